Background: an optimization exercise with open tools, aiming at small area, a short achievable clock period and few clock cycles per item. Do not read the settings as production practice.
RTL that was checked went through simulation tests only; none was proved equivalent to the original.
The runs stand in the order in which they began. Some may have run side by side, so a run need not build on the results above it, and the first need not be the original design.
Some runs may be left out. An edit can pass the tests and still lose a function that they never use.
Function not checked in runs 2 to 11, 13, 14, 17 and 18: the RTL went through the layout flow alone.

<file path="constraint.sdc">
create_clock -name core_clock -period 10.0 [get_ports {clk}]
set_input_delay 2.0000 -clock core_clock [delete_from_list [all_inputs] [get_ports {clk}]]
set_output_delay 2.0000 -clock core_clock [all_outputs]
set_load 0.01 [all_outputs]
</file>
<file path="config.mk">
export PLATFORM = sky130hd
export DESIGN_NAME = aes128_cipher
export DESIGN_NICKNAME = aes128_cipher
export VERILOG_FILES = /design/flow/design.v
export SDC_FILE = /design/flow/constraint.sdc
export NUM_CORES = 4
export LEC_CHECK = 0
export CAP_MARGIN = 20
export CELL_PAD_IN_SITES_DETAIL_PLACEMENT = 2
export CELL_PAD_IN_SITES_GLOBAL_PLACEMENT = 2
export CORE_MARGIN = 2
export CORE_UTILIZATION = 15
export PLACE_DENSITY = 0.35
export SLEW_MARGIN = 20
</file>
<file path="run.sh">
#!/bin/bash
# synth_recipe.tcl (not shown) runs the flow's synth.tcl, then flattens the netlist and writes it again
# the make line also repeats each setting of config.mk as NAME=value (left out here)
make -C /OpenROAD-flow-scripts/flow DESIGN_CONFIG=/design/flow/config.mk WORK_HOME=/design/flow/orfs CLKGATE_MAP_FILE= SYNTH_SCRIPT=/design/flow/synth_recipe.tcl finish
</file>
<file path="design.v">
module aes_sbox (
    input  wire [7:0] a,
    output reg  [7:0] y
);
    always @(*) begin
        case (a)
            8'h00: y = 8'h63;
            8'h01: y = 8'h7c;
            8'h02: y = 8'h77;
            8'h03: y = 8'h7b;
            8'h04: y = 8'hf2;
            8'h05: y = 8'h6b;
            8'h06: y = 8'h6f;
            8'h07: y = 8'hc5;
            8'h08: y = 8'h30;
            8'h09: y = 8'h01;
            8'h0a: y = 8'h67;
            8'h0b: y = 8'h2b;
            8'h0c: y = 8'hfe;
            8'h0d: y = 8'hd7;
            8'h0e: y = 8'hab;
            8'h0f: y = 8'h76;
            8'h10: y = 8'hca;
            8'h11: y = 8'h82;
            8'h12: y = 8'hc9;
            8'h13: y = 8'h7d;
            8'h14: y = 8'hfa;
            8'h15: y = 8'h59;
            8'h16: y = 8'h47;
            8'h17: y = 8'hf0;
            8'h18: y = 8'had;
            8'h19: y = 8'hd4;
            8'h1a: y = 8'ha2;
            8'h1b: y = 8'haf;
            8'h1c: y = 8'h9c;
            8'h1d: y = 8'ha4;
            8'h1e: y = 8'h72;
            8'h1f: y = 8'hc0;
            8'h20: y = 8'hb7;
            8'h21: y = 8'hfd;
            8'h22: y = 8'h93;
            8'h23: y = 8'h26;
            8'h24: y = 8'h36;
            8'h25: y = 8'h3f;
            8'h26: y = 8'hf7;
            8'h27: y = 8'hcc;
            8'h28: y = 8'h34;
            8'h29: y = 8'ha5;
            8'h2a: y = 8'he5;
            8'h2b: y = 8'hf1;
            8'h2c: y = 8'h71;
            8'h2d: y = 8'hd8;
            8'h2e: y = 8'h31;
            8'h2f: y = 8'h15;
            8'h30: y = 8'h04;
            8'h31: y = 8'hc7;
            8'h32: y = 8'h23;
            8'h33: y = 8'hc3;
            8'h34: y = 8'h18;
            8'h35: y = 8'h96;
            8'h36: y = 8'h05;
            8'h37: y = 8'h9a;
            8'h38: y = 8'h07;
            8'h39: y = 8'h12;
            8'h3a: y = 8'h80;
            8'h3b: y = 8'he2;
            8'h3c: y = 8'heb;
            8'h3d: y = 8'h27;
            8'h3e: y = 8'hb2;
            8'h3f: y = 8'h75;
            8'h40: y = 8'h09;
            8'h41: y = 8'h83;
            8'h42: y = 8'h2c;
            8'h43: y = 8'h1a;
            8'h44: y = 8'h1b;
            8'h45: y = 8'h6e;
            8'h46: y = 8'h5a;
            8'h47: y = 8'ha0;
            8'h48: y = 8'h52;
            8'h49: y = 8'h3b;
            8'h4a: y = 8'hd6;
            8'h4b: y = 8'hb3;
            8'h4c: y = 8'h29;
            8'h4d: y = 8'he3;
            8'h4e: y = 8'h2f;
            8'h4f: y = 8'h84;
            8'h50: y = 8'h53;
            8'h51: y = 8'hd1;
            8'h52: y = 8'h00;
            8'h53: y = 8'hed;
            8'h54: y = 8'h20;
            8'h55: y = 8'hfc;
            8'h56: y = 8'hb1;
            8'h57: y = 8'h5b;
            8'h58: y = 8'h6a;
            8'h59: y = 8'hcb;
            8'h5a: y = 8'hbe;
            8'h5b: y = 8'h39;
            8'h5c: y = 8'h4a;
            8'h5d: y = 8'h4c;
            8'h5e: y = 8'h58;
            8'h5f: y = 8'hcf;
            8'h60: y = 8'hd0;
            8'h61: y = 8'hef;
            8'h62: y = 8'haa;
            8'h63: y = 8'hfb;
            8'h64: y = 8'h43;
            8'h65: y = 8'h4d;
            8'h66: y = 8'h33;
            8'h67: y = 8'h85;
            8'h68: y = 8'h45;
            8'h69: y = 8'hf9;
            8'h6a: y = 8'h02;
            8'h6b: y = 8'h7f;
            8'h6c: y = 8'h50;
            8'h6d: y = 8'h3c;
            8'h6e: y = 8'h9f;
            8'h6f: y = 8'ha8;
            8'h70: y = 8'h51;
            8'h71: y = 8'ha3;
            8'h72: y = 8'h40;
            8'h73: y = 8'h8f;
            8'h74: y = 8'h92;
            8'h75: y = 8'h9d;
            8'h76: y = 8'h38;
            8'h77: y = 8'hf5;
            8'h78: y = 8'hbc;
            8'h79: y = 8'hb6;
            8'h7a: y = 8'hda;
            8'h7b: y = 8'h21;
            8'h7c: y = 8'h10;
            8'h7d: y = 8'hff;
            8'h7e: y = 8'hf3;
            8'h7f: y = 8'hd2;
            8'h80: y = 8'hcd;
            8'h81: y = 8'h0c;
            8'h82: y = 8'h13;
            8'h83: y = 8'hec;
            8'h84: y = 8'h5f;
            8'h85: y = 8'h97;
            8'h86: y = 8'h44;
            8'h87: y = 8'h17;
            8'h88: y = 8'hc4;
            8'h89: y = 8'ha7;
            8'h8a: y = 8'h7e;
            8'h8b: y = 8'h3d;
            8'h8c: y = 8'h64;
            8'h8d: y = 8'h5d;
            8'h8e: y = 8'h19;
            8'h8f: y = 8'h73;
            8'h90: y = 8'h60;
            8'h91: y = 8'h81;
            8'h92: y = 8'h4f;
            8'h93: y = 8'hdc;
            8'h94: y = 8'h22;
            8'h95: y = 8'h2a;
            8'h96: y = 8'h90;
            8'h97: y = 8'h88;
            8'h98: y = 8'h46;
            8'h99: y = 8'hee;
            8'h9a: y = 8'hb8;
            8'h9b: y = 8'h14;
            8'h9c: y = 8'hde;
            8'h9d: y = 8'h5e;
            8'h9e: y = 8'h0b;
            8'h9f: y = 8'hdb;
            8'ha0: y = 8'he0;
            8'ha1: y = 8'h32;
            8'ha2: y = 8'h3a;
            8'ha3: y = 8'h0a;
            8'ha4: y = 8'h49;
            8'ha5: y = 8'h06;
            8'ha6: y = 8'h24;
            8'ha7: y = 8'h5c;
            8'ha8: y = 8'hc2;
            8'ha9: y = 8'hd3;
            8'haa: y = 8'hac;
            8'hab: y = 8'h62;
            8'hac: y = 8'h91;
            8'had: y = 8'h95;
            8'hae: y = 8'he4;
            8'haf: y = 8'h79;
            8'hb0: y = 8'he7;
            8'hb1: y = 8'hc8;
            8'hb2: y = 8'h37;
            8'hb3: y = 8'h6d;
            8'hb4: y = 8'h8d;
            8'hb5: y = 8'hd5;
            8'hb6: y = 8'h4e;
            8'hb7: y = 8'ha9;
            8'hb8: y = 8'h6c;
            8'hb9: y = 8'h56;
            8'hba: y = 8'hf4;
            8'hbb: y = 8'hea;
            8'hbc: y = 8'h65;
            8'hbd: y = 8'h7a;
            8'hbe: y = 8'hae;
            8'hbf: y = 8'h08;
            8'hc0: y = 8'hba;
            8'hc1: y = 8'h78;
            8'hc2: y = 8'h25;
            8'hc3: y = 8'h2e;
            8'hc4: y = 8'h1c;
            8'hc5: y = 8'ha6;
            8'hc6: y = 8'hb4;
            8'hc7: y = 8'hc6;
            8'hc8: y = 8'he8;
            8'hc9: y = 8'hdd;
            8'hca: y = 8'h74;
            8'hcb: y = 8'h1f;
            8'hcc: y = 8'h4b;
            8'hcd: y = 8'hbd;
            8'hce: y = 8'h8b;
            8'hcf: y = 8'h8a;
            8'hd0: y = 8'h70;
            8'hd1: y = 8'h3e;
            8'hd2: y = 8'hb5;
            8'hd3: y = 8'h66;
            8'hd4: y = 8'h48;
            8'hd5: y = 8'h03;
            8'hd6: y = 8'hf6;
            8'hd7: y = 8'h0e;
            8'hd8: y = 8'h61;
            8'hd9: y = 8'h35;
            8'hda: y = 8'h57;
            8'hdb: y = 8'hb9;
            8'hdc: y = 8'h86;
            8'hdd: y = 8'hc1;
            8'hde: y = 8'h1d;
            8'hdf: y = 8'h9e;
            8'he0: y = 8'he1;
            8'he1: y = 8'hf8;
            8'he2: y = 8'h98;
            8'he3: y = 8'h11;
            8'he4: y = 8'h69;
            8'he5: y = 8'hd9;
            8'he6: y = 8'h8e;
            8'he7: y = 8'h94;
            8'he8: y = 8'h9b;
            8'he9: y = 8'h1e;
            8'hea: y = 8'h87;
            8'heb: y = 8'he9;
            8'hec: y = 8'hce;
            8'hed: y = 8'h55;
            8'hee: y = 8'h28;
            8'hef: y = 8'hdf;
            8'hf0: y = 8'h8c;
            8'hf1: y = 8'ha1;
            8'hf2: y = 8'h89;
            8'hf3: y = 8'h0d;
            8'hf4: y = 8'hbf;
            8'hf5: y = 8'he6;
            8'hf6: y = 8'h42;
            8'hf7: y = 8'h68;
            8'hf8: y = 8'h41;
            8'hf9: y = 8'h99;
            8'hfa: y = 8'h2d;
            8'hfb: y = 8'h0f;
            8'hfc: y = 8'hb0;
            8'hfd: y = 8'h54;
            8'hfe: y = 8'hbb;
            8'hff: y = 8'h16;
            default: y = 8'h00;
        endcase
    end
endmodule
module aes_gf_inv (
    input  wire [7:0] a,
    output reg  [7:0] y
);
    always @(*) begin
        case (a)
            8'h00: y = 8'h00;
            8'h01: y = 8'h01;
            8'h02: y = 8'h8d;
            8'h03: y = 8'hf6;
            8'h04: y = 8'hcb;
            8'h05: y = 8'h52;
            8'h06: y = 8'h7b;
            8'h07: y = 8'hd1;
            8'h08: y = 8'he8;
            8'h09: y = 8'h4f;
            8'h0a: y = 8'h29;
            8'h0b: y = 8'hc0;
            8'h0c: y = 8'hb0;
            8'h0d: y = 8'he1;
            8'h0e: y = 8'he5;
            8'h0f: y = 8'hc7;
            8'h10: y = 8'h74;
            8'h11: y = 8'hb4;
            8'h12: y = 8'haa;
            8'h13: y = 8'h4b;
            8'h14: y = 8'h99;
            8'h15: y = 8'h2b;
            8'h16: y = 8'h60;
            8'h17: y = 8'h5f;
            8'h18: y = 8'h58;
            8'h19: y = 8'h3f;
            8'h1a: y = 8'hfd;
            8'h1b: y = 8'hcc;
            8'h1c: y = 8'hff;
            8'h1d: y = 8'h40;
            8'h1e: y = 8'hee;
            8'h1f: y = 8'hb2;
            8'h20: y = 8'h3a;
            8'h21: y = 8'h6e;
            8'h22: y = 8'h5a;
            8'h23: y = 8'hf1;
            8'h24: y = 8'h55;
            8'h25: y = 8'h4d;
            8'h26: y = 8'ha8;
            8'h27: y = 8'hc9;
            8'h28: y = 8'hc1;
            8'h29: y = 8'h0a;
            8'h2a: y = 8'h98;
            8'h2b: y = 8'h15;
            8'h2c: y = 8'h30;
            8'h2d: y = 8'h44;
            8'h2e: y = 8'ha2;
            8'h2f: y = 8'hc2;
            8'h30: y = 8'h2c;
            8'h31: y = 8'h45;
            8'h32: y = 8'h92;
            8'h33: y = 8'h6c;
            8'h34: y = 8'hf3;
            8'h35: y = 8'h39;
            8'h36: y = 8'h66;
            8'h37: y = 8'h42;
            8'h38: y = 8'hf2;
            8'h39: y = 8'h35;
            8'h3a: y = 8'h20;
            8'h3b: y = 8'h6f;
            8'h3c: y = 8'h77;
            8'h3d: y = 8'hbb;
            8'h3e: y = 8'h59;
            8'h3f: y = 8'h19;
            8'h40: y = 8'h1d;
            8'h41: y = 8'hfe;
            8'h42: y = 8'h37;
            8'h43: y = 8'h67;
            8'h44: y = 8'h2d;
            8'h45: y = 8'h31;
            8'h46: y = 8'hf5;
            8'h47: y = 8'h69;
            8'h48: y = 8'ha7;
            8'h49: y = 8'h64;
            8'h4a: y = 8'hab;
            8'h4b: y = 8'h13;
            8'h4c: y = 8'h54;
            8'h4d: y = 8'h25;
            8'h4e: y = 8'he9;
            8'h4f: y = 8'h09;
            8'h50: y = 8'hed;
            8'h51: y = 8'h5c;
            8'h52: y = 8'h05;
            8'h53: y = 8'hca;
            8'h54: y = 8'h4c;
            8'h55: y = 8'h24;
            8'h56: y = 8'h87;
            8'h57: y = 8'hbf;
            8'h58: y = 8'h18;
            8'h59: y = 8'h3e;
            8'h5a: y = 8'h22;
            8'h5b: y = 8'hf0;
            8'h5c: y = 8'h51;
            8'h5d: y = 8'hec;
            8'h5e: y = 8'h61;
            8'h5f: y = 8'h17;
            8'h60: y = 8'h16;
            8'h61: y = 8'h5e;
            8'h62: y = 8'haf;
            8'h63: y = 8'hd3;
            8'h64: y = 8'h49;
            8'h65: y = 8'ha6;
            8'h66: y = 8'h36;
            8'h67: y = 8'h43;
            8'h68: y = 8'hf4;
            8'h69: y = 8'h47;
            8'h6a: y = 8'h91;
            8'h6b: y = 8'hdf;
            8'h6c: y = 8'h33;
            8'h6d: y = 8'h93;
            8'h6e: y = 8'h21;
            8'h6f: y = 8'h3b;
            8'h70: y = 8'h79;
            8'h71: y = 8'hb7;
            8'h72: y = 8'h97;
            8'h73: y = 8'h85;
            8'h74: y = 8'h10;
            8'h75: y = 8'hb5;
            8'h76: y = 8'hba;
            8'h77: y = 8'h3c;
            8'h78: y = 8'hb6;
            8'h79: y = 8'h70;
            8'h7a: y = 8'hd0;
            8'h7b: y = 8'h06;
            8'h7c: y = 8'ha1;
            8'h7d: y = 8'hfa;
            8'h7e: y = 8'h81;
            8'h7f: y = 8'h82;
            8'h80: y = 8'h83;
            8'h81: y = 8'h7e;
            8'h82: y = 8'h7f;
            8'h83: y = 8'h80;
            8'h84: y = 8'h96;
            8'h85: y = 8'h73;
            8'h86: y = 8'hbe;
            8'h87: y = 8'h56;
            8'h88: y = 8'h9b;
            8'h89: y = 8'h9e;
            8'h8a: y = 8'h95;
            8'h8b: y = 8'hd9;
            8'h8c: y = 8'hf7;
            8'h8d: y = 8'h02;
            8'h8e: y = 8'hb9;
            8'h8f: y = 8'ha4;
            8'h90: y = 8'hde;
            8'h91: y = 8'h6a;
            8'h92: y = 8'h32;
            8'h93: y = 8'h6d;
            8'h94: y = 8'hd8;
            8'h95: y = 8'h8a;
            8'h96: y = 8'h84;
            8'h97: y = 8'h72;
            8'h98: y = 8'h2a;
            8'h99: y = 8'h14;
            8'h9a: y = 8'h9f;
            8'h9b: y = 8'h88;
            8'h9c: y = 8'hf9;
            8'h9d: y = 8'hdc;
            8'h9e: y = 8'h89;
            8'h9f: y = 8'h9a;
            8'ha0: y = 8'hfb;
            8'ha1: y = 8'h7c;
            8'ha2: y = 8'h2e;
            8'ha3: y = 8'hc3;
            8'ha4: y = 8'h8f;
            8'ha5: y = 8'hb8;
            8'ha6: y = 8'h65;
            8'ha7: y = 8'h48;
            8'ha8: y = 8'h26;
            8'ha9: y = 8'hc8;
            8'haa: y = 8'h12;
            8'hab: y = 8'h4a;
            8'hac: y = 8'hce;
            8'had: y = 8'he7;
            8'hae: y = 8'hd2;
            8'haf: y = 8'h62;
            8'hb0: y = 8'h0c;
            8'hb1: y = 8'he0;
            8'hb2: y = 8'h1f;
            8'hb3: y = 8'hef;
            8'hb4: y = 8'h11;
            8'hb5: y = 8'h75;
            8'hb6: y = 8'h78;
            8'hb7: y = 8'h71;
            8'hb8: y = 8'ha5;
            8'hb9: y = 8'h8e;
            8'hba: y = 8'h76;
            8'hbb: y = 8'h3d;
            8'hbc: y = 8'hbd;
            8'hbd: y = 8'hbc;
            8'hbe: y = 8'h86;
            8'hbf: y = 8'h57;
            8'hc0: y = 8'h0b;
            8'hc1: y = 8'h28;
            8'hc2: y = 8'h2f;
            8'hc3: y = 8'ha3;
            8'hc4: y = 8'hda;
            8'hc5: y = 8'hd4;
            8'hc6: y = 8'he4;
            8'hc7: y = 8'h0f;
            8'hc8: y = 8'ha9;
            8'hc9: y = 8'h27;
            8'hca: y = 8'h53;
            8'hcb: y = 8'h04;
            8'hcc: y = 8'h1b;
            8'hcd: y = 8'hfc;
            8'hce: y = 8'hac;
            8'hcf: y = 8'he6;
            8'hd0: y = 8'h7a;
            8'hd1: y = 8'h07;
            8'hd2: y = 8'hae;
            8'hd3: y = 8'h63;
            8'hd4: y = 8'hc5;
            8'hd5: y = 8'hdb;
            8'hd6: y = 8'he2;
            8'hd7: y = 8'hea;
            8'hd8: y = 8'h94;
            8'hd9: y = 8'h8b;
            8'hda: y = 8'hc4;
            8'hdb: y = 8'hd5;
            8'hdc: y = 8'h9d;
            8'hdd: y = 8'hf8;
            8'hde: y = 8'h90;
            8'hdf: y = 8'h6b;
            8'he0: y = 8'hb1;
            8'he1: y = 8'h0d;
            8'he2: y = 8'hd6;
            8'he3: y = 8'heb;
            8'he4: y = 8'hc6;
            8'he5: y = 8'h0e;
            8'he6: y = 8'hcf;
            8'he7: y = 8'had;
            8'he8: y = 8'h08;
            8'he9: y = 8'h4e;
            8'hea: y = 8'hd7;
            8'heb: y = 8'he3;
            8'hec: y = 8'h5d;
            8'hed: y = 8'h50;
            8'hee: y = 8'h1e;
            8'hef: y = 8'hb3;
            8'hf0: y = 8'h5b;
            8'hf1: y = 8'h23;
            8'hf2: y = 8'h38;
            8'hf3: y = 8'h34;
            8'hf4: y = 8'h68;
            8'hf5: y = 8'h46;
            8'hf6: y = 8'h03;
            8'hf7: y = 8'h8c;
            8'hf8: y = 8'hdd;
            8'hf9: y = 8'h9c;
            8'hfa: y = 8'h7d;
            8'hfb: y = 8'ha0;
            8'hfc: y = 8'hcd;
            8'hfd: y = 8'h1a;
            8'hfe: y = 8'h41;
            8'hff: y = 8'h1c;
            default: y = 8'h00;
        endcase
    end
endmodule
module aes128_cipher (
    input  wire         clk,
    input  wire         rst,           
    input  wire         in_valid,
    output wire         in_ready,
    input  wire         in_decrypt,    
    input  wire [127:0] in_key,
    input  wire [127:0] in_block,
    output reg          out_valid,
    output wire [127:0] out_block
);
    function [7:0] xtime;
        input [7:0] a;
        xtime = {a[6:0], 1'b0} ^ (a[7] ? 8'h1b : 8'h00);
    endfunction
    function [31:0] mix_col;
        input [31:0] c;
        reg [7:0] a0, a1, a2, a3;
        begin
            a0 = c[31:24]; a1 = c[23:16]; a2 = c[15:8]; a3 = c[7:0];
            mix_col[31:24] = xtime(a0) ^ (xtime(a1) ^ a1) ^ a2 ^ a3;
            mix_col[23:16] = a0 ^ xtime(a1) ^ (xtime(a2) ^ a2) ^ a3;
            mix_col[15:8]  = a0 ^ a1 ^ xtime(a2) ^ (xtime(a3) ^ a3);
            mix_col[7:0]   = (xtime(a0) ^ a0) ^ a1 ^ a2 ^ xtime(a3);
        end
    endfunction
    function [31:0] inv_mix_col;
        input [31:0] c;
        reg [7:0] a0, a1, a2, a3;
        reg [7:0] a0x2, a1x2, a2x2, a3x2;
        reg [7:0] a0x4, a1x4, a2x4, a3x4;
        reg [7:0] a0x8, a1x8, a2x8, a3x8;
        reg [7:0] a0x9, a1x9, a2x9, a3x9;
        reg [7:0] a0xb, a1xb, a2xb, a3xb;
        reg [7:0] a0xd, a1xd, a2xd, a3xd;
        reg [7:0] a0xe, a1xe, a2xe, a3xe;
        begin
            a0 = c[31:24]; a1 = c[23:16]; a2 = c[15:8]; a3 = c[7:0];
            a0x2 = xtime(a0);   a1x2 = xtime(a1);   a2x2 = xtime(a2);   a3x2 = xtime(a3);
            a0x4 = xtime(a0x2); a1x4 = xtime(a1x2); a2x4 = xtime(a2x2); a3x4 = xtime(a3x2);
            a0x8 = xtime(a0x4); a1x8 = xtime(a1x4); a2x8 = xtime(a2x4); a3x8 = xtime(a3x4);
            a0x9 = a0x8 ^ a0;          a1x9 = a1x8 ^ a1;          a2x9 = a2x8 ^ a2;          a3x9 = a3x8 ^ a3;
            a0xb = a0x8 ^ a0x2 ^ a0;   a1xb = a1x8 ^ a1x2 ^ a1;   a2xb = a2x8 ^ a2x2 ^ a2;   a3xb = a3x8 ^ a3x2 ^ a3;
            a0xd = a0x8 ^ a0x4 ^ a0;   a1xd = a1x8 ^ a1x4 ^ a1;   a2xd = a2x8 ^ a2x4 ^ a2;   a3xd = a3x8 ^ a3x4 ^ a3;
            a0xe = a0x8 ^ a0x4 ^ a0x2; a1xe = a1x8 ^ a1x4 ^ a1x2; a2xe = a2x8 ^ a2x4 ^ a2x2; a3xe = a3x8 ^ a3x4 ^ a3x2;
            inv_mix_col[31:24] = a0xe ^ a1xb ^ a2xd ^ a3x9;
            inv_mix_col[23:16] = a0x9 ^ a1xe ^ a2xb ^ a3xd;
            inv_mix_col[15:8]  = a0xd ^ a1x9 ^ a2xe ^ a3xb;
            inv_mix_col[7:0]   = a0xb ^ a1xd ^ a2x9 ^ a3xe;
        end
    endfunction
    reg [127:0] st;       
    reg [127:0] rk;       
    reg [3:0]   round;
    reg         busy;
    reg         dec;      
    reg         kexp;     
    reg [7:0]   rcon;
    always @(*) begin
        case (round)
            4'd1:    rcon = 8'h01;
            4'd2:    rcon = 8'h02;
            4'd3:    rcon = 8'h04;
            4'd4:    rcon = 8'h08;
            4'd5:    rcon = 8'h10;
            4'd6:    rcon = 8'h20;
            4'd7:    rcon = 8'h40;
            4'd8:    rcon = 8'h80;
            4'd9:    rcon = 8'h1b;
            4'd10:   rcon = 8'h36;
            default: rcon = 8'h00;
        endcase
    end
    assign in_ready  = !busy;
    assign out_block = st;
    wire accept = in_valid && in_ready;
    wire [31:0] w0 = rk[127:96];
    wire [31:0] w1 = rk[95:64];
    wire [31:0] w2 = rk[63:32];
    wire [31:0] w3 = rk[31:0];
    wire        key_fwd = !dec || kexp;
    wire [31:0] w3_back = w3 ^ w2;                      
    wire [31:0] ks_in   = key_fwd ? w3 : w3_back;
    wire [31:0] ks_rot  = {ks_in[23:0], ks_in[31:24]};  
    wire [31:0] ks_sub;                                 
    genvar g;
    generate
        for (g = 0; g < 4; g = g + 1) begin : g_ks_sbox
            aes_sbox u_sbox (.a(ks_rot[8*g +: 8]), .y(ks_sub[8*g +: 8]));
        end
    endgenerate
    wire [31:0] ks_t = ks_sub ^ {rcon, 24'h0};
    wire [31:0] f0 = w0 ^ ks_t;
    wire [31:0] f1 = w1 ^ f0;
    wire [31:0] f2 = w2 ^ f1;
    wire [31:0] f3 = w3 ^ f2;
    wire [127:0] rk_fwd = {f0, f1, f2, f3};
    wire [127:0] rk_back = {w0 ^ ks_t, w1 ^ w0, w2 ^ w1, w3_back};
    wire [127:0] sb;
    wire [127:0] sr;
    wire [127:0] mc;
    wire [127:0] isr;
    wire [127:0] isb;
    wire [127:0] iark = isb ^ rk_back;
    wire [127:0] imc;
    function [7:0] rotl8;
        input [7:0] b;
        input [2:0] n;
        rotl8 = (b << n) | (b >> (4'd8 - n));
    endfunction
    function [7:0] aff;
        input [7:0] b;
        aff = b ^ rotl8(b, 3'd1) ^ rotl8(b, 3'd2) ^ rotl8(b, 3'd3) ^ rotl8(b, 3'd4) ^ 8'h63;
    endfunction
    function [7:0] aff_inv;
        input [7:0] x;
        aff_inv = rotl8(x, 3'd1) ^ rotl8(x, 3'd3) ^ rotl8(x, 3'd6) ^ 8'h05;
    endfunction
    wire dec_round = dec && !kexp;
    genvar r, c;
    generate
        for (g = 0; g < 16; g = g + 1) begin : g_sbox
            wire [7:0] inv_in  = dec_round ? aff_inv(isr[127-8*g -: 8]) : st[127-8*g -: 8];
            wire [7:0] inv_out;
            aes_gf_inv u_inv (.a(inv_in), .y(inv_out));
            assign sb[127-8*g -: 8]  = aff(inv_out);
            assign isb[127-8*g -: 8] = inv_out;
        end
        for (c = 0; c < 4; c = c + 1) begin : g_col
            for (r = 0; r < 4; r = r + 1) begin : g_row
                assign sr[127-8*(r+4*c) -: 8]  = sb[127-8*(r+4*((c+r)%4)) -: 8];
                assign isr[127-8*(r+4*c) -: 8] = st[127-8*(r+4*((c+4-r)%4)) -: 8];
            end
            assign mc[127-32*c -: 32]  = mix_col(sr[127-32*c -: 32]);
            assign imc[127-32*c -: 32] = inv_mix_col(iark[127-32*c -: 32]);
        end
    endgenerate
    wire [127:0] enc_next = ((round == 4'd10) ? sr : mc) ^ rk_fwd;
    wire [127:0] dec_next = (round == 4'd1) ? iark : imc;
    always @(posedge clk) begin
        if (rst) begin
            busy      <= 1'b0;
            out_valid <= 1'b0;
        end else begin
            out_valid <= 1'b0;
            if (accept) begin
                busy  <= 1'b1;
                dec   <= in_decrypt;
                kexp  <= in_decrypt;
                round <= 4'd1;
                rk    <= in_key;
                st    <= in_decrypt ? in_block : (in_block ^ in_key);
            end else if (busy) begin
                if (!dec) begin
                    rk <= rk_fwd;
                    st <= enc_next;
                    if (round == 4'd10) begin
                        busy      <= 1'b0;
                        out_valid <= 1'b1;
                    end else begin
                        round <= round + 4'd1;
                    end
                end else if (kexp) begin
                    rk <= rk_fwd;
                    if (round == 4'd10) begin
                        st   <= st ^ rk_fwd;
                        kexp <= 1'b0;
                    end else begin
                        round <= round + 4'd1;
                    end
                end else begin
                    rk <= rk_back;
                    st <= dec_next;
                    if (round == 4'd1) begin
                        busy      <= 1'b0;
                        out_valid <= 1'b1;
                    end else begin
                        round <= round - 4'd1;
                    end
                end
            end
        end
    end
endmodule
</file>
==> results of run 1 <==
## sequential cells by signal (all words and copies together), names as in the netlist
register and cells:
busy 1, dec 1, kexp 1, out_valid 1, rcon 8, rk 128, round 4, st 128
## worst max path at each step
| stage | start | endpoint | slack (ps) | cells after the start |
|---|---|---|---|---|
| 2_1_floorplan | in_valid | st[0] | 460 | 5 |
| 3_3_place_gp | kexp | st[106] | 820 | 18 |
| 3_5_place_dp | kexp | st[117] | 1340 | 18 |
| 4_1_cts | kexp | st[117] | 1290 | 18 |
| 5_1_grt | kexp | st[117] | 1050 | 22 |
| 6_report | kexp | st[3] | 1150 | 17 |
## area by class of cell
cell class | instances | area [um^2] | share of cell area (%)
multi-input combinational | 14180 | 103600 | 73.83
tap | 10560 | 13210 | 9.413
timing repair buffer | 1549 | 13100 | 9.331
sequential | 272 | 8068 | 5.747
clock buffer | 52 | 1151 | 0.8200
inverter | 202 | 768.2 | 0.5473
clock inverter | 30 | 380.4 | 0.2710
antenna | 23 | 57.56 | 0.04100
## worst max-delay path, cell delays in order (launching register included)
cell and delay, ps:
edfxtp_1 520, nor2b_4 610, buf_16 240, buf_12 260
mux2_2 590, ha_1 880, nand2b_1 730, a221oi_1 220
a31o_2 270, nor4_1 740, or4_1 770, xor2_1 820
xnor2_2 350, xor2_1 290, xnor3_1 420, a21oi_1 380
xnor2_1 120, o21ba_1 180
## cells by family (layout without fill, tap and decap cells)
family | count (synthesis) | count (layout) | share of synthesized area, %
AOI/OAI and AO/OA | 5966 | 5966 | 35.58
xor gates and xnor gates | 2657 | 2657 | 23.80
adders and majority gates | 319 | 319 | 3.333
buffers and inverters | 1925 | 1833 | 8.017
DFF | 272 | 272 | 6.745
muxes | 454 | 454 | 4.278
other | 0 | 23 | 0
and+or+nand+nor | 4779 | 4779 | 18.25
## layout by cell type (no fill, tap or decap), types with 80 or more instances in the layout
| cell type | n |
|---|---|
| xnor2_2 | 158 |
| mux2_2 | 108 |
| a22oi_1 | 107 |
| edfxtp_1 | 262 |
| a31oi_1 | 307 |
| a211o_1 | 80 |
| mux2i_1 | 240 |
| o22ai_1 | 199 |
| o21ai_0 | 1016 |
| o221ai_1 | 220 |
| nand3_1 | 440 |
| nor3_1 | 452 |
| nand2b_1 | 162 |
| a21oi_1 | 1188 |
| nand2_1 | 1586 |
| o2111ai_1 | 146 |
| xor2_1 | 541 |
| o311ai_0 | 176 |
| o31ai_1 | 132 |
| xnor2_1 | 1611 |
| a221oi_1 | 290 |
| a311oi_1 | 161 |
| o211ai_1 | 350 |
| buf_4 | 1117 |
| ha_1 | 317 |
| nor2b_1 | 92 |
| and2_1 | 110 |
| inv_1 | 147 |
| nand4_1 | 89 |
| a211oi_1 | 329 |
| xnor3_1 | 161 |
| clkdlybuf4s50_1 | 388 |
| xor3_1 | 94 |
| a32oi_1 | 116 |
| a2111oi_0 | 112 |
| nor2_1 | 1380 |
## metrics by stage
step | utilization, % | hold slack, ps
global placement | 17.40 | 599.2
CTS | 17.62 | 618.4
detailed placement | 17.43 | 609.3
global route | 17.62 | 661.5
finish | 17.63 | 614.5
floorplan | - | 485.4
## per-layer routing
metal  track usage, %  vias to the layer above  wire length, um
met5                0                        -              112
met4            10.60                       16            54720
met3            2.372                      841            51570
met2            42.91                     5011           506300
met1            35.99                    78270           502800
li1                 -                    61620                -
==> run notes, run 1 <==
Fmax: 112.9 MHz
Synth Warn #: 3
Max Cap Viol: 0
H-tree Lvls: 2
Total Wirelength: 1,115,000 um
Main synth FF type: edfxtp_1
Synthesized flop and latch total: 272
Reg2reg setup slack: 1150 ps
Port bufs: 389
Seq/Total Area, Yosys: 6.745%
Routability cong.: 0.9323
Post-synth EDFFs: 262
Nature of the critical path endpoint: register
Slew @ Worst Pin: 1327 ps
Crit path DAT: 9320 ps
First-pass GRT wire length: 1,480,000 um
Grt ovf: 0
CTS Buffer Depth: 3
Most frequent cell after synthesis: xnor2_1
Die Y: 897.0 um
Average cell area after synthesis: 7.306 um^2
CTS sink count: 272
Final Cycle Share: 88.54%
Worst Hold Class: register to register
Cell row count: 328
Final Net Count: 16,820
Top-area cell type share of the netlist area: 12.27%
Critical path launch point type: register
Status: timing/DRC/antenna clean
CP Class: register to register
Setup Skew: 25.29 ps
CTS buffer count: 44
Largest net degree at the start of global routing: 100
Cell area after placement: 0.1388 mm^2
Dpl cells: 26,760
Net count after synthesis: 16,950
Synthesized area: 0.1196 mm^2
Die Area: 0.8046 mm^2
Residual DRC count: 0
Reg-to-Reg Start: kexp
Synth cell count leaders: xnor2_1, nand2_1, nor2_1
Final setup margin: 1146 ps
Fin Setup TNS: 0 ps
Root buf cell: clkbuf_16
Non-filler instance count after layout: 26,860
Post-place setup slack: 1344 ps
Top cells by area, synth: xnor2_1, edfxtp_1, nand2_1
Clk pin slew, worst setup/hold paths: 80 ps
Worst skew pair latency: 700 ps
# IOs: 390
RSZ-0062 raised after global routing: false
Final count of negative-setup-slack endpoints: 0
Fin crit period: 8854 ps
Number of buffers inserted by hold repair at cts: 0
Initial antenna violation count: 77
Reg-to-Reg End: st[3]
Netlist cell types: 157
CTS tree: done
Async S/R FF share, synth: 0%
Hold depth: 2
Worst reg2reg path depth: 17
Share of cells above drive strength 1: 12.35%
Hpwl dp: 873,000 um
Via count: 145,800
Synth area leader: xnor2_1
Worst EP required: 10,470 ps
Vias per inst: 5.426
Post-cts sizing count: 0
Vias in the first global route: 148,300
TritonRoute pass-1 iters: 5
Core area: 0.7962 mm^2
Total GRT Usage: 26.42%
DR iter-0 viols: 14,520
Setup bufs post-CTS: 0
Syn Inst Count: 16,370
Fill cell count: 93,150
Final ANT Viol Nets: 0
Hold Startpoint: busy
Rel. slew slack: 11.22%
Crit-path max FO: 32
Synthesis-to-layout area growth: 17.36%
Starting Density: 15.02%
Die Wd: 897.0 um
Worst Hold Path EP: out_valid
Final hold vios: 0
Fin area: 0.1404 mm^2
Avg WL per Cell: 41.52 um
Max-slew violations: 0
Testbench counts, summed over its fixed seeds: cycles 43,660, items 3,200.
Power of run 1 is not shown: default switching activity piles up to over one toggle a cycle in this logic, so the estimate is an artifact.
==> run 2, diff against run 1 <==
==> design.v (replaced) <==
module aes_sbox_p1 (
    input  wire [7:0]  a,
    output wire [11:0] m
);
    wire [7:0] t;
    assign t[0] = a[0] ^ a[5];
    assign t[1] = a[2] ^ a[3] ^ a[5];
    assign t[2] = a[1] ^ a[6] ^ a[7];
    assign t[3] = a[1] ^ a[3] ^ a[6] ^ a[7];
    assign t[4] = a[2] ^ a[3] ^ a[4] ^ a[6] ^ a[7];
    assign t[5] = a[2] ^ a[3] ^ a[5] ^ a[7];
    assign t[6] = a[1] ^ a[4] ^ a[5] ^ a[6];
    assign t[7] = a[5] ^ a[7];
    aes_gf_inv_p1 u_inv (.a(t), .m(m));
endmodule
module aes_sbox_p2 (
    input  wire [11:0] m,
    output wire [7:0]  y
);
    wire [7:0] ti;
    aes_gf_inv_p2 u_inv (.m(m), .y(ti));
    assign y[0] = ~(ti[0] ^ ti[4] ^ ti[5] ^ ti[7]);
    assign y[1] = ~(ti[0] ^ ti[2]);
    assign y[2] = ti[0] ^ ti[1] ^ ti[3];
    assign y[3] = ti[0] ^ ti[4] ^ ti[6];
    assign y[4] = ti[0] ^ ti[1] ^ ti[2] ^ ti[4] ^ ti[5] ^ ti[7];
    assign y[5] = ~(ti[1] ^ ti[2] ^ ti[4] ^ ti[5] ^ ti[7]);
    assign y[6] = ~(ti[4] ^ ti[7]);
    assign y[7] = ti[1] ^ ti[2] ^ ti[3] ^ ti[4];
endmodule
module aes_sbox_ed_p1 (
    input  wire        dec,
    input  wire [7:0]  a,
    output wire [11:0] m
);
    wire [7:0] te, td;
    assign te[0] = a[0] ^ a[5];
    assign te[1] = a[2] ^ a[3] ^ a[5];
    assign te[2] = a[1] ^ a[6] ^ a[7];
    assign te[3] = a[1] ^ a[3] ^ a[6] ^ a[7];
    assign te[4] = a[2] ^ a[3] ^ a[4] ^ a[6] ^ a[7];
    assign te[5] = a[2] ^ a[3] ^ a[5] ^ a[7];
    assign te[6] = a[1] ^ a[4] ^ a[5] ^ a[6];
    assign te[7] = a[5] ^ a[7];
    assign td[0] = ~(a[4] ^ a[5]);
    assign td[1] = ~(a[0] ^ a[1] ^ a[5]);
    assign td[2] = a[1] ^ a[4] ^ a[5];
    assign td[3] = a[0] ^ a[1] ^ a[2] ^ a[4];
    assign td[4] = ~(a[1] ^ a[2] ^ a[7]);
    assign td[5] = ~(a[0] ^ a[4] ^ a[5] ^ a[6]);
    assign td[6] = a[1] ^ a[2] ^ a[3] ^ a[4] ^ a[5] ^ a[7];
    assign td[7] = a[1] ^ a[2] ^ a[6] ^ a[7];
    aes_gf_inv_p1 u_inv (.a(dec ? td : te), .m(m));
endmodule
module aes_sbox_ed_p2 (
    input  wire        dec,
    input  wire [11:0] m,
    output wire [7:0]  y
);
    wire [7:0] ti, ye, yd;
    aes_gf_inv_p2 u_inv (.m(m), .y(ti));
    assign ye[0] = ~(ti[0] ^ ti[4] ^ ti[5] ^ ti[7]);
    assign ye[1] = ~(ti[0] ^ ti[2]);
    assign ye[2] = ti[0] ^ ti[1] ^ ti[3];
    assign ye[3] = ti[0] ^ ti[4] ^ ti[6];
    assign ye[4] = ti[0] ^ ti[1] ^ ti[2] ^ ti[4] ^ ti[5] ^ ti[7];
    assign ye[5] = ~(ti[1] ^ ti[2] ^ ti[4] ^ ti[5] ^ ti[7]);
    assign ye[6] = ~(ti[4] ^ ti[7]);
    assign ye[7] = ti[1] ^ ti[2] ^ ti[3] ^ ti[4];
    assign yd[0] = ti[0] ^ ti[1] ^ ti[5] ^ ti[7];
    assign yd[1] = ti[4] ^ ti[5] ^ ti[6];
    assign yd[2] = ti[2] ^ ti[3] ^ ti[5] ^ ti[7];
    assign yd[3] = ti[2] ^ ti[3];
    assign yd[4] = ti[2] ^ ti[6] ^ ti[7];
    assign yd[5] = ti[1] ^ ti[5] ^ ti[7];
    assign yd[6] = ti[1] ^ ti[2] ^ ti[4] ^ ti[6];
    assign yd[7] = ti[1] ^ ti[5];
    assign y = dec ? yd : ye;
endmodule
module aes_gf_inv_p1 (
    input  wire [7:0]  a,
    output wire [11:0] m
);
    function [3:0] gf16_mul;
        input [3:0] p;
        input [3:0] q;
        reg [6:0] r;
        begin
            r = ({3'b0, p} & {7{q[0]}})
              ^ ({2'b0, p, 1'b0} & {7{q[1]}})
              ^ ({1'b0, p, 2'b0} & {7{q[2]}})
              ^ ({p, 3'b0} & {7{q[3]}});
            gf16_mul = r[3:0] ^ {r[6:4], 1'b0} ^ {1'b0, r[6:4]};
        end
    endfunction
    wire [3:0] ah  = a[7:4];
    wire [3:0] al  = a[3:0];
    wire [3:0] ahl = ah ^ al;
    wire [3:0] sq  = {ah[0] ^ ah[1] ^ ah[2], ah[1] ^ ah[2], ah[0] ^ ah[1], ah[2] ^ ah[3]};
    assign m = {ah, ahl, gf16_mul(ahl, al) ^ sq};
endmodule
module aes_gf_inv_p2 (
    input  wire [11:0] m,
    output wire [7:0]  y
);
    function [3:0] gf16_mul;
        input [3:0] p;
        input [3:0] q;
        reg [6:0] r;
        begin
            r = ({3'b0, p} & {7{q[0]}})
              ^ ({2'b0, p, 1'b0} & {7{q[1]}})
              ^ ({1'b0, p, 2'b0} & {7{q[2]}})
              ^ ({p, 3'b0} & {7{q[3]}});
            gf16_mul = r[3:0] ^ {r[6:4], 1'b0} ^ {1'b0, r[6:4]};
        end
    endfunction
    function [3:0] gf16_inv;
        input [3:0] p;
        case (p)
            4'h0: gf16_inv = 4'h0;
            4'h1: gf16_inv = 4'h1;
            4'h2: gf16_inv = 4'h9;
            4'h3: gf16_inv = 4'he;
            4'h4: gf16_inv = 4'hd;
            4'h5: gf16_inv = 4'hb;
            4'h6: gf16_inv = 4'h7;
            4'h7: gf16_inv = 4'h6;
            4'h8: gf16_inv = 4'hf;
            4'h9: gf16_inv = 4'h2;
            4'ha: gf16_inv = 4'hc;
            4'hb: gf16_inv = 4'h5;
            4'hc: gf16_inv = 4'ha;
            4'hd: gf16_inv = 4'h4;
            4'he: gf16_inv = 4'h3;
            4'hf: gf16_inv = 4'h8;
            default: gf16_inv = 4'h0;
        endcase
    endfunction
    wire [3:0] ah  = m[11:8];
    wire [3:0] ahl = m[7:4];
    wire [3:0] di  = gf16_inv(m[3:0]);
    assign y = {gf16_mul(ah, di), gf16_mul(ahl, di)};
endmodule
module aes128_cipher (
    input  wire         clk,
    input  wire         rst,           
    input  wire         in_valid,
    output wire         in_ready,
    input  wire         in_decrypt,    
    input  wire [127:0] in_key,
    input  wire [127:0] in_block,
    output reg          out_valid,
    output reg  [127:0] out_block
);
    function [7:0] xtime;
        input [7:0] a;
        xtime = {a[6:0], 1'b0} ^ (a[7] ? 8'h1b : 8'h00);
    endfunction
    function [31:0] mix_col;
        input [31:0] c;
        reg [7:0] a0, a1, a2, a3, t;
        begin
            a0 = c[31:24]; a1 = c[23:16]; a2 = c[15:8]; a3 = c[7:0];
            t = a0 ^ a1 ^ a2 ^ a3;
            mix_col[31:24] = a0 ^ t ^ xtime(a0 ^ a1);
            mix_col[23:16] = a1 ^ t ^ xtime(a1 ^ a2);
            mix_col[15:8]  = a2 ^ t ^ xtime(a2 ^ a3);
            mix_col[7:0]   = a3 ^ t ^ xtime(a3 ^ a0);
        end
    endfunction
    function [31:0] p_col;
        input [31:0] c;
        reg [7:0] a0, a1, a2, a3, u, v;
        begin
            a0 = c[31:24]; a1 = c[23:16]; a2 = c[15:8]; a3 = c[7:0];
            u = xtime(xtime(a0 ^ a2));
            v = xtime(xtime(a1 ^ a3));
            p_col = {a0 ^ u, a1 ^ v, a2 ^ u, a3 ^ v};
        end
    endfunction
    function [7:0] rcon;
        input [3:0] n;
        case (n)
            4'd1:    rcon = 8'h01;
            4'd2:    rcon = 8'h02;
            4'd3:    rcon = 8'h04;
            4'd4:    rcon = 8'h08;
            4'd5:    rcon = 8'h10;
            4'd6:    rcon = 8'h20;
            4'd7:    rcon = 8'h40;
            4'd8:    rcon = 8'h80;
            4'd9:    rcon = 8'h1b;
            4'd10:   rcon = 8'h36;
            default: rcon = 8'h00;
        endcase
    endfunction
    reg         r0_v, r0_dec, r0_first;
    reg [3:0]   r0_rnd;
    reg [127:0] r0_st, r0_k;
    reg         r1_v, r1_dec, r1_last;
    reg [3:0]   r1_rnd;
    reg [191:0] r1_m;
    reg [47:0]  r1_km;
    reg [127:0] r1_base;
    reg         r2_v, r2_dec, r2_last;
    reg [3:0]   r2_rnd;
    reg [127:0] r2_w, r2_k;
    reg         ir;        
    reg         ov;        
    reg         dec_q;     
    reg [31:0]  mq;        
    reg         e_ok;      
    reg         e_rs;      
    reg         e_ph;      
    reg [3:0]   e_cnt;     
    reg [127:0] e_tag, e_k;
    reg [47:0]  e_km;
    assign in_ready = ir;
    genvar g, r, c;
    wire [127:0] u1 = r0_st ^ (r0_first ? r0_k : 128'd0);
    wire [127:0] p1;
    generate
        for (c = 0; c < 4; c = c + 1) begin : g_perm_c
            for (r = 0; r < 4; r = r + 1) begin : g_perm_r
                assign p1[127-8*(r+4*c) -: 8] = r0_dec ? u1[127-8*(r+4*((c+4-r)%4)) -: 8]
                                                      : u1[127-8*(r+4*((c+r)%4)) -: 8];
            end
        end
    endgenerate
    wire [191:0] m1;
    generate
        for (g = 0; g < 16; g = g + 1) begin : g_sb1
            aes_sbox_ed_p1 u_sb (.dec(r0_dec), .a(p1[127-8*g -: 8]), .m(m1[191-12*g -: 12]));
        end
    endgenerate
    wire [31:0] k0w0 = r0_k[127:96];
    wire [31:0] k0w1 = r0_k[95:64];
    wire [31:0] k0w2 = r0_k[63:32];
    wire [31:0] k0w3 = r0_k[31:0];
    wire [31:0] ks_in  = r0_dec ? (k0w3 ^ k0w2) : k0w3;
    wire [31:0] ks_rot = {ks_in[23:0], ks_in[31:24]};
    wire [47:0] km1;
    generate
        for (g = 0; g < 4; g = g + 1) begin : g_ksb1
            aes_sbox_p1 u_sb (.a(ks_rot[31-8*g -: 8]), .m(km1[47-12*g -: 12]));
        end
    endgenerate
    wire [31:0]  rcw   = {rcon(r0_rnd), 24'h0};
    wire [127:0] base1 = r0_dec
        ? {k0w0 ^ rcw, k0w1 ^ k0w0, k0w2 ^ k0w1, k0w3 ^ k0w2}
        : {k0w0 ^ rcw, k0w0 ^ k0w1 ^ rcw, k0w0 ^ k0w1 ^ k0w2 ^ rcw, k0w0 ^ k0w1 ^ k0w2 ^ k0w3 ^ rcw};
    wire last1 = r0_dec ? (r0_rnd == 4'd1) : (r0_rnd == 4'd10);
    wire [127:0] w2;
    generate
        for (g = 0; g < 16; g = g + 1) begin : g_sb2
            aes_sbox_ed_p2 u_sb (.dec(r1_dec), .m(r1_m[191-12*g -: 12]), .y(w2[127-8*g -: 8]));
        end
    endgenerate
    wire [31:0] kt2;
    generate
        for (g = 0; g < 4; g = g + 1) begin : g_ksb2
            aes_sbox_p2 u_sb (.m(r1_km[47-12*g -: 12]), .y(kt2[31-8*g -: 8]));
        end
    endgenerate
    wire [31:0]  kt2m = r1_dec ? 32'd0 : kt2;
    wire [127:0] k2   = r1_base ^ {kt2, kt2m, kt2m, kt2m};
    wire [127:0] z3 = r2_w ^ r2_k;
    wire [127:0] mi3;
    wire [127:0] y3;
    generate
        for (c = 0; c < 4; c = c + 1) begin : g_mix
            assign mi3[127-32*c -: 32] = r2_dec ? p_col(z3[127-32*c -: 32]) : r2_w[127-32*c -: 32];
            assign y3[127-32*c -: 32]  = mix_col(mi3[127-32*c -: 32]) ^ (r2_dec ? 32'd0 : r2_k[127-32*c -: 32]);
        end
    endgenerate
    wire [31:0] e_rot = {e_k[23:0], e_k[31:24]};
    wire [47:0] e_km1;
    wire [31:0] e_t;
    generate
        for (g = 0; g < 4; g = g + 1) begin : g_esb
            aes_sbox_p1 u_sb1 (.a(e_rot[31-8*g -: 8]), .m(e_km1[47-12*g -: 12]));
            aes_sbox_p2 u_sb2 (.m(e_km[47-12*g -: 12]), .y(e_t[31-8*g -: 8]));
        end
    endgenerate
    wire [31:0]  e_tr = e_t ^ {rcon(e_cnt), 24'h0};
    wire [31:0]  e_n0 = e_k[127:96] ^ e_tr;
    wire [31:0]  e_n1 = e_k[95:64] ^ e_n0;
    wire [31:0]  e_n2 = e_k[63:32] ^ e_n1;
    wire [31:0]  e_n3 = e_k[31:0] ^ e_n2;
    wire match   = &mq;
    wire restart = ov && !e_rs && (!e_ok || !match);
    wire dec_fit = ov && !e_rs && match && e_ok && (e_cnt == 4'd11 || (e_cnt == 4'd10 && e_ph));
    wire slot_next = !r1_v || r1_last;
    integer i;
    always @(posedge clk) begin
        r1_v    <= r0_v && !rst;
        r1_dec  <= r0_dec;
        r1_last <= last1;
        r1_rnd  <= r0_rnd;
        r1_m    <= m1;
        r1_km   <= km1;
        r1_base <= base1;
        r2_v    <= r1_v && !rst;
        r2_dec  <= r1_dec;
        r2_last <= r1_last;
        r2_rnd  <= r1_rnd;
        r2_w    <= w2;
        r2_k    <= k2;
        if (ir) begin
            r0_v     <= in_valid && !rst;
            r0_dec   <= dec_q;
            r0_first <= 1'b1;
            r0_rnd   <= dec_q ? 4'd10 : 4'd1;
            r0_st    <= in_block;
            r0_k     <= dec_q ? e_k : in_key;
        end else begin
            r0_v     <= r2_v && !r2_last && !rst;
            r0_dec   <= r2_dec;
            r0_first <= 1'b0;
            r0_rnd   <= r2_dec ? r2_rnd - 4'd1 : r2_rnd + 4'd1;
            r0_st    <= y3;
            r0_k     <= r2_k;
        end
        out_valid <= r2_v && r2_last && !rst;
        out_block <= z3;
        ir    <= !rst && in_valid && !ir && slot_next && (!in_decrypt || dec_fit);
        ov    <= !rst && in_valid && !ir;
        dec_q <= in_decrypt;
        for (i = 0; i < 32; i = i + 1)
            mq[i] <= (in_key[4*i +: 4] == e_tag[4*i +: 4]);
        e_rs <= restart && !rst;
        if (rst)
            e_ok <= 1'b0;
        else if (restart)
            e_ok <= 1'b1;
    end
    always @(posedge clk) begin
        if (restart) begin
            e_tag <= in_key;
            e_k   <= in_key;
            e_cnt <= 4'd1;
            e_ph  <= 1'b0;
        end else if (e_cnt != 4'd11) begin
            e_ph <= !e_ph;
            if (!e_ph) begin
                e_km <= e_km1;
            end else begin
                e_k   <= {e_n0, e_n1, e_n2, e_n3};
                e_cnt <= e_cnt + 4'd1;
            end
        end
    end
endmodule
==> run 2 against run 1 <==
- critical endpoint is now g_sb2[15].u_sb.u_inv.di[2]
- synthesized cell count is 36% lower
- non-clock buffer count decreased by 952
- worst hold slack got worse by 300 ps
- final area down 17%
- critical path type unchanged
- sequential cell count grew 1136
- clock-buffer cell count grew 225
- clock skew is 110 ps higher
- worst setup slack better by 2400 ps
- die area decreased by 20%
- largest cell class unchanged
==> run notes, run 2 <==
Total Wirelength: 508,400 um (-54%)
Fill cell count: 71,640 (-23%)
Final hold vios: 0 (unchanged)
CTS Buffer Depth: 4 (+1)
CTS tree: done
Routing usage on met3: 1.312% (-1.1 points)
TritonRoute pass-1 iters: 5 (unchanged)
RSZ-0062 raised after global routing: false
Via count: 72,210 (-50%)
First-pass GRT wire length: 690,900 um (-53%)
Residual DRC count: 0 (unchanged)
Grt ovf: 0 (unchanged)
Syn Inst Count: 10,410 (-36%)
Async S/R FF share, synth: 0% (unchanged)
Slew @ Worst Pin: 1153 ps (-174.0 ps)
Final Net Count: 11,310 (-33%)
Die Area: 0.6397 mm^2 (-20%)
Core area: 0.6317 mm^2 (-21%)
Status: timing/DRC/antenna clean
Port bufs: 389 (unchanged)
Max Cap Viol: 0 (unchanged)
Vias in the first global route: 79,730 (-46%)
Crit path max-delay family: XOR/XNOR gates
Nature of the critical path endpoint: register
Main synth FF type: dfxtp_1
Synth Warn #: 3 (unchanged)
Worst Hold Path EP: r1_rnd[2]
Max-slew violations: 0 (unchanged)
Critical Path Slowest Stage Cell: dfxtp_4
Root buf cell: clkbuf_16
Netlist cell types: 94 (-40%)
Crit path DAT: 7350 ps (-1970 ps)
Number of buffers inserted by hold repair at cts: 0 (unchanged)
Reg-to-Reg End: g_sb2[15].u_sb.u_inv.di[2]
Die Wd: 799.8 um (-11%)
Most frequent CP cell: inv_1
Critical path launch point type: register
Final ANT Viol Nets: 0 (unchanged)
GR Util met2: 27.81% (-15 points)
CP peak stage delay: 860 ps (-20 ps)
Hold depth: 0 (-2)
Setup Skew: 134.1 ps (+108.8 ps)
Fin crit period: 6474 ps (-2380 ps)
Most frequent cells in the layout: xnor2_1, xor2_1, nand2_1
Hpwl dp: 424,300 um (-51%)
Cell row count: 292 (-11%)
Worst reg2reg path depth: 18 (+1)
CTS buffer count: 203 (+360%)
Fmax: 154.5 MHz (+37%)
Largest net degree at the start of global routing: 82 (-18%)
Reg-to-Reg Start: r0_first
Reg2reg setup slack: 3530 ps (+2380 ps)
Synth area leader: dfxtp_1
Cell area after placement: 0.1093 mm^2 (-21%)
Synthesis-to-layout area growth: 22.50%
Synthesized area: 0.09500 mm^2 (-21%)
Hold Startpoint: r0_rnd[2]
CP Class: register to register
H-tree Lvls: 4 (+2)
Synthesized flop and latch total: 1,408 (+420%)
Most frequent cell after synthesis: xnor2_1
Worst Hold Class: register to register
Crit-path cells: clkinv_1 -> buf_4 -> a221o_1 -> a21o_1 -> xnor3_1 -> mux2i_1 -> xor2_1 -> inv_1 -> ha_1 -> inv_1 -> nand2_1 -> xor2_1 -> xnor2_1 -> xnor2_1 -> ha_1 -> inv_1 -> or3_1 -> o211ai_1
Routability cong.: 0.7944 (-15%)
Final Cycle Share: 64.74% (-24 points)
Top-area cell type share of the netlist area: 23.27% (+11 points)
DR iter-0 viols: 2,893 (-80%)
Buf/Inv on CP: 5 (+3)
# IOs: 390 (unchanged)
Avg WL per Cell: 26.23 um (-37%)
Most common cell after layout, fill and taps aside: xnor2_1
Top cells by area, synth: dfxtp_1, xnor2_1, xor2_1
Synth cell count leaders: xnor2_1, xor2_1, nand2_1
Fin Setup TNS: 0 ps (unchanged)
Rel. slew slack: 20.95% (+9.7 points)
CTS sink count: 1,408 (+420%)
Post-cts sizing count: 0 (unchanged)
Initial antenna violation count: 74 (-3.9%)
Die Y: 799.8 um (-11%)
Average cell area after synthesis: 9.128 um^2 (+25%)
Starting Density: 15.04% (about the same)
Worst EP required: 10,870 ps (+400 ps)
Post-synth EDFFs: 304 (+16%)
Net count after synthesis: 10,930 (-36%)
Vias per inst: 3.726 (-31%)
Seq/Total Area, Yosys: 32.87% (+26 points)
Worst skew pair latency: 980 ps (+280 ps)
Total GRT Usage: 15.52% (-11 points)
Clk pin slew, worst setup/hold paths: 70 ps (about the same)
Share of cells above drive strength 1: 7.172% (-5.2 points)
GRT busiest layer: met2
Fin area: 0.1164 mm^2 (-17%)
Final count of negative-setup-slack endpoints: 0 (unchanged)
Setup bufs post-CTS: 0 (unchanged)
GR Layer Usage met1: 20.48% (-16 points)
Crit-path max FO: 45 (+41%)
-- run 2: cell types whose count changed after synthesis, moves of 623 or more --
cell and delta:
a21oi_1 -757, buf_2 -657, dfxtp_1 +1094, nor2_1 -623, o21ai_0 -735, xor2_1 +972
-- run 2: layout make-up --
type | instances | area [um^2] | share of cell area [%]
clock buffers | 277 | 5846 | 5.023
repair buffers | 597 | 5489 | 4.717
inverters | 382 | 1459 | 1.254
flip-flops and latches | 1408 | 31250 | 26.86
clock inverters | 98 | 1120 | 0.9623
well taps | 8379 | 10480 | 9.009
diodes | 44 | 110.1 | 0.09462
multi-input cells | 8197 | 60610 | 52.08
-- run 2: metrics by stage --
step                      instances  util [%]  worst slack (ps)  hold slack (ps)
after global routing          19350     18.41              3013            330.1
final                         19380     18.42              3526            319.3
after global placement        18960     17.28              3543            312.9
after detailed placement      18960     17.30              3549            313.6
after CTS                     19340     18.40              3431            310.6
after floorplan               10410         -              4221            309.6
-- run 2: routing by layer --
| layer | part of all wire [%] | up-vias |
|---|---|---|
| met5 | 0.011 | - |
| met4 | 1.7 | 12 |
| met3 | 2.2 | 325 |
| met2 | 50 | 748 |
| met1 | 46 | 36910 |
| li1 | - | 34220 |
-- run 2: worst max path at each step --
stage | slack, ps | to | depth (start not counted) | start
floorplan | 4220 | g_ksb2[3].u_sb.u_inv.di[1] | 28 | r0_dec
global placement | 3540 | g_sb2[15].u_sb.u_inv.di[2] | 18 | r0_first
detailed placement | 3550 | g_sb2[15].u_sb.u_inv.di[2] | 18 | r0_first
CTS | 3430 | g_sb2[4].u_sb.u_inv.di[0] | 17 | r0_first
global route | 3010 | g_sb2[5].u_sb.u_inv.di[2] | 19 | r0_first
finish | 3530 | g_sb2[15].u_sb.u_inv.di[2] | 18 | r0_first
-- run 2: cell families after synthesis --
logic type / after synthesis / synth area share [%]
multiplexers: 433 / 5.333
adder cells (fa/ha/maj): 262 / 3.459
XOR/XNOR: 3914 / 37.37
AO/OA/AOI/OAI: 1021 / 6.437
flip-flops: 1408 / 32.87
buffers and inverters: 802 / 3.456
AND/OR/NAND/NOR: 2567 / 11.07
Power of run 2 is left out for the same reason.
==> run 3, diff against run 2 <==
--- a/design.v
+++ b/design.v
@@ -31,24 +31,25 @@
 module aes_sbox_ed_p1 (
     input  wire        dec,
-    input  wire [7:0]  a,
+    input  wire [7:0]  ae,      
+    input  wire [7:0]  ad,      
     output wire [11:0] m
 );
     wire [7:0] te, td;
-    assign te[0] = a[0] ^ a[5];
-    assign te[1] = a[2] ^ a[3] ^ a[5];
-    assign te[2] = a[1] ^ a[6] ^ a[7];
-    assign te[3] = a[1] ^ a[3] ^ a[6] ^ a[7];
-    assign te[4] = a[2] ^ a[3] ^ a[4] ^ a[6] ^ a[7];
-    assign te[5] = a[2] ^ a[3] ^ a[5] ^ a[7];
-    assign te[6] = a[1] ^ a[4] ^ a[5] ^ a[6];
-    assign te[7] = a[5] ^ a[7];
-    assign td[0] = ~(a[4] ^ a[5]);
-    assign td[1] = ~(a[0] ^ a[1] ^ a[5]);
-    assign td[2] = a[1] ^ a[4] ^ a[5];
-    assign td[3] = a[0] ^ a[1] ^ a[2] ^ a[4];
-    assign td[4] = ~(a[1] ^ a[2] ^ a[7]);
-    assign td[5] = ~(a[0] ^ a[4] ^ a[5] ^ a[6]);
-    assign td[6] = a[1] ^ a[2] ^ a[3] ^ a[4] ^ a[5] ^ a[7];
-    assign td[7] = a[1] ^ a[2] ^ a[6] ^ a[7];
+    assign te[0] = ae[0] ^ ae[5];
+    assign te[1] = ae[2] ^ ae[3] ^ ae[5];
+    assign te[2] = ae[1] ^ ae[6] ^ ae[7];
+    assign te[3] = ae[1] ^ ae[3] ^ ae[6] ^ ae[7];
+    assign te[4] = ae[2] ^ ae[3] ^ ae[4] ^ ae[6] ^ ae[7];
+    assign te[5] = ae[2] ^ ae[3] ^ ae[5] ^ ae[7];
+    assign te[6] = ae[1] ^ ae[4] ^ ae[5] ^ ae[6];
+    assign te[7] = ae[5] ^ ae[7];
+    assign td[0] = ~(ad[4] ^ ad[5]);
+    assign td[1] = ~(ad[0] ^ ad[1] ^ ad[5]);
+    assign td[2] = ad[1] ^ ad[4] ^ ad[5];
+    assign td[3] = ad[0] ^ ad[1] ^ ad[2] ^ ad[4];
+    assign td[4] = ~(ad[1] ^ ad[2] ^ ad[7]);
+    assign td[5] = ~(ad[0] ^ ad[4] ^ ad[5] ^ ad[6]);
+    assign td[6] = ad[1] ^ ad[2] ^ ad[3] ^ ad[4] ^ ad[5] ^ ad[7];
+    assign td[7] = ad[1] ^ ad[2] ^ ad[6] ^ ad[7];
     aes_gf_inv_p1 u_inv (.a(dec ? td : te), .m(m));
 endmodule
@@ -118,23 +119,10 @@
     function [3:0] gf16_inv;
         input [3:0] p;
-        case (p)
-            4'h0: gf16_inv = 4'h0;
-            4'h1: gf16_inv = 4'h1;
-            4'h2: gf16_inv = 4'h9;
-            4'h3: gf16_inv = 4'he;
-            4'h4: gf16_inv = 4'hd;
-            4'h5: gf16_inv = 4'hb;
-            4'h6: gf16_inv = 4'h7;
-            4'h7: gf16_inv = 4'h6;
-            4'h8: gf16_inv = 4'hf;
-            4'h9: gf16_inv = 4'h2;
-            4'ha: gf16_inv = 4'hc;
-            4'hb: gf16_inv = 4'h5;
-            4'hc: gf16_inv = 4'ha;
-            4'hd: gf16_inv = 4'h4;
-            4'he: gf16_inv = 4'h3;
-            4'hf: gf16_inv = 4'h8;
-            default: gf16_inv = 4'h0;
-        endcase
+        begin
+            gf16_inv[0] = (p[0]) ^ (p[1]) ^ (p[2]) ^ (p[0] & p[2]) ^ (p[1] & p[2]) ^ (p[0] & p[1] & p[2]) ^ (p[3]) ^ (p[1] & p[2] & p[3]);
+            gf16_inv[1] = (p[0] & p[1]) ^ (p[0] & p[2]) ^ (p[1] & p[2]) ^ (p[3]) ^ (p[1] & p[3]) ^ (p[0] & p[1] & p[3]);
+            gf16_inv[2] = (p[0] & p[1]) ^ (p[2]) ^ (p[0] & p[2]) ^ (p[3]) ^ (p[0] & p[3]) ^ (p[0] & p[2] & p[3]);
+            gf16_inv[3] = (p[1]) ^ (p[2]) ^ (p[3]) ^ (p[0] & p[3]) ^ (p[1] & p[3]) ^ (p[2] & p[3]) ^ (p[1] & p[2] & p[3]);
+        end
     endfunction
     wire [3:0] ah  = m[11:8];
@@ -196,5 +184,5 @@
         endcase
     endfunction
-    reg         r0_v, r0_dec, r0_first;
+    reg         r0_v, r0_dec;
     reg [3:0]   r0_rnd;
     reg [127:0] r0_st, r0_k;
@@ -219,11 +207,10 @@
     assign in_ready = ir;
     genvar g, r, c;
-    wire [127:0] u1 = r0_st ^ (r0_first ? r0_k : 128'd0);
-    wire [127:0] p1;
+    wire [127:0] sr1, isr1;
     generate
         for (c = 0; c < 4; c = c + 1) begin : g_perm_c
             for (r = 0; r < 4; r = r + 1) begin : g_perm_r
-                assign p1[127-8*(r+4*c) -: 8] = r0_dec ? u1[127-8*(r+4*((c+4-r)%4)) -: 8]
-                                                      : u1[127-8*(r+4*((c+r)%4)) -: 8];
+                assign sr1[127-8*(r+4*c) -: 8]  = r0_st[127-8*(r+4*((c+r)%4)) -: 8];
+                assign isr1[127-8*(r+4*c) -: 8] = r0_st[127-8*(r+4*((c+4-r)%4)) -: 8];
             end
         end
@@ -232,5 +219,6 @@
     generate
         for (g = 0; g < 16; g = g + 1) begin : g_sb1
-            aes_sbox_ed_p1 u_sb (.dec(r0_dec), .a(p1[127-8*g -: 8]), .m(m1[191-12*g -: 12]));
+            aes_sbox_ed_p1 u_sb (.dec(r0_dec), .ae(sr1[127-8*g -: 8]), .ad(isr1[127-8*g -: 8]),
+                                 .m(m1[191-12*g -: 12]));
         end
     endgenerate
@@ -311,12 +299,10 @@
             r0_v     <= in_valid && !rst;
             r0_dec   <= dec_q;
-            r0_first <= 1'b1;
             r0_rnd   <= dec_q ? 4'd10 : 4'd1;
-            r0_st    <= in_block;
+            r0_st    <= in_block ^ (dec_q ? e_k : in_key);
             r0_k     <= dec_q ? e_k : in_key;
         end else begin
             r0_v     <= r2_v && !r2_last && !rst;
             r0_dec   <= r2_dec;
-            r0_first <= 1'b0;
             r0_rnd   <= r2_dec ? r2_rnd - 4'd1 : r2_rnd + 4'd1;
             r0_st    <= y3;
--- a/config.mk
+++ b/config.mk
@@ -12,3 +12,4 @@
 export CORE_UTILIZATION = 15
 export PLACE_DENSITY = 0.35
+export SETUP_SLACK_MARGIN = 5
 export SLEW_MARGIN = 20
==> run 3 against run 2 <==
- global-route usage is 0.37 points lower
- sequential share of layout area is 0.16 points higher
- worst setup slack better by 1600 ps
- still clean on timing, DRC and antenna
- utilization is 0.20 points higher
- via count is 4.8% lower
- fmax is 32% higher
- worst hold slack better by 8.5 ps
- critical path type unchanged
- die area is 2.7% lower
- critical endpoint is now r0_st[42]
==> run notes, run 3 <==
Rel. slew slack: 16.02% (-4.9 points)
Top-area cell type share of the netlist area: 23.79% (+0.52 points)
Most common cell after layout, fill and taps aside: xnor2_1
Share of cells above drive strength 1: 6.858% (-0.31 points)
Dpl cells: 18,160 (-4.2%)
Slew @ Worst Pin: 1255 ps (+102.7 ps)
H-tree Lvls: 4 (unchanged)
Fin crit period: 4912 ps (-1562 ps)
Async S/R FF share, synth: 0% (unchanged)
Syn Inst Count: 9,771 (-6.1%)
CP peak stage delay: 1000 ps (+140 ps)
Final ANT Viol Nets: 0 (unchanged)
Net count after synthesis: 10,220 (-6.5%)
Total GRT Usage: 15.16% (-0.37 points)
Most frequent cell after synthesis: xnor2_1
Most frequent CP cell: xnor2_1
Fmax: 203.6 MHz (+32%)
Critical path launch point type: register
Synth Warn #: 3 (unchanged)
Final Net Count: 10,690 (-5.5%)
Crit-path max FO: 4 (-91%)
Grt ovf: 0 (unchanged)
Die Area: 0.6222 mm^2 (-2.7%)
Die Y: 788.8 um (-1.4%)
Die Wd: 788.8 um (-1.4%)
First-pass GRT wire length: 657,700 um (-4.8%)
Worst EP required: 10,680 ps (-190 ps)
Worst skew pair latency: 950 ps (-30 ps)
Seq/Total Area, Yosys: 33.44% (+0.56 points)
Worst Hold Class: register to register
Average cell area after synthesis: 9.455 um^2 (+3.6%)
Status: timing/DRC/antenna clean
Root buf cell: clkbuf_16
Top cells by area, synth: xnor2_1, dfxtp_1, xor2_1
CTS sink count: 1,391 (-1.2%)
Nature of the critical path endpoint: register
CTS tree: done
Synth cell count leaders: xnor2_1, xor2_1, dfxtp_1
Residual DRC count: 0 (unchanged)
CTS Buffer Depth: 4 (unchanged)
Largest Register: r1_m
Setup Skew: 60.12 ps (-73.95 ps)
Initial antenna violation count: 55 (-26%)
Largest register FFs: 192
DR iter-0 viols: 2,929 (+1.2%)
Starting Density: 15.04% (about the same)
Synthesized flop and latch total: 1,391 (-1.2%)
Post-synth EDFFs: 304 (unchanged)
Routability cong.: 0.7954 (+0.13%)
Hpwl dp: 408,500 um (-3.7%)
Synthesis-to-layout area growth: 23.85%
Synth area leader: xnor2_1
RSZ-0062 raised after global routing: true
Synthesized area: 0.09238 mm^2 (-2.7%)
Vias per inst: 3.700 (-0.69%)
Vias in the first global route: 75,720 (-5.0%)
Core area: 0.6144 mm^2 (-2.7%)
Cell row count: 288 (-1.4%)
Max Cap Viol: 0 (unchanged)
Final count of negative-setup-slack endpoints: 0 (unchanged)
Max-slew violations: 0 (unchanged)
Crit path DAT: 5590 ps (-1760 ps)
Final hold vios: 0 (unchanged)
Fin Setup TNS: 0 ps (unchanged)
# IOs: 390 (unchanged)
Non-filler instance count after layout: 18,570 (-4.2%)
Clk pin slew, worst setup/hold paths: 60 ps (about the same)
Hold Slack: 327.8 ps (+8.515 ps)
Most frequent cells in the layout: xnor2_1, xor2_1, dfxtp_1
Netlist cell types: 90 (-4.3%)
Critical Path Slowest Stage Cell: xnor2_1
Port bufs: 389 (unchanged)
Final Cycle Share: 49.12% (-16 points)
CP Class: register to register
Fill cell count: 69,270 (-3.3%)
Largest net degree at the start of global routing: 144 (+76%)
Crit-path cells: xor2_1 -> xnor3_1 -> xnor2_1 -> nor2_1 -> xnor2_1 -> xnor2_1 -> xnor2_1 -> o21ai_0
Total Wirelength: 484,100 um (-4.8%)
Avg WL per Cell: 26.07 um (-0.63%)
Main synth FF type: dfxtp_1
CTS buffer count: 202 (-0.49%)
Via count: 68,710 (-4.8%)
TritonRoute pass-1 iters: 5 (unchanged)
-- run 3: cell count changes in the layout (fill, tap and decap cells not counted), moves of 45 or more --
cell,before,now
nand2_1,1452,939
xor2_1,1518,1168
xnor2_1,2295,2500
o21ai_0,278,443
xnor3_1,31,186
mux2i_1,299,152
ha_1,261,164
mux4_2,50,0
mux2_2,79,34
nor2b_1,57,102
-- run 3: cell families after synthesis --
group	Yosys count	synth area share (%)
DFF	1391	33.44
AOI/OAI and AO/OA	1130	7.152
buffers and inverters	707	2.898
adders and majority gates	189	2.763
muxes	227	2.507
and+or+nand+nor	2190	10.13
xor gates and xnor gates	3937	41.12
-- run 3: final cells by class --
| class | instances | area (um^2) | share of cell area (%) |
|---|---|---|---|
| tap | 8120 | 10160 | 8.879 |
| sequential | 1391 | 30910 | 27.01 |
| clock buffer | 278 | 5859 | 5.121 |
| inverter | 409 | 1550 | 1.355 |
| timing repair buffer | 568 | 5286 | 4.620 |
| multi-input combinational | 7673 | 59230 | 51.76 |
| clock inverter | 92 | 1329 | 1.161 |
| antenna | 41 | 102.6 | 0.08967 |
-- run 3: path summary, 6_finish.rpt --
check,from,end,slack [ps],depth (start not counted)
worst max register to register,r2_k[56],r0_st[42],5090,8
worst min-delay path,r1_rnd[3],r2_rnd[3],330,0
worst max-delay path,r2_k[56],r0_st[42],5090,8
worst min register to register,r1_rnd[3],r2_rnd[3],330,0
-- run 3: metrics by stage --
stage | utilization, % | worst slack, ps | instance area (um^2)
after global routing | 18.61 | 4988 | 114300
after CTS | 18.60 | 5026 | 114300
after detailed placement | 17.42 | 4914 | 107000
after floorplan | - | 5126 | 92390
after global placement | 17.39 | 4799 | 106900
final | 18.62 | 5088 | 114400
-- run 3: routing by layer --
| metal | share of wire [%] | up-vias | global-route usage [%] |
|---|---|---|---|
| met2 | 49 | 787 | 26.57 |
| met5 | 0 | - | 0 |
| met1 | 47 | 35090 | 20.40 |
| met4 | 2.0 | 0 | 2.872 |
| met3 | 2.2 | 322 | 1.175 |
| li1 | - | 32510 | - |
-- run 3: worst max-delay path, delay by kind of cell, from the launching register on --
family                    cells  cell delay [ps]
xor gates and xnor gates      6             3490
AOI/OAI and AO/OA             1              420
and+or+nand+nor               1               70
DFF                           1              660
-- run 3: timing repair --
| action | CTS | global route |
|---|---|---|
| resized for setup | 2 | 4 |
| setup endpoints to repair | 3 | 10 |
| setup buffers | 0 | 1 |
| hold buffers | 0 | 0 |
Power of run 3 is left out for the same reason.
==> run 4, diff against run 3 <==
--- a/config.mk
+++ b/config.mk
@@ -12,4 +12,3 @@
 export CORE_UTILIZATION = 15
 export PLACE_DENSITY = 0.35
-export SETUP_SLACK_MARGIN = 5
 export SLEW_MARGIN = 20
==> run 4 against run 3 <==
- non-clock buffer count shrank 4
- synthesized area is the same
- final cell count is the same
- sequential cell count is the same
- sequential share of layout area grew 0.076 points
- clock skew shrank 1.5 ps
- global-route usage grew 0.34 points
- fmax shrank 5.0%
- critical endpoint is now r2_k[52]
==> run notes, run 4 <==
Flip-flop and latch area: 0.03091 mm^2 (unchanged)
Most common cell after layout, fill and taps aside: xnor2_1
Port bufs: 389 (unchanged)
Core area: 0.6144 mm^2 (unchanged)
Nature of the critical path endpoint: register
Most frequent CP cell: xor3_2
Post-layout util: 18.57% (-0.052 points)
Hpwl dp: 416,200 um (+1.9%)
Largest net degree at the start of global routing: 148 (+2.8%)
Root buf cell: clkbuf_16
Buf/Inv on CP: 1 (+1)
Main synth FF type: dfxtp_1
Net count after synthesis: 10,220 (unchanged)
Initial antenna violation count: 49 (-11%)
Crit-path max FO: 6 (+2)
Rel. slew slack: 11.48% (-4.5 points)
Number of buffers inserted by hold repair at cts: 0 (unchanged)
Final ANT Viol Nets: 0 (unchanged)
Synthesis-to-layout area growth: 23.51%
Vias per inst: 3.704 (+0.10%)
WL met3: 10,100 um (-4.7%)
Residual DRC count: 0 (unchanged)
Fmax: 193.4 MHz (-5.0%)
Critical path launch point type: register
RSZ-0062 raised after global routing: false
Worst EP required: 10,730 ps (+50 ps)
Top cells by area, synth: xnor2_1, dfxtp_1, xor2_1
Fill cell count: 69,370 (+0.14%)
Final Net Count: 10,690 (-0.019%)
Hold Slack: 338.4 ps (+10.54 ps)
Vias in the first global route: 76,200 (+0.62%)
Syn Inst Count: 9,771 (unchanged)
Dpl cells: 18,160 (-0.017%)
Via count: 68,790 (+0.10%)
CTS sink count: 1,391 (unchanged)
Met1 Wirelength: 234,200 um (+3.2%)
Final count of negative-setup-slack endpoints: 0 (unchanged)
Non-filler instance count after layout: 18,570 (unchanged)
Die Y: 788.8 um (unchanged)
Routability cong.: 0.8120 (+2.1%)
Starting Density: 15.04% (unchanged)
CP Class: register to register
Met2 WL: 236,000 um (-0.36%)
CTS tree: done
Status: timing/DRC/antenna clean
Share of cells above drive strength 1: 6.685% (-0.17 points)
DR iter-0 viols: 3,048 (+4.1%)
Worst Hold Class: register to register
Largest register FFs: 192 (unchanged)
Seq/Total Area, Yosys: 33.44% (unchanged)
Post-synth EDFFs: 304 (unchanged)
# IOs: 390 (unchanged)
Synthesized flop and latch total: 1,391 (unchanged)
Crit path max-delay family: XOR/XNOR gates
Die Area: 0.6222 mm^2 (unchanged)
Grt ovf: 0 (unchanged)
Fin Setup TNS: 0 ps (unchanged)
Critical Path Slowest Stage Cell: xor2_1
TritonRoute pass-1 iters: 5 (unchanged)
CTS Buffer Depth: 4 (unchanged)
Synth cell count leaders: xnor2_1, xor2_1, dfxtp_1
Avg WL per Cell: 26.59 um (+2.0%)
Async S/R FF share, synth: 0% (unchanged)
Synth area leader: xnor2_1
Most frequent cell after synthesis: xnor2_1
First-pass GRT wire length: 671,300 um (+2.1%)
Crit-path cells: inv_1 -> fa_1 -> or3_4 -> o211ai_2 -> nand2_1 -> or3_1 -> o221ai_2 -> xor3_2 -> xnor3_2 -> xor3_2 -> and2_4 -> xor2_1
Final hold vios: 0 (unchanged)
Total Wirelength: 493,800 um (+2.0%)
Synth Warn #: 3 (unchanged)
Footprint of the multi-input gates: 0.05915 mm^2 (-0.14%)
Top-area cell type share of the netlist area: 23.79% (unchanged)
Clk pin slew, worst setup/hold paths: 60 ps (about the same)
Setup Skew: 58.64 ps (-1.480 ps)
Worst skew pair latency: 950 ps (about the same)
Final Cycle Share: 51.72% (+2.6 points)
Max-slew violations: 0 (unchanged)
Average cell area after synthesis: 9.455 um^2 (unchanged)
Fin crit period: 5172 ps (+259.9 ps)
H-tree Lvls: 4 (unchanged)
Setup bufs post-CTS: 0 (unchanged)
CP peak stage delay: 690 ps (-310 ps)
CTS buffer count: 204 (+0.99%)
Max Cap Viol: 0 (unchanged)
Total GRT Usage: 15.50% (+0.34 points)
Netlist cell types: 90 (unchanged)
Die Wd: 788.8 um (unchanged)
Post-cts sizing count: 0 (-2)
Most frequent cells in the layout: xnor2_1, xor2_1, dfxtp_1
Slew @ Worst Pin: 1291 ps (+35.43 ps)
Synthesized area: 0.09238 mm^2 (unchanged)
Crit path DAT: 5900 ps (+310 ps)
Largest Register: r1_m
Cell row count: 288 (unchanged)
Uppermost routed layer: met4
-- run 4: path summary, 6_finish.rpt --
| kind | end | startpoint | cells after the start | slack, ps |
|---|---|---|---|---|
| worst max register to register | r2_k[52] | r1_km[26] | 12 | 4830 |
| worst max-delay path | r2_k[52] | r1_km[26] | 12 | 4830 |
| worst min register to register | r2_rnd[3] | r1_rnd[3] | 0 | 340 |
| worst min-delay path | r2_rnd[3] | r1_rnd[3] | 0 | 340 |
-- run 4: area by class of cell --
type / count / share of cell area, %
clock inverter: 105 / 1.053
timing repair buffer: 564 / 4.614
antenna: 40 / 0.08773
sequential: 1391 / 27.09
inverter: 409 / 1.359
multi-input combinational: 7673 / 51.84
tap: 8120 / 8.904
clock buffer: 270 / 5.058
-- run 4: per-layer routing --
layer | GRT usage (%) | vias up
li1 | - | 32510
met1 | 21.04 | 35140
met2 | 26.51 | 787
met3 | 1.157 | 350
met4 | 3.973 | 0
met5 | 0 | -
-- run 4: cell families (layout without fill, tap and decap cells) --
group	after synthesis	after routing	synth area share (%)
flops	1391	1391	33.44
other cells	0	40	0
compound gates	1130	1130	7.152
fa+ha+maj	189	189	2.763
simple gates	2190	2190	10.13
xor+xnor	3937	3937	41.12
mux	227	227	2.507
buf+inv	707	1348	2.898
-- run 4: metrics by stage --
stage / setup slack (ps) / cell area, um^2
CTS: 4761 / 113900
global placement: 4309 / 106700
detailed placement: 4799 / 107000
finish: 4828 / 114100
global route: 4636 / 114100
floorplan: 4108 / 92380
Power of run 4 is left out for the same reason.
==> run 5, diff against run 4 <==
--- a/config.mk
+++ b/config.mk
@@ -10,5 +10,6 @@
 export CELL_PAD_IN_SITES_GLOBAL_PLACEMENT = 2
 export CORE_MARGIN = 2
-export CORE_UTILIZATION = 15
-export PLACE_DENSITY = 0.35
+export CORE_UTILIZATION = 45
+export PLACE_DENSITY = 0.65
+export SETUP_SLACK_MARGIN = 5
 export SLEW_MARGIN = 20
==> run 5 against run 4 <==
- clock skew decreased by 2.2 ps
- sequential share of layout area increased by 2.4 points
- still clean on timing, DRC and antenna
- non-clock buffer count is 111 lower
- synthesized area did not move
- die area shrank 66%
==> run notes, run 5 <==
Status: timing/DRC/antenna clean
Async S/R FF share, synth: 0% (unchanged)
Uppermost routed layer: met5
Fill cell count: 21,290 (-69%)
Hpwl dp: 309,100 um (-26%)
TritonRoute pass-1 iters: 5 (unchanged)
Critical path launch point type: register
Initial antenna violation count: 33 (-33%)
CP Class: register to register
Netlist cell types: 90 (unchanged)
Average cell area after synthesis: 9.455 um^2 (unchanged)
Final count of negative-setup-slack endpoints: 0 (unchanged)
Max-slew violations: 0 (unchanged)
Main synth FF type: dfxtp_1
Share of cells above drive strength 1: 4.540% (-2.1 points)
RSZ-0062 raised after global routing: false
Vias in the first global route: 77,990 (+2.3%)
Post-layout util: 51.23% (+33 points)
Port bufs: 389 (unchanged)
Hold Slack: 335.4 ps (-2.955 ps)
Final ANT Viol Nets: 0 (unchanged)
Synth area leader: xnor2_1
Synth cell count leaders: xnor2_1, xor2_1, dfxtp_1
Largest register FFs: 192 (unchanged)
Final hold vios: 0 (unchanged)
First-pass GRT wire length: 555,500 um (-17%)
Synthesis-to-layout area growth: 13.33%
Avg WL per Cell: 29.98 um (+13%)
Die Y: 457.1 um (-42%)
Hold depth: 0 (unchanged)
CP startpoint: r2_w[45]
Most common cell after layout, fill and taps aside: xnor2_1
Synthesized flop and latch total: 1,391 (unchanged)
Largest Register: r1_m
Most frequent cell after synthesis: xnor2_1
Final Cycle Share: 49.51% (-2.2 points)
Setup bufs post-CTS: 0 (unchanged)
CTS Buffer Depth: 3 (-1)
Final Net Count: 10,540 (-1.4%)
Synth Warn #: 3 (unchanged)
Grt ovf: 0 (unchanged)
Largest net degree at the start of global routing: 171 (+16%)
Nature of the critical path endpoint: register
Die Wd: 457.1 um (-42%)
Fin crit period: 4951 ps (-221.2 ps)
Worst skew pair latency: 870 ps (-80 ps)
CTS buffer count: 162 (-21%)
# IOs: 390 (unchanged)
Reg-to-Reg Start: r2_w[45]
CTS sink count: 1,391 (unchanged)
Fmax: 202.0 MHz (+4.5%)
Worst reg2reg path depth: 10 (-2)
Post-cts sizing count: 0 (unchanged)
Setup Skew: 56.45 ps (-2.187 ps)
CTS tree: done
Starting Density: 45.20% (+30 points)
Worst Hold Class: register to register
Top cells by area, synth: xnor2_1, dfxtp_1, xor2_1
Most frequent cells in the layout: xnor2_1, xor2_1, dfxtp_1
Cell area after placement: 0.09908 mm^2 (-7.4%)
Vias per inst: 5.523 (+49%)
Fin area: 0.1047 mm^2 (-8.2%)
Clk pin slew, worst setup/hold paths: 60 ps (about the same)
Post-synth EDFFs: 304 (unchanged)
Via count: 71,380 (+3.8%)
Syn Inst Count: 9,771 (unchanged)
Slew @ Worst Pin: 1262 ps (-28.61 ps)
Rel. slew slack: 15.24% (+3.8 points)
Crit-path max FO: 6 (unchanged)
Max Cap Viol: 0 (unchanged)
Number of buffers inserted by hold repair at cts: 0 (unchanged)
WL met3: 20,250 um (+100%)
Total GRT Usage: 36.39% (+21 points)
Crit path DAT: 5620 ps (-280 ps)
Die Area: 0.2089 mm^2 (-66%)
Hold Startpoint: r1_rnd[2]
Synthesized area: 0.09238 mm^2 (unchanged)
Net count after synthesis: 10,220 (unchanged)
Cell row count: 166 (-42%)
Routability cong.: 0.9819 (+21%)
H-tree Lvls: 4 (unchanged)
Residual DRC count: 0 (unchanged)
Total Wirelength: 387,400 um (-22%)
Fin Setup TNS: 0 ps (unchanged)
Met1 Wirelength: 159,700 um (-32%)
Met2 WL: 179,600 um (-24%)
DR iter-0 viols: 4,872 (+60%)
Worst EP required: 10,670 ps (-60 ps)
Root buf cell: clkbuf_16
Core area: 0.2044 mm^2 (-67%)
Seq/Total Area, Yosys: 33.44% (unchanged)
Top-area cell type share of the netlist area: 23.79% (unchanged)
-- run 5: metrics by stage --
step                std cells  worst slack [ps]
floorplan                9771              5126
global placement        12610              5294
detailed placement      12610              5293
CTS                     12910              5225
global route            12910              5011
finish                  12930              5049
-- run 5: area by class of cell --
cell class | instances | area (um^2) | share of cell area (%)
Multi-Input combinational cell | 7673 | 58890 | 56.25
Sequential cell | 1391 | 30910 | 29.52
Clock buffer | 224 | 4666 | 4.456
Timing Repair Buffer | 453 | 4387 | 4.190
Tap cell | 2688 | 3363 | 3.212
Inverter | 409 | 1549 | 1.479
Clock inverter | 70 | 890.9 | 0.8509
Antenna cell | 17 | 42.54 | 0.04063
-- run 5: per-layer routing --
metal	track usage, %	vias up
met2	59.52	1894
li1	-	32150
met4	22.32	8
met5	0	-
met1	45.25	36650
met3	5.296	674
-- run 5: cells by family after synthesis --
group	after synthesis	share of synthesized area [%]
AO/OA/AOI/OAI	1130	7.152
multiplexers	227	2.507
flip-flops	1391	33.44
buffers and inverters	707	2.898
AND/OR/NAND/NOR	2190	10.13
adder cells (fa/ha/maj)	189	2.763
XOR/XNOR	3937	41.12
-- run 5: critical path, cell delays in order, from the launching register on --
cell and delay (ps):
dfxtp_1 600, xor2_1 980, xor3_1 420, nor2_1 60, xnor2_1 590, xnor3_1 670, xor2_1 240, xnor2_1 280
xnor2_1 120, xnor2_1 610, o21ai_0 180
-- run 5: worst paths after layout --
kind,end,slack [ps]
min,r2_rnd[2],340
max reg2reg,r0_st[44],5050
max,r0_st[44],5050
min reg2reg,r2_rnd[2],340
Power of run 5 is left out for the same reason.
==> run 6, diff against run 5 <==
--- a/config.mk
+++ b/config.mk
@@ -6,10 +6,11 @@
 export NUM_CORES = 4
 export LEC_CHECK = 0
+export ABC_AREA = 1
 export CAP_MARGIN = 20
 export CELL_PAD_IN_SITES_DETAIL_PLACEMENT = 2
 export CELL_PAD_IN_SITES_GLOBAL_PLACEMENT = 2
 export CORE_MARGIN = 2
-export CORE_UTILIZATION = 45
-export PLACE_DENSITY = 0.65
+export CORE_UTILIZATION = 15
+export PLACE_DENSITY = 0.35
 export SETUP_SLACK_MARGIN = 5
 export SLEW_MARGIN = 20
==> run 6 against run 5 <==
- still clean
- clock-buffer cell count grew 82
- via count grew 22%
- worst hold slack got worse by 9.5 ps
- sequential share of layout area down 4.0 points
- synthesized cell count up 36%
- synthesized area is 6.1% higher
- register-to-register slack better by 330 ps
- non-clock buffer count is 185 higher
- critical path depth rose by 2
- critical endpoint is now r1_km[15]
==> run notes, run 6 <==
Status: timing/DRC/antenna clean
Routability cong.: 0.7918 (-19%)
Total GRT Usage: 16.73% (-20 points)
Most frequent cell after synthesis: nand2_1
Core area: 0.6503 mm^2 (+220%)
Clk pin slew, worst setup/hold paths: 60 ps (about the same)
Hpwl dp: 478,800 um (+55%)
Post-synth EDFFs: 304 (unchanged)
Cell row count: 296 (+78%)
Fin crit period: 4618 ps (-332.5 ps)
Multiplexer share of the synthesized area: 0.3894% (-2.1 points)
Most frequent cells in the layout: nand2_1, xor2_1, inv_1
Cell area after placement: 0.1138 mm^2 (+15%)
Setup Skew: 109.9 ps (+53.45 ps)
Largest net degree at the start of global routing: 108 (-37%)
Critical Path Slowest Stage Cell: dfxtp_4
Post-synthesis adder-cell area fraction: 2.604% (-0.16 points)
CTS tree: done
Worst skew pair latency: 990 ps (+120 ps)
Port bufs: 389 (unchanged)
DR iter-0 viols: 3,806 (-22%)
CP Class: register to register
Top-area cell type share of the netlist area: 22.20% (-1.6 points)
Final count of negative-setup-slack endpoints: 0 (unchanged)
Crit-path max FO: 45 (+39)
Synthesis-to-layout area growth: 23.63%
Netlist cell types: 68 (-24%)
Critical path launch point type: register
Worst EP required: 10,850 ps (+180 ps)
Crit path DAT: 5470 ps (-150 ps)
Die Area: 0.6599 mm^2 (+220%)
Syn Inst Count: 13,270 (+36%)
CTS Buffer Depth: 4 (+1)
Max Cap Viol: 0 (unchanged)
Async S/R FF share, synth: 0% (unchanged)
Reg-to-Reg Start: r0_dec
Fin area: 0.1212 mm^2 (+16%)
Reg2reg setup slack: 5380 ps (+330 ps)
Number of buffers inserted by hold repair at cts: 0 (unchanged)
Largest register FFs: 192 (unchanged)
Die Wd: 812.3 um (+78%)
Hold Startpoint: r1_rnd[0]
TritonRoute pass-1 iters: 5 (unchanged)
Vias in the first global route: 92,910 (+19%)
Reg-to-Reg End: r1_km[15]
Worst Hold Class: register to register
Rel. slew slack: 19.64% (+4.4 points)
# IOs: 390 (unchanged)
Non-filler instance count after layout: 22,740 (+76%)
Max-slew violations: 0 (unchanged)
Final ANT Viol Nets: 0 (unchanged)
Vias per inst: 3.815 (-31%)
Fmax: 216.5 MHz (+7.2%)
Xor and xnor fraction of the mapped netlist area: 27.40% (-14 points)
Hold depth: 0 (unchanged)
Synth area leader: dfxtp_1
Synth cell count leaders: nand2_1, xor2_1, inv_1
Final Cycle Share: 46.18% (-3.3 points)
Most common cell after layout, fill and taps aside: nand2_1
Total Wirelength: 564,600 um (+46%)
Compound-cell area share of the yosys netlist: 7.067% (-0.085 points)
CTS buffer count: 213 (+31%)
H-tree Lvls: 4 (unchanged)
Via count: 86,760 (+22%)
Final hold vios: 0 (unchanged)
Avg WL per Cell: 24.83 um (-17%)
Net count after synthesis: 13,720 (+34%)
Worst Hold Path EP: r2_rnd[0]
Synthesized area: 0.09801 mm^2 (+6.1%)
Post-cts sizing count: 0 (unchanged)
CTS sink count: 1,391 (unchanged)
Grt ovf: 0 (unchanged)
Seq/Total Area, Yosys: 31.52% (-1.9 points)
Fill cell count: 76,260 (+260%)
Die Y: 812.3 um (+78%)
Synthesized flop and latch total: 1,391 (unchanged)
Simple-gate share of the synthesized area: 24.10% (+14 points)
Slew @ Worst Pin: 1205 ps (-56.92 ps)
Top cells by area, synth: dfxtp_1, xor2_1, nand2_1
Nature of the critical path endpoint: register
Root buf cell: clkbuf_16
Crit-path cells: buf_4 -> nand2_1 -> xor2_1 -> xor2_1 -> xor2_1 -> ha_1 -> inv_1 -> nand2_1 -> xor2_1 -> xor2_1 -> xor2_1 -> inv_1
Average cell area after synthesis: 7.386 um^2 (-22%)
Residual DRC count: 0 (unchanged)
CP peak stage delay: 730 ps (-250 ps)
Final Net Count: 14,310 (+36%)
Worst reg2reg path depth: 12 (+2)
Share of cells above drive strength 1: 8.377% (+3.8 points)
Main synth FF type: dfxtp_1
RSZ-0062 raised after global routing: false
Largest Register: r1_m
Most frequent CP cell: xor2_1
Setup bufs post-CTS: 0 (unchanged)
First-pass GRT wire length: 770,900 um (+39%)
Starting Density: 15.07% (-30 points)
Synth Warn #: 3 (unchanged)
Dpl cells: 22,290 (+77%)
Initial antenna violation count: 103 (+210%)
Fin Setup TNS: 0 ps (unchanged)
Largest family of logic cells by synthesized area: XOR/XNOR gates
## run 6: changes by cell type after synthesis, sizes merged, moves of 155 or more
cell   previous run  this run
xnor2          2523      1147
mux2i           192        37
o21ai           468       906
nand3            33       717
nand2           941      3790
a21oi           402       207
inv             409      1522
or2              28       225
xnor3           189         1
xor2           1174      1773
## run 6: worst max-delay path: cells and delay by family, from the launching register on
kind                     cells  cell delay, ps
AND/OR/NAND/NOR              2             290
buffers and inverters        3             820
XOR/XNOR                     6            2140
flip-flops                   1             730
adder cells (fa/ha/maj)      1             360
## run 6: routing by layer
metal	share of wire, %	global-route usage (%)
met2	48	28.78
met4	2.1	3.213
met3	2.4	1.400
met1	48	22.86
met5	0.016	0
## run 6: logic make-up after synthesis
group / count (synthesis)
AND/OR/NAND/NOR: 5682
XOR/XNOR: 2922
buffers and inverters: 1785
flip-flops: 1391
AO/OA/AOI/OAI: 1263
adder cells (fa/ha/maj): 189
multiplexers: 38
## run 6: how the worst max path moves through the flow
stage	from	to	cells after the start
finish	r0_dec	r1_km[15]	12
global route	r0_dec	r1_km[15]	12
CTS	r0_dec	r1_km[15]	12
detailed placement	in_key[76]	r0_st[76]	5
global placement	in_key[51]	r0_st[51]	5
floorplan	mq[5]	e_k[0]	8
## run 6: area by class of cell
class	instances	area [um^2]	area share (%)
Antenna cell	58	145.1	0.1198
Clock buffer	306	6250	5.158
Clock inverter	84	932.1	0.7693
Inverter	1525	5762	4.755
Multi-Input combinational cell	10090	60480	49.91
Sequential cell	1391	30910	25.51
Tap cell	8642	10810	8.924
Timing Repair Buffer	638	5884	4.856
## run 6: per-stage QoR
step,setup WS [ps],hold slack [ps],utilization (%)
4_1_cts,5271,325.2,18.61
3_3_place_gp,4146,311.8,17.49
6_report,5382,325.9,18.63
5_1_grt,5186,336.1,18.61
3_5_place_dp,5285,315.0,17.50
2_1_floorplan,5087,309.6,-
Power of run 6 is left out for the same reason.
==> run 7, diff against run 6 <==
--- a/design.v
+++ b/design.v
@@ -5,11 +5,11 @@
     wire [7:0] t;
     assign t[0] = a[0] ^ a[5];
-    assign t[1] = a[2] ^ a[3] ^ a[5];
+    assign t[1] = a[2] ^ a[5];
     assign t[2] = a[1] ^ a[6] ^ a[7];
-    assign t[3] = a[1] ^ a[3] ^ a[6] ^ a[7];
+    assign t[3] = a[2] ^ a[3] ^ a[5];
     assign t[4] = a[2] ^ a[3] ^ a[4] ^ a[6] ^ a[7];
-    assign t[5] = a[2] ^ a[3] ^ a[5] ^ a[7];
+    assign t[5] = a[1] ^ a[2] ^ a[3] ^ a[4] ^ a[5] ^ a[6];
     assign t[6] = a[1] ^ a[4] ^ a[5] ^ a[6];
-    assign t[7] = a[5] ^ a[7];
+    assign t[7] = a[2] ^ a[3] ^ a[5] ^ a[7];
     aes_gf_inv_p1 u_inv (.a(t), .m(m));
 endmodule
@@ -20,12 +20,12 @@
     wire [7:0] ti;
     aes_gf_inv_p2 u_inv (.m(m), .y(ti));
-    assign y[0] = ~(ti[0] ^ ti[4] ^ ti[5] ^ ti[7]);
+    assign y[0] = ~(ti[0] ^ ti[4] ^ ti[5] ^ ti[6]);
     assign y[1] = ~(ti[0] ^ ti[2]);
-    assign y[2] = ti[0] ^ ti[1] ^ ti[3];
+    assign y[2] = ti[0] ^ ti[1] ^ ti[2];
     assign y[3] = ti[0] ^ ti[4] ^ ti[6];
-    assign y[4] = ti[0] ^ ti[1] ^ ti[2] ^ ti[4] ^ ti[5] ^ ti[7];
-    assign y[5] = ~(ti[1] ^ ti[2] ^ ti[4] ^ ti[5] ^ ti[7]);
-    assign y[6] = ~(ti[4] ^ ti[7]);
-    assign y[7] = ti[1] ^ ti[2] ^ ti[3] ^ ti[4];
+    assign y[4] = ti[0] ^ ti[2] ^ ti[3] ^ ti[4] ^ ti[5] ^ ti[6];
+    assign y[5] = ~(ti[2] ^ ti[3] ^ ti[4] ^ ti[5] ^ ti[6]);
+    assign y[6] = ~(ti[4] ^ ti[5] ^ ti[6] ^ ti[7]);
+    assign y[7] = ti[1] ^ ti[4];
 endmodule
 module aes_sbox_ed_p1 (
@@ -37,19 +37,19 @@
     wire [7:0] te, td;
     assign te[0] = ae[0] ^ ae[5];
-    assign te[1] = ae[2] ^ ae[3] ^ ae[5];
+    assign te[1] = ae[2] ^ ae[5];
     assign te[2] = ae[1] ^ ae[6] ^ ae[7];
-    assign te[3] = ae[1] ^ ae[3] ^ ae[6] ^ ae[7];
+    assign te[3] = ae[2] ^ ae[3] ^ ae[5];
     assign te[4] = ae[2] ^ ae[3] ^ ae[4] ^ ae[6] ^ ae[7];
-    assign te[5] = ae[2] ^ ae[3] ^ ae[5] ^ ae[7];
+    assign te[5] = ae[1] ^ ae[2] ^ ae[3] ^ ae[4] ^ ae[5] ^ ae[6];
     assign te[6] = ae[1] ^ ae[4] ^ ae[5] ^ ae[6];
-    assign te[7] = ae[5] ^ ae[7];
+    assign te[7] = ae[2] ^ ae[3] ^ ae[5] ^ ae[7];
     assign td[0] = ~(ad[4] ^ ad[5]);
-    assign td[1] = ~(ad[0] ^ ad[1] ^ ad[5]);
+    assign td[1] = ~(ad[1] ^ ad[2]);
     assign td[2] = ad[1] ^ ad[4] ^ ad[5];
-    assign td[3] = ad[0] ^ ad[1] ^ ad[2] ^ ad[4];
+    assign td[3] = ~(ad[0] ^ ad[1] ^ ad[5]);
     assign td[4] = ~(ad[1] ^ ad[2] ^ ad[7]);
-    assign td[5] = ~(ad[0] ^ ad[4] ^ ad[5] ^ ad[6]);
+    assign td[5] = ~(ad[0] ^ ad[3]);
     assign td[6] = ad[1] ^ ad[2] ^ ad[3] ^ ad[4] ^ ad[5] ^ ad[7];
-    assign td[7] = ad[1] ^ ad[2] ^ ad[6] ^ ad[7];
+    assign td[7] = ~(ad[0] ^ ad[4] ^ ad[5] ^ ad[6]);
     aes_gf_inv_p1 u_inv (.a(dec ? td : te), .m(m));
 endmodule
@@ -61,20 +61,20 @@
     wire [7:0] ti, ye, yd;
     aes_gf_inv_p2 u_inv (.m(m), .y(ti));
-    assign ye[0] = ~(ti[0] ^ ti[4] ^ ti[5] ^ ti[7]);
+    assign ye[0] = ~(ti[0] ^ ti[4] ^ ti[5] ^ ti[6]);
     assign ye[1] = ~(ti[0] ^ ti[2]);
-    assign ye[2] = ti[0] ^ ti[1] ^ ti[3];
+    assign ye[2] = ti[0] ^ ti[1] ^ ti[2];
     assign ye[3] = ti[0] ^ ti[4] ^ ti[6];
-    assign ye[4] = ti[0] ^ ti[1] ^ ti[2] ^ ti[4] ^ ti[5] ^ ti[7];
-    assign ye[5] = ~(ti[1] ^ ti[2] ^ ti[4] ^ ti[5] ^ ti[7]);
-    assign ye[6] = ~(ti[4] ^ ti[7]);
-    assign ye[7] = ti[1] ^ ti[2] ^ ti[3] ^ ti[4];
-    assign yd[0] = ti[0] ^ ti[1] ^ ti[5] ^ ti[7];
-    assign yd[1] = ti[4] ^ ti[5] ^ ti[6];
-    assign yd[2] = ti[2] ^ ti[3] ^ ti[5] ^ ti[7];
-    assign yd[3] = ti[2] ^ ti[3];
-    assign yd[4] = ti[2] ^ ti[6] ^ ti[7];
-    assign yd[5] = ti[1] ^ ti[5] ^ ti[7];
-    assign yd[6] = ti[1] ^ ti[2] ^ ti[4] ^ ti[6];
-    assign yd[7] = ti[1] ^ ti[5];
+    assign ye[4] = ti[0] ^ ti[2] ^ ti[3] ^ ti[4] ^ ti[5] ^ ti[6];
+    assign ye[5] = ~(ti[2] ^ ti[3] ^ ti[4] ^ ti[5] ^ ti[6]);
+    assign ye[6] = ~(ti[4] ^ ti[5] ^ ti[6] ^ ti[7]);
+    assign ye[7] = ti[1] ^ ti[4];
+    assign yd[0] = ti[0] ^ ti[3] ^ ti[5] ^ ti[6];
+    assign yd[1] = ti[4] ^ ti[6] ^ ti[7];
+    assign yd[2] = ti[1] ^ ti[3] ^ ti[5] ^ ti[6];
+    assign yd[3] = ti[1] ^ ti[3];
+    assign yd[4] = ti[2] ^ ti[5] ^ ti[7];
+    assign yd[5] = ti[3] ^ ti[5] ^ ti[6];
+    assign yd[6] = ti[2] ^ ti[3] ^ ti[4] ^ ti[6];
+    assign yd[7] = ti[3] ^ ti[7];
     assign y = dec ? yd : ye;
 endmodule
@@ -92,5 +92,5 @@
               ^ ({1'b0, p, 2'b0} & {7{q[2]}})
               ^ ({p, 3'b0} & {7{q[3]}});
-            gf16_mul = r[3:0] ^ {r[6:4], 1'b0} ^ {1'b0, r[6:4]};
+            gf16_mul = {r[3] ^ r[4], r[2] ^ r[4], r[1] ^ r[4] ^ r[6], r[0] ^ r[4] ^ r[5]};
         end
     endfunction
@@ -98,5 +98,5 @@
     wire [3:0] al  = a[3:0];
     wire [3:0] ahl = ah ^ al;
-    wire [3:0] sq  = {ah[0] ^ ah[1] ^ ah[2], ah[1] ^ ah[2], ah[0] ^ ah[1], ah[2] ^ ah[3]};
+    wire [3:0] sq  = {ah[0] ^ ah[3], ah[2] ^ ah[3], ah[3], ah[1] ^ ah[3]};
     assign m = {ah, ahl, gf16_mul(ahl, al) ^ sq};
 endmodule
@@ -114,5 +114,5 @@
               ^ ({1'b0, p, 2'b0} & {7{q[2]}})
               ^ ({p, 3'b0} & {7{q[3]}});
-            gf16_mul = r[3:0] ^ {r[6:4], 1'b0} ^ {1'b0, r[6:4]};
+            gf16_mul = {r[3] ^ r[4], r[2] ^ r[4], r[1] ^ r[4] ^ r[6], r[0] ^ r[4] ^ r[5]};
         end
     endfunction
@@ -120,8 +120,8 @@
         input [3:0] p;
         begin
-            gf16_inv[0] = (p[0]) ^ (p[1]) ^ (p[2]) ^ (p[0] & p[2]) ^ (p[1] & p[2]) ^ (p[0] & p[1] & p[2]) ^ (p[3]) ^ (p[1] & p[2] & p[3]);
-            gf16_inv[1] = (p[0] & p[1]) ^ (p[0] & p[2]) ^ (p[1] & p[2]) ^ (p[3]) ^ (p[1] & p[3]) ^ (p[0] & p[1] & p[3]);
-            gf16_inv[2] = (p[0] & p[1]) ^ (p[2]) ^ (p[0] & p[2]) ^ (p[3]) ^ (p[0] & p[3]) ^ (p[0] & p[2] & p[3]);
-            gf16_inv[3] = (p[1]) ^ (p[2]) ^ (p[3]) ^ (p[0] & p[3]) ^ (p[1] & p[3]) ^ (p[2] & p[3]) ^ (p[1] & p[2] & p[3]);
+            gf16_inv[0] = (p[0]) ^ (p[1]) ^ (p[0] & p[2]) ^ (p[2] & p[3]) ^ (p[0] & p[2] & p[3]) ^ (p[1] & p[2] & p[3]);
+            gf16_inv[1] = (p[1]) ^ (p[0] & p[2]) ^ (p[1] & p[2]) ^ (p[0] & p[1] & p[2]) ^ (p[0] & p[3]) ^ (p[0] & p[1] & p[3]) ^ (p[1] & p[2] & p[3]);
+            gf16_inv[2] = (p[1]) ^ (p[0] & p[1]) ^ (p[0] & p[2]) ^ (p[0] & p[1] & p[2]) ^ (p[3]) ^ (p[0] & p[2] & p[3]);
+            gf16_inv[3] = (p[1]) ^ (p[2]) ^ (p[0] & p[2]) ^ (p[1] & p[3]) ^ (p[0] & p[1] & p[3]) ^ (p[0] & p[2] & p[3]);
         end
     endfunction
--- a/config.mk
+++ b/config.mk
@@ -6,11 +6,10 @@
 export NUM_CORES = 4
 export LEC_CHECK = 0
-export ABC_AREA = 1
 export CAP_MARGIN = 20
 export CELL_PAD_IN_SITES_DETAIL_PLACEMENT = 2
 export CELL_PAD_IN_SITES_GLOBAL_PLACEMENT = 2
 export CORE_MARGIN = 2
-export CORE_UTILIZATION = 15
-export PLACE_DENSITY = 0.35
+export CORE_UTILIZATION = 45
+export PLACE_DENSITY = 0.65
 export SETUP_SLACK_MARGIN = 5
 export SLEW_MARGIN = 20
==> run 7 against run 6 <==
- non-clock buffer count is 177 lower
- synthesized area shrank 8.2%
- critical path depth is 4 lower
==> run notes, run 7 <==
Status: timing/DRC/antenna clean
Slew @ Worst Pin: 1267 ps (+61.93 ps)
DR iter-0 viols: 5,645 (+48%)
Root buf cell: clkbuf_16
CTS sink count: 1,391 (unchanged)
H-tree Lvls: 4 (unchanged)
RSZ-0062 raised after global routing: false
Vias in the first global route: 75,890 (-18%)
Vias per inst: 5.578 (+46%)
Final count of negative-setup-slack endpoints: 0 (unchanged)
First-pass GRT wire length: 554,800 um (-28%)
Async S/R FF share, synth: 0% (unchanged)
Final Cycle Share: 49.37% (+3.2 points)
Final ANT Viol Nets: 0 (unchanged)
Via count: 70,230 (-19%)
Most frequent cells in the layout: xnor2_1, xor2_1, nand2_1
Fin crit period: 4937 ps (+318.8 ps)
Total GRT Usage: 37.63% (+21 points)
Setup bufs post-CTS: 0 (unchanged)
Fmax: 202.6 MHz (-6.5%)
Worst skew pair latency: 860 ps (-130 ps)
Hpwl dp: 306,100 um (-36%)
Routability cong.: 1.009 (+27%)
GRT busiest layer: met2
Most common cell after layout, fill and taps aside: xnor2_1
GR Layer Usage met1: 45.81% (+23 points)
Most frequent cell after synthesis: xnor2_1
Top-area cell type share of the netlist area: 24.19% (+2.0 points)
CTS tree: done
Net count after synthesis: 9,897 (-28%)
Total Wirelength: 390,400 um (-31%)
Average cell area after synthesis: 9.496 um^2 (+29%)
Share of cells above drive strength 1: 4.685% (-3.7 points)
Synth cell count leaders: xnor2_1, xor2_1, nand2_1
CP Class: register to register
Die Wd: 451.1 um (-44%)
Final Net Count: 10,210 (-29%)
Routing usage on met3: 4.927% (+3.5 points)
Port bufs: 389 (unchanged)
Synthesis-to-layout area growth: 14.14%
GR Util met2: 61.98% (+33 points)
Cell row count: 164 (-45%)
Die Y: 451.1 um (-44%)
Max-slew violations: 0 (unchanged)
TritonRoute pass-1 iters: 5 (unchanged)
Synth area leader: dfxtp_1
Nature of the critical path endpoint: register
Worst reg2reg path depth: 8 (-4)
Top cells by area, synth: dfxtp_1, xnor2_1, xor2_1
Residual DRC count: 0 (unchanged)
Core area: 0.1992 mm^2 (-69%)
Avg WL per Cell: 31.01 um (+25%)
Syn Inst Count: 9,473 (-29%)
Synthesized area: 0.08996 mm^2 (-8.2%)
Post-synth EDFFs: 304 (unchanged)
Largest Register: r1_m
Number of buffers inserted by hold repair at cts: 0 (unchanged)
Hold depth: 0 (unchanged)
Main synth FF type: dfxtp_1
# IOs: 390 (unchanged)
Clk pin slew, worst setup/hold paths: 60 ps (about the same)
CTS buffer count: 168 (-21%)
Synth Warn #: 3 (unchanged)
Grt ovf: 0 (unchanged)
Die Area: 0.2035 mm^2 (-69%)
Worst EP required: 10,590 ps (-260 ps)
Fin Setup TNS: 0 ps (unchanged)
CTS Buffer Depth: 3 (-1)
Largest register FFs: 192 (unchanged)
Final hold vios: 0 (unchanged)
Worst Hold Class: register to register
Seq/Total Area, Yosys: 34.34% (+2.8 points)
Crit path DAT: 5520 ps (+50 ps)
Largest net degree at the start of global routing: 192 (+78%)
Critical path launch point type: register
Rel. slew slack: 13.10% (-6.5 points)
Synthesized flop and latch total: 1,391 (unchanged)
Max Cap Viol: 0 (unchanged)
Setup Skew: 33.84 ps (-76.07 ps)
Crit-path max FO: 73 (+62%)
Starting Density: 45.15% (+30 points)
Initial antenna violation count: 34 (-67%)
Netlist cell types: 88 (+29%)
run 7: cell types whose count changed after synthesis, moves of 179 or more:
| cell | previous run | this run |
|---|---|---|
| inv_1 | 1473 | 372 |
| xor2_1 | 1683 | 1217 |
| nand3_1 | 713 | 88 |
| nand2_1 | 3722 | 1097 |
| xnor2_1 | 1086 | 2190 |
| a21oi_1 | 201 | 382 |
| o21ai_0 | 774 | 352 |
| or2_2 | 197 | 18 |
| xnor3_1 | 1 | 227 |
run 7: cell type report:
class                   count  area, um^2
diodes                      8       20.02
clock buffers             236        4981
clock inverters            77        1027
fillers                 20730       96560
inverters                 373        1413
multi-input cells        7388       56480
flip-flops and latches   1391       30910
well taps                2656        3323
repair buffers            461        4526
run 7: worst max-delay path, cell delays in order, from the launching register on:
cell	delay (ps)
dfxtp_1	540
nand4_1	380
nor4_2	650
nand4_1	150
or4_1	690
nand2_4	220
buf_4	660
buf_4	780
mux2_2	450
run 7: worst paths after layout:
kind	end	from	slack, ps
worst max-delay path	e_k[37]	mq[11]	5060
worst min-delay path	r2_rnd[0]	r1_rnd[0]	330
worst max register to register	e_k[37]	mq[11]	5060
worst min register to register	r2_rnd[0]	r1_rnd[0]	330
run 7: repair_timing:
| item | in CTS | in global routing |
|---|---|---|
| endpoints found under the setup margin | 73 | 1 |
| resized for setup | 2 | 1 |
| cloned | 0 | 0 |
run 7: kinds of logic (layout without fill, tap and decap cells):
family / count (synthesis) / count (layout) / synth area share, %
other: 0 / 8 / 0
buffers and inverters: 694 / 1147 / 2.975
XOR/XNOR: 3703 / 3703 / 40.56
adder cells (fa/ha/maj): 164 / 164 / 2.289
flip-flops: 1391 / 1391 / 34.34
AO/OA/AOI/OAI: 995 / 995 / 6.405
multiplexers: 204 / 204 / 2.282
AND/OR/NAND/NOR: 2322 / 2322 / 11.15
run 7: layer usage:
layer	up-vias	part of all wire, %	wire length (um)
li1	31240	-	-
met1	36040	40	156600
met2	2164	47	182600
met3	778	5.1	20020
met4	10	8.0	31060
met5	-	0.018	69
run 7: through the flow:
| stage | std cells | hold WS, ps | area [um^2] | worst slack [ps] | util [%] |
|---|---|---|---|---|---|
| after floorplan | 9473 | 309.6 | 89970 | 5690 | - |
| after detailed placement | 12270 | 316.1 | 96630 | 4794 | 48.50 |
| final | 12590 | 328.7 | 102700 | 5063 | 51.54 |
| after global routing | 12580 | 343.4 | 102700 | 5109 | 51.53 |
| after global placement | 12260 | 311.6 | 96530 | 4900 | 48.45 |
| after CTS | 12580 | 331.2 | 102600 | 5024 | 51.52 |
Power of run 7 is left out for the same reason.
==> run 8, diff against run 7 <==
--- a/design.v
+++ b/design.v
@@ -29,4 +29,92 @@
     assign y[7] = ti[1] ^ ti[4];
 endmodule
+module aes_sbox_aff (
+    input  wire [7:0] ti,
+    output wire [7:0] y
+);
+    assign y[0] = ~(ti[0] ^ ti[4] ^ ti[5] ^ ti[6]);
+    assign y[1] = ~(ti[0] ^ ti[2]);
+    assign y[2] = ti[0] ^ ti[1] ^ ti[2];
+    assign y[3] = ti[0] ^ ti[4] ^ ti[6];
+    assign y[4] = ti[0] ^ ti[2] ^ ti[3] ^ ti[4] ^ ti[5] ^ ti[6];
+    assign y[5] = ~(ti[2] ^ ti[3] ^ ti[4] ^ ti[5] ^ ti[6]);
+    assign y[6] = ~(ti[4] ^ ti[5] ^ ti[6] ^ ti[7]);
+    assign y[7] = ti[1] ^ ti[4];
+endmodule
+module aes_sbox_aff_t (
+    input  wire [7:0] ti,
+    output wire [7:0] y
+);
+    assign y[0] = ti[0] ^ ti[2] ^ ti[3];
+    assign y[1] = ~(ti[0] ^ ti[1] ^ ti[3] ^ ti[4] ^ ti[5] ^ ti[6]);
+    assign y[2] = ti[0] ^ ti[1] ^ ti[2] ^ ti[5] ^ ti[6] ^ ti[7];
+    assign y[3] = ~(ti[1] ^ ti[3] ^ ti[5]);
+    assign y[4] = ~(ti[0] ^ ti[3] ^ ti[6] ^ ti[7]);
+    assign y[5] = ~(ti[1] ^ ti[5] ^ ti[7]);
+    assign y[6] = ~(ti[2] ^ ti[4] ^ ti[5] ^ ti[6] ^ ti[7]);
+    assign y[7] = ~(ti[3] ^ ti[4] ^ ti[5]);
+endmodule
+module aes_sbox_top (
+    input  wire [7:0] a,
+    output wire [7:0] t
+);
+    assign t[0] = a[0] ^ a[5];
+    assign t[1] = a[2] ^ a[5];
+    assign t[2] = a[1] ^ a[6] ^ a[7];
+    assign t[3] = a[2] ^ a[3] ^ a[5];
+    assign t[4] = a[2] ^ a[3] ^ a[4] ^ a[6] ^ a[7];
+    assign t[5] = a[1] ^ a[2] ^ a[3] ^ a[4] ^ a[5] ^ a[6];
+    assign t[6] = a[1] ^ a[4] ^ a[5] ^ a[6];
+    assign t[7] = a[2] ^ a[3] ^ a[5] ^ a[7];
+endmodule
+module aes_sbox_ed_top (
+    input  wire       dec,
+    input  wire [7:0] ae,      
+    input  wire [7:0] ad,      
+    output wire [7:0] t
+);
+    wire [7:0] te, td;
+    assign te[0] = ae[0] ^ ae[5];
+    assign te[1] = ae[2] ^ ae[5];
+    assign te[2] = ae[1] ^ ae[6] ^ ae[7];
+    assign te[3] = ae[2] ^ ae[3] ^ ae[5];
+    assign te[4] = ae[2] ^ ae[3] ^ ae[4] ^ ae[6] ^ ae[7];
+    assign te[5] = ae[1] ^ ae[2] ^ ae[3] ^ ae[4] ^ ae[5] ^ ae[6];
+    assign te[6] = ae[1] ^ ae[4] ^ ae[5] ^ ae[6];
+    assign te[7] = ae[2] ^ ae[3] ^ ae[5] ^ ae[7];
+    assign td[0] = ~(ad[4] ^ ad[5]);
+    assign td[1] = ~(ad[1] ^ ad[2]);
+    assign td[2] = ad[1] ^ ad[4] ^ ad[5];
+    assign td[3] = ~(ad[0] ^ ad[1] ^ ad[5]);
+    assign td[4] = ~(ad[1] ^ ad[2] ^ ad[7]);
+    assign td[5] = ~(ad[0] ^ ad[3]);
+    assign td[6] = ad[1] ^ ad[2] ^ ad[3] ^ ad[4] ^ ad[5] ^ ad[7];
+    assign td[7] = ~(ad[0] ^ ad[4] ^ ad[5] ^ ad[6]);
+    assign t = dec ? td : te;
+endmodule
+module aes_sbox_ed_bot (
+    input  wire       dec,
+    input  wire [7:0] ti,
+    output wire [7:0] y
+);
+    wire [7:0] ye, yd;
+    assign ye[0] = ~(ti[0] ^ ti[4] ^ ti[5] ^ ti[6]);
+    assign ye[1] = ~(ti[0] ^ ti[2]);
+    assign ye[2] = ti[0] ^ ti[1] ^ ti[2];
+    assign ye[3] = ti[0] ^ ti[4] ^ ti[6];
+    assign ye[4] = ti[0] ^ ti[2] ^ ti[3] ^ ti[4] ^ ti[5] ^ ti[6];
+    assign ye[5] = ~(ti[2] ^ ti[3] ^ ti[4] ^ ti[5] ^ ti[6]);
+    assign ye[6] = ~(ti[4] ^ ti[5] ^ ti[6] ^ ti[7]);
+    assign ye[7] = ti[1] ^ ti[4];
+    assign yd[0] = ti[0] ^ ti[3] ^ ti[5] ^ ti[6];
+    assign yd[1] = ti[4] ^ ti[6] ^ ti[7];
+    assign yd[2] = ti[1] ^ ti[3] ^ ti[5] ^ ti[6];
+    assign yd[3] = ti[1] ^ ti[3];
+    assign yd[4] = ti[2] ^ ti[5] ^ ti[7];
+    assign yd[5] = ti[3] ^ ti[5] ^ ti[6];
+    assign yd[6] = ti[2] ^ ti[3] ^ ti[4] ^ ti[6];
+    assign yd[7] = ti[3] ^ ti[7];
+    assign y = dec ? yd : ye;
+endmodule
 module aes_sbox_ed_p1 (
     input  wire        dec,
@@ -101,4 +189,49 @@
     assign m = {ah, ahl, gf16_mul(ahl, al) ^ sq};
 endmodule
+module aes_gf_inv_p2a (
+    input  wire [11:0] m,
+    output wire [11:0] n       
+);
+    function [3:0] gf16_mul;
+        input [3:0] p;
+        input [3:0] q;
+        reg [6:0] r;
+        begin
+            r = ({3'b0, p} & {7{q[0]}})
+              ^ ({2'b0, p, 1'b0} & {7{q[1]}})
+              ^ ({1'b0, p, 2'b0} & {7{q[2]}})
+              ^ ({p, 3'b0} & {7{q[3]}});
+            gf16_mul = {r[3] ^ r[4], r[2] ^ r[4], r[1] ^ r[4] ^ r[6], r[0] ^ r[4] ^ r[5]};
+        end
+    endfunction
+    function [3:0] gf16_inv;
+        input [3:0] p;
+        begin
+            gf16_inv[0] = (p[0]) ^ (p[1]) ^ (p[0] & p[2]) ^ (p[2] & p[3]) ^ (p[0] & p[2] & p[3]) ^ (p[1] & p[2] & p[3]);
+            gf16_inv[1] = (p[1]) ^ (p[0] & p[2]) ^ (p[1] & p[2]) ^ (p[0] & p[1] & p[2]) ^ (p[0] & p[3]) ^ (p[0] & p[1] & p[3]) ^ (p[1] & p[2] & p[3]);
+            gf16_inv[2] = (p[1]) ^ (p[0] & p[1]) ^ (p[0] & p[2]) ^ (p[0] & p[1] & p[2]) ^ (p[3]) ^ (p[0] & p[2] & p[3]);
+            gf16_inv[3] = (p[1]) ^ (p[2]) ^ (p[0] & p[2]) ^ (p[1] & p[3]) ^ (p[0] & p[1] & p[3]) ^ (p[0] & p[2] & p[3]);
+        end
+    endfunction
+    assign n = {m[11:4], gf16_inv(m[3:0])};
+endmodule
+module aes_gf_inv_p2b (
+    input  wire [11:0] n,
+    output wire [7:0]  y
+);
+    function [3:0] gf16_mul;
+        input [3:0] p;
+        input [3:0] q;
+        reg [6:0] r;
+        begin
+            r = ({3'b0, p} & {7{q[0]}})
+              ^ ({2'b0, p, 1'b0} & {7{q[1]}})
+              ^ ({1'b0, p, 2'b0} & {7{q[2]}})
+              ^ ({p, 3'b0} & {7{q[3]}});
+            gf16_mul = {r[3] ^ r[4], r[2] ^ r[4], r[1] ^ r[4] ^ r[6], r[0] ^ r[4] ^ r[5]};
+        end
+    endfunction
+    assign y = {gf16_mul(n[11:8], n[3:0]), gf16_mul(n[7:4], n[3:0])};
+endmodule
 module aes_gf_inv_p2 (
     input  wire [11:0] m,
@@ -158,12 +291,13 @@
         end
     endfunction
-    function [31:0] p_col;
+    function [31:0] d_col;
         input [31:0] c;
-        reg [7:0] a0, a1, a2, a3, u, v;
+        reg [7:0] a0, a1, a2, a3, e, u, v;
         begin
             a0 = c[31:24]; a1 = c[23:16]; a2 = c[15:8]; a3 = c[7:0];
+            e = xtime(xtime(xtime(a0 ^ a1 ^ a2 ^ a3)));
             u = xtime(xtime(a0 ^ a2));
             v = xtime(xtime(a1 ^ a3));
-            p_col = {a0 ^ u, a1 ^ v, a2 ^ u, a3 ^ v};
+            d_col = {e ^ u, e ^ v, e ^ u, e ^ v};
         end
     endfunction
@@ -187,16 +321,22 @@
     reg [3:0]   r0_rnd;
     reg [127:0] r0_st, r0_k;
+    reg [31:0]  r0_kt;     
     reg         r1_v, r1_dec, r1_last;
     reg [3:0]   r1_rnd;
-    reg [191:0] r1_m;
-    reg [47:0]  r1_km;
-    reg [127:0] r1_base;
+    reg [127:0] r1_t;      
+    reg [47:0]  r1_km;     
+    reg [127:0] r1_base;   
     reg         r2_v, r2_dec, r2_last;
+    reg [191:0] r2_n;      
+    reg [31:0]  r2_kt;     
+    reg [127:0] r2_base;
+    reg         r3_v, r3_dec, r3_last;
+    reg [3:0]   r3_rnd;
     reg [3:0]   r2_rnd;
-    reg [127:0] r2_w, r2_k;
+    reg [127:0] r3_w, r3_k;
     reg         ir;        
     reg         ov;        
     reg         dec_q;     
-    reg [31:0]  mq;        
+    reg         mq;        
     reg         e_ok;      
     reg         e_rs;      
@@ -204,5 +344,6 @@
     reg [3:0]   e_cnt;     
     reg [127:0] e_tag, e_k;
-    reg [47:0]  e_km;
+    reg [31:0]  e_kt;      
+    reg [47:0]  e_km;      
     assign in_ready = ir;
     genvar g, r, c;
@@ -216,23 +357,21 @@
         end
     endgenerate
-    wire [191:0] m1;
+    wire [127:0] t1;
     generate
         for (g = 0; g < 16; g = g + 1) begin : g_sb1
-            aes_sbox_ed_p1 u_sb (.dec(r0_dec), .ae(sr1[127-8*g -: 8]), .ad(isr1[127-8*g -: 8]),
-                                 .m(m1[191-12*g -: 12]));
+            aes_sbox_ed_top u_sb (.dec(r0_dec), .ae(sr1[127-8*g -: 8]), .ad(isr1[127-8*g -: 8]),
+                                  .t(t1[127-8*g -: 8]));
         end
     endgenerate
-    wire [31:0] k0w0 = r0_k[127:96];
-    wire [31:0] k0w1 = r0_k[95:64];
-    wire [31:0] k0w2 = r0_k[63:32];
-    wire [31:0] k0w3 = r0_k[31:0];
-    wire [31:0] ks_in  = r0_dec ? (k0w3 ^ k0w2) : k0w3;
-    wire [31:0] ks_rot = {ks_in[23:0], ks_in[31:24]};
     wire [47:0] km1;
     generate
         for (g = 0; g < 4; g = g + 1) begin : g_ksb1
-            aes_sbox_p1 u_sb (.a(ks_rot[31-8*g -: 8]), .m(km1[47-12*g -: 12]));
+            aes_gf_inv_p1 u_inv (.a(r0_kt[31-8*g -: 8]), .m(km1[47-12*g -: 12]));
         end
     endgenerate
+    wire [31:0]  k0w0 = r0_k[127:96];
+    wire [31:0]  k0w1 = r0_k[95:64];
+    wire [31:0]  k0w2 = r0_k[63:32];
+    wire [31:0]  k0w3 = r0_k[31:0];
     wire [31:0]  rcw   = {rcon(r0_rnd), 24'h0};
     wire [127:0] base1 = r0_dec
@@ -240,8 +379,10 @@
         : {k0w0 ^ rcw, k0w0 ^ k0w1 ^ rcw, k0w0 ^ k0w1 ^ k0w2 ^ rcw, k0w0 ^ k0w1 ^ k0w2 ^ k0w3 ^ rcw};
     wire last1 = r0_dec ? (r0_rnd == 4'd1) : (r0_rnd == 4'd10);
-    wire [127:0] w2;
+    wire [191:0] n2;
     generate
         for (g = 0; g < 16; g = g + 1) begin : g_sb2
-            aes_sbox_ed_p2 u_sb (.dec(r1_dec), .m(r1_m[191-12*g -: 12]), .y(w2[127-8*g -: 8]));
+            wire [11:0] m;
+            aes_gf_inv_p1  u_p1  (.a(r1_t[127-8*g -: 8]), .m(m));
+            aes_gf_inv_p2a u_p2a (.m(m), .n(n2[191-12*g -: 12]));
         end
     endgenerate
@@ -249,37 +390,76 @@
     generate
         for (g = 0; g < 4; g = g + 1) begin : g_ksb2
-            aes_sbox_p2 u_sb (.m(r1_km[47-12*g -: 12]), .y(kt2[31-8*g -: 8]));
+            aes_gf_inv_p2 u_inv (.m(r1_km[47-12*g -: 12]), .y(kt2[31-8*g -: 8]));
         end
     endgenerate
-    wire [31:0]  kt2m = r1_dec ? 32'd0 : kt2;
-    wire [127:0] k2   = r1_base ^ {kt2, kt2m, kt2m, kt2m};
-    wire [127:0] z3 = r2_w ^ r2_k;
-    wire [127:0] mi3;
-    wire [127:0] y3;
+    wire [127:0] w3;
+    generate
+        for (g = 0; g < 16; g = g + 1) begin : g_sb3
+            wire [7:0] ti;
+            aes_gf_inv_p2b  u_p2b (.n(r2_n[191-12*g -: 12]), .y(ti));
+            aes_sbox_ed_bot u_bot (.dec(r2_dec), .ti(ti), .y(w3[127-8*g -: 8]));
+        end
+    endgenerate
+    wire [31:0] ks3;
+    generate
+        for (g = 0; g < 4; g = g + 1) begin : g_ksb3
+            aes_sbox_aff u_aff (.ti(r2_kt[31-8*g -: 8]), .y(ks3[31-8*g -: 8]));
+        end
+    endgenerate
+    wire [31:0]  ks3m = r2_dec ? 32'd0 : ks3;
+    wire [127:0] k3   = r2_base ^ {ks3, ks3m, ks3m, ks3m};
+    wire [127:0] z4  = r3_w ^ r3_k;
+    wire [127:0] mi4 = r3_dec ? z4 : r3_w;
+    wire [127:0] y4;
     generate
         for (c = 0; c < 4; c = c + 1) begin : g_mix
-            assign mi3[127-32*c -: 32] = r2_dec ? p_col(z3[127-32*c -: 32]) : r2_w[127-32*c -: 32];
-            assign y3[127-32*c -: 32]  = mix_col(mi3[127-32*c -: 32]) ^ (r2_dec ? 32'd0 : r2_k[127-32*c -: 32]);
+            assign y4[127-32*c -: 32] = mix_col(mi4[127-32*c -: 32])
+                                      ^ (r3_dec ? d_col(z4[127-32*c -: 32]) : r3_k[127-32*c -: 32]);
+        end
+    endgenerate
+    wire [31:0] ks_in4 = ir ? (dec_q ? (e_k[31:0] ^ e_k[63:32]) : in_key[31:0])
+                            : (r3_dec ? (r3_k[31:0] ^ r3_k[63:32]) : r3_k[31:0]);
+    wire [31:0] ks_rot4 = {ks_in4[23:0], ks_in4[31:24]};
+    wire [31:0] kt4;
+    generate
+        for (g = 0; g < 4; g = g + 1) begin : g_ksb4
+            aes_sbox_top u_top (.a(ks_rot4[31-8*g -: 8]), .t(kt4[31-8*g -: 8]));
         end
     endgenerate
-    wire [31:0] e_rot = {e_k[23:0], e_k[31:24]};
     wire [47:0] e_km1;
-    wire [31:0] e_t;
+    wire [31:0] e_ti, e_t, e_tt;
     generate
         for (g = 0; g < 4; g = g + 1) begin : g_esb
-            aes_sbox_p1 u_sb1 (.a(e_rot[31-8*g -: 8]), .m(e_km1[47-12*g -: 12]));
-            aes_sbox_p2 u_sb2 (.m(e_km[47-12*g -: 12]), .y(e_t[31-8*g -: 8]));
+            wire [11:0] m;
+            aes_gf_inv_p1   u_p1  (.a(e_kt[31-8*g -: 8]), .m(m));
+            aes_gf_inv_p2a  u_p2a (.m(m), .n(e_km1[47-12*g -: 12]));
+            aes_gf_inv_p2b  u_p2b (.n(e_km[47-12*g -: 12]), .y(e_ti[31-8*g -: 8]));
+            aes_sbox_aff    u_aff (.ti(e_ti[31-8*g -: 8]), .y(e_t[31-8*g -: 8]));
+            aes_sbox_aff_t  u_afft(.ti(e_ti[31-8*g -: 8]), .y(e_tt[31-8*g -: 8]));
+        end
+    endgenerate
+    wire [31:0]  e_c0 = e_k[127:96] ^ {rcon(e_cnt), 24'h0};
+    wire [31:0]  e_c1 = e_c0 ^ e_k[95:64];
+    wire [31:0]  e_c2 = e_c1 ^ e_k[63:32];
+    wire [31:0]  e_c3 = e_c2 ^ e_k[31:0];
+    wire [31:0]  e_n0 = e_c0 ^ e_t;
+    wire [31:0]  e_n1 = e_c1 ^ e_t;
+    wire [31:0]  e_n2 = e_c2 ^ e_t;
+    wire [31:0]  e_n3 = e_c3 ^ e_t;
+    wire [31:0]  e_c3r = {e_c3[23:0], e_c3[31:24]};
+    wire [31:0]  e_ttr = {e_tt[23:0], e_tt[31:24]};
+    wire [31:0]  e_c3t;
+    wire [31:0]  e_rin = {in_key[23:0], in_key[31:24]};
+    wire [31:0]  e_kt0;
+    generate
+        for (g = 0; g < 4; g = g + 1) begin : g_etop
+            aes_sbox_top u_c3 (.a(e_c3r[31-8*g -: 8]), .t(e_c3t[31-8*g -: 8]));
+            aes_sbox_top u_in (.a(e_rin[31-8*g -: 8]), .t(e_kt0[31-8*g -: 8]));
         end
     endgenerate
-    wire [31:0]  e_tr = e_t ^ {rcon(e_cnt), 24'h0};
-    wire [31:0]  e_n0 = e_k[127:96] ^ e_tr;
-    wire [31:0]  e_n1 = e_k[95:64] ^ e_n0;
-    wire [31:0]  e_n2 = e_k[63:32] ^ e_n1;
-    wire [31:0]  e_n3 = e_k[31:0] ^ e_n2;
-    wire match   = &mq;
-    wire restart = ov && !e_rs && (!e_ok || !match);
-    wire dec_fit = ov && !e_rs && match && e_ok && (e_cnt == 4'd11 || (e_cnt == 4'd10 && e_ph));
-    wire slot_next = !r1_v || r1_last;
-    integer i;
+    wire [31:0]  e_ktn = e_c3t ^ e_ttr;
+    wire restart = ov && !e_rs && (!e_ok || !mq);
+    wire dec_fit = ov && !e_rs && mq && e_ok && (e_cnt == 4'd11 || (e_cnt == 4'd10 && e_ph));
+    wire slot_next = !r2_v || r2_last;
     always @(posedge clk) begin
         r1_v    <= r0_v && !rst;
@@ -287,5 +467,5 @@
         r1_last <= last1;
         r1_rnd  <= r0_rnd;
-        r1_m    <= m1;
+        r1_t    <= t1;
         r1_km   <= km1;
         r1_base <= base1;
@@ -294,6 +474,14 @@
         r2_last <= r1_last;
         r2_rnd  <= r1_rnd;
-        r2_w    <= w2;
-        r2_k    <= k2;
+        r2_n    <= n2;
+        r2_kt   <= kt2;
+        r2_base <= r1_base;
+        r3_v    <= r2_v && !rst;
+        r3_dec  <= r2_dec;
+        r3_last <= r2_last;
+        r3_rnd  <= r2_rnd;
+        r3_w    <= w3;
+        r3_k    <= k3;
+        r0_kt <= kt4;
         if (ir) begin
             r0_v     <= in_valid && !rst;
@@ -303,17 +491,16 @@
             r0_k     <= dec_q ? e_k : in_key;
         end else begin
-            r0_v     <= r2_v && !r2_last && !rst;
-            r0_dec   <= r2_dec;
-            r0_rnd   <= r2_dec ? r2_rnd - 4'd1 : r2_rnd + 4'd1;
-            r0_st    <= y3;
-            r0_k     <= r2_k;
+            r0_v     <= r3_v && !r3_last && !rst;
+            r0_dec   <= r3_dec;
+            r0_rnd   <= r3_dec ? r3_rnd - 4'd1 : r3_rnd + 4'd1;
+            r0_st    <= y4;
+            r0_k     <= r3_k;
         end
-        out_valid <= r2_v && r2_last && !rst;
-        out_block <= z3;
+        out_valid <= r3_v && r3_last && !rst;
+        out_block <= z4;
         ir    <= !rst && in_valid && !ir && slot_next && (!in_decrypt || dec_fit);
         ov    <= !rst && in_valid && !ir;
         dec_q <= in_decrypt;
-        for (i = 0; i < 32; i = i + 1)
-            mq[i] <= (in_key[4*i +: 4] == e_tag[4*i +: 4]);
+        mq    <= (in_key == e_tag);
         e_rs <= restart && !rst;
         if (rst)
@@ -326,4 +513,5 @@
             e_tag <= in_key;
             e_k   <= in_key;
+            e_kt  <= e_kt0;
             e_cnt <= 4'd1;
             e_ph  <= 1'b0;
@@ -334,4 +522,5 @@
             end else begin
                 e_k   <= {e_n0, e_n1, e_n2, e_n3};
+                e_kt  <= e_ktn;
                 e_cnt <= e_cnt + 4'd1;
             end
==> run 8 against run 7 <==
- wire length rose by 11%
- via count rose by 8.9%
- sequential cell count grew 328
- sequential share of layout area increased by 3.1 points
- critical endpoint is now e_k[107]
- largest cell class unchanged
==> run notes, run 8 <==
Final ANT Viol Nets: 0 (unchanged)
Vias in the first global route: 82,670 (+8.9%)
Rel. slew slack: 7.943% (-5.2 points)
Synthesized area: 0.1000 mm^2 (+11%)
DR iter-0 viols: 5,991 (+6.1%)
Hold depth: 0 (unchanged)
Fmax: 217.6 MHz (+7.4%)
Critical path launch point type: register
Crit-path max FO: 134 (+84%)
Max Cap Viol: 0 (unchanged)
Reg-to-Reg Start: ov
Async S/R FF share, synth: 0% (unchanged)
Number of buffers inserted by hold repair at cts: 0 (unchanged)
Synth area leader: dfxtp_1
Post-synth EDFFs: 336 (+11%)
Status: timing/DRC/antenna clean
First-pass GRT wire length: 609,200 um (+9.8%)
Worst Hold Path EP: r2_base[73]
Final count of negative-setup-slack endpoints: 0 (unchanged)
# IOs: 390 (unchanged)
Die Y: 475.4 um (+5.4%)
Buf/Inv on CP: 3 (+1)
Synthesis-to-layout area growth: 13.89%
Die Wd: 475.4 um (+5.4%)
Main synth FF type: dfxtp_1
Most frequent cell after synthesis: xnor2_1
Synth Warn #: 5 (+2)
Routability cong.: 1.024 (+1.5%)
Final hold vios: 0 (unchanged)
Worst Hold Class: register to register
Final Net Count: 11,240 (+10%)
Total Wirelength: 431,900 um (+11%)
Share of cells above drive strength 1: 4.533% (-0.15 points)
Worst reg2reg path depth: 6 (-2)
Average cell area after synthesis: 9.420 um^2 (-0.80%)
Netlist cell types: 52 (-41%)
Fill cell count: 23,130 (+12%)
Grt ovf: 0 (unchanged)
Largest net degree at the start of global routing: 163 (-15%)
Most common cell after layout, fill and taps aside: xnor2_1
Top-area cell type share of the netlist area: 27.68% (+3.5 points)
Avg WL per Cell: 30.84 um (-0.55%)
CP peak stage delay: 830 ps (+50 ps)
CTS tree: done
Core area: 0.2217 mm^2 (+11%)
Hold Startpoint: r1_base[73]
Max-slew violations: 0 (unchanged)
Most frequent CP cell: buf_4
Syn Inst Count: 10,620 (+12%)
Setup bufs post-CTS: 0 (unchanged)
Vias per inst: 5.460 (-2.1%)
Hpwl dp: 337,700 um (+10%)
Starting Density: 45.12% (about the same)
Reg-to-Reg End: e_k[107]
Synthesized flop and latch total: 1,719 (+24%)
Largest Register: r2_n
CP Class: register to register
Post-cts sizing count: 0 (-2)
Total GRT Usage: 37.50% (-0.13 points)
Via count: 76,470 (+8.9%)
Net count after synthesis: 11,010 (+11%)
Seq/Total Area, Yosys: 37.77% (+3.4 points)
Final Cycle Share: 45.96% (-3.4 points)
CTS Buffer Depth: 3 (unchanged)
Setup Skew: 71.05 ps (+37.21 ps)
TritonRoute pass-1 iters: 5 (unchanged)
Worst EP required: 10,520 ps (-70 ps)
Top cells by area, synth: dfxtp_1, xnor2_1, xor2_1
Port bufs: 389 (unchanged)
Critical Path Slowest Stage Cell: buf_4
Initial antenna violation count: 48 (+41%)
CTS buffer count: 196 (+17%)
Crit path DAT: 5110 ps (-410 ps)
Fin crit period: 4596 ps (-341.1 ps)
Nature of the critical path endpoint: register
Die Area: 0.2260 mm^2 (+11%)
CTS sink count: 1,719 (+24%)
Crit-path cells: nor2b_1 -> nand2_4 -> inv_8 -> or2_4 -> buf_4 -> buf_4
Clk pin slew, worst setup/hold paths: 70 ps (about the same)
Fin Setup TNS: 0 ps (unchanged)
Synth cell count leaders: xnor2_1, dfxtp_1, xor2_1
RSZ-0062 raised after global routing: false
Slew @ Worst Pin: 1342 ps (+75.14 ps)
Largest register FFs: 192 (unchanged)
Cell row count: 173 (+5.5%)
Reg2reg setup slack: 5400 ps (+340 ps)
Most frequent cells in the layout: xnor2_1, dfxtp_1, xor2_1
Worst skew pair latency: 910 ps (+50 ps)
H-tree Lvls: 4 (unchanged)
Root buf cell: clkbuf_16
Residual DRC count: 0 (unchanged)
Crit path max-delay family: buffers and inverters
-- run 8: changes by cell type in the layout (fill, tap and decap cells not counted), moves of 74 or more --
| cell | before | now |
|---|---|---|
| a21oi_1 | 382 | 536 |
| dfxtp_1 | 1082 | 1378 |
| inv_1 | 370 | 285 |
| nand2_1 | 1096 | 1300 |
| nor2_1 | 731 | 657 |
| nor2b_1 | 62 | 279 |
| xnor2_1 | 2186 | 2686 |
| xnor3_1 | 227 | 128 |
| xor2_1 | 1215 | 1377 |
-- run 8: worst max-delay path by stage --
stage,from,endpoint,cells past startpoint
6_report,ov,e_k[107],6
4_1_cts,ov,e_k[106],6
3_3_place_gp,ov,e_kt[9],6
5_1_grt,ov,e_k[107],6
3_5_place_dp,ov,e_kt[18],6
2_1_floorplan,ov,e_kt[3],7
-- run 8: area by class of cell --
type,instances,area (um^2),area share [%]
clock inverter,96,1419,1.246
clock buffer,269,5635,4.947
sequential,1719,37800,33.18
multi-input combinational,8125,59330,52.08
inverter,289,1096,0.9622
tap,2975,3722,3.268
antenna,21,52.55,0.04614
timing repair buffer,511,4858,4.265
-- run 8: cell families (layout without fill, tap and decap cells) --
group	Yosys count	count (layout)	synth area share (%)
DFF	1719	1719	37.77
other	0	21	0
AOI/OAI and AO/OA	1039	1039	5.530
buffers and inverters	773	1165	2.944
adders and majority gates	137	137	1.721
and+or+nand+nor	2499	2499	10.67
muxes	229	229	2.303
xor gates and xnor gates	4221	4221	39.07
-- run 8: layer usage --
layer | up-vias | share of wire, % | track usage, %
met1 | 39210 | 40 | 45.65
li1 | 34070 | - | -
met2 | 2321 | 46 | 61.20
met5 | - | 0.047 | 0
met4 | 32 | 7.9 | 25.21
met3 | 834 | 5.6 | 5.891
-- run 8: per-stage QoR --
step           utilization (%)  setup slack, ps  std cells  area [um^2]  hold WS (ps)
2_1_floorplan                -             5007      10620       100000         309.6
3_3_place_gp             48.17             5432      13620       106800         309.9
3_5_place_dp             48.17             5373      13620       106800         313.2
4_1_cts                  51.36             5305      13980       113800         327.5
5_1_grt                  51.37             5132      13990       113900         328.2
6_report                 51.39             5404      14010       113900         325.8
Power of run 8 is left out for the same reason.
==> run 9, diff against run 8 <==
==> flow/run.sh (new file) <==
#!/bin/bash
set -euo pipefail
bash standard.sh SETUP_SLACK_MARGIN=6.5 finish > flow_standard.log 2>&1
==> standard.sh (new file) <==
#!/bin/bash
# synth_recipe.tcl (not shown) runs the flow's synth.tcl, then flattens the netlist and writes it again
# the make line also repeats each setting of config.mk as NAME=value (left out here)
make -C /OpenROAD-flow-scripts/flow DESIGN_CONFIG=/design/flow/config.mk WORK_HOME=/design/flow/orfs CLKGATE_MAP_FILE= SYNTH_SCRIPT=/design/flow/synth_recipe.tcl "${@:-finish}"
--- a/config.mk
+++ b/config.mk
@@ -12,4 +12,3 @@
 export CORE_UTILIZATION = 45
 export PLACE_DENSITY = 0.65
-export SETUP_SLACK_MARGIN = 5
 export SLEW_MARGIN = 20
removed: run.sh
==> run 9 against run 8 <==
- worst hold slack got worse by 6.9 ps
- utilization increased by 0.097 points
- critical path depth increased by 2
==> run notes, run 9 <==
Share of cells above drive strength 1: 5.430% (+0.90 points)
Most frequent CP cell: xnor2_1
Synth Warn #: 5 (unchanged)
Clk pin slew, worst setup/hold paths: 70 ps (about the same)
Fin area: 0.1141 mm^2 (+0.19%)
Flip-flop and latch area: 0.03783 mm^2 (about the same)
CP Class: register to register
Reg-to-Reg Start: r3_k[43]
CP peak stage delay: 790 ps (-40 ps)
Vias in the first global route: 83,160 (+0.60%)
Average cell area after synthesis: 9.420 um^2 (unchanged)
TritonRoute pass-1 iters: 6 (+1)
Crit-path max FO: 6 (-96%)
Post-layout util: 51.49% (+0.097 points)
Critical path launch point type: register
Grt ovf: 0 (unchanged)
Worst Hold Class: register to register
Nature of the critical path endpoint: register
Final Cycle Share: 36.57% (-9.4 points)
Crit-path cells: xor2_1 -> xnor2_1 -> xnor2_1 -> xnor3_1 -> nand2_1 -> o21ai_0 -> xnor2_1 -> o21ai_0
Final ANT Viol Nets: 0 (unchanged)
Via count: 76,260 (-0.28%)
Status: timing/DRC/antenna clean
Cell row count: 173 (unchanged)
Port bufs: 389 (unchanged)
CTS Buffer Depth: 3 (unchanged)
Largest net degree at the start of global routing: 145 (-11%)
Cell area after placement: 0.1066 mm^2 (-0.18%)
Net count after synthesis: 11,010 (unchanged)
Final hold vios: 0 (unchanged)
Fin crit period: 3657 ps (-938.7 ps)
Worst EP required: 10,750 ps (+230 ps)
H-tree Lvls: 4 (unchanged)
Setup Skew: 67.82 ps (-3.228 ps)
First-pass GRT wire length: 609,000 um (about the same)
Largest Register: r2_n
Most frequent cells in the layout: xnor2_1, dfxtp_1, xor2_1
Worst reg2reg path depth: 8 (+2)
Crit path DAT: 4410 ps (-700 ps)
Max-slew violations: 0 (unchanged)
Initial antenna violation count: 51 (+6.3%)
Vias per inst: 5.452 (-0.14%)
Worst skew pair latency: 920 ps (about the same)
Fill cell count: 23,100 (-0.16%)
Total Wirelength: 431,500 um (about the same)
Core area: 0.2217 mm^2 (unchanged)
Synthesized flop and latch total: 1,719 (unchanged)
Avg WL per Cell: 30.85 um (about the same)
Synth area leader: dfxtp_1
Seq/Total Area, Yosys: 37.77% (unchanged)
Async S/R FF share, synth: 0% (unchanged)
Fmax: 273.4 MHz (+26%)
Die Area: 0.2260 mm^2 (unchanged)
Synthesized area: 0.1000 mm^2 (unchanged)
Fin Setup TNS: 0 ps (unchanged)
DR iter-0 viols: 5,900 (-1.5%)
Top cells by area, synth: dfxtp_1, xnor2_1, xor2_1
Slew @ Worst Pin: 1348 ps (+5.353 ps)
Netlist cell types: 52 (unchanged)
Residual DRC count: 0 (unchanged)
RSZ-0062 raised after global routing: true
Total GRT Usage: 37.49% (about the same)
Die Y: 475.4 um (unchanged)
CTS sink count: 1,719 (unchanged)
# IOs: 390 (unchanged)
CP Capture Point: r0_st[62]
Root buf cell: clkbuf_16
Reg2reg setup slack: 6340 ps (+940 ps)
Post-synth EDFFs: 336 (unchanged)
Most common cell after layout, fill and taps aside: xnor2_1
Top-area cell type share of the netlist area: 27.68% (unchanged)
Die Wd: 475.4 um (unchanged)
Starting Density: 45.12% (unchanged)
Hold Startpoint: r1_base[87]
CTS tree: done
Critical Path Slowest Stage Cell: xor2_1
Routability cong.: 1.002 (-2.2%)
Max Cap Viol: 0 (unchanged)
Synthesis-to-layout area growth: 14.11%
Most frequent cell after synthesis: xnor2_1
CP startpoint: r3_k[43]
CTS buffer count: 195 (-0.51%)
Hpwl dp: 333,600 um (-1.2%)
Footprint of the multi-input gates: 0.05986 mm^2 (+0.89%)
Main synth FF type: dfxtp_1
Largest register FFs: 192 (unchanged)
Reg-to-Reg End: r0_st[62]
Final Net Count: 11,230 (-0.12%)
Final count of negative-setup-slack endpoints: 0 (unchanged)
Rel. slew slack: 10.15% (+2.2 points)
Syn Inst Count: 10,620 (unchanged)
Number of buffers inserted by hold repair at cts: 0 (unchanged)
Synth cell count leaders: xnor2_1, dfxtp_1, xor2_1
[run 9: cell count changes in the layout (fill, tap and decap cells not counted), moves of 7 or more]
| cell | delta |
|---|---|
| xnor2_1 | -39 |
| clkbuf_2 | +7 |
| clkdlybuf4s15_1 | +57 |
| clkdlybuf4s50_1 | -132 |
| buf_4 | -32 |
| dfxtp_1 | -18 |
| dlygate4sd2_1 | +42 |
| buf_2 | +12 |
| clkdlybuf4s15_2 | +13 |
| xor2_1 | -26 |
| dfxtp_2 | +13 |
| xnor2_2 | +39 |
| buf_6 | +10 |
| xor2_2 | +25 |
[run 9: timing repair]
item                       CTS  global route
pin swaps                    0             2
setup buffers                6             3
resized for setup          306            90
setup endpoints to repair  327           107
cloned                       1             0
[run 9: worst max-delay path, delay by kind of cell, from the launching register on]
kind	cells	cell delay, ps
XOR/XNOR	5	2310
flip-flops	1	780
AO/OA/AOI/OAI	2	270
AND/OR/NAND/NOR	1	120
[run 9: worst min path at each step]
stage                         to  cells past startpoint
finish               r2_base[87]                      0
global route         r2_base[68]                      0
CTS                  r2_base[68]                      0
detailed placement  r2_base[116]                      0
global placement       r2_rnd[2]                      0
floorplan             r2_base[0]                      0
[run 9: cell families (layout without fill, tap and decap cells)]
kind of cell | after synthesis | in the layout | share of synthesized area, %
AOI/OAI and AO/OA | 1039 | 1039 | 5.530
DFF | 1719 | 1719 | 37.77
and+or+nand+nor | 2499 | 2499 | 10.67
xor gates and xnor gates | 4221 | 4221 | 39.07
other | 0 | 17 | 0
muxes | 229 | 229 | 2.303
buffers and inverters | 773 | 1150 | 2.944
adders and majority gates | 137 | 137 | 1.721
[run 9: metrics by stage]
stage | hold WS [ps] | setup WS (ps) | std cells
detailed placement | 313.2 | 5389 | 13590
global placement | 309.5 | 5445 | 13590
CTS | 317.8 | 6490 | 13960
global route | 327.0 | 6398 | 13970
finish | 318.9 | 6343 | 13990
floorplan | 309.6 | 6596 | 10620
[run 9: layout make-up]
class	instances	share of cell area (%)
multi-input combinational	8125	52.45
antenna	17	0.03728
timing repair buffer	498	4.197
tap	2975	3.262
clock buffer	268	4.864
clock inverter	95	1.071
sequential	1719	33.15
inverter	289	0.9703
[run 9: metal layers]
metal / wire (um) / GRT usage, % / vias up
met5: 221 / 0 / -
met2: 199300 / 61.11 / 2324
met1: 171300 / 45.64 / 38990
met3: 24950 / 5.580 / 878
met4: 35790 / 25.88 / 36
li1: - / - / 34020
Power of run 9 is left out for the same reason.
==> run 10, diff against run 9 <==
--- a/design.v
+++ b/design.v
@@ -321,18 +321,13 @@
     reg [3:0]   r0_rnd;
     reg [127:0] r0_st, r0_k;
-    reg [31:0]  r0_kt;     
+    reg [47:0]  r0_km;     
     reg         r1_v, r1_dec, r1_last;
     reg [3:0]   r1_rnd;
-    reg [127:0] r1_t;      
-    reg [47:0]  r1_km;     
-    reg [127:0] r1_base;   
+    reg [191:0] r1_m;
+    reg [31:0]  r1_kt;
+    reg [127:0] r1_base;
     reg         r2_v, r2_dec, r2_last;
-    reg [191:0] r2_n;      
-    reg [31:0]  r2_kt;     
-    reg [127:0] r2_base;
-    reg         r3_v, r3_dec, r3_last;
-    reg [3:0]   r3_rnd;
     reg [3:0]   r2_rnd;
-    reg [127:0] r3_w, r3_k;
+    reg [127:0] r2_w, r2_k;
     reg         ir;        
     reg         ov;        
@@ -357,21 +352,21 @@
         end
     endgenerate
-    wire [127:0] t1;
+    wire [191:0] m1;
     generate
         for (g = 0; g < 16; g = g + 1) begin : g_sb1
-            aes_sbox_ed_top u_sb (.dec(r0_dec), .ae(sr1[127-8*g -: 8]), .ad(isr1[127-8*g -: 8]),
-                                  .t(t1[127-8*g -: 8]));
+            aes_sbox_ed_p1 u_sb (.dec(r0_dec), .ae(sr1[127-8*g -: 8]), .ad(isr1[127-8*g -: 8]),
+                                 .m(m1[191-12*g -: 12]));
         end
     endgenerate
-    wire [47:0] km1;
+    wire [31:0] k0w0 = r0_k[127:96];
+    wire [31:0] k0w1 = r0_k[95:64];
+    wire [31:0] k0w2 = r0_k[63:32];
+    wire [31:0] k0w3 = r0_k[31:0];
+    wire [31:0] kt1;
     generate
         for (g = 0; g < 4; g = g + 1) begin : g_ksb1
-            aes_gf_inv_p1 u_inv (.a(r0_kt[31-8*g -: 8]), .m(km1[47-12*g -: 12]));
+            aes_gf_inv_p2 u_inv (.m(r0_km[47-12*g -: 12]), .y(kt1[31-8*g -: 8]));
         end
     endgenerate
-    wire [31:0]  k0w0 = r0_k[127:96];
-    wire [31:0]  k0w1 = r0_k[95:64];
-    wire [31:0]  k0w2 = r0_k[63:32];
-    wire [31:0]  k0w3 = r0_k[31:0];
     wire [31:0]  rcw   = {rcon(r0_rnd), 24'h0};
     wire [127:0] base1 = r0_dec
@@ -379,10 +374,8 @@
         : {k0w0 ^ rcw, k0w0 ^ k0w1 ^ rcw, k0w0 ^ k0w1 ^ k0w2 ^ rcw, k0w0 ^ k0w1 ^ k0w2 ^ k0w3 ^ rcw};
     wire last1 = r0_dec ? (r0_rnd == 4'd1) : (r0_rnd == 4'd10);
-    wire [191:0] n2;
+    wire [127:0] w2;
     generate
         for (g = 0; g < 16; g = g + 1) begin : g_sb2
-            wire [11:0] m;
-            aes_gf_inv_p1  u_p1  (.a(r1_t[127-8*g -: 8]), .m(m));
-            aes_gf_inv_p2a u_p2a (.m(m), .n(n2[191-12*g -: 12]));
+            aes_sbox_ed_p2 u_sb (.dec(r1_dec), .m(r1_m[191-12*g -: 12]), .y(w2[127-8*g -: 8]));
         end
     endgenerate
@@ -390,39 +383,27 @@
     generate
         for (g = 0; g < 4; g = g + 1) begin : g_ksb2
-            aes_gf_inv_p2 u_inv (.m(r1_km[47-12*g -: 12]), .y(kt2[31-8*g -: 8]));
+            aes_sbox_aff u_aff (.ti(r1_kt[31-8*g -: 8]), .y(kt2[31-8*g -: 8]));
         end
     endgenerate
-    wire [127:0] w3;
-    generate
-        for (g = 0; g < 16; g = g + 1) begin : g_sb3
-            wire [7:0] ti;
-            aes_gf_inv_p2b  u_p2b (.n(r2_n[191-12*g -: 12]), .y(ti));
-            aes_sbox_ed_bot u_bot (.dec(r2_dec), .ti(ti), .y(w3[127-8*g -: 8]));
-        end
-    endgenerate
-    wire [31:0] ks3;
-    generate
-        for (g = 0; g < 4; g = g + 1) begin : g_ksb3
-            aes_sbox_aff u_aff (.ti(r2_kt[31-8*g -: 8]), .y(ks3[31-8*g -: 8]));
-        end
-    endgenerate
-    wire [31:0]  ks3m = r2_dec ? 32'd0 : ks3;
-    wire [127:0] k3   = r2_base ^ {ks3, ks3m, ks3m, ks3m};
-    wire [127:0] z4  = r3_w ^ r3_k;
-    wire [127:0] mi4 = r3_dec ? z4 : r3_w;
-    wire [127:0] y4;
+    wire [31:0]  kt2m = r1_dec ? 32'd0 : kt2;
+    wire [127:0] k2   = r1_base ^ {kt2, kt2m, kt2m, kt2m};
+    wire [127:0] z3 = r2_w ^ r2_k;
+    wire [127:0] mi3 = r2_dec ? z3 : r2_w;
+    wire [127:0] y3;
     generate
         for (c = 0; c < 4; c = c + 1) begin : g_mix
-            assign y4[127-32*c -: 32] = mix_col(mi4[127-32*c -: 32])
-                                      ^ (r3_dec ? d_col(z4[127-32*c -: 32]) : r3_k[127-32*c -: 32]);
+            assign y3[127-32*c -: 32] = mix_col(mi3[127-32*c -: 32])
+                                      ^ (r2_dec ? d_col(z3[127-32*c -: 32]) : r2_k[127-32*c -: 32]);
         end
     endgenerate
-    wire [31:0] ks_in4 = ir ? (dec_q ? (e_k[31:0] ^ e_k[63:32]) : in_key[31:0])
-                            : (r3_dec ? (r3_k[31:0] ^ r3_k[63:32]) : r3_k[31:0]);
-    wire [31:0] ks_rot4 = {ks_in4[23:0], ks_in4[31:24]};
-    wire [31:0] kt4;
+    wire [31:0] k2w2 = r2_k[63:32];
+    wire [31:0] k2w3 = r2_k[31:0];
+    wire [31:0] ks_in3 = ir ? (dec_q ? (e_k[31:0] ^ e_k[63:32]) : in_key[31:0])
+                            : (r2_dec ? (k2w3 ^ k2w2) : k2w3);
+    wire [31:0] ks_rot3 = {ks_in3[23:0], ks_in3[31:24]};
+    wire [47:0] km3;
     generate
-        for (g = 0; g < 4; g = g + 1) begin : g_ksb4
-            aes_sbox_top u_top (.a(ks_rot4[31-8*g -: 8]), .t(kt4[31-8*g -: 8]));
+        for (g = 0; g < 4; g = g + 1) begin : g_ksb3
+            aes_sbox_p1 u_sb (.a(ks_rot3[31-8*g -: 8]), .m(km3[47-12*g -: 12]));
         end
     endgenerate
@@ -461,5 +442,5 @@
     wire restart = ov && !e_rs && (!e_ok || !mq);
     wire dec_fit = ov && !e_rs && mq && e_ok && (e_cnt == 4'd11 || (e_cnt == 4'd10 && e_ph));
-    wire slot_next = !r2_v || r2_last;
+    wire slot_next = !r1_v || r1_last;
     always @(posedge clk) begin
         r1_v    <= r0_v && !rst;
@@ -467,6 +448,6 @@
         r1_last <= last1;
         r1_rnd  <= r0_rnd;
-        r1_t    <= t1;
-        r1_km   <= km1;
+        r1_m    <= m1;
+        r1_kt   <= kt1;
         r1_base <= base1;
         r2_v    <= r1_v && !rst;
@@ -474,14 +455,6 @@
         r2_last <= r1_last;
         r2_rnd  <= r1_rnd;
-        r2_n    <= n2;
-        r2_kt   <= kt2;
-        r2_base <= r1_base;
-        r3_v    <= r2_v && !rst;
-        r3_dec  <= r2_dec;
-        r3_last <= r2_last;
-        r3_rnd  <= r2_rnd;
-        r3_w    <= w3;
-        r3_k    <= k3;
-        r0_kt <= kt4;
+        r2_w    <= w2;
+        r2_k    <= k2;
         if (ir) begin
             r0_v     <= in_valid && !rst;
@@ -490,13 +463,15 @@
             r0_st    <= in_block ^ (dec_q ? e_k : in_key);
             r0_k     <= dec_q ? e_k : in_key;
+            r0_km    <= km3;
         end else begin
-            r0_v     <= r3_v && !r3_last && !rst;
-            r0_dec   <= r3_dec;
-            r0_rnd   <= r3_dec ? r3_rnd - 4'd1 : r3_rnd + 4'd1;
-            r0_st    <= y4;
-            r0_k     <= r3_k;
+            r0_v     <= r2_v && !r2_last && !rst;
+            r0_dec   <= r2_dec;
+            r0_rnd   <= r2_dec ? r2_rnd - 4'd1 : r2_rnd + 4'd1;
+            r0_st    <= y3;
+            r0_k     <= r2_k;
+            r0_km    <= km3;
         end
-        out_valid <= r3_v && r3_last && !rst;
-        out_block <= z4;
+        out_valid <= r2_v && r2_last && !rst;
+        out_block <= z3;
         ir    <= !rst && in_valid && !ir && slot_next && (!in_decrypt || dec_fit);
         ov    <= !rst && in_valid && !ir;
==> run.sh (new file) <==
#!/bin/bash
# synth_recipe.tcl (not shown) runs the flow's synth.tcl, then flattens the netlist and writes it again
# the make line also repeats each setting of config.mk as NAME=value (left out here)
make -C /OpenROAD-flow-scripts/flow DESIGN_CONFIG=/design/flow/config.mk WORK_HOME=/design/flow/orfs CLKGATE_MAP_FILE= SYNTH_SCRIPT=/design/flow/synth_recipe.tcl finish
--- a/config.mk
+++ b/config.mk
@@ -12,3 +12,4 @@
 export CORE_UTILIZATION = 45
 export PLACE_DENSITY = 0.65
+export SETUP_SLACK_MARGIN = 5
 export SLEW_MARGIN = 20
removed: flow/run.sh
removed: standard.sh
==> run 10 against run 9 <==
- worst hold slack better by 34 ps
- die area down 5.0%
- utilization down 0.15 points
- first-iteration DRC count up 0.59%
- clock-buffer cell count down 39
- critical path type is now input pin to register
- sequential cell count down 295
- final cell count down 2.6%
- worst setup slack worse by 1100 ps
- clock skew about the same
==> run notes, run 10 <==
First-pass GRT wire length: 612,200 um (+0.52%)
Most common cell after layout, fill and taps aside: xnor2_1
Synthesized flop and latch total: 1,424 (-17%)
Compound-cell area share of the yosys netlist: 6.278% (+0.75 points)
Fin crit period: 4794 ps (+1137 ps)
Most frequent cells in the layout: xnor2_1, xor2_1, nand2_1
Via count: 76,350 (+0.12%)
Status: timing/DRC/antenna clean
Die Y: 463.3 um (-2.6%)
Post-synth EDFFs: 336 (unchanged)
Max Cap Viol: 0 (unchanged)
Xor and xnor fraction of the mapped netlist area: 41.66% (+2.6 points)
CP Class: input pin to register
Crit path DAT: 5530 ps (+1120 ps)
Synth area leader: xnor2_1
Fin Setup TNS: 0 ps (unchanged)
Top cells by area, synth: xnor2_1, dfxtp_1, xor2_1
Vias per inst: 5.607 (+2.8%)
Nature of the critical path endpoint: register
CTS tree: done
Simple-gate share of the synthesized area: 11.06% (+0.40 points)
Setup bufs post-CTS: 0 (-6)
Port bufs: 389 (unchanged)
Total Wirelength: 426,700 um (-1.1%)
Final count of negative-setup-slack endpoints: 0 (unchanged)
Residual DRC count: 0 (unchanged)
Total GRT Usage: 38.96% (+1.5 points)
CTS buffer count: 169 (-13%)
Final hold vios: 0 (unchanged)
Most frequent cell after synthesis: xnor2_1
Worst EP required: 10,740 ps (about the same)
Grt ovf: 0 (unchanged)
Post-synthesis adder-cell area fraction: 2.130% (+0.41 points)
Synth Warn #: 5 (unchanged)
Starting Density: 45.29% (+0.17 points)
Hold Slack: 353.1 ps (+34.20 ps)
H-tree Lvls: 4 (unchanged)
Multiplexer share of the synthesized area: 2.095% (-0.21 points)
Die Area: 0.2146 mm^2 (-5.0%)
Vias in the first global route: 83,720 (+0.67%)
DR iter-0 viols: 5,935 (+0.59%)
Top-area cell type share of the netlist area: 26.13% (-1.6 points)
Hpwl dp: 322,700 um (-3.3%)
Worst Hold Class: register to register
Fill cell count: 22,140 (-4.1%)
Critical path launch point type: input pin
Root buf cell: clkbuf_16
Dpl cells: 13,290 (-2.2%)
Fmax: 208.6 MHz (-24%)
Final Net Count: 11,080 (-1.3%)
Avg WL per Cell: 31.34 um (+1.6%)
Non-filler instance count after layout: 13,620 (-2.6%)
Final ANT Viol Nets: 0 (unchanged)
Synthesis-to-layout area growth: 13.35%
# IOs: 390 (unchanged)
Routability cong.: 0.9893 (-1.3%)
Syn Inst Count: 10,430 (-1.8%)
Max-slew violations: 0 (unchanged)
Synth cell count leaders: xnor2_1, xor2_1, nand2_1
Worst skew pair latency: 890 ps (-30 ps)
Setup Skew: 67.62 ps (-0.2004 ps)
Number of buffers inserted by hold repair at cts: 0 (unchanged)
CTS sink count: 1,424 (-17%)
Net count after synthesis: 10,850 (-1.5%)
TritonRoute pass-1 iters: 5 (-1)
Average cell area after synthesis: 9.103 um^2 (-3.4%)
Seq/Total Area, Yosys: 33.58% (-4.2 points)
Core area: 0.2096 mm^2 (-5.5%)
CTS Buffer Depth: 3 (unchanged)
Initial antenna violation count: 46 (-9.8%)
Main synth FF type: dfxtp_1
Largest family of logic cells by synthesized area: XOR/XNOR gates
Synthesized area: 0.09492 mm^2 (-5.1%)
Cell row count: 168 (-2.9%)
Clk pin slew, worst setup/hold paths: 60 ps (about the same)
Die Wd: 463.3 um (-2.6%)
RSZ-0062 raised after global routing: false
Largest register FFs: 192 (unchanged)
Async S/R FF share, synth: 0% (unchanged)
Share of cells above drive strength 1: 4.500% (-0.93 points)
Largest net degree at the start of global routing: 129 (-11%)
Crit-path max FO: 6 (unchanged)
Slew @ Worst Pin: 1238 ps (-109.3 ps)
Largest Register: r1_m
Netlist cell types: 88 (+69%)
Final Cycle Share: 47.94% (+11 points)
Rel. slew slack: 15.07% (+4.9 points)
-- run 10: cell types whose count changed in the layout (fill, tap and decap cells not counted), sizes merged, moves of 47 or more --
cell,previous run,this run
dfxtp,1383,1088
nor2,658,816
nor2b,279,125
xnor2,2691,2843
clkdlybuf4s50,257,388
nand2,1301,1173
o21ai,378,463
a21oi,536,462
clkdlybuf4s15,70,0
inv,296,361
nand3,24,87
xnor3,132,82
clkbuf,276,229
-- run 10: final timing paths --
path              start   endpoint  slack (ps)  cells past startpoint
min reg2reg   r1_rnd[3]  r2_rnd[3]         350                      0
max          in_key[30]   r0_km[3]        5210                     14
min           r1_rnd[3]  r2_rnd[3]         350                      0
max reg2reg      r2_dec   r0_km[3]        5250                     13
-- run 10: per-layer routing --
metal	vias up	routed length [um]	global-route usage [%]
met4	16	33270	25.64
met2	2577	196100	63.03
met5	-	99	0
met3	897	24400	6.177
li1	33650	-	-
met1	39210	172900	47.98
-- run 10: kinds of logic after synthesis --
| kind of cell | Yosys count |
|---|---|
| adder cells (fa/ha/maj) | 161 |
| flip-flops | 1424 |
| AND/OR/NAND/NOR | 2466 |
| buffers and inverters | 775 |
| multiplexers | 197 |
| XOR/XNOR | 4318 |
| AO/OA/AOI/OAI | 1086 |
-- run 10: cell type report --
| type | instances | area, um^2 | share of cell area [%] |
|---|---|---|---|
| inverters | 349 | 1320 | 1.227 |
| repair buffers | 483 | 4643 | 4.316 |
| flip-flops and latches | 1424 | 31890 | 29.64 |
| clock inverters | 88 | 1316 | 1.223 |
| diodes | 10 | 25.02 | 0.02326 |
| well taps | 2805 | 3510 | 3.262 |
| clock buffers | 229 | 4791 | 4.453 |
| multi-input cells | 8228 | 60100 | 55.86 |
-- run 10: through the flow --
step	utilization (%)	area [um^2]	setup WS [ps]
2_1_floorplan	-	94920	5274
3_3_place_gp	48.37	101400	4224
3_5_place_dp	48.38	101400	4080
4_1_cts	51.29	107500	5001
5_1_grt	51.33	107600	5005
6_report	51.34	107600	5206
-- run 10: what timing repair did --
item,in CTS,in global routing
setup endpoints to repair,0,13
gates resized for setup,0,7
endpoints found under the hold margin,0,0
-- run 10: critical path, stage by stage --
cell,delay [ps]
clkdlybuf4s50_1,660
nor2b_1,280
a21oi_1,260
xor2_1,260
xor2_1,180
nand2_1,80
o21ai_0,270
xnor2_1,190
ha_1,400
inv_1,110
mux2i_1,180
o22ai_1,140
xnor2_2,380
xnor2_1,130
Power of run 10 is left out for the same reason.
==> run 11, diff against run 10 <==
==> design.v: back to that of run 8 <==
==> flow/run.sh (new file) <==
#!/bin/bash
set -euo pipefail
bash standard.sh SETUP_SLACK_MARGIN=7.5 finish > flow_standard.log 2>&1
==> standard.sh (new file) <==
#!/bin/bash
# synth_recipe.tcl (not shown) runs the flow's synth.tcl, then flattens the netlist and writes it again
# the make line also repeats each setting of config.mk as NAME=value (left out here)
make -C /OpenROAD-flow-scripts/flow DESIGN_CONFIG=/design/flow/config.mk WORK_HOME=/design/flow/orfs CLKGATE_MAP_FILE= SYNTH_SCRIPT=/design/flow/synth_recipe.tcl "${@:-finish}"
--- a/config.mk
+++ b/config.mk
@@ -12,4 +12,3 @@
 export CORE_UTILIZATION = 45
 export PLACE_DENSITY = 0.65
-export SETUP_SLACK_MARGIN = 5
 export SLEW_MARGIN = 20
removed: run.sh
==> run 11 against run 10 <==
- the flow now stops in clock tree synthesis (4_1_cts)
- synthesized area rose by 5.4%
- synthesized cell count is 1.8% higher
==> run notes, run 11 <==
Number of buffers inserted by hold repair at cts: 0 (unchanged)
Starting Density: 45.12% (-0.17 points)
Post-synth EDFFs: 336 (unchanged)
Run Error: [ERROR DPL-0033] detailed placement checks failed during check placement.
Routability cong.: 0.9858 (-0.35%)
Syn Inst Count: 10,620 (+1.8%)
Most frequent cell after synthesis: xnor2_1
Compound-cell area share of the yosys netlist: 5.530% (-0.75 points)
Hpwl dp: 331,300 um (+2.7%)
Setup bufs post-CTS: 628 (+628)
Xor and xnor fraction of the mapped netlist area: 39.07% (-2.6 points)
Top-area cell type share of the netlist area: 27.68% (+1.6 points)
Average cell area after synthesis: 9.420 um^2 (+3.5%)
Die Wd: 475.4 um (+2.6%)
Cell row count: 173 (+3.0%)
CTS buffer count: 195 (+15%)
Post-cts sizing count: 3,119 (+3,119)
Last stage: clock tree synthesis (4_1_cts)
Synthesized flop and latch total: 1,719 (+21%)
Simple-gate share of the synthesized area: 10.67% (-0.40 points)
Async S/R FF share, synth: 0% (unchanged)
Main synth FF type: dfxtp_1
Multiplexer share of the synthesized area: 2.303% (+0.21 points)
Die Y: 475.4 um (+2.6%)
CTS Buffer Depth: 3 (unchanged)
Synth Warn #: 5 (unchanged)
Seq/Total Area, Yosys: 37.77% (+4.2 points)
# IOs: 390 (unchanged)
Port bufs: 389 (unchanged)
Synthesized area: 0.1000 mm^2 (+5.4%)
Root buf cell: clkbuf_16
Largest family of logic cells by synthesized area: XOR/XNOR gates
H-tree Lvls: 4 (unchanged)
Synth cell count leaders: xnor2_1, dfxtp_1, xor2_1
Net count after synthesis: 11,010 (+1.5%)
Top cells by area, synth: dfxtp_1, xnor2_1, xor2_1
Status: aborted with a tool error
Synth area leader: dfxtp_1
CTS sink count: 1,719 (+21%)
Post-synthesis adder-cell area fraction: 1.721% (-0.41 points)
Netlist cell types: 52 (-41%)
-- run 11: cell count changes after synthesis, moves of 105 or more --
cell	delta
clkbuf_1	+105
nor2b_1	+154
nor2_1	-157
dfxtp_1	+295
xnor2_1	-146
nand2_1	+128
-- run 11: worst min-delay path by stage --
stage,startpoint,endpoint,slack [ps],cells after the start
detailed placement,r1_base[107],r2_base[107],310,0
global placement,r1_base[94],r2_base[94],310,0
floorplan,r1_base[0],r2_base[0],310,0
-- run 11: kinds of logic after synthesis --
| group | Yosys count |
|---|---|
| AO/OA/AOI/OAI | 1039 |
| XOR/XNOR | 4221 |
| adder cells (fa/ha/maj) | 137 |
| buffers and inverters | 773 |
| flip-flops | 1719 |
| multiplexers | 229 |
| AND/OR/NAND/NOR | 2499 |
-- run 11: per-stage QoR --
stage,instances,setup WS (ps),cell area (um^2)
3_5_place_dp,13590,5307,107600
3_3_place_gp,13590,5335,107600
2_1_floorplan,10620,6898,101400
==> run 12, diff against run 11 <==
--- a/design.v
+++ b/design.v
@@ -304,17 +304,8 @@
     function [7:0] rcon;
         input [3:0] n;
-        case (n)
-            4'd1:    rcon = 8'h01;
-            4'd2:    rcon = 8'h02;
-            4'd3:    rcon = 8'h04;
-            4'd4:    rcon = 8'h08;
-            4'd5:    rcon = 8'h10;
-            4'd6:    rcon = 8'h20;
-            4'd7:    rcon = 8'h40;
-            4'd8:    rcon = 8'h80;
-            4'd9:    rcon = 8'h1b;
-            4'd10:   rcon = 8'h36;
-            default: rcon = 8'h00;
-        endcase
+        rcon = ({8{n == 4'd1}}  & 8'h01) | ({8{n == 4'd2}} & 8'h02) | ({8{n == 4'd3}} & 8'h04)
+             | ({8{n == 4'd4}}  & 8'h08) | ({8{n == 4'd5}} & 8'h10) | ({8{n == 4'd6}} & 8'h20)
+             | ({8{n == 4'd7}}  & 8'h40) | ({8{n == 4'd8}} & 8'h80) | ({8{n == 4'd9}} & 8'h1b)
+             | ({8{n == 4'd10}} & 8'h36);
     endfunction
     reg         r0_v, r0_dec;
==> flow/run.sh (replaced) <==
#!/bin/bash
set -euo pipefail
bash standard.sh SETUP_SLACK_MARGIN=6.5 finish > flow_standard.log 2>&1
==> run 12 against run 11 <==
- now clean on timing, DRC and antenna
- synthesized cell count decreased by 1.9%
- synthesized area increased by 2.9%
==> run notes, run 12 <==
H-tree Lvls: 4 (unchanged)
Final ANT Viol Nets: 0
Clk pin slew, worst setup/hold paths: 70 ps
Slew @ Worst Pin: 1298 ps
Crit-path max FO: 4
Fmax: 280.9 MHz
Synth cell count leaders: xnor2_1, dfxtp_1, nand2_1
Share of cells above drive strength 1: 6.410%
Worst skew pair latency: 900 ps
CTS tree: done
Synthesis-to-layout area growth: 13.94%
CP Class: register to register
Buf/Inv on CP: 0
Syn Inst Count: 10,410 (-1.9%)
Critical path launch point type: register
Largest register FFs: 192
Nature of the critical path endpoint: register
Vias in the first global route: 82,750
CTS sink count: 1,703 (-0.93%)
Critical Path Slowest Stage Cell: xnor2_1
Worst EP required: 10,710 ps
DR iter-0 viols: 6,392
Main synth FF type: dfxtp_1
CTS Buffer Depth: 3 (unchanged)
Avg WL per Cell: 31.50 um
Largest Register: r2_n
Die Area: 0.2326 mm^2
Status: timing/DRC/antenna clean
Total Wirelength: 435,800 um
CP peak stage delay: 780 ps
Total GRT Usage: 36.72%
Crit path DAT: 4270 ps
Average cell area after synthesis: 9.887 um^2 (+5.0%)
Fill cell count: 23,130
Setup Skew: 57.92 ps
Most frequent cell after synthesis: xnor2_1
Top-area cell type share of the netlist area: 26.59% (-1.1 points)
Max-slew violations: 0
Cell row count: 175 (+1.2%)
Final Cycle Share: 35.59%
Number of buffers inserted by hold repair at cts: 0 (unchanged)
Rel. slew slack: 10.97%
Net count after synthesis: 10,820 (-1.8%)
Routability cong.: 0.9854 (about the same)
Most frequent cells in the layout: xnor2_1, dfxtp_1, nand2_1
Residual DRC count: 0
First-pass GRT wire length: 611,700 um
Port bufs: 389 (unchanged)
Synthesized area: 0.1029 mm^2 (+2.9%)
TritonRoute pass-1 iters: 5
Fin Setup TNS: 0 ps
Die Wd: 482.2 um (+1.4%)
Grt ovf: 0
Seq/Total Area, Yosys: 36.39% (-1.4 points)
Synth area leader: dfxtp_1
Netlist cell types: 76 (+46%)
Vias per inst: 5.534
Final count of negative-setup-slack endpoints: 0
Initial antenna violation count: 67
Synth Warn #: 5 (unchanged)
Hpwl dp: 343,500 um (+3.7%)
Async S/R FF share, synth: 0% (unchanged)
Synthesized flop and latch total: 1,703 (-0.93%)
Flip-flop and latch area: 0.03750 mm^2
Most common cell after layout, fill and taps aside: xnor2_1
Die Y: 482.2 um (+1.4%)
Core area: 0.2273 mm^2
Largest net degree at the start of global routing: 125
RSZ-0062 raised after global routing: true
Via count: 76,570
Final Net Count: 11,050
Top cells by area, synth: dfxtp_1, xnor2_1, xor2_1
Worst Hold Class: register to register
Root buf cell: clkbuf_16
Crit-path cells: xnor2_1 -> xnor2_1 -> xnor3_1 -> xnor3_1 -> mux2i_1 -> xnor2_1 -> o21ai_0
Footprint of the multi-input gates: 0.06330 mm^2
Max Cap Viol: 0
Final hold vios: 0
Fin crit period: 3559 ps
Post-synth EDFFs: 336 (unchanged)
Crit path max-delay family: XOR/XNOR gates
# IOs: 390 (unchanged)
CTS buffer count: 193 (-1.0%)
Most frequent CP cell: xnor2_1
Starting Density: 45.28% (+0.16 points)
run 12: changes by cell type after synthesis, sizes merged, moves of 37 or more:
cell	change
xnor2	-374
xnor3	+254
xor2	-101
a21oi	-93
nor2	-75
o21ai	-59
mux2i	+43
and2	-37
run 12: final timing paths:
| path | startpoint | end | slack, ps | cells after the start |
|---|---|---|---|---|
| worst max register to register | r3_w[39] | r0_st[62] | 6440 | 7 |
| worst max-delay path | r3_w[39] | r0_st[62] | 6440 | 7 |
| worst min register to register | r1_base[54] | r2_base[54] | 320 | 0 |
| worst min-delay path | r1_base[54] | r2_base[54] | 320 | 0 |
run 12: metal layers:
layer	track usage, %	part of all wire [%]	vias to the layer above
li1	-	-	33930
met4	21.78	7.1	36
met5	0	0.052	-
met1	46.08	41	39410
met3	6.107	6.2	789
met2	59.42	46	2410
run 12: worst register-to-register path: cells and delay by family (launching register included):
kind            cells  cell delay (ps)
compound gates      1              220
xor+xnor            5             2580
flops               1              460
mux                 1              130
run 12: through the flow:
step	worst slack, ps	hold slack (ps)	std cells	instance area, um^2	utilization (%)
6_report	6441	321.9	13840	117300	51.59
3_3_place_gp	5428	309.7	13430	109600	48.21
5_1_grt	6293	331.0	13820	117200	51.58
3_5_place_dp	5281	313.2	13430	109600	48.22
4_1_cts	6456	324.8	13800	116500	51.27
2_1_floorplan	6579	309.6	10410	102900	-
run 12: area by class of cell:
class	instances	share of cell area [%]
inverter	285	0.9240
sequential	1703	31.98
antenna	33	0.07042
tap	3009	3.211
clock inverter	96	0.9657
multi-input combinational	7923	53.98
clock buffer	257	4.572
timing repair buffer	531	4.295
run 12: cells by family after synthesis:
family	share of synthesized area, %
and+or+nand+nor	10.63
AOI/OAI and AO/OA	5.359
muxes	2.784
adders and majority gates	1.843
DFF	36.39
buffers and inverters	3.027
xor gates and xnor gates	39.96
run 12: repair_timing:
item	in CTS	in global routing
endpoints found under the setup margin	208	108
resized for setup	294	102
setup buffers	9	2
gates cloned	0	2
hold endpoints to repair	0	0
pin swaps	4	4
Testbench counts for the RTL of run 12, summed over its fixed seeds: cycles 34,072, items 3,200.
Power of run 12 is left out for the same reason.
==> run 13, diff against run 12 <==
--- a/design.v
+++ b/design.v
@@ -272,6 +272,6 @@
     input  wire [127:0] in_key,
     input  wire [127:0] in_block,
-    output reg          out_valid,
-    output reg  [127:0] out_block
+    output wire         out_valid,
+    output wire [127:0] out_block
 );
     function [7:0] xtime;
@@ -337,5 +337,6 @@
     reg [31:0]  e_kt;      
     reg [47:0]  e_km;      
-    assign in_ready = ir;
+    assign in_ready  = ir;
+    assign out_valid = r3_v && r3_last;
     genvar g, r, c;
     wire [127:0] sr1, isr1;
@@ -401,4 +402,5 @@
     wire [127:0] k3   = r2_base ^ {ks3, ks3m, ks3m, ks3m};
     wire [127:0] z4  = r3_w ^ r3_k;
+    assign out_block = z4;
     wire [127:0] mi4 = r3_dec ? z4 : r3_w;
     wire [127:0] y4;
@@ -488,6 +490,4 @@
             r0_k     <= r3_k;
         end
-        out_valid <= r3_v && r3_last && !rst;
-        out_block <= z4;
         ir    <= !rst && in_valid && !ir && slot_next && (!in_decrypt || dec_fit);
         ov    <= !rst && in_valid && !ir;
==> run 13 against run 12 <==
- the layout now fails its checks (max-capacitance violations, max-slew violations)
- worst hold slack got worse by 3.1 ps
- register-to-register slack got worse by 450 ps
- global-route usage increased by 7.4 points
- non-clock buffer count rose by 376
- clock skew is 4.5 ps higher
- via count up 13%
- largest cell class unchanged
- highest routed layer unchanged
==> run notes, run 13 <==
Status: finished with violations
Blocking Checks: max-capacitance violations, max-slew violations
Net count after synthesis: 10,690 (-1.2%)
Worst Hold Class: register to register
Via count: 86,180 (+13%)
Vias per inst: 6.133 (+11%)
Share of cells above drive strength 1: 14.54% (+8.1 points)
Crit-path max FO: 2 (-2)
Largest net degree at the start of global routing: 169 (+35%)
Largest family of logic cells by synthesized area: XOR/XNOR gates
Die Wd: 475.8 um (-1.3%)
WL met3: 67,040 um (+150%)
Total GRT Usage: 44.09% (+7.4 points)
Die Y: 475.8 um (-1.3%)
Max-slew violations: 13 (+13)
Root buf cell: clkbuf_16
Post-synthesis adder-cell area fraction: 1.894% (+0.051 points)
Simple-gate share of the synthesized area: 10.59% (-0.036 points)
Uppermost routed layer: met5
CTS sink count: 1,574 (-7.6%)
Final ANT Viol Nets: 0 (unchanged)
Fin crit period: 4129 ps (+569.4 ps)
Most common cell after layout, fill and taps aside: xnor2_1
Grt ovf: 0 (unchanged)
Main synth FF type: dfxtp_1
Vias in the first global route: 87,540 (+5.8%)
Reg-to-Reg Start: dec_q
Compound-cell area share of the yosys netlist: 5.682% (+0.32 points)
Post-synth EDFFs: 336 (unchanged)
Clk pin slew, worst setup/hold paths: 90 ps (+20 ps)
Largest Register: r2_n
Met1 Wirelength: 195,000 um (+9.8%)
CP Class: register to primary output
Post-layout util: 54.90% (+3.3 points)
Initial antenna violation count: 108 (+61%)
Worst EP required: 8000 ps (-2710 ps)
Hpwl dp: 337,200 um (-1.8%)
Final hold vios: 0 (unchanged)
Core area: 0.2219 mm^2 (-2.4%)
Synth cell count leaders: xnor2_1, xor2_1, nand2_1
Fin Setup TNS: 0 ps (unchanged)
Final count of negative-setup-slack endpoints: 0 (unchanged)
First-pass GRT wire length: 698,700 um (+14%)
Nature of the critical path endpoint: primary output
Worst reg2reg path depth: 6 (-1)
Syn Inst Count: 10,280 (-1.2%)
Crit path DAT: 2130 ps (-2140 ps)
Reg2reg setup slack: 5990 ps (-450 ps)
Average cell area after synthesis: 9.742 um^2 (-1.5%)
Cell row count: 173 (-1.1%)
Hold Startpoint: r1_base[8]
Non-filler instance count after layout: 14,050 (+1.6%)
Dpl cells: 13,260 (-1.3%)
Die Area: 0.2264 mm^2 (-2.6%)
Critical path launch point type: register
Async S/R FF share, synth: 0% (unchanged)
Synth Warn #: 5 (unchanged)
Largest register FFs: 192 (unchanged)
Synthesized area: 0.1002 mm^2 (-2.7%)
Avg WL per Cell: 40.76 um (+29%)
Total Wirelength: 572,700 um (+31%)
H-tree Lvls: 4 (unchanged)
CP Capture Point: out_block[49]
DR iter-0 viols: 9,177 (+44%)
TritonRoute pass-1 iters: 6 (+1)
Multiplexer share of the synthesized area: 2.863% (+0.079 points)
Starting Density: 45.15% (-0.13 points)
CTS Buffer Depth: 3 (unchanged)
Most frequent cell after synthesis: xnor2_1
Synthesized flop and latch total: 1,574 (-7.6%)
Met2 WL: 242,500 um (+21%)
Rel. slew slack: -38.43% (-49 points)
Max Cap Viol: 6 (+6)
Fmax: 242.2 MHz (-14%)
Seq/Total Area, Yosys: 34.81% (-1.6 points)
Slew @ Worst Pin: 2055 ps (+756.4 ps)
RSZ-0062 raised after global routing: true
# IOs: 390 (unchanged)
Routability cong.: 0.9728 (-1.3%)
Xor and xnor fraction of the mapped netlist area: 41.02% (+1.1 points)
Residual DRC count: 0 (unchanged)
CTS buffer count: 179 (-7.3%)
Final Cycle Share: 41.29% (+5.7 points)
CTS tree: done
Synthesis-to-layout area growth: 21.60%
Final Net Count: 11,280 (+2.1%)
Top cells by area, synth: dfxtp_1, xnor2_1, xor2_1
Most frequent cells in the layout: xnor2_1, nand2_1, xor2_1
CP startpoint: r3_w[49]
Port bufs: 389 (unchanged)
Synth area leader: dfxtp_1
Netlist cell types: 68 (-11%)
Number of buffers inserted by hold repair at cts: 0 (unchanged)
Top-area cell type share of the netlist area: 24.74% (-1.8 points)
Worst skew pair latency: 920 ps (+20 ps)
Reg-to-Reg End: r0_st[81]
Setup Skew: 62.39 ps (+4.470 ps)
==> run 13: changes by cell type in the layout (fill, tap and decap cells not counted), sizes merged, moves of 28 or more <==
cell,delta
xor2,+39
dlygate4sd2,-61
nand2,+28
clkdlybuf4s15,-60
xnor2,+32
xnor3,-34
buf,+497
dfxtp,-129
==> run 13: worst min-delay path by stage <==
stage | end | slack, ps | cells after the start
floorplan | r2_base[0] | 310 | 0
global placement | r2_base[14] | 310 | 0
detailed placement | r2_base[46] | 310 | 0
CTS | r2_base[91] | 320 | 0
global route | r2_base[101] | 330 | 0
finish | r2_base[8] | 320 | 0
==> run 13: cell type report <==
cell class / count / area (um^2)
Sequential cell: 1574 / 35650
Fill cell: 22060 / 100100
Clock buffer: 248 / 5201
Tap cell: 2975 / 3722
Inverter: 278 / 1066
Timing Repair Buffer: 907 / 9156
Multi-Input combinational cell: 7928 / 65690
Clock inverter: 88 / 1194
Antenna cell: 54 / 135.1
==> run 13: what timing repair did <==
item	CTS	global route
cloned	5	1
gates resized for setup	1492	199
endpoints found under the hold margin	0	0
endpoints found under the setup margin	266	311
setup buffers	274	115
pin swaps	75	80
==> run 13: logic make-up (layout without fill, tap and decap cells) <==
logic type | after synthesis | in the layout
xor gates and xnor gates | 4050 | 4050
other | 0 | 54
DFF | 1574 | 1574
muxes | 284 | 284
AOI/OAI and AO/OA | 989 | 989
and+or+nand+nor | 2453 | 2454
buffers and inverters | 782 | 1521
adders and majority gates | 151 | 151
==> run 13: stage by stage <==
| step | hold slack (ps) | setup slack [ps] | area (um^2) |
|---|---|---|---|
| final | 318.8 | 5871 | 121800 |
| after floorplan | 309.6 | 6593 | 100200 |
| after CTS | 320.1 | 6099 | 119400 |
| after global placement | 310.1 | 5503 | 106700 |
| after global routing | 331.3 | 5926 | 121700 |
| after detailed placement | 313.2 | 5526 | 106700 |
==> run 13: metal layers <==
metal / track usage [%] / vias up
li1: - / 34160
met1: 50.43 / 43600
met4: 38.88 / 62
met5: 0.3198 / -
met2: 67.20 / 5721
met3: 12.74 / 2640
==> run 13: worst max-delay path, cell delays in order, from the launching register on <==
cell	delay, ps
dfxtp_4	390
xor2_4	640
buf_6	190
Power of run 13 is left out for the same reason.
==> run 14, diff against run 13 <==
==> flow/run.sh (replaced) <==
#!/bin/bash
set -euo pipefail
bash standard.sh SETUP_SLACK_MARGIN=7.0 finish > flow_standard.log 2>&1
--- a/config.mk
+++ b/config.mk
@@ -10,5 +10,5 @@
 export CELL_PAD_IN_SITES_GLOBAL_PLACEMENT = 2
 export CORE_MARGIN = 2
-export CORE_UTILIZATION = 45
-export PLACE_DENSITY = 0.65
+export CORE_UTILIZATION = 38
+export PLACE_DENSITY = 0.55
 export SLEW_MARGIN = 20
==> run 14 against run 13 <==
- synthesized area unchanged
- sequential share of layout area down 1.4 points
- wire length fell by 17%
- worst hold slack worse by 33 ps
- via count fell by 10%
- clock skew grew 43 ps
- fmax rose by 5.9%
- register-to-register slack gained 820 ps
- non-clock buffer count rose by 165
- synthesized cell count is the same
- critical path type unchanged
- the run now finishes clean
- clock-buffer cell count rose by 16
- critical path depth is 1 higher
==> run notes, run 14 <==
Hpwl dp: 341,400 um (+1.2%)
Max Cap Viol: 0 (-6)
Nature of the critical path endpoint: primary output
Number of buffers inserted by hold repair at cts: 0 (unchanged)
Port bufs: 389 (unchanged)
Reg2reg setup slack: 6810 ps (+820 ps)
Most common cell after layout, fill and taps aside: xnor2_1
Final Cycle Share: 38.97% (-2.3 points)
Worst reg2reg path depth: 9 (+3)
Net count after synthesis: 10,690 (unchanged)
Top cells by area, synth: dfxtp_1, xnor2_1, xor2_1
# IOs: 390 (unchanged)
Setup Skew: 105.0 ps (+42.62 ps)
Synthesis-to-layout area growth: 27.29%
Average cell area after synthesis: 9.742 um^2 (unchanged)
Vias in the first global route: 82,040 (-6.3%)
Largest register FFs: 192 (unchanged)
Starting Density: 38.19% (-7.0 points)
Routability cong.: 0.9338 (-4.0%)
Crit-path max FO: 2 (unchanged)
Post-synth EDFFs: 336 (unchanged)
Vias per inst: 5.264 (-14%)
Clk pin slew, worst setup/hold paths: 70 ps (-20 ps)
Largest net degree at the start of global routing: 135 (-20%)
Synth area leader: dfxtp_1
Synthesized flop and latch total: 1,574 (unchanged)
Syn Inst Count: 10,280 (unchanged)
Main synth FF type: dfxtp_1
Total Wirelength: 475,000 um (-17%)
CP startpoint: r3_k[18]
Total GRT Usage: 34.27% (-9.8 points)
Final hold vios: 0 (unchanged)
Root buf cell: clkbuf_16
Core area: 0.2623 mm^2 (+18%)
Worst Hold Class: register to register
Synth Warn #: 5 (unchanged)
Reg-to-Reg End: r0_st[43]
Die Area: 0.2677 mm^2 (+18%)
Fmax: 256.6 MHz (+5.9%)
Avg WL per Cell: 32.22 um (-21%)
Most frequent cell after synthesis: xnor2_1
DR iter-0 viols: 5,718 (-38%)
Slew @ Worst Pin: 1159 ps (-896.2 ps)
Via count: 77,600 (-10%)
Netlist cell types: 68 (unchanged)
Share of cells above drive strength 1: 19.58% (+5.0 points)
RSZ-0062 raised after global routing: true
Worst skew pair latency: 910 ps (about the same)
Residual DRC count: 0 (unchanged)
Hold Slack: 285.4 ps (-33.40 ps)
CTS sink count: 1,574 (unchanged)
Top-area cell type share of the netlist area: 24.74% (unchanged)
Synth cell count leaders: xnor2_1, xor2_1, nand2_1
CP Capture Point: out_block[18]
Hold depth: 0 (unchanged)
TritonRoute pass-1 iters: 5 (-1)
Reg-to-Reg Start: r3_k[61]
Crit path DAT: 1900 ps (-230 ps)
Max-slew violations: 0 (-13)
Fin Setup TNS: 0 ps (unchanged)
Final Net Count: 11,460 (+1.6%)
Critical path launch point type: register
Final count of negative-setup-slack endpoints: 0 (unchanged)
Die Y: 517.4 um (+8.7%)
H-tree Lvls: 4 (unchanged)
Seq/Total Area, Yosys: 34.81% (unchanged)
CP Class: register to primary output
Synthesized area: 0.1002 mm^2 (unchanged)
Grt ovf: 0 (unchanged)
Final ANT Viol Nets: 0 (unchanged)
Most frequent cells in the layout: xnor2_1, nand2_1, xor2_1
CTS buffer count: 198 (+11%)
Status: timing/DRC/antenna clean
Cell row count: 188 (+8.7%)
CTS tree: done
First-pass GRT wire length: 642,900 um (-8.0%)
Rel. slew slack: 21.94% (+60 points)
CTS Buffer Depth: 4 (+1)
Die Wd: 517.4 um (+8.7%)
Initial antenna violation count: 46 (-57%)
Worst EP required: 8000 ps (about the same)
Async S/R FF share, synth: 0% (unchanged)
Largest Register: r2_n
Fin crit period: 3897 ps (-231.2 ps)
==> run 14: cells by family (layout without fill, tap and decap cells) <==
group                      Yosys count  after routing  synth area share (%)
xor gates and xnor gates          4050           4050                 41.02
adders and majority gates          151            151                 1.894
other                                0             17                     0
muxes                              284            284                 2.863
AOI/OAI and AO/OA                  989            989                 5.682
DFF                               1574           1574                 34.81
and+or+nand+nor                   2453           2454                 10.59
buffers and inverters              782           1708                 3.131
==> run 14: worst min-delay path by stage <==
stage                      start            to  slack, ps
floorplan             r1_base[0]    r2_base[0]        310
global placement     r1_base[37]   r2_base[37]        310
detailed placement   r1_base[17]   r2_base[17]        310
CTS                 r1_base[117]  r2_base[117]        270
global route        r1_base[117]  r2_base[117]        290
finish              r1_base[117]  r2_base[117]        290
==> run 14: area by class of cell <==
type                            instances  area [um^2]
Tap cell                             3515         4398
Multi-Input combinational cell       7928        69110
Inverter                              278         1071
Sequential cell                      1574        35590
Antenna cell                           17        42.54
Clock buffer                          264         5607
Clock inverter                         94         1166
Fill cell                           26520       134800
Timing Repair Buffer                 1072        10530
==> run 14: critical path, stage by stage (launching register included) <==
cell,delay [ps]
dfxtp_2,350
buf_12,150
xor2_4,300
buf_6,150
==> run 14: through the flow <==
stage / std cells / setup slack (ps) / util, % / area (um^2)
2_1_floorplan: 10280 / 6850 / - / 100600
3_3_place_gp: 13800 / 5211 / 41.03 / 107600
3_5_place_dp: 13800 / 5378 / 41.03 / 107600
4_1_cts: 14520 / 6073 / 47.28 / 124000
5_1_grt: 14730 / 6081 / 48.61 / 127500
6_report: 14740 / 6103 / 48.62 / 127500
==> run 14: what timing repair did <==
| item | CTS | global route |
|---|---|---|
| pin swaps | 143 | 187 |
| cloned | 10 | 2 |
| resized for setup | 1935 | 361 |
| setup buffers | 358 | 199 |
| endpoints found under the setup margin | 590 | 426 |
==> run 14: metal layers <==
layer,track usage (%),share of wire [%],vias up
met5,0,0.038,-
met4,18.87,7.1,28
met3,4.741,5.7,767
met2,55.72,46,2284
met1,43.82,41,40030
li1,-,-,34480
Power of run 14 is left out for the same reason.
==> run 15, diff against run 14 <==
--- a/design.v
+++ b/design.v
@@ -272,6 +272,6 @@
     input  wire [127:0] in_key,
     input  wire [127:0] in_block,
-    output wire         out_valid,
-    output wire [127:0] out_block
+    output reg          out_valid,
+    output reg  [127:0] out_block
 );
     function [7:0] xtime;
@@ -337,6 +337,5 @@
     reg [31:0]  e_kt;      
     reg [47:0]  e_km;      
-    assign in_ready  = ir;
-    assign out_valid = r3_v && r3_last;
+    assign in_ready = ir;
     genvar g, r, c;
     wire [127:0] sr1, isr1;
@@ -402,5 +401,4 @@
     wire [127:0] k3   = r2_base ^ {ks3, ks3m, ks3m, ks3m};
     wire [127:0] z4  = r3_w ^ r3_k;
-    assign out_block = z4;
     wire [127:0] mi4 = r3_dec ? z4 : r3_w;
     wire [127:0] y4;
@@ -490,4 +488,6 @@
             r0_k     <= r3_k;
         end
+        out_valid <= r3_v && r3_last && !rst;
+        out_block <= z4;
         ir    <= !rst && in_valid && !ir && slot_next && (!in_decrypt || dec_fit);
         ov    <= !rst && in_valid && !ir;
--- a/config.mk
+++ b/config.mk
@@ -10,5 +10,5 @@
 export CELL_PAD_IN_SITES_GLOBAL_PLACEMENT = 2
 export CORE_MARGIN = 2
-export CORE_UTILIZATION = 38
-export PLACE_DENSITY = 0.55
+export CORE_UTILIZATION = 45
+export PLACE_DENSITY = 0.65
 export SLEW_MARGIN = 20
==> run 15 against run 14 <==
- still clean on timing, DRC and antenna
- clock skew decreased by 14 ps
- via count is 3.4% higher
- utilization is 6.2 points higher
- die area is 13% lower
- clock-buffer cell count up 1
- synthesized cell count up 1.2%
- first-iteration DRC count is 17% higher
- worst setup slack gained 400 ps
- wire length grew 0.88%
- worst hold slack gained 21 ps
- critical path type unchanged
- largest cell class unchanged
- highest routed layer unchanged
==> run notes, run 15 <==
Die Y: 482.2 um (-6.8%)
Final setup margin: 6505 ps (+402.2 ps)
Net count after synthesis: 10,820 (+1.2%)
Critical Path Slowest Stage Cell: dfxtp_4
# IOs: 390 (unchanged)
Synthesized area: 0.1029 mm^2 (+2.7%)
CTS Buffer Depth: 3 (-1)
Worst EP required: 8000 ps (about the same)
Largest register FFs: 192 (unchanged)
Most frequent cells in the layout: xnor2_1, nand2_1, dfxtp_1
Routability cong.: 0.9781 (+4.7%)
Final count of negative-setup-slack endpoints: 0 (unchanged)
Max Cap Viol: 0 (unchanged)
Routing usage on met3: 6.166% (+1.4 points)
Residual DRC count: 0 (unchanged)
Final ANT Viol Nets: 0 (unchanged)
Largest net degree at the start of global routing: 147 (+8.9%)
Core area: 0.2273 mm^2 (-13%)
Die Wd: 482.2 um (-6.8%)
Vias per inst: 5.697 (+8.2%)
Seq/Total Area, Yosys: 36.39% (+1.6 points)
Final Cycle Share: 34.95% (-4.0 points)
Syn Inst Count: 10,410 (+1.2%)
Total GRT Usage: 38.25% (+4.0 points)
Top-area cell type share of the netlist area: 26.59% (+1.8 points)
Flip-flop and latch area: 0.03771 mm^2 (+5.9%)
Final hold vios: 0 (unchanged)
Hold depth: 0 (unchanged)
Root buf cell: clkbuf_16
Initial antenna violation count: 76 (+65%)
Setup Skew: 90.95 ps (-14.06 ps)
GRT busiest layer: met2
H-tree Lvls: 4 (unchanged)
Post-place setup slack: 5612 ps (+234.8 ps)
Crit-path cells: buf_6
GR Layer Usage met1: 47.43% (+3.6 points)
Crit-path max FO: 1 (-1)
Crit path depth: 1 (-2)
Cell area after placement: 0.1098 mm^2 (+2.0%)
Vias in the first global route: 84,840 (+3.4%)
Fill cell count: 22,240 (-16%)
CTS sink count: 1,703 (+8.2%)
Average cell area after synthesis: 9.887 um^2 (+1.5%)
Hpwl dp: 343,400 um (+0.57%)
Worst skew pair latency: 930 ps (+20 ps)
Critical path launch point type: register
Starting Density: 45.28% (+7.1 points)
Worst Hold Class: register to register
Slew @ Worst Pin: 1358 ps (+199.3 ps)
Largest Register: r2_n
Synthesized flop and latch total: 1,703 (+8.2%)
DR iter-0 viols: 6,681 (+17%)
Netlist cell types: 76 (+12%)
Rel. slew slack: 8.821% (-13 points)
TritonRoute pass-1 iters: 5 (unchanged)
Synthesis-to-layout area growth: 21.16%
Fin crit period: 3495 ps (-402.2 ps)
Final Net Count: 11,280 (-1.6%)
Via count: 80,220 (+3.4%)
Clk pin slew, worst setup/hold paths: 70 ps (about the same)
CTS tree: done
Total Wirelength: 479,200 um (+0.88%)
Avg WL per Cell: 34.03 um (+5.6%)
Synth area leader: dfxtp_1
RSZ-0062 raised after global routing: true
Fin Setup TNS: 0 ps (unchanged)
Dpl cells: 13,430 (-2.7%)
Post-synth EDFFs: 336 (unchanged)
Status: timing/DRC/antenna clean
Main synth FF type: dfxtp_1
Cell row count: 175 (-6.9%)
CP peak stage delay: 440 ps (+90 ps)
Synth Warn #: 5 (unchanged)
Async S/R FF share, synth: 0% (unchanged)
Most common cell after layout, fill and taps aside: xnor2_1
Share of cells above drive strength 1: 15.52% (-4.1 points)
Max-slew violations: 0 (unchanged)
CTS buffer count: 195 (-1.5%)
Footprint of the multi-input gates: 0.06799 mm^2 (-1.6%)
Fmax: 286.1 MHz (+12%)
Crit path DAT: 1500 ps (-400 ps)
GR Util met2: 62.04% (+6.3 points)
Port bufs: 389 (unchanged)
Non-filler instance count after layout: 14,080 (-4.5%)
Crit path max-delay family: flip-flops
Grt ovf: 0 (unchanged)
First-pass GRT wire length: 637,600 um (-0.82%)
Worst reg2reg path depth: 7 (-2)
Fin area: 0.1247 mm^2 (-2.2%)
CP Class: register to primary output
Top cells by area, synth: dfxtp_1, xnor2_1, xor2_1
Nature of the critical path endpoint: primary output
Most frequent cell after synthesis: xnor2_1
Synth cell count leaders: xnor2_1, dfxtp_1, nand2_1
Buf/Inv on CP: 1 (-1)
Die Area: 0.2326 mm^2 (-13%)
## run 15: cell count changes after synthesis, sizes merged, moves of 9 or more
cell / previous run / this run
buf: 116 / 91
clkbuf: 387 / 408
xor2: 1325 / 1286
a221oi: 15 / 5
o221ai: 23 / 2
a2111o: 20 / 0
a22oi: 3 / 12
a21o: 25 / 15
xnor3: 352 / 386
xnor2: 2349 / 2317
nor4: 23 / 34
nor3: 9 / 30
nand2: 1297 / 1270
dfxtp: 1238 / 1367
## run 15: worst paths after layout
kind             startpoint             end  slack [ps]
min reg2reg     r1_base[26]     r2_base[26]         310
min             r1_base[26]     r2_base[26]         310
max reg2reg        r3_w[50]       r0_st[45]        6790
max          out_block[125]  out_block[125]        6500
## run 15: through the flow
stage               util [%]  hold WS [ps]
finish                 54.86         306.5
global route           54.85         326.2
CTS                    53.34         306.2
detailed placement     48.31         313.6
global placement       48.31         309.6
floorplan                  -         309.6
## run 15: layout make-up
class | count | area share (%)
tap | 3009 | 3.019
antenna | 36 | 0.07224
sequential | 1703 | 30.24
clock buffer | 265 | 4.433
clock inverter | 95 | 1.127
timing repair buffer | 763 | 5.694
multi-input combinational | 7924 | 54.52
inverter | 285 | 0.8910
## run 15: kinds of logic (layout without fill, tap and decap cells)
logic type / after synthesis / in the layout / synth area share (%)
AOI/OAI and AO/OA: 977 / 977 / 5.359
xor gates and xnor gates: 4014 / 4014 / 39.96
adders and majority gates: 151 / 151 / 1.843
buffers and inverters: 784 / 1408 / 3.027
DFF: 1703 / 1703 / 36.39
muxes: 284 / 284 / 2.784
other: 0 / 36 / 0
and+or+nand+nor: 2497 / 2498 / 10.63
## run 15: metal layers
metal	part of all wire [%]	wire length, um
met2	47	223900
met3	6.6	31850
met1	39	185500
met4	7.9	37740
met5	0.043	206
## run 15: timing repair
| item | in CTS | in global routing |
|---|---|---|
| setup buffers | 108 | 140 |
| hold buffers | 0 | 0 |
| resized for setup | 1263 | 449 |
| setup endpoints to repair | 671 | 467 |
| hold endpoints to repair | 0 | 0 |
| pin swaps | 84 | 131 |
| gates cloned | 1 | 4 |
Testbench counts for the RTL of run 15, summed over its fixed seeds: cycles 34,072, items 3,200.
Power of run 15 is left out for the same reason.
==> run 16, diff against run 15 <==
--- a/design.v
+++ b/design.v
@@ -309,5 +309,5 @@
              | ({8{n == 4'd10}} & 8'h36);
     endfunction
-    reg         r0_v, r0_dec;
+    reg         r0_v, r0_dec, r0_first;
     reg [3:0]   r0_rnd;
     reg [127:0] r0_st, r0_k;
@@ -329,5 +329,6 @@
     reg         ov;        
     reg         dec_q;     
-    reg         mq;        
+    reg [15:0]  mq;        
+    reg [31:0]  kq;        
     reg         e_ok;      
     reg         e_rs;      
@@ -339,10 +340,11 @@
     assign in_ready = ir;
     genvar g, r, c;
+    wire [127:0] u1 = r0_st ^ (r0_first ? r0_k : 128'd0);    
     wire [127:0] sr1, isr1;
     generate
         for (c = 0; c < 4; c = c + 1) begin : g_perm_c
             for (r = 0; r < 4; r = r + 1) begin : g_perm_r
-                assign sr1[127-8*(r+4*c) -: 8]  = r0_st[127-8*(r+4*((c+r)%4)) -: 8];
-                assign isr1[127-8*(r+4*c) -: 8] = r0_st[127-8*(r+4*((c+4-r)%4)) -: 8];
+                assign sr1[127-8*(r+4*c) -: 8]  = u1[127-8*(r+4*((c+r)%4)) -: 8];
+                assign isr1[127-8*(r+4*c) -: 8] = u1[127-8*(r+4*((c+4-r)%4)) -: 8];
             end
         end
@@ -409,13 +411,14 @@
         end
     endgenerate
-    wire [31:0] ks_in4 = ir ? (dec_q ? (e_k[31:0] ^ e_k[63:32]) : in_key[31:0])
+    wire [31:0] ks_in4 = ir ? (e_k[31:0] ^ e_k[63:32])
                             : (r3_dec ? (r3_k[31:0] ^ r3_k[63:32]) : r3_k[31:0]);
     wire [31:0] ks_rot4 = {ks_in4[23:0], ks_in4[31:24]};
-    wire [31:0] kt4;
+    wire [31:0] kt4x, kt4;
     generate
         for (g = 0; g < 4; g = g + 1) begin : g_ksb4
-            aes_sbox_top u_top (.a(ks_rot4[31-8*g -: 8]), .t(kt4[31-8*g -: 8]));
+            aes_sbox_top u_top (.a(ks_rot4[31-8*g -: 8]), .t(kt4x[31-8*g -: 8]));
         end
     endgenerate
+    assign kt4 = (ir && !dec_q) ? kq : kt4x;
     wire [47:0] e_km1;
     wire [31:0] e_ti, e_t, e_tt;
@@ -450,7 +453,9 @@
     endgenerate
     wire [31:0]  e_ktn = e_c3t ^ e_ttr;
-    wire restart = ov && !e_rs && (!e_ok || !mq);
-    wire dec_fit = ov && !e_rs && mq && e_ok && (e_cnt == 4'd11 || (e_cnt == 4'd10 && e_ph));
+    wire match   = &mq;
+    wire restart = ov && !e_rs && (!e_ok || !match);
+    wire dec_fit = ov && !e_rs && match && e_ok && (e_cnt == 4'd11 || (e_cnt == 4'd10 && e_ph));
     wire slot_next = !r2_v || r2_last;
+    integer i;
     always @(posedge clk) begin
         r1_v    <= r0_v && !rst;
@@ -478,10 +483,12 @@
             r0_v     <= in_valid && !rst;
             r0_dec   <= dec_q;
+            r0_first <= 1'b1;
             r0_rnd   <= dec_q ? 4'd10 : 4'd1;
-            r0_st    <= in_block ^ (dec_q ? e_k : in_key);
+            r0_st    <= in_block;
             r0_k     <= dec_q ? e_k : in_key;
         end else begin
             r0_v     <= r3_v && !r3_last && !rst;
             r0_dec   <= r3_dec;
+            r0_first <= 1'b0;
             r0_rnd   <= r3_dec ? r3_rnd - 4'd1 : r3_rnd + 4'd1;
             r0_st    <= y4;
@@ -493,5 +500,7 @@
         ov    <= !rst && in_valid && !ir;
         dec_q <= in_decrypt;
-        mq    <= (in_key == e_tag);
+        for (i = 0; i < 16; i = i + 1)
+            mq[i] <= (in_key[8*i +: 8] == e_tag[8*i +: 8]);
+        kq    <= e_kt0;
         e_rs <= restart && !rst;
         if (rst)
@@ -504,5 +513,5 @@
             e_tag <= in_key;
             e_k   <= in_key;
-            e_kt  <= e_kt0;
+            e_kt  <= kq;
             e_cnt <= 4'd1;
             e_ph  <= 1'b0;
==> flow/run.sh (replaced) <==
#!/bin/bash
set -euo pipefail
bash standard.sh SETUP_SLACK_MARGIN=6.5 finish > flow_standard.log 2>&1
==> run 16 against run 15 <==
- sequential share of layout area increased by 2.5 points
- register-to-register slack got worse by 430 ps
- synthesized area about the same
- synthesized cell count increased by 6.7%
- wire length decreased by 8.6%
- first-iteration DRC count decreased by 16%
- clock-buffer cell count increased by 2
- non-clock buffer count decreased by 279
- clock skew decreased by 33 ps
- worst setup slack got worse by 150 ps
- via count decreased by 1.1%
- critical path depth increased by 10
- critical path type is now register to register
==> run notes, run 16 <==
Initial antenna violation count: 43 (-43%)
Synth Warn #: 5 (unchanged)
RSZ-0062 raised after global routing: true
Routability cong.: 0.9490 (-3.0%)
Largest register FFs: 192 (unchanged)
Crit-path max FO: 5 (+4)
Average cell area after synthesis: 9.270 um^2 (-6.2%)
Synth area leader: dfxtp_1
TritonRoute pass-1 iters: 5 (unchanged)
Netlist cell types: 66 (-13%)
Synthesized flop and latch total: 1,751 (+2.8%)
Total GRT Usage: 36.81% (-1.4 points)
Post-synth EDFFs: 336 (unchanged)
Fmax: 274.7 MHz (-4.0%)
Final Cycle Share: 36.41% (+1.5 points)
Share of cells above drive strength 1: 6.170% (-9.4 points)
Compound-cell area share of the yosys netlist: 5.342% (-0.017 points)
CTS sink count: 1,751 (+2.8%)
Most frequent cell after synthesis: xnor2_1
Synth cell count leaders: xnor2_1, nand2_1, xor2_1
Synthesized area: 0.1030 mm^2 (about the same)
Worst EP required: 10,600 ps (+2600 ps)
Most frequent cells in the layout: xnor2_1, nand2_1, xor2_1
Largest Register: r2_n
Final count of negative-setup-slack endpoints: 0 (unchanged)
Crit path DAT: 4240 ps (+2740 ps)
Residual DRC count: 0 (unchanged)
Setup Skew: 58.06 ps (-32.88 ps)
Post-synthesis adder-cell area fraction: 1.842% (about the same)
Die Area: 0.2326 mm^2 (about the same)
Largest net degree at the start of global routing: 144 (-2.0%)
Cell row count: 175 (unchanged)
Top cells by area, synth: dfxtp_1, xnor2_1, xor2_1
Status: timing/DRC/antenna clean
Crit-path cells: ha_1 -> xor2_1 -> xnor2_1 -> xnor2_2 -> buf_4 -> xnor2_2 -> ha_2 -> inv_1 -> a22oi_1 -> nor2_1 -> a2111oi_0
Via count: 79,320 (-1.1%)
Max-slew violations: 0 (unchanged)
# IOs: 390 (unchanged)
Most common cell after layout, fill and taps aside: xnor2_1
Total Wirelength: 438,200 um (-8.6%)
Largest family of logic cells by synthesized area: XOR/XNOR gates
Final hold vios: 0 (unchanged)
Critical Path Slowest Stage Cell: edfxtp_1
CTS Buffer Depth: 3 (unchanged)
Top-area cell type share of the netlist area: 27.51% (+0.92 points)
Hpwl dp: 337,200 um (-1.8%)
Slew @ Worst Pin: 1198 ps (-159.9 ps)
First-pass GRT wire length: 623,100 um (-2.3%)
Worst skew pair latency: 890 ps (-40 ps)
Worst Hold Class: register to register
CTS tree: done
Core area: 0.2275 mm^2 (about the same)
Critical path launch point type: register
Nature of the critical path endpoint: register
CP Class: register to register
Clk pin slew, worst setup/hold paths: 60 ps (about the same)
Multiplexer share of the synthesized area: 2.051% (-0.73 points)
Final ANT Viol Nets: 0 (unchanged)
Net count after synthesis: 11,520 (+6.4%)
Number of buffers inserted by hold repair at cts: 0 (unchanged)
Most frequent CP cell: xnor2_2
Fill cell count: 23,620 (+6.2%)
Max Cap Viol: 0 (unchanged)
Xor and xnor fraction of the mapped netlist area: 39.11% (-0.85 points)
Fin crit period: 3641 ps (+145.5 ps)
Vias per inst: 5.472 (-4.0%)
Grt ovf: 0 (unchanged)
Seq/Total Area, Yosys: 37.31% (+0.92 points)
DR iter-0 viols: 5,593 (-16%)
Avg WL per Cell: 30.23 um (-11%)
Root buf cell: clkbuf_16
Fin Setup TNS: 0 ps (unchanged)
CP peak stage delay: 590 ps (+150 ps)
Synthesis-to-layout area growth: 14.03%
Main synth FF type: dfxtp_1
Die Y: 482.3 um (about the same)
Rel. slew slack: 19.84% (+11 points)
CTS buffer count: 200 (+2.6%)
Async S/R FF share, synth: 0% (unchanged)
H-tree Lvls: 4 (unchanged)
Vias in the first global route: 86,530 (+2.0%)
Port bufs: 389 (unchanged)
Syn Inst Count: 11,110 (+6.7%)
Starting Density: 45.26% (about the same)
Simple-gate share of the synthesized area: 11.39% (+0.76 points)
Final Net Count: 11,710 (+3.8%)
Die Wd: 482.3 um (about the same)
==> run 16: cell types whose count changed in the layout (fill, tap and decap cells not counted), moves of 75 or more <==
cell and change:
xnor2_1 +625, nand2b_1 -92, dfxtp_2 -135, o21ai_0 +75
xor2_1 +355, buf_4 -240, dfxtp_1 +184, nand2_1 +293
xnor3_1 -240, nor2_1 +144
==> run 16: path summary, 6_finish.rpt <==
| kind | startpoint | end | slack, ps | depth (start not counted) |
|---|---|---|---|---|
| worst min-delay path | r1_base[24] | r2_base[24] | 320 | 0 |
| worst max register to register | e_kt[26] | e_km[38] | 6360 | 11 |
| worst min register to register | r1_base[24] | r2_base[24] | 320 | 0 |
| worst max-delay path | e_kt[26] | e_km[38] | 6360 | 11 |
==> run 16: layout make-up <==
cell class | instances | area (um^2) | share of cell area (%)
Sequential cell | 1751 | 38490 | 32.79
Multi-Input combinational cell | 8566 | 62330 | 53.09
Clock buffer | 267 | 5674 | 4.833
Clock inverter | 106 | 1368 | 1.165
Inverter | 300 | 1139 | 0.9698
Timing Repair Buffer | 484 | 4604 | 3.922
Antenna cell | 13 | 32.53 | 0.02771
Tap cell | 3009 | 3765 | 3.207
==> run 16: routing by layer <==
layer / GRT usage (%) / vias to the layer above / wire length, um
met3: 5.438 / 760 / 23760
met1: 45.88 / 40790 / 180600
li1: - / 35470 / -
met5: 0 / - / 87
met2: 61.08 / 2286 / 205400
met4: 20.27 / 16 / 28360
==> run 16: kinds of logic (layout without fill, tap and decap cells) <==
family,count (synthesis),count (layout)
buffers and inverters,792,1157
other,0,13
adders and majority gates,151,151
DFF,1751,1751
and+or+nand+nor,2796,2798
muxes,207,207
xor gates and xnor gates,4411,4411
AOI/OAI and AO/OA,999,999
==> run 16: metrics by stage <==
stage	setup slack (ps)	hold slack, ps	instances	instance area, um^2	utilization, %
3_3_place_gp	5796	310.0	14080	109300	48.06
2_1_floorplan	6744	309.6	11110	103000	-
3_5_place_dp	5664	313.2	14080	109400	48.08
5_1_grt	6279	331.7	14490	117400	51.60
6_report	6359	323.7	14500	117400	51.61
4_1_cts	6136	320.9	14460	116600	51.27
==> run 16: repair_timing <==
| action | CTS | global route |
|---|---|---|
| endpoints found under the setup margin | 462 | 171 |
| setup buffers | 6 | 21 |
| pin swaps | 3 | 11 |
| resized for setup | 284 | 110 |
| gates cloned | 1 | 1 |
==> run 16: critical path: cells and delay by family, from the launching register on <==
kind,cells,cell delay [ps]
compound gates,2,690
xor+xnor,4,1040
fa+ha+maj,2,670
buf+inv,2,260
flops,1,590
simple gates,1,90
Testbench counts for the RTL of run 16, summed over its fixed seeds: cycles 34,072, items 3,200.
Power of run 16 is left out for the same reason.
==> run 17, diff against run 16 <==
--- a/design.v
+++ b/design.v
@@ -510,4 +510,5 @@
     end
     always @(posedge clk) begin
+        e_km <= e_km1;
         if (restart) begin
             e_tag <= in_key;
@@ -518,7 +519,5 @@
         end else if (e_cnt != 4'd11) begin
             e_ph <= !e_ph;
-            if (!e_ph) begin
-                e_km <= e_km1;
-            end else begin
+            if (e_ph) begin
                 e_k   <= {e_n0, e_n1, e_n2, e_n3};
                 e_kt  <= e_ktn;
--- a/config.mk
+++ b/config.mk
@@ -7,8 +7,8 @@
 export LEC_CHECK = 0
 export CAP_MARGIN = 20
-export CELL_PAD_IN_SITES_DETAIL_PLACEMENT = 2
-export CELL_PAD_IN_SITES_GLOBAL_PLACEMENT = 2
+export CELL_PAD_IN_SITES_DETAIL_PLACEMENT = 1
+export CELL_PAD_IN_SITES_GLOBAL_PLACEMENT = 1
 export CORE_MARGIN = 2
-export CORE_UTILIZATION = 45
-export PLACE_DENSITY = 0.65
+export CORE_UTILIZATION = 52
+export PLACE_DENSITY = 0.72
 export SLEW_MARGIN = 20
==> run 17 against run 16 <==
- sequential cell count stayed put
- still clean
- global-route usage rose by 0.57 points
- register-to-register slack better by 110 ps
- critical endpoint is now r0_st[44]
- worst setup slack improved by 110 ps
- critical path depth fell by 3
- clock-buffer cell count fell by 6
- wire length fell by 11%
- die area decreased by 12%
- non-clock buffer count down 1
- sequential share of layout area shrank 0.58 points
- via count decreased by 3.3%
==> run notes, run 17 <==
Total GRT Usage: 37.37% (+0.57 points)
Root buf cell: clkbuf_16
Multiplexer share of the synthesized area: 2.915% (+0.86 points)
Synthesized area: 0.1048 mm^2 (+1.8%)
Syn Inst Count: 10,780 (-2.9%)
Post-synth EDFFs: 288 (-14%)
Final ANT Viol Nets: 0 (unchanged)
Main synth FF type: dfxtp_1
Final Net Count: 11,360 (-3.0%)
Most frequent cells in the layout: xnor2_1, nand2_1, dfxtp_1
Hold Startpoint: r1_base[57]
Setup Skew: 47.29 ps (-10.78 ps)
Clk pin slew, worst setup/hold paths: 70 ps (about the same)
Starting Density: 52.39% (+7.1 points)
Xor and xnor fraction of the mapped netlist area: 40.27% (+1.2 points)
RSZ-0062 raised after global routing: true
DR iter-0 viols: 6,240 (+12%)
Async S/R FF share, synth: 0% (unchanged)
CP startpoint: r3_k[54]
H-tree Lvls: 4 (unchanged)
Die Wd: 453.0 um (-6.1%)
Reg-to-Reg Start: r3_k[54]
Final Cycle Share: 35.26% (-1.1 points)
Netlist cell types: 66 (unchanged)
Total Wirelength: 391,800 um (-11%)
Worst reg2reg path depth: 8 (-3)
Synth cell count leaders: xnor2_1, nand2_1, dfxtp_1
Flip-flop and latch area: 0.03803 mm^2 (-1.2%)
CTS Buffer Depth: 3 (unchanged)
Top-area cell type share of the netlist area: 27.94% (+0.43 points)
Largest family of logic cells by synthesized area: XOR/XNOR gates
Largest net degree at the start of global routing: 133 (-7.6%)
Hold depth: 0 (unchanged)
Initial antenna violation count: 23 (-47%)
Largest Register: r2_n
Compound-cell area share of the yosys netlist: 4.888% (-0.45 points)
Top cells by area, synth: dfxtp_1, xnor2_1, xor2_1
Cell row count: 164 (-6.3%)
Rel. slew slack: 23.89% (+4.0 points)
First-pass GRT wire length: 556,500 um (-11%)
Crit path DAT: 4250 ps (about the same)
Nature of the critical path endpoint: register
Seq/Total Area, Yosys: 36.19% (-1.1 points)
CTS sink count: 1,751 (unchanged)
Net count after synthesis: 11,190 (-2.8%)
Fmax: 283.6 MHz (+3.3%)
Worst skew pair latency: 880 ps (about the same)
Die Y: 453.0 um (-6.1%)
Number of buffers inserted by hold repair at cts: 0 (unchanged)
Core area: 0.2001 mm^2 (-12%)
Dpl cells: 13,400 (-4.8%)
Synth area leader: dfxtp_1
Vias per inst: 5.561 (+1.6%)
Fin crit period: 3526 ps (-114.9 ps)
Post-synthesis adder-cell area fraction: 1.810% (-0.033 points)
Max-slew violations: 0 (unchanged)
Avg WL per Cell: 28.40 um (-6.1%)
Residual DRC count: 0 (unchanged)
Non-filler instance count after layout: 13,800 (-4.8%)
Most frequent cell after synthesis: xnor2_1
Most common cell after layout, fill and taps aside: xnor2_1
Synth Warn #: 5 (unchanged)
Crit-path max FO: 6 (+1)
Status: timing/DRC/antenna clean
Share of cells above drive strength 1: 5.665% (-0.51 points)
Simple-gate share of the synthesized area: 11.05% (-0.35 points)
Fin Setup TNS: 0 ps (unchanged)
Synthesis-to-layout area growth: 12.66%
Largest register FFs: 192 (unchanged)
Reg2reg setup slack: 6470 ps (+110 ps)
Grt ovf: 0 (unchanged)
Critical path launch point type: register
Die Area: 0.2052 mm^2 (-12%)
Final hold vios: 0 (unchanged)
Via count: 76,710 (-3.3%)
Hpwl dp: 310,600 um (-7.9%)
TritonRoute pass-1 iters: 6 (+1)
Routability cong.: 0.9925 (+4.6%)
Reg-to-Reg End: r0_st[44]
CTS buffer count: 193 (-3.5%)
Vias in the first global route: 79,210 (-8.5%)
Worst EP required: 10,730 ps (+130 ps)
CP Class: register to register
Max Cap Viol: 0 (unchanged)
Worst Hold Class: register to register
Synthesized flop and latch total: 1,751 (unchanged)
Worst Hold Path EP: r2_base[57]
Fill cell count: 21,910 (-7.2%)
Slew @ Worst Pin: 1134 ps (-64.47 ps)
CTS tree: done
Footprint of the multi-input gates: 0.06433 mm^2 (+3.2%)
Port bufs: 389 (unchanged)
Final count of negative-setup-slack endpoints: 0 (unchanged)
# IOs: 390 (unchanged)
Average cell area after synthesis: 9.723 um^2 (+4.9%)
[run 17: stage by stage]
| stage | area [um^2] | hold slack, ps | setup WS (ps) | util [%] |
|---|---|---|---|---|
| floorplan | 104800 | 309.6 | 6507 | - |
| global placement | 110800 | 309.8 | 5826 | 55.36 |
| detailed placement | 110800 | 313.2 | 5778 | 55.36 |
| CTS | 117600 | 303.6 | 6431 | 58.80 |
| global route | 118100 | 315.8 | 6371 | 59.01 |
| finish | 118100 | 310.1 | 6474 | 59.02 |
[run 17: area by class of cell]
type,instances,area share (%)
timing repair buffer,483,3.909
clock buffer,261,4.608
antenna,19,0.04026
tap,2656,2.814
inverter,267,0.8635
clock inverter,102,1.083
multi-input combinational,8256,54.48
sequential,1751,32.21
[run 17: per-layer routing]
layer,part of all wire (%),vias to the layer above,GRT usage (%)
met2,46,2430,60.66
met5,0.015,-,0
met4,7.0,10,22.45
met3,5.9,684,5.373
met1,41,38820,47.17
li1,-,34770,-
[run 17: logic make-up (layout without fill, tap and decap cells)]
family,count (synthesis),count (layout)
other,0,19
buffers and inverters,776,1113
AND/OR/NAND/NOR,2711,2713
AO/OA/AOI/OAI,939,939
flip-flops,1751,1751
XOR/XNOR,4152,4152
multiplexers,301,301
adder cells (fa/ha/maj),151,151
[run 17: critical path, cell delays in order (launching register included)]
cell,delay [ps]
dfxtp_1,680
xor2_1,610
xnor2_1,160
buf_4,200
xnor3_1,470
xnor3_1,500
a21oi_1,270
xnor2_2,190
mux2_2,300
[run 17: worst max-delay path by stage]
stage	end	slack (ps)	cells after the start
floorplan	e_tag[0]	6510	7
global placement	e_k[52]	5830	6
detailed placement	e_k[52]	5780	6
CTS	in_ready	6430	1
global route	r2_n[13]	6370	11
finish	r0_st[44]	6470	8
[run 17: what timing repair did]
action	in CTS	in global routing
endpoints found under the setup margin	474	85
pin swaps	1	1
setup buffers	4	5
resized for setup	274	48
gates cloned	1	2
Power of run 17 is left out for the same reason.
==> run 18, diff against run 17 <==
--- a/config.mk
+++ b/config.mk
@@ -10,5 +10,5 @@
 export CELL_PAD_IN_SITES_GLOBAL_PLACEMENT = 1
 export CORE_MARGIN = 2
-export CORE_UTILIZATION = 52
-export PLACE_DENSITY = 0.72
+export CORE_UTILIZATION = 56
+export PLACE_DENSITY = 0.76
 export SLEW_MARGIN = 20
==> run 18 against run 17 <==
- still clean on timing, DRC and antenna
- synthesized cell count stayed put
- worst setup slack worse by 3.7 ps
- sequential cell count stayed put
- fmax is 0.11% lower
==> run notes, run 18 <==
Die Y: 436.6 um (-3.6%)
Top cells by area, synth: dfxtp_1, xnor2_1, xor2_1
Cell row count: 158 (-3.7%)
Worst Hold Path EP: r2_dec
Syn Inst Count: 10,780 (unchanged)
Residual DRC count: 0 (unchanged)
Most common cell after layout, fill and taps aside: xnor2_1
Final Cycle Share: 35.30% (+0.037 points)
Critical Path Slowest Stage Cell: dfxtp_4
Most frequent cells in the layout: xnor2_1, nand2_1, dfxtp_1
Grt ovf: 0 (unchanged)
Fin crit period: 3530 ps (+3.710 ps)
CTS sink count: 1,751 (unchanged)
Final ANT Viol Nets: 0 (unchanged)
TritonRoute pass-1 iters: 6 (unchanged)
Final Net Count: 11,340 (-0.19%)
Post-synth EDFFs: 288 (unchanged)
Main synth FF type: dfxtp_1
Rel. slew slack: 14.08% (-9.8 points)
Seq/Total Area, Yosys: 36.19% (unchanged)
Die Wd: 436.6 um (-3.6%)
Share of cells above drive strength 1: 5.655% (-0.011 points)
Max Cap Viol: 0 (unchanged)
CP Class: register to register
Crit path DAT: 4320 ps (+70 ps)
Slew @ Worst Pin: 1289 ps (+155.3 ps)
Reg-to-Reg End: r0_st[31]
Crit-path max FO: 129 (+123)
Hold Startpoint: r1_dec
Routability cong.: 1.013 (+2.0%)
Most frequent CP cell: xnor2_1
Fmax: 283.3 MHz (-0.11%)
Hold depth: 0 (unchanged)
Final setup margin: 6470 ps (-3.710 ps)
CTS tree: done
Synthesized area: 0.1048 mm^2 (unchanged)
CTS buffer count: 187 (-3.1%)
Vias in the first global route: 81,570 (+3.0%)
Vias per inst: 5.783 (+4.0%)
H-tree Lvls: 4 (unchanged)
Port bufs: 389 (unchanged)
Synthesis-to-layout area growth: 12.25%
Synth cell count leaders: xnor2_1, nand2_1, dfxtp_1
Core area: 0.1856 mm^2 (-7.2%)
Final hold vios: 0 (unchanged)
Reg2reg setup slack: 6470 ps (about the same)
Via count: 78,640 (+2.5%)
Largest net degree at the start of global routing: 165 (+24%)
# IOs: 390 (unchanged)
Synthesized flop and latch total: 1,751 (unchanged)
Worst reg2reg path depth: 7 (-1)
DR iter-0 viols: 7,479 (+20%)
CP peak stage delay: 590 ps (-90 ps)
Critical path launch point type: register
Number of buffers inserted by hold repair at cts: 0 (unchanged)
Setup Skew: 34.17 ps (-13.12 ps)
Nature of the critical path endpoint: register
Largest register FFs: 192 (unchanged)
First-pass GRT wire length: 573,400 um (+3.0%)
Max-slew violations: 0 (unchanged)
Crit-path cells: buf_12 -> nand2_1 -> xor2_2 -> xnor2_1 -> xnor2_1 -> xnor2_2 -> mux2_2
CTS Buffer Depth: 3 (unchanged)
Worst Hold Class: register to register
Largest Register: r2_n
Most frequent cell after synthesis: xnor2_1
Async S/R FF share, synth: 0% (unchanged)
Netlist cell types: 66 (unchanged)
Worst EP required: 10,790 ps (+60 ps)
RSZ-0062 raised after global routing: true
Avg WL per Cell: 29.44 um (+3.7%)
Clk pin slew, worst setup/hold paths: 60 ps (about the same)
Average cell area after synthesis: 9.723 um^2 (unchanged)
Hpwl dp: 309,600 um (-0.33%)
Root buf cell: clkbuf_16
Post-place setup slack: 5828 ps (+49.15 ps)
Reg-to-Reg Start: r3_dec
Synth Warn #: 5 (unchanged)
Total Wirelength: 400,300 um (+2.2%)
Initial antenna violation count: 35 (+52%)
Worst skew pair latency: 880 ps (about the same)
Die Area: 0.1907 mm^2 (-7.1%)
Top-area cell type share of the netlist area: 27.94% (unchanged)
Starting Density: 56.47% (+4.1 points)
Synth area leader: dfxtp_1
Fin Setup TNS: 0 ps (unchanged)
Final count of negative-setup-slack endpoints: 0 (unchanged)
Net count after synthesis: 11,190 (unchanged)
Total GRT Usage: 41.18% (+3.8 points)
Status: timing/DRC/antenna clean
==> run 18: cell count changes in the layout (fill, tap and decap cells not counted), moves of 8 or more <==
cell	delta
diode_2	+10
buf_4	-12
clkbuf_1	-14
clkbuf_8	+10
dlygate4sd2_1	-13
buf_2	+9
clkinv_2	-8
==> run 18: routing by layer <==
layer,GRT usage (%),vias up,part of all wire [%]
met5,0,-,0.026
met4,29.26,16,8.3
met3,6.667,937,7.0
met2,65.57,3238,46
met1,50.89,39740,39
li1,-,34710,-
==> run 18: timing repair <==
action,4_1_cts,5_1_grt
cloned,1,0
setup buffers,6,2
setup endpoints to repair,300,59
resized for setup,293,60
pin swaps,1,7
==> run 18: worst max path at each step <==
stage / start / end / slack, ps
finish: r3_dec / r0_st[31] / 6470
global route: r1_t[61] / r2_n[85] / 6400
CTS: ir / in_ready / 6410
detailed placement: r0_first / r1_t[101] / 5830
global placement: r0_first / r1_t[101] / 5930
floorplan: mq[7] / e_tag[0] / 6510
==> run 18: worst max-delay path, delay by kind of cell, from the launching register on <==
kind / cells / cell delay [ps]
XOR/XNOR: 4 / 1530
buffers and inverters: 1 / 380
flip-flops: 1 / 590
multiplexers: 1 / 300
AND/OR/NAND/NOR: 1 / 210
==> run 18: cell families after synthesis <==
| kind of cell | count (synthesis) | synth area share [%] |
|---|---|---|
| compound gates | 939 | 4.888 |
| xor+xnor | 4152 | 40.27 |
| fa+ha+maj | 151 | 1.810 |
| buf+inv | 776 | 2.873 |
| flops | 1751 | 36.19 |
| mux | 301 | 2.915 |
| simple gates | 2711 | 11.05 |
==> run 18: layout make-up <==
type	count	area, um^2
antenna	29	72.57
clock buffer	257	5449
clock inverter	90	1179
fill	20040	67970
inverter	267	1017
multi-input combinational	8255	64370
sequential	1751	38040
tap	2480	3103
timing repair buffer	468	4428
==> run 18: per-stage QoR <==
step           hold WS [ps]  util (%)  cells  area (um^2)
6_report              318.8     63.38  13600       117700
2_1_floorplan         309.6         -  10780       104800
5_1_grt               323.0     63.36  13580       117600
3_5_place_dp          313.2     59.49  13210       110400
3_3_place_gp          309.6     59.49  13210       110400
4_1_cts               318.9     63.11  13560       117100
Power of run 18 is left out for the same reason.
==> run 19, diff against run 18 <==
--- a/design.v
+++ b/design.v
@@ -510,5 +510,4 @@
     end
     always @(posedge clk) begin
-        e_km <= e_km1;
         if (restart) begin
             e_tag <= in_key;
@@ -519,5 +518,7 @@
         end else if (e_cnt != 4'd11) begin
             e_ph <= !e_ph;
-            if (e_ph) begin
+            if (!e_ph) begin
+                e_km <= e_km1;
+            end else begin
                 e_k   <= {e_n0, e_n1, e_n2, e_n3};
                 e_kt  <= e_ktn;
--- a/config.mk
+++ b/config.mk
@@ -10,5 +10,5 @@
 export CELL_PAD_IN_SITES_GLOBAL_PLACEMENT = 1
 export CORE_MARGIN = 2
-export CORE_UTILIZATION = 56
-export PLACE_DENSITY = 0.76
+export CORE_UTILIZATION = 52
+export PLACE_DENSITY = 0.72
 export SLEW_MARGIN = 20
==> run 19 against run 18 <==
- via count shrank 1.3%
- clock-buffer cell count grew 6
- sequential share of layout area grew 0.68 points
- final area shrank 0.98%
- fmax grew 1.0%
- die area grew 5.7%
- sequential cell count is the same
- synthesized cell count grew 3.0%
- utilization shrank 4.2 points
- critical path depth shrank 6
- clock skew grew 39 ps
- critical path type is now register to primary output
- highest routed layer unchanged
==> run notes, run 19 <==
Hold depth: 0 (unchanged)
Die Y: 449.0 um (+2.8%)
CTS buffer count: 189 (+1.1%)
TritonRoute pass-1 iters: 6 (unchanged)
Hpwl dp: 298,600 um (-3.5%)
Fmax: 286.3 MHz (+1.0%)
Die Wd: 449.0 um (+2.8%)
Initial antenna violation count: 24 (-31%)
Synthesized flop and latch total: 1,751 (unchanged)
Largest register FFs: 192 (unchanged)
GR Util met2: 59.68% (-5.9 points)
First-pass GRT wire length: 545,900 um (-4.8%)
Fin crit period: 3493 ps (-36.49 ps)
Via count: 77,620 (-1.3%)
Fin Setup TNS: 0 ps (unchanged)
Seq/Total Area, Yosys: 37.31% (+1.1 points)
Vias in the first global route: 80,190 (-1.7%)
CTS tree: done
Routing usage on met3: 4.956% (-1.7 points)
Grt ovf: 0 (unchanged)
Net count after synthesis: 11,520 (+2.9%)
Netlist cell types: 66 (unchanged)
Buf/Inv on CP: 1 (unchanged)
Critical path launch point type: register
Crit path max-delay family: flip-flops
Async S/R FF share, synth: 0% (unchanged)
Syn Inst Count: 11,110 (+3.0%)
Hold Startpoint: r1_base[80]
Crit path DAT: 1490 ps (-2830 ps)
GR Layer Usage met1: 46.33% (-4.6 points)
Avg WL per Cell: 26.92 um (-8.6%)
Synth cell count leaders: xnor2_1, nand2_1, xor2_1
Worst Hold Path EP: r2_base[80]
GRT busiest layer: met2
Max-slew violations: 0 (unchanged)
Final count of negative-setup-slack endpoints: 0 (unchanged)
Most common cell after layout, fill and taps aside: xnor2_1
Synthesis-to-layout area growth: 13.15%
Worst Hold Class: register to register
Status: timing/DRC/antenna clean
Dpl cells: 13,730 (+4.0%)
Core area: 0.1970 mm^2 (+6.1%)
RSZ-0062 raised after global routing: true
Vias per inst: 5.503 (-4.8%)
Synthesized area: 0.1030 mm^2 (-1.8%)
Main synth FF type: dfxtp_1
Largest net degree at the start of global routing: 168 (+1.8%)
Average cell area after synthesis: 9.270 um^2 (-4.7%)
Total GRT Usage: 36.65% (-4.5 points)
Crit path depth: 1 (-6)
Synth Warn #: 5 (unchanged)
CTS Buffer Depth: 3 (unchanged)
Reg-to-Reg Start: r3_k[85]
Worst reg2reg path depth: 8 (+1)
Top-area cell type share of the netlist area: 27.51% (-0.43 points)
Worst skew pair latency: 890 ps (about the same)
Non-filler instance count after layout: 14,100 (+3.7%)
Top cells by area, synth: dfxtp_1, xnor2_1, xor2_1
Final ANT Viol Nets: 0 (unchanged)
Synth area leader: dfxtp_1
Most frequent cell after synthesis: xnor2_1
Final Cycle Share: 34.93% (-0.36 points)
Cell row count: 163 (+3.2%)
Rel. slew slack: 16.93% (+2.8 points)
Starting Density: 52.26% (-4.2 points)
Critical Path Slowest Stage Cell: dfxtp_4
Final hold vios: 0 (unchanged)
Total Wirelength: 379,700 um (-5.2%)
Port bufs: 389 (unchanged)
Share of cells above drive strength 1: 5.578% (-0.076 points)
CP peak stage delay: 490 ps (-100 ps)
CTS sink count: 1,751 (unchanged)
Max Cap Viol: 0 (unchanged)
Residual DRC count: 0 (unchanged)
H-tree Lvls: 4 (unchanged)
CP Class: register to primary output
Clk pin slew, worst setup/hold paths: 60 ps (about the same)
Most frequent cells in the layout: xnor2_1, nand2_1, xor2_1
Worst EP required: 8000 ps (-2790 ps)
Largest Register: r2_n
Post-synth EDFFs: 336 (+17%)
Setup Skew: 73.19 ps (+39.02 ps)
Crit-path max FO: 1 (-99%)
# IOs: 390 (unchanged)
Crit-path cells: buf_6
Nature of the critical path endpoint: primary output
Reg-to-Reg End: r0_st[83]
Routability cong.: 1.005 (-0.78%)
Reg2reg setup slack: 6540 ps (+70 ps)
Root buf cell: clkbuf_16
DR iter-0 viols: 6,218 (-17%)
Final Net Count: 11,710 (+3.2%)
Die Area: 0.2016 mm^2 (+5.7%)
Slew @ Worst Pin: 1235 ps (-53.80 ps)
==> run 19: routing by layer <==
metal	up-vias	wire length (um)
met3	741	21560
met5	-	92
met2	2434	175500
met1	38970	156200
li1	35460	-
met4	16	26330
==> run 19: area by class of cell <==
class	instances	area [um^2]
tap	2640	3303
antenna	9	22.52
clock inverter	85	1204
multi-input combinational	8565	62030
fill	22000	80510
inverter	300	1139
sequential	1751	38460
clock buffer	263	5645
timing repair buffer	491	4703
==> run 19: worst max-delay path by stage <==
| stage | startpoint | to | slack (ps) |
|---|---|---|---|
| after floorplan | mq[3] | e_tag[0] | 6740 |
| after global placement | mq[14] | e_km[24] | 6110 |
| after detailed placement | mq[14] | e_km[27] | 6020 |
| after CTS | out_block[58] | out_block[58] | 6290 |
| after global routing | e_kt[17] | e_km[26] | 6330 |
| final | out_block[58] | out_block[58] | 6510 |
==> run 19: cell families after synthesis <==
| group | share of synthesized area (%) |
|---|---|
| xor gates and xnor gates | 39.11 |
| adders and majority gates | 1.842 |
| buffers and inverters | 2.946 |
| AOI/OAI and AO/OA | 5.342 |
| muxes | 2.051 |
| and+or+nand+nor | 11.39 |
| DFF | 37.31 |
==> run 19: metrics by stage <==
stage	worst slack [ps]	area, um^2	util [%]	hold slack (ps)
detailed placement	6023	109100	55.35	313.2
CTS	6289	115900	58.85	321.4
global route	6328	116500	59.13	327.3
finish	6507	116500	59.13	311.5
floorplan	6744	103000	-	309.6
global placement	6115	109000	55.35	309.5
==> run 19: what timing repair did <==
| action | in CTS | in global routing |
|---|---|---|
| hold buffers | 0 | 0 |
| endpoints found under the setup margin | 348 | 167 |
| cloned | 0 | 2 |
| pin swaps | 0 | 4 |
| setup buffers | 3 | 9 |
| gates resized for setup | 235 | 71 |
Testbench counts for the RTL of run 19, summed over its fixed seeds: cycles 34,072, items 3,200.
Power of run 19 is left out for the same reason.
==> run 20, diff against run 19 <==
==> flow/run.sh (replaced) <==
#!/bin/bash
set -euo pipefail
bash standard.sh SETUP_SLACK_MARGIN=6.75 finish > flow_standard.log 2>&1
==> run 20 against run 19 <==
- sequential cell count unchanged
- via count up 0.38%
- final cell count rose by 0.65%
- die area did not move
- synthesized cell count stayed put
- first-iteration DRC count increased by 0.18%
- largest cell class unchanged
- critical endpoint is now out_block[42]
- fmax hardly changed
==> run notes, run 20 <==
Most frequent cell after synthesis: xnor2_1
Critical path launch point type: register
Async S/R FF share, synth: 0% (unchanged)
Fin crit period: 3495 ps (+1.460 ps)
Worst EP required: 8000 ps (about the same)
Critical Path Slowest Stage Cell: dfxtp_4
Worst skew pair latency: 880 ps (about the same)
DR iter-0 viols: 6,229 (+0.18%)
Hold depth: 0 (unchanged)
Residual DRC count: 0 (unchanged)
Synth Warn #: 5 (unchanged)
Seq/Total Area, Yosys: 37.31% (unchanged)
Final Cycle Share: 34.95% (about the same)
Net count after synthesis: 11,520 (unchanged)
Grt ovf: 0 (unchanged)
Fin Setup TNS: 0 ps (unchanged)
Most frequent cells in the layout: xnor2_1, nand2_1, xor2_1
Core area: 0.1970 mm^2 (unchanged)
Die Area: 0.2016 mm^2 (unchanged)
CTS sink count: 1,751 (unchanged)
Nature of the critical path endpoint: primary output
Post-synth EDFFs: 336 (unchanged)
Average cell area after synthesis: 9.270 um^2 (unchanged)
Worst reg2reg path depth: 6 (-2)
Top cells by area, synth: dfxtp_1, xnor2_1, xor2_1
Synthesis-to-layout area growth: 15.19%
Max Cap Viol: 0 (unchanged)
Vias per inst: 5.488 (-0.27%)
CTS tree: done
Cell row count: 163 (unchanged)
Max-slew violations: 0 (unchanged)
Top-area cell type share of the netlist area: 27.51% (unchanged)
Worst Hold Path EP: r2_base[27]
Crit path max-delay family: flip-flops
GRT busiest layer: met2
Clk pin slew, worst setup/hold paths: 70 ps (about the same)
CTS buffer count: 194 (+2.6%)
Synth area leader: dfxtp_1
Die Y: 449.0 um (unchanged)
RSZ-0062 raised after global routing: true
Slew @ Worst Pin: 1167 ps (-68.43 ps)
Starting Density: 52.26% (unchanged)
Die Wd: 449.0 um (unchanged)
Reg-to-Reg Start: mq[9]
Crit path DAT: 1490 ps (about the same)
Most common cell after layout, fill and taps aside: xnor2_1
Worst Hold Class: register to register
Reg2reg setup slack: 6670 ps (+130 ps)
Share of cells above drive strength 1: 8.978% (+3.4 points)
Avg WL per Cell: 27.42 um (+1.9%)
Syn Inst Count: 11,110 (unchanged)
Synthesized area: 0.1030 mm^2 (unchanged)
Routing usage on met3: 5.311% (+0.36 points)
Final ANT Viol Nets: 0 (unchanged)
Initial antenna violation count: 20 (-17%)
Status: timing/DRC/antenna clean
Total GRT Usage: 37.21% (+0.55 points)
Total Wirelength: 389,300 um (+2.5%)
Crit-path max FO: 1 (unchanged)
Hold Startpoint: r1_base[27]
GR Util met2: 60.68% (+1.0 points)
Reg-to-Reg End: e_k[82]
GR Layer Usage met1: 47.19% (+0.86 points)
Largest register FFs: 192 (unchanged)
Largest Register: r2_n
Routability cong.: 0.9888 (-1.6%)
H-tree Lvls: 4 (unchanged)
Synthesized flop and latch total: 1,751 (unchanged)
CTS Buffer Depth: 3 (unchanged)
Main synth FF type: dfxtp_1
TritonRoute pass-1 iters: 5 (-1)
Synth cell count leaders: xnor2_1, nand2_1, xor2_1
Buf/Inv on CP: 1 (unchanged)
Via count: 77,910 (+0.38%)
Final Net Count: 11,780 (+0.58%)
Port bufs: 389 (unchanged)
Setup Skew: 67.40 ps (-5.794 ps)
# IOs: 390 (unchanged)
First-pass GRT wire length: 554,200 um (+1.5%)
Number of buffers inserted by hold repair at cts: 0 (unchanged)
Hpwl dp: 302,000 um (+1.1%)
CP Class: register to primary output
Netlist cell types: 66 (unchanged)
Fmax: 286.2 MHz (about the same)
Largest net degree at the start of global routing: 176 (+4.8%)
Root buf cell: clkbuf_16
Final count of negative-setup-slack endpoints: 0 (unchanged)
Rel. slew slack: 21.94% (+5.0 points)
Crit-path cells: buf_6
CP peak stage delay: 470 ps (-20 ps)
Vias in the first global route: 80,660 (+0.59%)
Final hold vios: 0 (unchanged)
==> run 20: cell counts after synthesis <==
No cell type changed its count.
==> run 20: how the worst max path moves through the flow <==
stage,startpoint,end,slack [ps],depth (start not counted)
after floorplan,mq[14],e_km[0],6890,8
after global placement,in_key[115],mq[14],6120,4
after detailed placement,in_key[115],mq[14],6070,4
after CTS,out_block[58],out_block[58],6480,1
after global routing,out_block[42],out_block[42],6500,1
final,out_block[42],out_block[42],6510,1
==> run 20: cell type report <==
class                      count  area [um^2]
antenna                       17        42.54
inverter                     300         1144
multi-input combinational   8564        63030
tap                         2640         3303
clock inverter               114         1685
timing repair buffer         555         5271
sequential                  1751        38600
fill                       21840        78410
clock buffer                 255         5527
==> run 20: cell families (layout without fill, tap and decap cells) <==
| kind of cell | Yosys count | count (layout) | share of synthesized area [%] |
|---|---|---|---|
| multiplexers | 207 | 207 | 2.051 |
| flip-flops | 1751 | 1751 | 37.31 |
| buffers and inverters | 792 | 1224 | 2.946 |
| XOR/XNOR | 4411 | 4411 | 39.11 |
| other | 0 | 17 | 0 |
| AND/OR/NAND/NOR | 2796 | 2796 | 11.39 |
| AO/OA/AOI/OAI | 999 | 999 | 5.342 |
| adder cells (fa/ha/maj) | 151 | 151 | 1.842 |
==> run 20: repair_timing <==
item / CTS / global route
gates cloned: 0 / 1
pin swaps: 5 / 38
endpoints found under the hold margin: 0 / 0
endpoints found under the setup margin: 355 / 411
resized for setup: 770 / 198
setup buffers: 12 / 69
==> run 20: layer usage <==
metal	share of wire (%)	up-vias
met3	5.9	691
met2	46	2443
met4	6.7	2
met1	41	39180
li1	-	35590
met5	0.0033	-
==> run 20: stage by stage <==
stage	instance area (um^2)	cells	utilization, %	hold WS (ps)	setup WS (ps)
global placement	109000	13730	55.33	309.5	6116
global route	118600	14190	60.19	327.5	6502
floorplan	103000	11110	-	309.6	6889
finish	118600	14200	60.20	315.0	6505
CTS	116900	14110	59.31	324.1	6478
detailed placement	109000	13730	55.34	313.2	6072
Power of run 20 is left out for the same reason.

==> port drivers added, routing unchanged <==
How much do the figures lean on ideal ports? The routed layouts below were timed once more, with nothing changed but the port constraints. Step 1, drivers: a clkbuf_16 drives clk and a buf_2 each remaining input, both assumed. Step 2 moves the port delays by t, midway between the first and last clock arrival at a register: inputs arrive t later, outputs are due t later. That takes back most of the time a late clock gives input paths. Three values: ideal ports, drivers, drivers and shift; two values: the first two.
| run | t (ns) | slack for setup (ns) | hold slack, ns | worst setup path at the end | worst register clock-pin slew, ns |
|---|---|---|---|---|---|
| run 1 | 0.811 | 1.146 / 1.146 / 1.146 | 0.614 / 0.614 / 0.614 | register to register | 0.08 / 0.08 |
| run 2 | 1.050 | 3.526 / 3.526 / 3.526 | 0.319 / 0.319 / 0.319 | register to register | 0.07 / 0.07 |
| run 3 | 1.050 | 5.088 / 5.088 / 5.088 | 0.328 / 0.328 / 0.328 | register to register | 0.07 / 0.07 |
| run 4 | 1.051 | 4.828 / 4.828 / 4.828 | 0.338 / 0.338 / 0.338 | register to register | 0.08 / 0.08 |
| run 5 | 0.943 | 5.049 / 5.049 / 5.049 | 0.335 / 0.335 / 0.335 | register to register | 0.07 / 0.07 |
| run 6 | 1.061 | 5.382 / 5.369 / 5.382 | 0.326 / 0.326 / 0.326 | register to register | 0.07 / 0.07 |
| run 7 | 0.942 | 5.063 / 5.063 / 5.063 | 0.329 / 0.329 / 0.329 | register to register | 0.07 / 0.07 |
| run 8 | 0.983 | 5.404 / 5.404 / 5.404 | 0.326 / 0.326 / 0.326 | register to register | 0.08 / 0.08 |
| run 9 | 0.974 | 6.343 / 6.343 / 5.490 | 0.319 / 0.319 / 0.319 | input to register | 0.07 / 0.07 |
| run 10 | 0.966 | 5.206 / 5.249 / 4.326 | 0.353 / 0.353 / 0.353 | input to register | 0.08 / 0.08 |
| run 12 | 0.978 | 6.441 / 6.423 / 5.573 | 0.322 / 0.322 / 0.322 | input to register | 0.07 / 0.07 |
| run 13 | 0.994 | 5.871 / 5.763 / 5.132 | 0.319 / 0.319 / 0.319 | input to register | 0.09 / 0.09 |
| run 14 | 0.966 | 6.103 / 5.998 / 6.053 | 0.285 / 0.285 / 0.285 | input to register | 0.07 / 0.07 |
| run 15 | 0.979 | 6.505 / 6.417 / 5.973 | 0.306 / 0.306 / 0.306 | input to register | 0.08 / 0.08 |
| run 16 | 0.970 | 6.359 / 6.290 / 5.940 | 0.324 / 0.324 / 0.324 | input to register | 0.07 / 0.07 |
| run 17 | 0.950 | 6.474 / 6.441 / 6.269 | 0.310 / 0.310 / 0.310 | input to register | 0.07 / 0.07 |
| run 18 | 0.952 | 6.470 / 6.428 / 6.236 | 0.319 / 0.319 / 0.319 | input to register | 0.07 / 0.07 |
| run 19 | 0.946 | 6.507 / 6.413 / 6.330 | 0.311 / 0.311 / 0.311 | input to register | 0.07 / 0.07 |
| run 20 | 0.948 | 6.505 / 6.407 / 5.911 | 0.315 / 0.315 / 0.315 | input to register | 0.07 / 0.07 |
The setup slack of run 10, which loses most, moves by +0.043 ns with the drivers and by -0.880 ns with both steps.
